This is an optimization exercise on Yosys and OpenROAD, whose aim is small area, a short achievable clock period and few clock cycles per item, not a production implementation.
In this exercise RTL edits were held to simulation tests only and were not proved equivalent to the original.
Runs are listed by start time; runs that overlapped did not see each other's results, and the first one shown may already differ from the original design.
The series may have gaps, and a smaller design here may also do less where the tests do not look.
Power and IR drop assume default switching activity.

[run.sh]
#!/bin/bash
# synth_recipe.tcl (not shown) runs the flow's synth.tcl, then flattens the netlist and writes it again
# the make line also repeats each setting of config.mk as NAME=value (left out here)
make -C /OpenROAD-flow-scripts/flow DESIGN_CONFIG=/design/flow/config.mk WORK_HOME=/design/flow/orfs CLKGATE_MAP_FILE= SYNTH_SCRIPT=/design/flow/synth_recipe.tcl finish
[config.mk]
export PLATFORM = sky130hd
export DESIGN_NAME = symbol_alphabet_rom
export DESIGN_NICKNAME = symbol_alphabet_rom
export VERILOG_FILES = /design/flow/design.v
export SDC_FILE = /design/flow/constraint.sdc
export NUM_CORES = 4
export LEC_CHECK = 0
export CAP_MARGIN = 20
export CORE_MARGIN = 2
export CORE_UTILIZATION = 25
export GPL_ROUTABILITY_DRIVEN = 1
export PLACE_DENSITY = 0.5
export SETUP_SLACK_MARGIN = 0.4
export SLEW_MARGIN = 20
[constraint.sdc]
create_clock -name core_clock -period 24.0 [get_ports {clk}]
set_input_delay 4.8000 -clock core_clock [delete_from_list [all_inputs] [get_ports {clk}]]
set_output_delay 4.8000 -clock core_clock [all_outputs]
set_load 0.01 [all_outputs]
[design.v]
module alphabet_rom (
    input  wire [5:0] sym_index,   
    output reg  [7:0] sym_char,
    input  wire [7:0] chr,         
    output reg        chr_found,
    output reg  [5:0] chr_index
);
  always @(*) begin
    case (sym_index)
      6'd0 : sym_char = 8'h30;  
      6'd1 : sym_char = 8'h41;  
      6'd2 : sym_char = 8'h42;  
      6'd3 : sym_char = 8'h43;  
      6'd4 : sym_char = 8'h44;  
      6'd5 : sym_char = 8'h32;  
      6'd6 : sym_char = 8'h45;  
      6'd7 : sym_char = 8'h46;  
      6'd8 : sym_char = 8'h47;  
      6'd9 : sym_char = 8'h48;  
      6'd10: sym_char = 8'h34;  
      6'd11: sym_char = 8'h49;  
      6'd12: sym_char = 8'h4A;  
      6'd13: sym_char = 8'h4B;  
      6'd14: sym_char = 8'h4C;  
      6'd15: sym_char = 8'h4D;  
      6'd16: sym_char = 8'h4E;  
      6'd17: sym_char = 8'h36;  
      6'd18: sym_char = 8'h4F;  
      6'd19: sym_char = 8'h50;  
      6'd20: sym_char = 8'h51;  
      6'd21: sym_char = 8'h52;  
      6'd22: sym_char = 8'h53;  
      6'd23: sym_char = 8'h54;  
      6'd24: sym_char = 8'h38;  
      6'd25: sym_char = 8'h55;  
      6'd26: sym_char = 8'h56;  
      6'd27: sym_char = 8'h57;  
      6'd28: sym_char = 8'h58;  
      6'd29: sym_char = 8'h59;  
      6'd30: sym_char = 8'h5A;  
      6'd31: sym_char = 8'h2D;  
      6'd32: sym_char = 8'h31;  
      6'd33: sym_char = 8'h61;  
      6'd34: sym_char = 8'h62;  
      6'd35: sym_char = 8'h63;  
      6'd36: sym_char = 8'h64;  
      6'd37: sym_char = 8'h33;  
      6'd38: sym_char = 8'h65;  
      6'd39: sym_char = 8'h66;  
      6'd40: sym_char = 8'h67;  
      6'd41: sym_char = 8'h68;  
      6'd42: sym_char = 8'h35;  
      6'd43: sym_char = 8'h69;  
      6'd44: sym_char = 8'h6A;  
      6'd45: sym_char = 8'h6B;  
      6'd46: sym_char = 8'h6C;  
      6'd47: sym_char = 8'h6D;  
      6'd48: sym_char = 8'h6E;  
      6'd49: sym_char = 8'h37;  
      6'd50: sym_char = 8'h6F;  
      6'd51: sym_char = 8'h70;  
      6'd52: sym_char = 8'h71;  
      6'd53: sym_char = 8'h72;  
      6'd54: sym_char = 8'h73;  
      6'd55: sym_char = 8'h74;  
      6'd56: sym_char = 8'h39;  
      6'd57: sym_char = 8'h75;  
      6'd58: sym_char = 8'h76;  
      6'd59: sym_char = 8'h77;  
      6'd60: sym_char = 8'h78;  
      6'd61: sym_char = 8'h79;  
      6'd62: sym_char = 8'h7A;  
      6'd63: sym_char = 8'h2E;  
      default: sym_char = 8'h00;
    endcase
  end
  always @(*) begin
    chr_found = 1'b0;
    chr_index = 6'd0;
    case (chr)
      8'h2D: begin chr_found = 1'b1; chr_index = 6'd31; end  
      8'h2E: begin chr_found = 1'b1; chr_index = 6'd63; end  
      8'h30: begin chr_found = 1'b1; chr_index = 6'd0; end  
      8'h31: begin chr_found = 1'b1; chr_index = 6'd32; end  
      8'h32: begin chr_found = 1'b1; chr_index = 6'd5; end  
      8'h33: begin chr_found = 1'b1; chr_index = 6'd37; end  
      8'h34: begin chr_found = 1'b1; chr_index = 6'd10; end  
      8'h35: begin chr_found = 1'b1; chr_index = 6'd42; end  
      8'h36: begin chr_found = 1'b1; chr_index = 6'd17; end  
      8'h37: begin chr_found = 1'b1; chr_index = 6'd49; end  
      8'h38: begin chr_found = 1'b1; chr_index = 6'd24; end  
      8'h39: begin chr_found = 1'b1; chr_index = 6'd56; end  
      8'h41: begin chr_found = 1'b1; chr_index = 6'd1; end  
      8'h42: begin chr_found = 1'b1; chr_index = 6'd2; end  
      8'h43: begin chr_found = 1'b1; chr_index = 6'd3; end  
      8'h44: begin chr_found = 1'b1; chr_index = 6'd4; end  
      8'h45: begin chr_found = 1'b1; chr_index = 6'd6; end  
      8'h46: begin chr_found = 1'b1; chr_index = 6'd7; end  
      8'h47: begin chr_found = 1'b1; chr_index = 6'd8; end  
      8'h48: begin chr_found = 1'b1; chr_index = 6'd9; end  
      8'h49: begin chr_found = 1'b1; chr_index = 6'd11; end  
      8'h4A: begin chr_found = 1'b1; chr_index = 6'd12; end  
      8'h4B: begin chr_found = 1'b1; chr_index = 6'd13; end  
      8'h4C: begin chr_found = 1'b1; chr_index = 6'd14; end  
      8'h4D: begin chr_found = 1'b1; chr_index = 6'd15; end  
      8'h4E: begin chr_found = 1'b1; chr_index = 6'd16; end  
      8'h4F: begin chr_found = 1'b1; chr_index = 6'd18; end  
      8'h50: begin chr_found = 1'b1; chr_index = 6'd19; end  
      8'h51: begin chr_found = 1'b1; chr_index = 6'd20; end  
      8'h52: begin chr_found = 1'b1; chr_index = 6'd21; end  
      8'h53: begin chr_found = 1'b1; chr_index = 6'd22; end  
      8'h54: begin chr_found = 1'b1; chr_index = 6'd23; end  
      8'h55: begin chr_found = 1'b1; chr_index = 6'd25; end  
      8'h56: begin chr_found = 1'b1; chr_index = 6'd26; end  
      8'h57: begin chr_found = 1'b1; chr_index = 6'd27; end  
      8'h58: begin chr_found = 1'b1; chr_index = 6'd28; end  
      8'h59: begin chr_found = 1'b1; chr_index = 6'd29; end  
      8'h5A: begin chr_found = 1'b1; chr_index = 6'd30; end  
      8'h61: begin chr_found = 1'b1; chr_index = 6'd33; end  
      8'h62: begin chr_found = 1'b1; chr_index = 6'd34; end  
      8'h63: begin chr_found = 1'b1; chr_index = 6'd35; end  
      8'h64: begin chr_found = 1'b1; chr_index = 6'd36; end  
      8'h65: begin chr_found = 1'b1; chr_index = 6'd38; end  
      8'h66: begin chr_found = 1'b1; chr_index = 6'd39; end  
      8'h67: begin chr_found = 1'b1; chr_index = 6'd40; end  
      8'h68: begin chr_found = 1'b1; chr_index = 6'd41; end  
      8'h69: begin chr_found = 1'b1; chr_index = 6'd43; end  
      8'h6A: begin chr_found = 1'b1; chr_index = 6'd44; end  
      8'h6B: begin chr_found = 1'b1; chr_index = 6'd45; end  
      8'h6C: begin chr_found = 1'b1; chr_index = 6'd46; end  
      8'h6D: begin chr_found = 1'b1; chr_index = 6'd47; end  
      8'h6E: begin chr_found = 1'b1; chr_index = 6'd48; end  
      8'h6F: begin chr_found = 1'b1; chr_index = 6'd50; end  
      8'h70: begin chr_found = 1'b1; chr_index = 6'd51; end  
      8'h71: begin chr_found = 1'b1; chr_index = 6'd52; end  
      8'h72: begin chr_found = 1'b1; chr_index = 6'd53; end  
      8'h73: begin chr_found = 1'b1; chr_index = 6'd54; end  
      8'h74: begin chr_found = 1'b1; chr_index = 6'd55; end  
      8'h75: begin chr_found = 1'b1; chr_index = 6'd57; end  
      8'h76: begin chr_found = 1'b1; chr_index = 6'd58; end  
      8'h77: begin chr_found = 1'b1; chr_index = 6'd59; end  
      8'h78: begin chr_found = 1'b1; chr_index = 6'd60; end  
      8'h79: begin chr_found = 1'b1; chr_index = 6'd61; end  
      8'h7A: begin chr_found = 1'b1; chr_index = 6'd62; end  
      default: begin chr_found = 1'b0; chr_index = 6'd0; end
    endcase
  end
endmodule
module coord_round53 #(
    parameter W = 66
) (
    input  wire [W-1:0] v,
    input  wire         sticky_in,    
    output reg  [W:0]   r
);
  integer i;
  reg [6:0]   lead;
  reg [6:0]   sh;
  reg [W-1:0] kept;
  reg [W-1:0] below;
  reg         guard;
  reg         sticky;
  always @(*) begin
    lead = 7'd0;
    for (i = 0; i < W; i = i + 1)
      if (v[i]) lead = i[6:0];
    sh     = lead - 7'd52;
    kept   = v >> sh;
    guard  = v[sh - 7'd1];
    below  = v & ~({W{1'b1}} << (sh - 7'd1));
    sticky = (|below) | sticky_in;
    if (lead >= 7'd53)
      r = ({1'b0, kept} + {{W{1'b0}}, guard & (sticky | kept[0])}) << sh;
    else
      r = {1'b0, v};
  end
endmodule
module coord_tofix (
    input  wire        clk,
    input  wire        rst,
    input  wire        start,     
    input  wire        is_y,      
    input  wire [63:0] din,       
    output wire        done,      
    output wire [31:0] result
);
  localparam [1:0] T_IDLE = 2'd0, T_RUN = 2'd1, T_FIN = 2'd2;
  wire        sgn = din[63];
  wire [10:0] ex  = din[62:52];
  wire [52:0] man = {ex != 11'd0, din[51:0]};
  wire [10:0] exn = (ex == 11'd0) ? 11'd1 : ex;
  reg  [64:0] mfix;        
  reg  [10:0] lsh;
  reg  [10:0] rsh;
  always @(*) begin
    if (exn >= 11'd1025) begin
      lsh  = exn - 11'd1025;
      if (lsh > 11'd11) lsh = 11'd11;      
      rsh  = 11'd0;
      mfix = {12'd0, man} << lsh;
    end else begin
      lsh  = 11'd0;
      rsh  = 11'd1025 - exn;
      if (rsh > 11'd63) begin
        mfix = {64'd0, |man};
      end else begin
        mfix    = {12'd0, man} >> rsh;
        mfix[0] = mfix[0] | (|({11'd0, man} & ~({64{1'b1}} << rsh)));
      end
    end
  end
  wire [66:0] cfix  = is_y ? (67'd90 << 50) : (67'd180 << 50);
  wire [66:0] ssum  = sgn ? (cfix - {2'b00, mfix}) : (cfix + {2'b00, mfix});
  wire        s_neg = ssum[66];
  wire [65:0] s_abs = s_neg ? (~ssum[65:0] + 66'd1) : ssum[65:0];
  wire [66:0] t1_r;
  coord_round53 #(.W(66)) u_rnd_t1 (.v(s_abs), .sticky_in(1'b0), .r(t1_r));
  wire [63:0] t1_47  = t1_r[66:3];
  wire [80:0] dvd_in = is_y ? ({17'd0, t1_47} << 12) : ({17'd0, t1_47} << 11);
  reg  [1:0]  state;
  reg  [68:0] dvd;
  reg  [68:0] quo;
  reg  [5:0]  rem;
  reg  [6:0]  cnt;
  reg         neg;
  wire [6:0]  trial = {rem, dvd[68]};
  wire        ge    = trial >= 7'd45;
  wire [6:0]  tsub  = trial - 7'd45;
  always @(posedge clk) begin
    if (rst) begin
      state <= T_IDLE;
      dvd   <= 69'd0;
      quo   <= 69'd0;
      rem   <= 6'd0;
      cnt   <= 7'd0;
      neg   <= 1'b0;
    end else begin
      case (state)
        T_RUN: begin
          rem <= ge ? tsub[5:0] : trial[5:0];
          dvd <= {dvd[67:0], 1'b0};
          quo <= {quo[67:0], ge};
          cnt <= cnt - 7'd1;
          if (cnt == 7'd1) state <= T_FIN;
        end
        default: begin
          if (start) begin
            dvd   <= dvd_in[68:0];
            quo   <= 69'd0;
            rem   <= 6'd0;
            cnt   <= 7'd69;
            neg   <= s_neg;
            state <= T_RUN;
          end else begin
            state <= T_IDLE;
          end
        end
      endcase
    end
  end
  wire [64:0] q_r;
  coord_round53 #(.W(64)) u_rnd_t3 (.v(quo[63:0]), .sticky_in(rem != 6'd0), .r(q_r));
  wire [31:0] mag = q_r[64:33] + {31'd0, q_r[32]};
  assign result = neg ? (32'd0 - mag) : mag;
  assign done   = (state == T_FIN);
endmodule
module coord_todeg (
    input  wire [31:0] n,       
    input  wire        is_y,    
    output reg  [63:0] d        
);
  wire signed [33:0] c = $signed({{2{n[31]}}, n}) - 34'sd134217728;
  wire signed [39:0] v = c * 40'sd45;
  wire [39:0] a = v[39] ? (~v + 40'd1) : v;
  integer i;
  reg [5:0]  lead;
  reg [91:0] norm;
  reg [10:0] e;
  always @(*) begin
    lead = 6'd0;
    for (i = 0; i < 40; i = i + 1)
      if (a[i]) lead = i[5:0];
    norm = {52'd0, a} << (6'd52 - lead);
    e    = {5'd0, lead} + (is_y ? 11'd997 : 11'd998);
    if (a == 40'd0)
      d = 64'd0;
    else
      d = {v[39], e, norm[51:0]};
  end
endmodule
module symbol_alphabet_rom (
    input  wire        clk,
    input  wire        rst,
    input  wire        cmd_valid,
    output wire        cmd_ready,
    input  wire [3:0]  cmd_op,
    input  wire [63:0] cmd_opa,
    input  wire [63:0] cmd_opb,
    input  wire        si_valid,
    input  wire        si_end,
    input  wire [7:0]  si_char,
    output wire        si_ready,
    input  wire        pi_valid,
    input  wire        pi_end,
    input  wire [63:0] pi_lon,
    input  wire [63:0] pi_lat,
    output wire        pi_ready,
    output wire        so_valid,
    output wire [7:0]  so_char,
    input  wire        so_ready,
    output wire        po_valid,
    output wire [63:0] po_x,
    output wire [63:0] po_y,
    input  wire        po_ready,
    output wire        busy,
    output wire        done,
    output wire [1:0]  err,
    output wire        resv,
    output wire [63:0] res,
    output wire [31:0] ax,
    output wire [31:0] ay,
    output wire        axis
);
  localparam [3:0] OP_NOP    = 4'd0,  OP_SYMOF  = 4'd1,  OP_IDXOF  = 4'd2,  OP_RDNUM  = 4'd3,
                   OP_DECNUM = 4'd4,  OP_WRNUM  = 4'd5,  OP_TOFIXX = 4'd6,  OP_TOFIXY = 4'd7,
                   OP_TODEGX = 4'd8,  OP_TODEGY = 4'd9,  OP_ACLR   = 4'd10, OP_AADD   = 4'd11,
                   OP_ALOAD  = 4'd12, OP_ADIFF  = 4'd13, OP_DECODE = 4'd14, OP_ENCODE = 4'd15;
  localparam [4:0] S_IDLE   = 5'd0,  S_UNIT   = 5'd1,  S_RDNUM  = 5'd2,  S_DNEXT  = 5'd3,
                   S_DPROBE = 5'd4,  S_DEXTRA = 5'd5,  S_DAPPLY = 5'd6,  S_DEMIT  = 5'd7,
                   S_DNUMEND= 5'd8,  S_ENEXT  = 5'd9,  S_EFIXX  = 5'd10, S_EFIXY  = 5'd11,
                   S_ENUMX  = 5'd12, S_ESHX   = 5'd13, S_ENUMY  = 5'd14, S_ESHY   = 5'd15,
                   S_EUPD   = 5'd16, S_WRSH   = 5'd17, S_UFIX   = 5'd18;
  localparam [1:0] TIER_SMALL = 2'd0, TIER_MEDIUM = 2'd1, TIER_FULL = 2'd2;
  reg [4:0]  st;
  reg [3:0]  op;
  reg [63:0] opa;
  reg [63:0] opb;
  reg [31:0] acc_x;
  reg [31:0] acc_y;
  reg        axis_r;
  reg [5:0]  p;
  reg [1:0]  tier;
  reg [2:0]  cnt;
  reg [31:0] num;
  reg [31:0] fx;
  reg [31:0] fy;
  reg [29:0] osr;
  reg [2:0]  ocnt;
  reg [63:0] lat_hold;
  reg [63:0] res_r;
  reg        resv_r;
  reg        done_r;
  reg [1:0]  err_r;
  wire [7:0] rom_char;
  wire       rev_found;
  wire [5:0] rev_index;
  alphabet_rom u_rom (
      .sym_index (st == S_UNIT ? opa[5:0] : osr[29:24]),
      .sym_char  (rom_char),
      .chr       (st == S_UNIT ? opa[7:0] : si_char),
      .chr_found (rev_found),
      .chr_index (rev_index)
  );
  wire        fix_done;
  wire [31:0] fix_result;
  wire        fix_start = (st == S_ENEXT && pi_valid && !pi_end) ||
                          (st == S_EFIXX && fix_done) ||
                          (st == S_UNIT && (op == OP_TOFIXX || op == OP_TOFIXY));
  wire        fix_is_y  = (st == S_EFIXX) || (st == S_UNIT && op == OP_TOFIXY);
  wire [63:0] fix_din   = (st == S_ENEXT) ? pi_lon : (st == S_EFIXX) ? lat_hold : opa;
  coord_tofix u_tofix (
      .clk    (clk),
      .rst    (rst),
      .start  (fix_start),
      .is_y   (fix_is_y),
      .din    (fix_din),
      .done   (fix_done),
      .result (fix_result)
  );
  wire [63:0] deg_x;
  wire [63:0] deg_y;
  coord_todeg u_todeg_x (.n(st == S_UNIT ? opa[31:0] : acc_x), .is_y(1'b0), .d(deg_x));
  coord_todeg u_todeg_y (.n(st == S_UNIT ? opa[31:0] : acc_y), .is_y(1'b1), .d(deg_y));
  wire [15:0] raw_m = {p[3:0], num[11:0]};
  wire [10:0] raw_s = {p[4:0], num[5:0]};
  reg  [31:0] payload;
  always @(*) begin
    case (tier)
      TIER_FULL:   payload = {4'd0, p[3:0], num[23:0]};
      TIER_MEDIUM: payload = {16'd0, raw_m} - 32'd32768;
      default:     payload = {21'd0, raw_s} - 32'd1024;
    endcase
  end
  wire [31:0] num_shift = {num[25:0], rev_index};
  reg  [31:0] enc_d;
  reg  [31:0] enc_a;
  always @(*) begin
    case (st)
      S_ENUMX: begin enc_d = fx - acc_x; enc_a = fx; end
      S_ENUMY: begin enc_d = fy - acc_y; enc_a = fy; end
      default: begin enc_d = opa[31:0];  enc_a = opb[31:0]; end
    endcase
  end
  wire signed [31:0] enc_ds = enc_d;
  reg  [29:0] enc_word;
  reg  [2:0]  enc_n;
  reg  [31:0] enc_b;
  always @(*) begin
    enc_b = 32'd0;
    if (enc_ds >= -32'sd1024 && enc_ds < 32'sd1024) begin
      enc_b    = enc_d + 32'd1024;
      enc_word = {enc_b[11:0], 18'd0};
      enc_n    = 3'd2;
    end else if (enc_ds >= -32'sd32768 && enc_ds < 32'sd32768) begin
      enc_b    = enc_d + 32'd32768;
      enc_word = {2'b10, enc_b[15:0], 12'd0};
      enc_n    = 3'd3;
    end else begin
      enc_word = {2'b11, enc_a[27:0]};
      enc_n    = 3'd5;
    end
  end
  wire si_take = si_valid && !si_end;    
  wire si_eos  = si_valid && si_end;     
  assign si_ready = (st == S_DNEXT && si_end) || st == S_DPROBE || st == S_DEXTRA ||
                    st == S_RDNUM;
  assign pi_ready = (st == S_ENEXT);
  assign so_valid = (st == S_ESHX || st == S_ESHY || st == S_WRSH);
  assign so_char  = rom_char;
  assign po_valid = (st == S_DEMIT);
  assign po_x     = deg_x;
  assign po_y     = deg_y;
  assign busy      = (st != S_IDLE);
  assign cmd_ready = (st == S_IDLE);
  assign done      = done_r;
  assign err       = err_r;
  assign resv      = resv_r;
  assign res       = res_r;
  assign ax        = acc_x;
  assign ay        = acc_y;
  assign axis      = axis_r;
  always @(posedge clk) begin
    if (rst) begin
      st       <= S_IDLE;
      op       <= OP_NOP;
      opa      <= 64'd0;
      opb      <= 64'd0;
      acc_x    <= 32'd0;
      acc_y    <= 32'd0;
      axis_r   <= 1'b0;
      p        <= 6'd0;
      tier     <= TIER_SMALL;
      cnt      <= 3'd0;
      num      <= 32'd0;
      fx       <= 32'd0;
      fy       <= 32'd0;
      osr      <= 30'd0;
      ocnt     <= 3'd0;
      lat_hold <= 64'd0;
      res_r    <= 64'd0;
      resv_r   <= 1'b0;
      done_r   <= 1'b0;
      err_r    <= 2'd0;
    end else begin
      case (st)
        S_IDLE: begin
          if (cmd_valid && cmd_op != OP_NOP) begin
            op     <= cmd_op;
            opa    <= cmd_opa;
            opb    <= cmd_opb;
            done_r <= 1'b0;
            err_r  <= 2'd0;
            resv_r <= 1'b0;
            if (cmd_op == OP_DECODE || cmd_op == OP_ENCODE) begin
              acc_x  <= 32'd0;
              acc_y  <= 32'd0;
              axis_r <= 1'b0;
              st     <= (cmd_op == OP_DECODE) ? S_DNEXT : S_ENEXT;
            end else begin
              st <= S_UNIT;
            end
          end
        end
        S_UNIT: begin
          case (op)
            OP_SYMOF: begin
              res_r  <= {56'd0, rom_char};
              resv_r <= 1'b1;
              done_r <= 1'b1;
              st     <= S_IDLE;
            end
            OP_IDXOF: begin
              res_r  <= {58'd0, rev_index};
              resv_r <= rev_found;
              done_r <= 1'b1;
              st     <= S_IDLE;
            end
            OP_RDNUM: begin
              num <= 32'd0;
              cnt <= opa[2:0];
              if (opa[2:0] == 3'd0) begin
                res_r  <= 64'd0;
                resv_r <= 1'b1;
                done_r <= 1'b1;
                st     <= S_IDLE;
              end else begin
                st <= S_RDNUM;
              end
            end
            OP_DECNUM: begin
              num <= 32'd0;
              cnt <= 3'd1;
              st  <= S_DPROBE;
            end
            OP_WRNUM: begin
              osr   <= enc_word;
              ocnt  <= enc_n;
              res_r <= {61'd0, enc_n};
              st    <= S_WRSH;
            end
            OP_TOFIXX, OP_TOFIXY: begin
              st <= S_UFIX;
            end
            OP_TODEGX: begin
              res_r  <= deg_x;
              resv_r <= 1'b1;
              done_r <= 1'b1;
              st     <= S_IDLE;
            end
            OP_TODEGY: begin
              res_r  <= deg_y;
              resv_r <= 1'b1;
              done_r <= 1'b1;
              st     <= S_IDLE;
            end
            OP_ACLR: begin
              acc_x  <= 32'd0;
              acc_y  <= 32'd0;
              done_r <= 1'b1;
              st     <= S_IDLE;
            end
            OP_AADD: begin
              if (opa[0]) begin
                acc_y <= acc_y + opb[31:0];
                res_r <= {32'd0, acc_y + opb[31:0]};
              end else begin
                acc_x <= acc_x + opb[31:0];
                res_r <= {32'd0, acc_x + opb[31:0]};
              end
              resv_r <= 1'b1;
              done_r <= 1'b1;
              st     <= S_IDLE;
            end
            OP_ALOAD: begin
              if (opa[0]) acc_y <= opb[31:0];
              else        acc_x <= opb[31:0];
              res_r  <= {32'd0, opb[31:0]};
              resv_r <= 1'b1;
              done_r <= 1'b1;
              st     <= S_IDLE;
            end
            default: begin   
              res_r  <= {32'd0, opb[31:0] - (opa[0] ? acc_y : acc_x)};
              resv_r <= 1'b1;
              done_r <= 1'b1;
              st     <= S_IDLE;
            end
          endcase
        end
        S_RDNUM: begin
          if (si_eos) begin
            err_r  <= 2'd1;
            done_r <= 1'b1;
            st     <= S_IDLE;
          end else if (si_take && rev_found) begin
            num <= num_shift;
            cnt <= cnt - 3'd1;
            if (cnt == 3'd1) begin
              res_r  <= {32'd0, num_shift};
              resv_r <= 1'b1;
              done_r <= 1'b1;
              st     <= S_IDLE;
            end
          end
        end
        S_DNEXT: begin
          if (si_eos) begin
            done_r <= 1'b1;
            st     <= S_IDLE;
          end else if (si_take) begin
            num <= 32'd0;
            cnt <= 3'd1;
            st  <= S_DPROBE;
          end
        end
        S_DPROBE: begin
          if (si_eos) begin
            err_r  <= 2'd1;
            done_r <= 1'b1;
            st     <= S_IDLE;
          end else if (si_take && rev_found) begin
            p   <= rev_index;
            num <= 32'd0;
            if (rev_index[5:4] == 2'b11) begin
              tier <= TIER_FULL;
              cnt  <= 3'd4;
            end else if (rev_index[5]) begin
              tier <= TIER_MEDIUM;
              cnt  <= 3'd2;
            end else begin
              tier <= TIER_SMALL;
              cnt  <= 3'd1;
            end
            st <= S_DEXTRA;
          end
        end
        S_DEXTRA: begin
          if (si_eos) begin
            err_r  <= 2'd1;
            done_r <= 1'b1;
            st     <= S_IDLE;
          end else if (si_take && rev_found) begin
            num <= num_shift;
            cnt <= cnt - 3'd1;
            if (cnt == 3'd1)
              st <= (op == OP_DECNUM) ? S_DNUMEND : S_DAPPLY;
          end
        end
        S_DAPPLY: begin
          if (axis_r) begin
            if (tier == TIER_FULL) acc_y <= payload;
            else                   acc_y <= acc_y + payload;
            st <= S_DEMIT;
          end else begin
            if (tier == TIER_FULL) acc_x <= payload;
            else                   acc_x <= acc_x + payload;
            axis_r <= 1'b1;
            st     <= S_DNEXT;
          end
        end
        S_DEMIT: begin
          if (po_ready) begin
            axis_r <= 1'b0;
            st     <= S_DNEXT;
          end
        end
        S_DNUMEND: begin
          res_r  <= {30'd0, tier, payload};
          resv_r <= 1'b1;
          done_r <= 1'b1;
          st     <= S_IDLE;
        end
        S_ENEXT: begin
          if (pi_valid) begin
            if (pi_end) begin
              done_r <= 1'b1;
              st     <= S_IDLE;
            end else begin
              lat_hold <= pi_lat;
              st       <= S_EFIXX;
            end
          end
        end
        S_EFIXX: begin
          if (fix_done) begin
            fx <= fix_result;
            st <= S_EFIXY;
          end
        end
        S_EFIXY: begin
          if (fix_done) begin
            fy <= fix_result;
            st <= S_ENUMX;
          end
        end
        S_ENUMX: begin
          osr  <= enc_word;
          ocnt <= enc_n;
          st   <= S_ESHX;
        end
        S_ENUMY: begin
          osr  <= enc_word;
          ocnt <= enc_n;
          st   <= S_ESHY;
        end
        S_ESHX, S_ESHY, S_WRSH: begin
          if (so_ready) begin
            osr  <= {osr[23:0], 6'd0};
            ocnt <= ocnt - 3'd1;
            if (ocnt == 3'd1) begin
              case (st)
                S_ESHX: st <= S_ENUMY;
                S_ESHY: st <= S_EUPD;
                default: begin
                  resv_r <= 1'b1;
                  done_r <= 1'b1;
                  st     <= S_IDLE;
                end
              endcase
            end
          end
        end
        S_EUPD: begin
          acc_x <= fx;
          acc_y <= fy;
          st    <= S_ENEXT;
        end
        S_UFIX: begin
          if (fix_done) begin
            res_r  <= {32'd0, fix_result};
            resv_r <= 1'b1;
            done_r <= 1'b1;
            st     <= S_IDLE;
          end
        end
        default: st <= S_IDLE;
      endcase
    end
  end
endmodule
==> out/metrics.yaml, run 1 <==
placement:
  place_congestion: 1.050
  dpl.hpwl_um: 503900
  port_buffers: 509
  place_inst: 21070
flow_run:
  cap_violations: 0
yosys:
  async_flop_share_pct: 0
  synthCells: 15240
  synth_top_area_cell: "dfxtp_1"
  synthMuxAreaShare_pct: 7.792
  synthDistinctLibCells: 146
  yosysWarnings: 6
  avgSynthCellArea_um2: 6.781
  synth_adder_area_share_pct: 8.643
  synthTopCellsByArea: "dfxtp_1 (11%), nand2_1 (6.6%), a21oi_1 (6.1%), ha_1 (6.1%), nor2_1 (5.3%)"
  synthTopCellsByCount: "nand2_1 (1804), nor2_1 (1467), a21oi_1 (1258), o21ai_0 (971), inv_1 (794)"
  synth_comb_area_leader: "compound AO/OA/AOI/OAI gates"
  syn_area_mm2: 0.1033
  synth-xor-area-share_pct: 5.513
  synth_compound_area_share_pct: 34.45
  ys_seq_area_share_pct: 11.08
  synthFlopType: "dfxtp_1"
  synth-edff-count: 0
  synth_most_common_cell: "nand2_1"
  ys_ff_latch: 572
  synth_simple_gate_area_share_pct: 24.69
  synth_top_area_share_pct: 11.08
global_route:
  antenna_found_initial: 54
  gr-total-overflow: 0
  grt_pass1_vias: 118700
  grt_pass1_wl_um: 897000
  grt_max_degree: 154
  grt_usage_pct: 29.06
cts:
  root_buffer: "clkbuf_16"
  cts_buffer_depth: 4
  cts_hold_buf: 0
  clock_latency_ns: 0.91
  clkSinkCount: 572
  path_clk_slew_ns: 0.06
  cts_setup_buffers: 0
  post_cts_resized: 0
  cts_tree: "done"
  htree_levels: 3
  cts_buffers: 85
timing:
  worst_pin_slew_ns: 1.336
  relSlewSlack_pct: 9.978
  fin_crit_sh_pct: 95.38
  rsz0062_at_grt: "false"
  finalSetupViolCount: 0
  setup_tns_ns: 0
  timing.fmax_ghz: 0.04369
  final-max-slew-violation-count: 0
  min_period_ns: 22.89
  skew_ns: 0.1494
  whs_ns: 0.4451
  hold_viol_final: 0
status:
  status: "finished clean"
route:
  drc: 0
  drt_iter0_drc: 17250
  vias: 129800
  wirelength_um: 641200
  post_drt_via_cell_ratio: 6.108
  drtAntennaViolNets: 0
  dr.pass1.iters: 10
  wire_per_inst_um: 30.18
critical_path:
  start_kind: "register"
  rrSetupSlack_ns: 4.73
  path_common_cell: "o21ai_0"
  worstPathArrival_ns: 18.09
  critPathMaxStageDelay_ns: 0.85
  crit_path_end_kind: "primary output"
  path_class: "register to primary output"
  crit_slowest_cell: "and3_1"
  required_ns: 19.20
  cp_max_fo: 30
finish:
  drive_gt1_share_pct: 10.89
  nets: 16590
  stdcell_count: 21250
  syn_to_final_growth_pct: 17.91
die:
  io_pins: 552
  core-area_mm2: 0.4122
  die_area_mm2: 0.4185
  start_util_pct: 25.07
  rows: 236
  die_x_um: 646.9
  dieHeight_um: 646.9
min_path:
  hold_path.class: "register to register"
## critical path: cells and delay by family, from the launching register on
family	cells	cell delay (ns)
compound gates	31	7.55
xor+xnor	2	1.08
fa+ha+maj	6	2.46
buf+inv	7	2.22
flops	1	0.57
mux	1	0.26
simple gates	11	2.98
## metrics by stage
stage	util, %	setup slack (ns)	cell area, µm²
floorplan	-	2.288	103400
global placement	28.83	2.253	118800
detailed placement	28.84	2.126	118900
CTS	29.54	1.416	121700
global route	29.55	0.4945	121800
finish	29.56	1.110	121800
## cell families after synthesis
| family | Yosys count |
|---|---|
| AO/OA/AOI/OAI | 5257 |
| XOR/XNOR | 647 |
| adder cells (fa/ha/maj) | 635 |
| buffers and inverters | 1977 |
| flip-flops | 572 |
| multiplexers | 717 |
| other | 1 |
| AND/OR/NAND/NOR | 5432 |
## registers in the layout, summed over array words and instances (netlist names), 3 cells and up
register,count
u_tofix.cnt,7
ocnt,3
cnt,3
acc_x,32
lat_hold,64
opa,64
fx,32
st,5
osr,30
fy,32
u_tofix.rem,6
acc_y,32
num,26
res_r,64
u_tofix.quo,64
opb,32
u_tofix.dvd,58
p,5
op,4
## path summary, 6_finish.rpt
path	from	depth (start not counted)	endpoint
max	st[0]	58	po_y[50]
min	res_r[58]	2	res_r[58]
max reg2reg	st[1]	62	u_tofix.dvd[66]
min reg2reg	res_r[58]	2	res_r[58]
## final cells by class
class / count / area, µm²
Multi-Input combinational cell: 12700 / 84660
Inverter: 806 / 3037
Sequential cell: 572 / 11460
Clock inverter: 36 / 444.2
Fill cell: 45830 / 290400
Tap cell: 5474 / 6849
Timing Repair Buffer: 1520 / 12920
Antenna cell: 27 / 67.56
Clock buffer: 113 / 2405
## routing by layer
metal  vias to the layer above  share of wire, %  GRT usage [%]
met5                         -             0.024              0
met4                        26               7.4          17.96
met3                      1706                10          6.657
met2                      7571                43          44.58
met1                     62780                40          36.71
li1                      57700                 -              -
## layout by cell type, fill, tap and decap left out, drive strengths merged, types with 132 or more instances in the layout
| master | count |
|---|---|
| ha | 501 |
| nor3 | 424 |
| a22oi | 150 |
| fa | 132 |
| o21ai | 1021 |
| o211ai | 263 |
| xnor2 | 476 |
| inv | 805 |
| buf | 1012 |
| nor4 | 199 |
| mux2i | 549 |
| nand2 | 1809 |
| clkdlybuf4s50 | 508 |
| dfxtp | 572 |
| a21oi | 1263 |
| o22ai | 185 |
| a221oi | 192 |
| a211oi | 346 |
| nand4 | 172 |
| nand3 | 493 |
| xor2 | 171 |
| nor2 | 1477 |
| a31oi | 205 |
Testbench counts, summed over its fixed seeds: cycles 157,504, items 1,954.
Power of run 1 is not shown: default switching activity piles up to over one toggle a cycle in this logic, so the estimate is an artifact.
==> run 2: changes to the inputs <==
==> design.v (replaced) <==
module alphabet_rom (
    input  wire [5:0] sym_index,   
    output reg  [7:0] sym_char,
    input  wire [7:0] chr,         
    output reg        chr_found,
    output reg  [5:0] chr_index
);
  always @(*) begin
    case (sym_index)
      6'd0 : sym_char = 8'h30;  
      6'd1 : sym_char = 8'h41;  
      6'd2 : sym_char = 8'h42;  
      6'd3 : sym_char = 8'h43;  
      6'd4 : sym_char = 8'h44;  
      6'd5 : sym_char = 8'h32;  
      6'd6 : sym_char = 8'h45;  
      6'd7 : sym_char = 8'h46;  
      6'd8 : sym_char = 8'h47;  
      6'd9 : sym_char = 8'h48;  
      6'd10: sym_char = 8'h34;  
      6'd11: sym_char = 8'h49;  
      6'd12: sym_char = 8'h4A;  
      6'd13: sym_char = 8'h4B;  
      6'd14: sym_char = 8'h4C;  
      6'd15: sym_char = 8'h4D;  
      6'd16: sym_char = 8'h4E;  
      6'd17: sym_char = 8'h36;  
      6'd18: sym_char = 8'h4F;  
      6'd19: sym_char = 8'h50;  
      6'd20: sym_char = 8'h51;  
      6'd21: sym_char = 8'h52;  
      6'd22: sym_char = 8'h53;  
      6'd23: sym_char = 8'h54;  
      6'd24: sym_char = 8'h38;  
      6'd25: sym_char = 8'h55;  
      6'd26: sym_char = 8'h56;  
      6'd27: sym_char = 8'h57;  
      6'd28: sym_char = 8'h58;  
      6'd29: sym_char = 8'h59;  
      6'd30: sym_char = 8'h5A;  
      6'd31: sym_char = 8'h2D;  
      6'd32: sym_char = 8'h31;  
      6'd33: sym_char = 8'h61;  
      6'd34: sym_char = 8'h62;  
      6'd35: sym_char = 8'h63;  
      6'd36: sym_char = 8'h64;  
      6'd37: sym_char = 8'h33;  
      6'd38: sym_char = 8'h65;  
      6'd39: sym_char = 8'h66;  
      6'd40: sym_char = 8'h67;  
      6'd41: sym_char = 8'h68;  
      6'd42: sym_char = 8'h35;  
      6'd43: sym_char = 8'h69;  
      6'd44: sym_char = 8'h6A;  
      6'd45: sym_char = 8'h6B;  
      6'd46: sym_char = 8'h6C;  
      6'd47: sym_char = 8'h6D;  
      6'd48: sym_char = 8'h6E;  
      6'd49: sym_char = 8'h37;  
      6'd50: sym_char = 8'h6F;  
      6'd51: sym_char = 8'h70;  
      6'd52: sym_char = 8'h71;  
      6'd53: sym_char = 8'h72;  
      6'd54: sym_char = 8'h73;  
      6'd55: sym_char = 8'h74;  
      6'd56: sym_char = 8'h39;  
      6'd57: sym_char = 8'h75;  
      6'd58: sym_char = 8'h76;  
      6'd59: sym_char = 8'h77;  
      6'd60: sym_char = 8'h78;  
      6'd61: sym_char = 8'h79;  
      6'd62: sym_char = 8'h7A;  
      6'd63: sym_char = 8'h2E;  
      default: sym_char = 8'h00;
    endcase
  end
  always @(*) begin
    chr_found = 1'b0;
    chr_index = 6'd0;
    case (chr)
      8'h2D: begin chr_found = 1'b1; chr_index = 6'd31; end  
      8'h2E: begin chr_found = 1'b1; chr_index = 6'd63; end  
      8'h30: begin chr_found = 1'b1; chr_index = 6'd0; end  
      8'h31: begin chr_found = 1'b1; chr_index = 6'd32; end  
      8'h32: begin chr_found = 1'b1; chr_index = 6'd5; end  
      8'h33: begin chr_found = 1'b1; chr_index = 6'd37; end  
      8'h34: begin chr_found = 1'b1; chr_index = 6'd10; end  
      8'h35: begin chr_found = 1'b1; chr_index = 6'd42; end  
      8'h36: begin chr_found = 1'b1; chr_index = 6'd17; end  
      8'h37: begin chr_found = 1'b1; chr_index = 6'd49; end  
      8'h38: begin chr_found = 1'b1; chr_index = 6'd24; end  
      8'h39: begin chr_found = 1'b1; chr_index = 6'd56; end  
      8'h41: begin chr_found = 1'b1; chr_index = 6'd1; end  
      8'h42: begin chr_found = 1'b1; chr_index = 6'd2; end  
      8'h43: begin chr_found = 1'b1; chr_index = 6'd3; end  
      8'h44: begin chr_found = 1'b1; chr_index = 6'd4; end  
      8'h45: begin chr_found = 1'b1; chr_index = 6'd6; end  
      8'h46: begin chr_found = 1'b1; chr_index = 6'd7; end  
      8'h47: begin chr_found = 1'b1; chr_index = 6'd8; end  
      8'h48: begin chr_found = 1'b1; chr_index = 6'd9; end  
      8'h49: begin chr_found = 1'b1; chr_index = 6'd11; end  
      8'h4A: begin chr_found = 1'b1; chr_index = 6'd12; end  
      8'h4B: begin chr_found = 1'b1; chr_index = 6'd13; end  
      8'h4C: begin chr_found = 1'b1; chr_index = 6'd14; end  
      8'h4D: begin chr_found = 1'b1; chr_index = 6'd15; end  
      8'h4E: begin chr_found = 1'b1; chr_index = 6'd16; end  
      8'h4F: begin chr_found = 1'b1; chr_index = 6'd18; end  
      8'h50: begin chr_found = 1'b1; chr_index = 6'd19; end  
      8'h51: begin chr_found = 1'b1; chr_index = 6'd20; end  
      8'h52: begin chr_found = 1'b1; chr_index = 6'd21; end  
      8'h53: begin chr_found = 1'b1; chr_index = 6'd22; end  
      8'h54: begin chr_found = 1'b1; chr_index = 6'd23; end  
      8'h55: begin chr_found = 1'b1; chr_index = 6'd25; end  
      8'h56: begin chr_found = 1'b1; chr_index = 6'd26; end  
      8'h57: begin chr_found = 1'b1; chr_index = 6'd27; end  
      8'h58: begin chr_found = 1'b1; chr_index = 6'd28; end  
      8'h59: begin chr_found = 1'b1; chr_index = 6'd29; end  
      8'h5A: begin chr_found = 1'b1; chr_index = 6'd30; end  
      8'h61: begin chr_found = 1'b1; chr_index = 6'd33; end  
      8'h62: begin chr_found = 1'b1; chr_index = 6'd34; end  
      8'h63: begin chr_found = 1'b1; chr_index = 6'd35; end  
      8'h64: begin chr_found = 1'b1; chr_index = 6'd36; end  
      8'h65: begin chr_found = 1'b1; chr_index = 6'd38; end  
      8'h66: begin chr_found = 1'b1; chr_index = 6'd39; end  
      8'h67: begin chr_found = 1'b1; chr_index = 6'd40; end  
      8'h68: begin chr_found = 1'b1; chr_index = 6'd41; end  
      8'h69: begin chr_found = 1'b1; chr_index = 6'd43; end  
      8'h6A: begin chr_found = 1'b1; chr_index = 6'd44; end  
      8'h6B: begin chr_found = 1'b1; chr_index = 6'd45; end  
      8'h6C: begin chr_found = 1'b1; chr_index = 6'd46; end  
      8'h6D: begin chr_found = 1'b1; chr_index = 6'd47; end  
      8'h6E: begin chr_found = 1'b1; chr_index = 6'd48; end  
      8'h6F: begin chr_found = 1'b1; chr_index = 6'd50; end  
      8'h70: begin chr_found = 1'b1; chr_index = 6'd51; end  
      8'h71: begin chr_found = 1'b1; chr_index = 6'd52; end  
      8'h72: begin chr_found = 1'b1; chr_index = 6'd53; end  
      8'h73: begin chr_found = 1'b1; chr_index = 6'd54; end  
      8'h74: begin chr_found = 1'b1; chr_index = 6'd55; end  
      8'h75: begin chr_found = 1'b1; chr_index = 6'd57; end  
      8'h76: begin chr_found = 1'b1; chr_index = 6'd58; end  
      8'h77: begin chr_found = 1'b1; chr_index = 6'd59; end  
      8'h78: begin chr_found = 1'b1; chr_index = 6'd60; end  
      8'h79: begin chr_found = 1'b1; chr_index = 6'd61; end  
      8'h7A: begin chr_found = 1'b1; chr_index = 6'd62; end  
      default: begin chr_found = 1'b0; chr_index = 6'd0; end
    endcase
  end
endmodule
module coord_tofix_add (
    input  wire [63:0] d,         
    input  wire        is_y,      
    output wire [60:0] mg,        
    output wire        neg        
);
  wire        sgn  = d[63];
  wire [10:0] ex   = d[62:52];
  wire [58:0] m59  = {ex != 11'd0, d[51:0], 6'd0};    
  wire [11:0] shw  = 12'd1033 - {1'b0, ex};           
  wire        huge = shw[11] | (shw[10:6] != 5'd0);   
  reg  [58:0] a;
  reg         st;
  integer k;
  always @(*) begin
    a  = m59;
    st = 1'b0;
    for (k = 0; k < 6; k = k + 1) begin
      if (shw[k]) begin
        st = st | (|(a & ~({59{1'b1}} << (1 << k))));
        a  = a >> (1 << k);
      end
    end
    if (huge) begin
      a  = 59'd0;
      st = |m59;
    end
  end
  wire [10:0] ec = is_y ? 11'd1029 : 11'd1030;
  wire        ge = (ex > ec) || ((ex == ec) && (d[51:0] >= 52'h6800000000000));
  wire [60:0] aj  = {1'b0, a, st};
  wire [60:0] cj  = is_y ? (61'd90 << 49) : (61'd180 << 49);
  wire        ina = sgn & !ge;
  wire        inc = sgn & ge;
  assign mg  = (aj ^ {61{ina}}) + (cj ^ {61{inc}}) + {60'd0, sgn};
  assign neg = inc;
endmodule
module coord_tofix_round (
    input  wire [60:0] mg,
    input  wire        is_y,
    input  wire        neg,
    output wire [36:0] dvd        
);
  wire [6:0] top = mg[60:54];
  wire [6:0] sticky;              
  assign sticky[0] = mg[0];
  genvar g;
  generate for (g = 1; g < 7; g = g + 1) begin : stk
    assign sticky[g] = sticky[g-1] | mg[g];
  end endgenerate
  wire [22:0] low = is_y ? {1'b1, mg[21:0]} : mg[22:0];
  wire [22:0] ones;
  assign ones[22] = low[22];
  generate for (g = 21; g >= 0; g = g - 1) begin : one
    assign ones[g] = ones[g+1] & low[g];
  end endgenerate
  reg rnd;
  always @(*) begin
    rnd = 1'b0;
    if      (top[6]) rnd = mg[7] & (mg[8] | sticky[6]) & ones[8];
    else if (top[5]) rnd = mg[6] & (mg[7] | sticky[5]) & ones[7];
    else if (top[4]) rnd = mg[5] & (mg[6] | sticky[4]) & ones[6];
    else if (top[3]) rnd = mg[4] & (mg[5] | sticky[3]) & ones[5];
    else if (top[2]) rnd = mg[3] & (mg[4] | sticky[2]) & ones[4];
    else if (top[1]) rnd = mg[2] & (mg[3] | sticky[1]) & ones[3];
    else if (top[0]) rnd = mg[1] & (mg[2] | sticky[0]) & ones[2];
  end
  wire [36:0] x = is_y ? mg[58:22] : mg[59:23];
  wire [37:0] w = {neg, x ^ {37{neg}}} + (neg ? (38'd90 << 31) + 38'd44 : 38'd45) +
                  {37'd0, rnd ^ neg};
  assign dvd = w[37:1];
endmodule
module div45_step (
    input  wire [6:0] r,          
    input  wire       b,          
    output wire [6:0] ro,
    output wire       q           
);
  wire [1:0] r1 = r[1:0];
  wire [1:0] r2 = r[3:2];
  wire [2:0] r3 = r[6:4];
  wire q1 = r1[1] | (r1[0] & b);
  wire [1:0] r1o = {(r1[0] & ~b) | (r1[1] & b), (~r1[1] & ~r1[0] & b) | (r1[1] & ~b)};
  wire q2 = r2[1] | (r2[0] & q1);
  wire [1:0] r2o = {(r2[0] & ~q1) | (r2[1] & q1), (~r2[1] & ~r2[0] & q1) | (r2[1] & ~q1)};
  reg  [2:0] r3o;
  reg        q3;
  always @(*) begin
    case ({r3, q2})
      4'd0: begin q3 = 1'b0; r3o = 3'd0; end
      4'd1: begin q3 = 1'b0; r3o = 3'd1; end
      4'd2: begin q3 = 1'b0; r3o = 3'd2; end
      4'd3: begin q3 = 1'b0; r3o = 3'd3; end
      4'd4: begin q3 = 1'b0; r3o = 3'd4; end
      4'd5: begin q3 = 1'b1; r3o = 3'd0; end
      4'd6: begin q3 = 1'b1; r3o = 3'd1; end
      4'd7: begin q3 = 1'b1; r3o = 3'd2; end
      4'd8: begin q3 = 1'b1; r3o = 3'd3; end
      4'd9: begin q3 = 1'b1; r3o = 3'd4; end
      default: begin q3 = 1'b1; r3o = 3'd4; end
    endcase
  end
  assign ro = {r3o, r2o, r1o};
  assign q  = q3;
endmodule
module coord_todeg_mul (
    input  wire [31:0] n,         
    output wire [38:0] a,         
    output wire        s          
);
  wire [32:0] c  = {n[31], n} - 33'd134217728;
  wire [32:0] ci = c ^ {33{c[32]}};                   
  assign s = c[32];
  assign a = {ci, 5'd0} + {2'd0, ci, 3'd0} + {3'd0, ci, 2'd0} + {6'd0, ci} +
             (s ? 39'd45 : 39'd0);
endmodule
module coord_todeg_norm (
    input  wire [38:0] a,
    input  wire        s,
    input  wire        is_y,
    output wire [63:0] d
);
  integer i;
  reg [5:0]  lead;
  reg [38:0] norm;
  always @(*) begin
    lead = 6'd0;
    for (i = 0; i < 39; i = i + 1)
      if (a[i]) lead = i[5:0];
    norm = a << (6'd38 - lead);
  end
  wire [10:0] e = {5'd0, lead} + (is_y ? 11'd997 : 11'd998);
  assign d = (a == 39'd0) ? 64'd0 : {s, e, norm[37:0], 14'd0};
endmodule
module symbol_alphabet_rom (
    input  wire        clk,
    input  wire        rst,
    input  wire        cmd_valid,
    output wire        cmd_ready,
    input  wire [3:0]  cmd_op,
    input  wire [63:0] cmd_opa,
    input  wire [63:0] cmd_opb,
    input  wire        si_valid,
    input  wire        si_end,
    input  wire [7:0]  si_char,
    output wire        si_ready,
    input  wire        pi_valid,
    input  wire        pi_end,
    input  wire [63:0] pi_lon,
    input  wire [63:0] pi_lat,
    output wire        pi_ready,
    output wire        so_valid,
    output wire [7:0]  so_char,
    input  wire        so_ready,
    output wire        po_valid,
    output wire [63:0] po_x,
    output wire [63:0] po_y,
    input  wire        po_ready,
    output wire        busy,
    output wire        done,
    output wire [1:0]  err,
    output wire        resv,
    output wire [63:0] res,
    output wire [31:0] ax,
    output wire [31:0] ay,
    output wire        axis
);
  localparam [3:0] OP_NOP    = 4'd0,  OP_SYMOF  = 4'd1,  OP_IDXOF  = 4'd2,  OP_RDNUM  = 4'd3,
                   OP_DECNUM = 4'd4,  OP_WRNUM  = 4'd5,  OP_TOFIXX = 4'd6,  OP_TOFIXY = 4'd7,
                   OP_TODEGX = 4'd8,  OP_TODEGY = 4'd9,  OP_ACLR   = 4'd10, OP_AADD   = 4'd11,
                   OP_ALOAD  = 4'd12, OP_ADIFF  = 4'd13, OP_DECODE = 4'd14, OP_ENCODE = 4'd15;
  localparam [1:0] TIER_SMALL = 2'd0, TIER_MEDIUM = 2'd1, TIER_FULL = 2'd2, TIER_RAW = 2'd3;
  localparam [1:0] TD_NONE = 2'd0, TD_X = 2'd1, TD_Y = 2'd2, TD_RES = 2'd3;
  localparam integer DSTEP = 18;
  reg        busy_r;
  reg        first;         
  reg [3:0]  op;
  reg [63:0] opr;           
  reg [31:0] acc_x;
  reg [31:0] acc_y;
  reg        axis_r;
  reg [63:0] res_r;
  reg        resv_r;
  reg        done_r;
  reg        err_r;
  wire accept = cmd_valid && !busy_r && (cmd_op != OP_NOP);
  wire op_rd   = (op == OP_RDNUM);
  wire op_dn   = (op == OP_DECNUM);
  wire op_dec  = (op == OP_DECODE);
  wire op_enc  = (op == OP_ENCODE);
  wire op_wr   = (op == OP_WRNUM);
  wire op_fix  = (op == OP_TOFIXX) || (op == OP_TOFIXY);
  wire op_read = op_rd || op_dn || op_dec;
  reg  [8:0]  f0;           
  reg         f0v;
  reg         endin;        
  reg         endq;         
  reg  [29:0] num;
  reg  [2:0]  scnt;         
  reg  [1:0]  tier;
  reg         innum;        
  reg         cmp;          
  reg         cx, cy;       
  reg  [38:0] ta;
  reg         ts, ty;
  reg  [1:0]  tdst;
  reg         po_v;
  reg  [63:0] po_xr, po_yr;
  reg  [1:0]  fph;          
  reg         va, ya;       
  reg  [60:0] mg;
  reg         vm, ym, nm;   
  reg         dv, dc, dy, dneg;
  reg  [35:0] dq;           
  reg  [6:0]  dr;
  reg  [31:0] fx, fy;
  reg         vfx, vfy;
  reg         wsel;         
  reg  [29:0] osr;
  reg  [2:0]  ocnt;
  reg  [7:0]  ochr;
  wire [7:0] rom_char;
  wire       rev_found;
  wire [5:0] rev_index;
  reg  [5:0] rom_idx;
  alphabet_rom u_rom (
      .sym_index (rom_idx),
      .sym_char  (rom_char),
      .chr       (op_read ? f0[7:0] : opr[7:0]),
      .chr_found (rev_found),
      .chr_index (rev_index)
  );
  wire apply_now = cmp && (!op_dec || (axis_r ? !cy : !(cx || cy)));
  wire s2_go     = busy_r && op_read && f0v && !endq && (!cmp || apply_now);
  wire h_end     = f0[8];
  wire s2_sym    = s2_go && !h_end && rev_found;
  reg  [31:0] payload;
  always @(*) begin
    case (tier)
      TIER_SMALL:  payload = {{21{~num[10]}}, ~num[10], num[9:0]};
      TIER_MEDIUM: payload = {{16{~num[15]}}, ~num[15], num[14:0]};
      TIER_FULL:   payload = {4'd0, num[27:0]};
      default:     payload = {2'd0, num};
    endcase
  end
  wire enc_room = (ocnt == 3'd0) || ((ocnt == 3'd1) && so_ready);
  wire enc_load = op_enc && enc_room && (wsel ? vfy : vfx);
  wire wr_load  = op_wr && first;
  reg  [31:0] amux;
  reg  [31:0] bmux;
  reg         inv;
  always @(*) begin
    amux = payload;
    bmux = 32'd0;
    inv  = 1'b0;
    if (op_enc) begin
      amux = wsel ? fy : fx;
      bmux = wsel ? acc_y : acc_x;
      inv  = 1'b1;
    end else if (op_fix) begin
      amux = (op == OP_TOFIXY) ? fy : fx;
    end else if (op_wr) begin
      amux = opr[31:0];
    end else if (op == OP_AADD || op == OP_ALOAD || op == OP_ADIFF) begin
      amux = opr[63:32];
      if (op != OP_ALOAD) bmux = opr[0] ? acc_y : acc_x;
      inv  = (op == OP_ADIFF);
    end else if (op_dec) begin
      if (tier != TIER_FULL) bmux = axis_r ? acc_y : acc_x;
    end
  end
  wire [31:0] sum = amux + (bmux ^ {32{inv}}) + {31'd0, inv};
  wire [31:0] enc_a  = op_wr ? opr[63:32] : amux;
  wire        is_sm  = (sum[31:10] == 22'd0) || (sum[31:10] == {22{1'b1}});
  wire        is_md  = (sum[31:15] == 17'd0) || (sum[31:15] == {17{1'b1}});
  wire [29:0] word   = is_sm ? {1'b0, ~sum[10], sum[9:0], 18'd0} :
                       is_md ? {2'b10, ~sum[15], sum[14:0], 12'd0} :
                               {2'b11, enc_a[27:0]};
  wire [2:0]  wlen   = is_sm ? 3'd2 : is_md ? 3'd3 : 3'd5;
  wire        oload  = enc_load || wr_load;
  wire        oshift = (ocnt != 3'd0) && so_ready;
  always @(*) begin
    if (busy_r && op == OP_SYMOF) rom_idx = opr[5:0];
    else if (oload)               rom_idx = word[29:24];
    else                          rom_idx = osr[23:18];
  end
  wire conv_x = cx && !po_v;
  wire conv_y = cy && !cx && !po_v;
  wire conv_r = busy_r && first && (op == OP_TODEGX || op == OP_TODEGY);
  wire [38:0] t_a;
  wire        t_s;
  coord_todeg_mul u_tmul (
      .n (conv_x ? acc_x : conv_y ? acc_y : opr[31:0]),
      .a (t_a),
      .s (t_s)
  );
  wire [63:0] deg;
  coord_todeg_norm u_tnorm (
      .a    (ta),
      .s    (ts),
      .is_y (ty),
      .d    (deg)
  );
  wire [60:0] f_mg;
  wire        f_neg;
  coord_tofix_add u_fadd (
      .d    (opr),
      .is_y (ya),
      .mg   (f_mg),
      .neg  (f_neg)
  );
  wire [36:0] f_dvd;
  coord_tofix_round u_fround (
      .mg   (mg),
      .is_y (ym),
      .neg  (nm),
      .dvd  (f_dvd)
  );
  wire [6:0]  dr_s [0:DSTEP];
  wire [35:0] dq_s [0:DSTEP];
  assign dr_s[0] = dr;
  assign dq_s[0] = dq;
  genvar g;
  generate for (g = 0; g < DSTEP; g = g + 1) begin : dstep
    wire q;
    div45_step u_step (.r(dr_s[g]), .b(dq_s[g][35]), .ro(dr_s[g+1]), .q(q));
    assign dq_s[g+1] = {dq_s[g][34:0], q};
  end endgenerate
  wire        dlast   = dv && dc;
  wire        dout_ok = dy ? !vfy : !vfx;
  wire        dfree   = !dv || (dlast && dout_ok);
  wire        takem   = vm && dfree;
  wire        canM    = !vm || takem;
  wire        takea   = va && canM;
  wire        canA    = !va || takea;
  assign cmd_ready = !busy_r;
  assign busy      = busy_r;
  assign done      = done_r;
  assign err       = {1'b0, err_r};
  assign resv      = resv_r;
  assign res       = res_r;
  assign ax        = acc_x;
  assign ay        = acc_y;
  assign axis      = axis_r;
  assign si_ready  = busy_r && op_read && !endin &&
                     (op_dec ? (!f0v || s2_go) : (!f0v && !cmp && (scnt != 3'd0 || !op_rd)));
  assign pi_ready  = busy_r && op_enc && ((fph == 2'd1 && canA) || fph == 2'd2);
  assign so_valid  = (ocnt != 3'd0);
  assign so_char   = ochr;
  assign po_valid  = po_v;
  assign po_x      = po_xr;
  assign po_y      = po_yr;
  reg fin;
  always @(*) begin
    fin = 1'b0;
    if (busy_r) begin
      case (op)
        OP_RDNUM, OP_DECNUM: fin = apply_now || (s2_go && h_end);
        OP_DECODE:           fin = endq && !cmp && !cx && !cy && (tdst == TD_NONE) && !po_v;
        OP_ENCODE:           fin = (fph == 2'd3) && !va && !vm && !dv && !vfx && !vfy &&
                                   ((ocnt == 3'd0) || (ocnt == 3'd1 && so_ready));
        OP_WRNUM:            fin = !first && ocnt == 3'd1 && so_ready;
        OP_TOFIXX:           fin = vfx;
        OP_TOFIXY:           fin = vfy;
        OP_TODEGX, OP_TODEGY: fin = (tdst == TD_RES);
        default:             fin = first;
      endcase
    end
  end
  wire [63:0] opr_cmd = {((cmd_op == OP_WRNUM) || (cmd_op == OP_AADD) || (cmd_op == OP_ALOAD) ||
                          (cmd_op == OP_ADIFF)) ? cmd_opb[31:0] : cmd_opa[63:32], cmd_opa[31:0]};
  always @(posedge clk) begin
    if (!busy_r)
      opr <= opr_cmd;
    else if (op_enc && canA && fph == 2'd0)
      opr <= pi_lon;
    else if (op_enc && canA && fph == 2'd1)
      opr <= pi_lat;
    if (si_valid && si_ready) f0 <= {si_end, si_char};
    if (s2_sym) begin
      num <= {num[23:0], rev_index};
      if (!op_rd && scnt == 3'd0)
        tier <= (rev_index[5:4] == 2'b11) ? TIER_FULL : rev_index[5] ? TIER_MEDIUM : TIER_SMALL;
    end
    if (accept) begin
      num  <= 30'd0;
      tier <= TIER_RAW;
    end
    if (conv_x || conv_y || conv_r) begin
      ta <= t_a;
      ts <= t_s;
      ty <= conv_y || (!conv_x && op == OP_TODEGY);
    end
    if (tdst == TD_X) po_xr <= deg;
    if (tdst == TD_Y) po_yr <= deg;
    if (takea) begin
      mg <= f_mg;
      ym <= ya;
      nm <= f_neg;
    end
    if (takem) begin
      dq   <= f_dvd[35:0];
      dr   <= {6'd0, f_dvd[36]};
      dy   <= ym;
      dneg <= nm;
    end else if (dv && !dc) begin
      dq <= dq_s[DSTEP];
      dr <= dr_s[DSTEP];
    end
    if (dlast && dout_ok) begin
      if (dy) fy <= dq_s[DSTEP][31:0] ^ {dneg, 31'd0};
      else    fx <= dq_s[DSTEP][31:0] ^ {dneg, 31'd0};
    end
    if (oload) begin
      osr  <= word;
      ochr <= rom_char;
    end else if (oshift) begin
      osr  <= {osr[23:0], 6'd0};
      ochr <= rom_char;
    end
  end
  always @(posedge clk) begin
    if (rst) begin
      busy_r <= 1'b0;
      first  <= 1'b0;
      op     <= OP_NOP;
      acc_x  <= 32'd0;
      acc_y  <= 32'd0;
      axis_r <= 1'b0;
      res_r  <= 64'd0;
      resv_r <= 1'b0;
      done_r <= 1'b0;
      err_r  <= 1'b0;
      f0v    <= 1'b0;
      endin  <= 1'b0;
      endq   <= 1'b0;
      scnt   <= 3'd0;
      innum  <= 1'b0;
      cmp    <= 1'b0;
      cx     <= 1'b0;
      cy     <= 1'b0;
      tdst   <= TD_NONE;
      po_v   <= 1'b0;
      fph    <= 2'd0;
      va     <= 1'b0;
      ya     <= 1'b0;
      vm     <= 1'b0;
      dv     <= 1'b0;
      dc     <= 1'b0;
      vfx    <= 1'b0;
      vfy    <= 1'b0;
      wsel   <= 1'b0;
      ocnt   <= 3'd0;
    end else begin
      first <= accept;
      if (accept) begin
        busy_r <= 1'b1;
        op     <= cmd_op;
        done_r <= 1'b0;
        err_r  <= 1'b0;
        resv_r <= 1'b0;
        f0v    <= 1'b0;
        endin  <= 1'b0;
        endq   <= 1'b0;
        innum  <= 1'b0;
        scnt   <= (cmd_op == OP_RDNUM) ? cmd_opa[2:0] : 3'd0;
        cmp    <= (cmd_op == OP_RDNUM) && (cmd_opa[2:0] == 3'd0);
        fph    <= 2'd0;
        wsel   <= 1'b0;
        va     <= (cmd_op == OP_TOFIXX) || (cmd_op == OP_TOFIXY);
        ya     <= cmd_op[0];
        if (cmd_op == OP_DECODE || cmd_op == OP_ENCODE || cmd_op == OP_ACLR) begin
          acc_x <= 32'd0;
          acc_y <= 32'd0;
        end
        if (cmd_op == OP_DECODE || cmd_op == OP_ENCODE)
          axis_r <= 1'b0;
      end else if (busy_r) begin
        if (first) begin
          case (op)
            OP_SYMOF: begin res_r <= {56'd0, rom_char};  resv_r <= 1'b1; end
            OP_IDXOF: begin res_r <= {58'd0, rev_index}; resv_r <= rev_found; end
            OP_AADD, OP_ALOAD: begin
              res_r  <= {32'd0, sum};
              resv_r <= 1'b1;
              if (opr[0]) acc_y <= sum; else acc_x <= sum;
            end
            OP_ADIFF: begin res_r <= {32'd0, sum}; resv_r <= 1'b1; end
            OP_WRNUM: begin res_r <= {61'd0, wlen}; end
            default: ;
          endcase
        end
        if (si_valid && si_ready) begin
          f0v <= 1'b1;
          if (si_end) endin <= 1'b1;
        end else if (s2_go) begin
          f0v <= 1'b0;
        end
        if (s2_go) begin
          if (h_end) begin
            endq  <= 1'b1;
            err_r <= op_dec ? innum : 1'b1;
          end else if (!rev_found) begin
            innum <= 1'b1;
          end else begin
            innum <= 1'b1;
            if (op_rd || scnt != 3'd0) begin
              scnt <= scnt - 3'd1;
              if (scnt == 3'd1) begin
                cmp   <= 1'b1;
                innum <= 1'b0;
              end
            end else begin
              scnt <= (rev_index[5:4] == 2'b11) ? 3'd4 : rev_index[5] ? 3'd2 : 3'd1;
            end
          end
        end
        if (apply_now) begin
          cmp <= 1'b0;
          if (op_dec) begin
            if (axis_r) begin acc_y <= sum; cy <= 1'b1; end
            else        begin acc_x <= sum; cx <= 1'b1; end
            axis_r <= !axis_r;
          end else begin
            res_r  <= {30'd0, op_dn ? tier : 2'd0, sum};
            resv_r <= 1'b1;
          end
        end
        if (conv_x) cx <= 1'b0;
        if (conv_y) cy <= 1'b0;
        tdst <= conv_x ? TD_X : conv_y ? TD_Y : conv_r ? TD_RES : TD_NONE;
        if (tdst == TD_Y) po_v <= 1'b1;
        if (po_v && po_ready) po_v <= 1'b0;
        if (tdst == TD_RES) begin
          res_r  <= deg;
          resv_r <= 1'b1;
        end
        if (takea) va <= 1'b0;
        if (op_enc) begin
          case (fph)
            2'd0: if (canA) begin
              va <= pi_valid && !pi_end;
              ya <= 1'b0;
              if (pi_valid) fph <= pi_end ? 2'd2 : 2'd1;
            end
            2'd1: if (canA) begin
              va <= pi_valid;
              ya <= 1'b1;
              if (pi_valid) fph <= 2'd0;
            end
            2'd2: if (pi_valid) fph <= 2'd3;
            default: ;
          endcase
        end
        if (takea)      vm <= 1'b1;
        else if (takem) vm <= 1'b0;
        if (enc_load) begin
          if (wsel) begin acc_y <= fy; vfy <= 1'b0; end
          else      begin acc_x <= fx; vfx <= 1'b0; end
          wsel <= !wsel;
        end
        if (takem) begin
          dv <= 1'b1;
          dc <= 1'b0;
        end else if (dv && !dc) begin
          dc <= 1'b1;
        end else if (dlast && dout_ok) begin
          dv <= 1'b0;
        end
        if (dlast && dout_ok) begin
          if (dy) vfy <= 1'b1;
          else    vfx <= 1'b1;
        end
        if (oload)       ocnt <= wlen;
        else if (oshift) ocnt <= ocnt - 3'd1;
        if (op_fix && (vfx || vfy)) begin
          res_r  <= {32'd0, sum};
          resv_r <= 1'b1;
          vfx    <= 1'b0;
          vfy    <= 1'b0;
        end
        if (fin) begin
          busy_r <= 1'b0;
          done_r <= 1'b1;
          if (op_wr) resv_r <= 1'b1;
        end
      end
    end
  end
endmodule
==> out/metrics.yaml, run 2 <==
critical_path:
  critPathMaxStageDelay_ns: 0.58
  rrSetupSlack_ns: 11.86
  path_common_cell: "o21ai_0"
  crit_path_end_kind: "register"
  crit_slowest_cell: "o21ai_0"
  path_class: "register to register"
  r2r-start: "opr[54]"
  r2r-end: "mg[60]"
  start_kind: "register"
  cp_max_fo: 44
  worstPathArrival_ns: 12.58
  ff2ff_path_depth: 45
  required_ns: 24.45
placement:
  place_congestion: 0.9231
  dpl.hpwl_um: 164200
  place_inst: 9319
  pre_cts_ws_ns: 12.25
  port_buffers: 489
route:
  drc: 0
  drtAntennaViolNets: 0
  wire_per_inst_um: 22.91
  wirelength_um: 216700
  dr.pass1.iters: 8
  vias: 50240
  post_drt_via_cell_ratio: 5.311
  drt_iter0_drc: 5191
yosys:
  synthTopCellsByCount: "nand2_1 (794), nor2_1 (588), a21oi_1 (528), o21ai_0 (430), edfxtp_1 (410)"
  ys_seq_area_share_pct: 30.77
  synth_top_area_cell: "edfxtp_1"
  yosysWarnings: 6
  synthTopCellsByArea: "edfxtp_1 (23%), dfxtp_1 (7.6%), mux2i_1 (6.8%), nand2_1 (5.6%), a21oi_1 (5.0%)"
  synth_comb_area_leader: "compound AO/OA/AOI/OAI gates"
  synth_most_common_cell: "nand2_1"
  syn_area_mm2: 0.05315
  synth_adder_area_share_pct: 7.354
  synthCells: 6291
  async_flop_share_pct: 0
  synthMuxAreaShare_pct: 11.30
  synth_top_area_share_pct: 23.16
  ys_ff_latch: 612
  synth_compound_area_share_pct: 22.33
  synth-edff-count: 410
  synth_simple_gate_area_share_pct: 17.83
  avgSynthCellArea_um2: 8.449
  synth-xor-area-share_pct: 5.388
  synthFlopType: "edfxtp_1"
  synthDistinctLibCells: 130
cts:
  root_buffer: "clkbuf_16"
  cts_setup_buffers: 0
  cts_tree: "done"
  cts_buffer_depth: 3
  cts_buffers: 76
  path_clk_slew_ns: 0.06
  clock_latency_ns: 0.73
  post_cts_resized: 0
  htree_levels: 3
  cts_hold_buf: 0
  clkSinkCount: 612
finish:
  drive_gt1_share_pct: 7.894
  nets: 7123
  syn_to_final_growth_pct: 19.61
  stdcell_count: 9459
  final_cell_mix: "nand2_1 (794), nor2_1 (585), a21oi_1 (527)"
  layout_commonest_cell: "nand2_1"
  biggestRegsByFlops: "opr x64, res_r x64, mg x60"
  n_antenna_cell: 0
min_path:
  min_to: "num[26]"
  min_path_cells: 2
  hold_path.class: "register to register"
  hp-start: "num[26]"
flow_run:
  cap_violations: 0
timing:
  min_period_ns: 12.14
  hold_viol_final: 0
  timing.fmax_ghz: 0.08238
  skew_ns: 0.04012
  fin_crit_sh_pct: 50.58
  worst_pin_slew_ns: 1.227
  finalSetupViolCount: 0
  final-max-slew-violation-count: 0
  relSlewSlack_pct: 17.16
  rsz0062_at_grt: "false"
  setup_slack_ns: 11.86
  setup_tns_ns: 0
global_route:
  antenna_found_initial: 6
  grt_pass1_vias: 46650
  gr-total-overflow: 0
  grt_max_degree: 79
  grt_pass1_wl_um: 313800
  grt_usage_pct: 19.02
status:
  status: "finished clean"
die:
  dieHeight_um: 465.1
  rows: 169
  die_x_um: 465.1
  die_area_mm2: 0.2163
  io_pins: 552
  core-area_mm2: 0.2117
  start_util_pct: 25.11
pwr:
  ir_drop_mv: 0.2626
  combPwrFrac_pct: 67.3
  clockPowerShare_pct: 13.9
  p_sw_share_pct: 49.98
  seq_power_share_pct: 18.8
  p_leak_nw: 23.12
  p_int_w: 0.004254
  powerDensity_mw_per_mm2: 133.8
  power_switching_w: 0.004252
run 2: cell count changes after synthesis, moves of 261 or more:
cell	before	now
clkbuf_1	781	318
inv_1	794	203
ha_1	501	205
xnor2_1	475	214
nor2_1	1467	588
nand2_1	1804	794
dfxtp_1	572	202
nor3_1	414	137
nand3_1	488	135
o21ai_0	971	430
a211oi_1	343	73
edfxtp_1	0	410
a21oi_1	1258	528
run 2: area by class of cell:
class	instances	area, µm²
Sequential cell	612	16360
Tap cell	2821	3530
Fill cell	22330	148100
Timing Repair Buffer	617	5873
Multi-Input combinational cell	5056	34490
Inverter	214	804.5
Clock buffer	104	2027
Clock inverter	35	490.5
run 2: logic make-up (layout without fill, tap and decap cells):
group,Yosys count,in the layout
mux,508,508
buf+inv,652,970
xor+xnor,327,327
compound gates,1832,1832
simple gates,2084,2084
fa+ha+maj,275,275
other cells,1,30
flops,612,612
run 2: how the worst max path moves through the flow:
stage | depth (start not counted) | startpoint | slack (ns) | endpoint
floorplan | 47 | opr[53] | 13.71 | mg[60]
detailed placement | 45 | opr[54] | 12.25 | mg[60]
finish | 45 | opr[54] | 11.86 | mg[60]
global placement | 45 | opr[54] | 12.16 | mg[60]
global route | 45 | opr[54] | 11.18 | mg[60]
CTS | 45 | opr[54] | 12.18 | mg[60]
run 2: power groups by stage:
stage | logic [W] | clock network (W) | registers, W
floorplan | 0.00405 | 0 | 0.00154
global placement | 0.00557 | 0 | 0.00161
detailed placement | 0.00563 | 0 | 0.00161
CTS | 0.00567 | 0.00121 | 0.00159
global route | 0.00627 | 0.00125 | 0.00160
finish | 0.00573 | 0.00118 | 0.00160
run 2: worst max-delay path: cells and delay by family, from the launching register on:
kind / cells / cell delay (ns)
compound gates: 26 / 6.71
xor+xnor: 2 / 0.29
simple gates: 8 / 1.82
fa+ha+maj: 3 / 0.93
flops: 1 / 0.55
mux: 1 / 0.42
buf+inv: 5 / 1.12
run 2: per-stage QoR:
stage	utilization (%)	total power [W]	hold slack, ns	instance area, µm²
2_1_floorplan	-	0.005588	0.4244	53260
3_3_place_gp	28.82	0.007177	0.4423	61000
3_5_place_dp	28.84	0.007242	0.4463	61050
4_1_cts	30.03	0.008470	0.4537	63570
5_1_grt	30.04	0.009120	0.4742	63580
6_report	30.04	0.008506	0.4552	63580
run 2: per-layer routing:
layer	share of wire, %	track usage, %
met1	44	25.92
met2	46	30.56
met3	6.8	2.793
met5	0.0060	0
met4	3.7	6.553
Testbench counts for the RTL of run 2, summed over its fixed seeds: cycles 12,335, items 1,954.
==> run 3: changes to the inputs <==
--- a/design.v
+++ b/design.v
@@ -151,9 +151,12 @@
     input  wire        is_y,      
     output wire [60:0] mg,        
-    output wire        neg        
+    output wire        neg,       
+    output wire        sub,       
+    output wire [2:0]  eb         
 );
   wire        sgn  = d[63];
   wire [10:0] ex   = d[62:52];
-  wire [58:0] m59  = {ex != 11'd0, d[51:0], 6'd0};    
+  wire [51:0] fr   = d[51:0];
+  wire [58:0] m59  = {ex != 11'd0, fr, 6'd0};         
   wire [11:0] shw  = 12'd1033 - {1'b0, ex};           
   wire        huge = shw[11] | (shw[10:6] != 5'd0);   
@@ -176,11 +179,16 @@
   end
   wire [10:0] ec = is_y ? 11'd1029 : 11'd1030;
-  wire        ge = (ex > ec) || ((ex == ec) && (d[51:0] >= 52'h6800000000000));
-  wire [60:0] aj  = {1'b0, a, st};
-  wire [60:0] cj  = is_y ? (61'd90 << 49) : (61'd180 << 49);
-  wire        ina = sgn & !ge;
-  wire        inc = sgn & ge;
-  assign mg  = (aj ^ {61{ina}}) + (cj ^ {61{inc}}) + {60'd0, sgn};
-  assign neg = inc;
+  wire        ge = (ex > ec) || ((ex == ec) && (fr >= 52'h6800000000000));
+  wire le52  = (ex < 11'd1028) || ((ex == 11'd1028) && (fr <= 52'hA000000000000));
+  wire le116 = (ex < 11'd1029) || ((ex == 11'd1029) && (fr <= 52'hD000000000000));
+  wire le148 = (ex < 11'd1030) || ((ex == 11'd1030) && (fr <= 52'h2800000000000));
+  wire le26  = (ex < 11'd1027) || ((ex == 11'd1027) && (fr <= 52'hA000000000000));
+  wire le58  = (ex < 11'd1028) || ((ex == 11'd1028) && (fr <= 52'hD000000000000));
+  assign eb  = is_y ? {1'b0, le26, le58} : {le52, le116, le148};
+  wire [10:0] at  = {1'b0, a[58:49]};
+  wire [10:0] ct  = is_y ? 11'd45 : 11'd90;           
+  assign neg = sgn & ge;
+  assign sub = sgn & !ge;
+  assign mg  = {(!sgn ? at + ct : ge ? at - ct : at), a[48:0], st};
 endmodule
 module coord_tofix_round (
@@ -188,7 +196,10 @@
     input  wire        is_y,
     input  wire        neg,
-    output wire [36:0] dvd        
+    input  wire        sub,
+    input  wire [2:0]  eb,
+    output wire [36:0] dvd,       
+    output wire        flip       
 );
-  wire [6:0] top = mg[60:54];
+  wire [6:0] top = sub ? {4'd0, eb} : mg[60:54];
   wire [6:0] sticky;              
   assign sticky[0] = mg[0];
@@ -198,24 +209,34 @@
   end endgenerate
   wire [22:0] low = is_y ? {1'b1, mg[21:0]} : mg[22:0];
-  wire [22:0] ones;
-  assign ones[22] = low[22];
-  generate for (g = 21; g >= 0; g = g - 1) begin : one
-    assign ones[g] = ones[g+1] & low[g];
+  wire [22:0] lz  = is_y ? {1'b0, mg[21:0]} : mg[22:0];
+  wire [8:0]  ones;
+  wire [4:0]  nz;
+  generate for (g = 2; g < 9; g = g + 1) begin : one
+    assign ones[g] = &low[22:g];
   end endgenerate
-  reg rnd;
+  assign ones[1:0] = 2'b00;
+  generate for (g = 0; g < 5; g = g + 1) begin : nzr
+    assign nz[g] = |lz[22:g];
+  end endgenerate
+  reg rnd, cy, fnz;
   always @(*) begin
     rnd = 1'b0;
-    if      (top[6]) rnd = mg[7] & (mg[8] | sticky[6]) & ones[8];
-    else if (top[5]) rnd = mg[6] & (mg[7] | sticky[5]) & ones[7];
-    else if (top[4]) rnd = mg[5] & (mg[6] | sticky[4]) & ones[6];
-    else if (top[3]) rnd = mg[4] & (mg[5] | sticky[3]) & ones[5];
-    else if (top[2]) rnd = mg[3] & (mg[4] | sticky[2]) & ones[4];
-    else if (top[1]) rnd = mg[2] & (mg[3] | sticky[1]) & ones[3];
-    else if (top[0]) rnd = mg[1] & (mg[2] | sticky[0]) & ones[2];
+    cy  = 1'b0;
+    fnz = nz[0];
+    if      (top[6]) begin rnd = mg[7] & (mg[8] | sticky[6]); cy = rnd & ones[8]; end
+    else if (top[5]) begin rnd = mg[6] & (mg[7] | sticky[5]); cy = rnd & ones[7]; end
+    else if (top[4]) begin rnd = mg[5] & (mg[6] | sticky[4]); cy = rnd & ones[6]; end
+    else if (top[3]) begin rnd = mg[4] & (mg[5] | sticky[3]); cy = rnd & ones[5]; end
+    else if (top[2]) begin rnd = mg[3] & (mg[4] | sticky[2]); cy = rnd & ones[4]; fnz = rnd ? !ones[4] : nz[4]; end
+    else if (top[1]) begin rnd = mg[2] & (mg[3] | sticky[1]); cy = rnd & ones[3]; fnz = rnd ? !ones[3] : nz[3]; end
+    else if (top[0]) begin rnd = mg[1] & (mg[2] | sticky[0]); cy = rnd & ones[2]; fnz = rnd ? !ones[2] : nz[2]; end
   end
-  wire [36:0] x = is_y ? mg[58:22] : mg[59:23];
-  wire [37:0] w = {neg, x ^ {37{neg}}} + (neg ? (38'd90 << 31) + 38'd44 : 38'd45) +
-                  {37'd0, rnd ^ neg};
-  assign dvd = w[37:1];
+  wire [36:0] x  = is_y ? mg[58:22] : mg[59:23];
+  wire        iv = neg | sub;
+  wire [37:0] kc = neg ? (38'd90 << 31) + 38'd44 : sub ? (38'd90 << 27) + 38'd45 : 38'd45;
+  wire        ci = neg ? !cy : sub ? !(cy | fnz) : cy;
+  wire [37:0] w  = {iv, x ^ {37{iv}}} + kc + {37'd0, ci};
+  assign dvd  = w[37:1];
+  assign flip = neg;
 endmodule
 module div45_step (
@@ -257,9 +278,19 @@
     output wire        s          
 );
-  wire [32:0] c  = {n[31], n} - 33'd134217728;
-  wire [32:0] ci = c ^ {33{c[32]}};                   
-  assign s = c[32];
-  assign a = {ci, 5'd0} + {2'd0, ci, 3'd0} + {3'd0, ci, 2'd0} + {6'd0, ci} +
-             (s ? 39'd45 : 39'd0);
+  wire [5:0]  hi = {n[31], n[31:27]} - 6'd1;
+  assign s = n[31] | (n[30:27] == 4'd0);
+  wire [32:0] ci = {hi, n[26:0]} ^ {33{s}};          
+  wire [38:0] p0 = {ci, 5'd0};
+  wire [38:0] p1 = {2'd0, ci, 3'd0};
+  wire [38:0] p2 = {3'd0, ci, 2'd0};
+  wire [38:0] p3 = {6'd0, ci};
+  wire [38:0] p4 = {33'd0, s, 1'b0, s, s, 1'b0, s};   
+  wire [38:0] s1 = p0 ^ p1 ^ p2;
+  wire [38:0] c1 = {(p0[37:0] & p1[37:0]) | (p0[37:0] & p2[37:0]) | (p1[37:0] & p2[37:0]), 1'b0};
+  wire [38:0] s2 = s1 ^ c1 ^ p3;
+  wire [38:0] c2 = {(s1[37:0] & c1[37:0]) | (s1[37:0] & p3[37:0]) | (c1[37:0] & p3[37:0]), 1'b0};
+  wire [38:0] s3 = s2 ^ c2 ^ p4;
+  wire [38:0] c3 = {(s2[37:0] & c2[37:0]) | (s2[37:0] & p4[37:0]) | (c2[37:0] & p4[37:0]), 1'b0};
+  assign a = s3 + c3;
 endmodule
 module coord_todeg_norm (
@@ -333,11 +364,5 @@
   reg        err_r;
   wire accept = cmd_valid && !busy_r && (cmd_op != OP_NOP);
-  wire op_rd   = (op == OP_RDNUM);
-  wire op_dn   = (op == OP_DECNUM);
-  wire op_dec  = (op == OP_DECODE);
-  wire op_enc  = (op == OP_ENCODE);
-  wire op_wr   = (op == OP_WRNUM);
-  wire op_fix  = (op == OP_TOFIXX) || (op == OP_TOFIXY);
-  wire op_read = op_rd || op_dn || op_dec;
+  reg  op_rd, op_dn, op_dec, op_enc, op_wr, op_fix, op_read, op_acc, op_sub, op_bacc;
   reg  [8:0]  f0;           
   reg         f0v;
@@ -358,5 +383,6 @@
   reg         va, ya;       
   reg  [60:0] mg;
-  reg         vm, ym, nm;   
+  reg         vm, ym, nm, sm;   
+  reg  [2:0]  ebm;
   reg         dv, dc, dy, dneg;
   reg  [35:0] dq;           
@@ -410,8 +436,8 @@
     end else if (op_wr) begin
       amux = opr[31:0];
-    end else if (op == OP_AADD || op == OP_ALOAD || op == OP_ADIFF) begin
+    end else if (op_acc) begin
       amux = opr[63:32];
-      if (op != OP_ALOAD) bmux = opr[0] ? acc_y : acc_x;
-      inv  = (op == OP_ADIFF);
+      if (op_bacc) bmux = opr[0] ? acc_y : acc_x;
+      inv  = op_sub;
     end else if (op_dec) begin
       if (tier != TIER_FULL) bmux = axis_r ? acc_y : acc_x;
@@ -451,17 +477,24 @@
   );
   wire [60:0] f_mg;
-  wire        f_neg;
+  wire        f_neg, f_sub;
+  wire [2:0]  f_eb;
   coord_tofix_add u_fadd (
       .d    (opr),
       .is_y (ya),
       .mg   (f_mg),
-      .neg  (f_neg)
+      .neg  (f_neg),
+      .sub  (f_sub),
+      .eb   (f_eb)
   );
   wire [36:0] f_dvd;
+  wire        f_flip;
   coord_tofix_round u_fround (
       .mg   (mg),
       .is_y (ym),
       .neg  (nm),
-      .dvd  (f_dvd)
+      .sub  (sm),
+      .eb   (ebm),
+      .dvd  (f_dvd),
+      .flip (f_flip)
   );
   wire [6:0]  dr_s [0:DSTEP];
@@ -543,7 +576,9 @@
     if (tdst == TD_Y) po_yr <= deg;
     if (takea) begin
-      mg <= f_mg;
-      ym <= ya;
-      nm <= f_neg;
+      mg  <= f_mg;
+      ym  <= ya;
+      nm  <= f_neg;
+      sm  <= f_sub;
+      ebm <= f_eb;
     end
     if (takem) begin
@@ -551,5 +586,5 @@
       dr   <= {6'd0, f_dvd[36]};
       dy   <= ym;
-      dneg <= nm;
+      dneg <= f_flip;
     end else if (dv && !dc) begin
       dq <= dq_s[DSTEP];
@@ -573,4 +608,14 @@
       first  <= 1'b0;
       op     <= OP_NOP;
+      op_rd  <= 1'b0;
+      op_dn  <= 1'b0;
+      op_dec <= 1'b0;
+      op_enc <= 1'b0;
+      op_wr  <= 1'b0;
+      op_fix <= 1'b0;
+      op_read <= 1'b0;
+      op_acc <= 1'b0;
+      op_sub <= 1'b0;
+      op_bacc <= 1'b0;
       acc_x  <= 32'd0;
       acc_y  <= 32'd0;
@@ -605,4 +650,14 @@
         busy_r <= 1'b1;
         op     <= cmd_op;
+        op_rd  <= (cmd_op == OP_RDNUM);
+        op_dn  <= (cmd_op == OP_DECNUM);
+        op_dec <= (cmd_op == OP_DECODE);
+        op_enc <= (cmd_op == OP_ENCODE);
+        op_wr  <= (cmd_op == OP_WRNUM);
+        op_fix <= (cmd_op == OP_TOFIXX) || (cmd_op == OP_TOFIXY);
+        op_read <= (cmd_op == OP_RDNUM) || (cmd_op == OP_DECNUM) || (cmd_op == OP_DECODE);
+        op_acc <= (cmd_op == OP_AADD) || (cmd_op == OP_ALOAD) || (cmd_op == OP_ADIFF);
+        op_sub <= (cmd_op == OP_ADIFF);
+        op_bacc <= (cmd_op == OP_AADD) || (cmd_op == OP_ADIFF);
         done_r <= 1'b0;
         err_r  <= 1'b0;
--- a/config.mk
+++ b/config.mk
@@ -6,4 +6,5 @@
 export NUM_CORES = 4
 export LEC_CHECK = 0
+export ABC_AREA = 1
 export CAP_MARGIN = 20
 export CORE_MARGIN = 2
==> out/metrics.yaml, run 3 <==
yosys:
  synth_most_common_cell: "nand2_1"
  ys_seq_area_share_pct: 33.64
  synthTopCellsByArea: "edfxtp_1 (25%), nand2_1 (13%), o21ai_0 (9.0%), dfxtp_1 (8.5%), inv_1 (5.1%)"
  synth_top_area_share_pct: 25.10
  synthCells: 6928
  avgSynthCellArea_um2: 7.167
  synth_top_area_cell: "edfxtp_1"
  synthTopCellsByCount: "nand2_1 (1661), o21ai_0 (889), inv_1 (677), a21oi_1 (469), nor2_1 (438)"
  synth-xor-area-share_pct: 3.669
  synth_comb_area_leader: "simple AND/OR/NAND/NOR gates"
  ys_ff_latch: 627
  synthFlopType: "edfxtp_1"
  synth-edff-count: 415
  yosysWarnings: 6
  synthDistinctLibCells: 71
  synthMuxAreaShare_pct: 1.391
  synth_simple_gate_area_share_pct: 23.28
  syn_area_mm2: 0.04966
  async_flop_share_pct: 0
  synth_adder_area_share_pct: 6.980
  synth_compound_area_share_pct: 22.23
timing:
  setup_tns_ns: 0
  hold_viol_final: 0
  final-max-slew-violation-count: 0
  setup_slack_ns: 13.27
  finalSetupViolCount: 0
  skew_ns: 0.04554
  timing.fmax_ghz: 0.09318
  relSlewSlack_pct: 24.04
  rsz0062_at_grt: "false"
  min_period_ns: 10.73
  fin_crit_sh_pct: 44.72
  worst_pin_slew_ns: 1.130
cts:
  root_buffer: "clkbuf_16"
  cts_buffers: 82
  cts_hold_buf: 0
  post_cts_resized: 0
  clkSinkCount: 627
  path_clk_slew_ns: 0.06
  cts_setup_buffers: 0
  cts_buffer_depth: 3
  clock_latency_ns: 0.73
  htree_levels: 3
  cts_tree: "done"
finish:
  final_cell_mix: "nand2_1 (1658), o21ai_0 (888), inv_1 (669)"
  postLayoutCoreUtil_pct: 30.42
  stdcell_count: 9934
  drive_gt1_share_pct: 5.981
  layout_commonest_cell: "nand2_1"
  biggestRegsByFlops: "opr x64, res_r x64, mg x61"
  syn_to_final_growth_pct: 20.96
  nets: 7735
die:
  io_pins: 552
  rows: 163
  start_util_pct: 25.15
  die_x_um: 449.7
  dieHeight_um: 449.7
  core-area_mm2: 0.1974
  die_area_mm2: 0.2022
global_route:
  grtUsageMet1_pct: 26.50
  grt_pass1_vias: 48180
  use_met2_pct: 36.49
  grt_usage_pct: 21.68
  antenna_found_initial: 7
  grt_use_met3_pct: 3.375
  grt_max_degree: 84
  gr-total-overflow: 0
  grt_pass1_wl_um: 329900
  grt-busiest-layer: "met2"
critical_path:
  cp_max_fo: 32
  critPathMaxStageDelay_ns: 0.65
  start_kind: "register"
  worstPathArrival_ns: 11.33
  path_common_cell: "inv_1"
  rrSetupSlack_ns: 13.27
  required_ns: 24.60
  r2r-start: "tier[0]"
  r2r-end: "res_r[5]"
  path_class: "register to register"
  crit_path_end_kind: "register"
  ff2ff_path_depth: 52
  crit_slowest_cell: "dfxtp_1"
route:
  drt_iter0_drc: 5659
  wire_per_inst_um: 22.83
  post_drt_via_cell_ratio: 5.129
  drc: 0
  dr.pass1.iters: 6
  drtAntennaViolNets: 0
  vias: 50950
  wirelength_um: 226800
min_path:
  hp-start: "ocnt[1]"
  hold_path.class: "register to register"
  min_path_cells: 2
  min_to: "ocnt[1]"
placement:
  pre_cts_ws_ns: 13.40
  dpl.hpwl_um: 175700
  place_congestion: 0.9690
  place_inst: 9776
  port_buffers: 489
flow_run:
  cap_violations: 0
status:
  status: "finished clean"
[run 3: cell types whose count changed in the layout (fill, tap and decap cells not counted), moves of 67 or more]
cell / change
inv_1: +467
mux2_2: -83
mux2i_1: -289
nand2_1: +864
nand3_1: +179
nor2_1: -156
nor3_1: -79
o211ai_1: +67
o21ai_0: +463
xnor2_1: -145
[run 3: area by class of cell]
type | count | area, µm²
antenna | 4 | 10.01
fill | 21500 | 137400
tap | 2640 | 3303
multi-input combinational | 5200 | 28830
inverter | 716 | 2693
timing repair buffer | 593 | 5673
clock inverter | 51 | 613.1
clock buffer | 103 | 2223
sequential | 627 | 16710
[run 3: metrics by stage]
| step | hold slack (ns) | area (µm²) |
|---|---|---|
| 3_3_place_gp | 0.4430 | 57200 |
| 5_1_grt | 0.4837 | 60060 |
| 4_1_cts | 0.4613 | 60040 |
| 3_5_place_dp | 0.4523 | 57200 |
| 2_1_floorplan | 0.4244 | 49770 |
| 6_report | 0.4666 | 60060 |
[run 3: worst max path at each step]
stage	from	endpoint	slack, ns	cells after the start
floorplan	op_acc	res_r[1]	16.26	58
global placement	tier[0]	res_r[1]	13.32	54
detailed placement	tier[0]	res_r[1]	13.40	54
CTS	tier[0]	res_r[1]	13.37	54
global route	op_wr	res_r[1]	12.47	55
finish	tier[0]	res_r[5]	13.27	52
[run 3: cells by family (layout without fill, tap and decap cells)]
logic type,Yosys count,in the layout
AO/OA/AOI/OAI,1921,1921
XOR/XNOR,208,208
adder cells (fa/ha/maj),238,238
buffers and inverters,1130,1463
flip-flops,627,627
multiplexers,69,69
other,1,34
AND/OR/NAND/NOR,2734,2734
[run 3: layer usage]
| metal | wire, µm | up-vias | part of all wire, % |
|---|---|---|---|
| met5 | 42 | - | 0.019 |
| met4 | 14160 | 6 | 6.2 |
| met3 | 15010 | 401 | 6.6 |
| met2 | 106300 | 1968 | 47 |
| met1 | 91270 | 24320 | 40 |
| li1 | - | 24260 | - |
[run 3: critical path: cells and delay by family, from the launching register on]
family,cells,cell delay (ns)
AO/OA/AOI/OAI,20,4.24
AND/OR/NAND/NOR,18,2.36
buffers and inverters,11,2.09
adder cells (fa/ha/maj),2,0.74
flip-flops,1,0.65
XOR/XNOR,1,0.48
Testbench counts for the RTL of run 3, summed over its fixed seeds: cycles 12,335, items 1,954.
Power of run 3 is not shown: default switching activity piles up to over one toggle a cycle in this logic, so the estimate is an artifact.
==> run 4: changes to the inputs <==
--- a/config.mk
+++ b/config.mk
@@ -9,7 +9,7 @@
 export CAP_MARGIN = 20
 export CORE_MARGIN = 2
-export CORE_UTILIZATION = 25
+export CORE_UTILIZATION = 45
 export GPL_ROUTABILITY_DRIVEN = 1
-export PLACE_DENSITY = 0.5
+export PLACE_DENSITY = 0.65
 export SETUP_SLACK_MARGIN = 0.4
 export SLEW_MARGIN = 20
==> out/metrics.yaml, run 4 <==
status:
  status: "finished clean"
timing:
  finalSetupViolCount: 0
  min_period_ns: 11.20
  timing.fmax_ghz: 0.08927
  fin_crit_sh_pct: 46.68
  worst_pin_slew_ns: 1.210
  rsz0062_at_grt: "false"
  skew_ns: 0.03640
  setup_tns_ns: 0
  final-max-slew-violation-count: 0
  relSlewSlack_pct: 18.73
  hold_viol_final: 0
global_route:
  grt_pass1_wl_um: 315500
  grt_usage_pct: 37.63
  gr-total-overflow: 0
  grt_max_degree: 174
  grt_pass1_vias: 47820
  antenna_found_initial: 8
cts:
  path_clk_slew_ns: 0.06
  clock_latency_ns: 0.70
  clkSinkCount: 627
  cts_buffer_depth: 3
  root_buffer: "clkbuf_16"
  htree_levels: 3
  cts_buffers: 75
  cts_tree: "done"
  cts_setup_buffers: 0
  post_cts_resized: 0
  cts_hold_buf: 0
route:
  vias: 51950
  dr.pass1.iters: 8
  top_layer_used: "met5"
  wirelength_um: 218500
  drc: 0
  wire_per_inst_um: 24.95
  post_drt_via_cell_ratio: 5.932
  drt_iter0_drc: 6223
  drtAntennaViolNets: 0
  met1_length_um: 85990
  routed-wl-met2_um: 94420
  dr_wl_met3_um: 21930
critical_path:
  crit_slowest_cell: "nor2_1"
  crit_path_end_kind: "register"
  cp_top_family: "simple AND/OR/NAND/NOR gates"
  path_common_cell: "nand2_1"
  worstPathArrival_ns: 11.79
  critPathMaxStageDelay_ns: 0.86
  crit_buf_inv: 9
  path_class: "register to register"
  r2r-start: "op_fix"
  critical_path.startpoint: "op_fix"
  cp_max_fo: 26
  required_ns: 24.59
  start_kind: "register"
yosys:
  synthFlopType: "edfxtp_1"
  synthTopCellsByCount: "nand2_1 (1661), o21ai_0 (889), inv_1 (677), a21oi_1 (469), nor2_1 (438)"
  synthCells: 6928
  synth_most_common_cell: "nand2_1"
  synthTopCellsByArea: "edfxtp_1 (25%), nand2_1 (13%), o21ai_0 (9.0%), dfxtp_1 (8.5%), inv_1 (5.1%)"
  synth_top_area_share_pct: 25.10
  yosysWarnings: 6
  async_flop_share_pct: 0
  ys_seq_area_share_pct: 33.64
  syn_area_mm2: 0.04966
  avgSynthCellArea_um2: 7.167
  ys_ff_latch: 627
  synth_top_area_cell: "edfxtp_1"
  synthDistinctLibCells: 71
  synth-edff-count: 415
die:
  dieHeight_um: 336.2
  io_pins: 552
  rows: 121
  die_x_um: 336.2
  start_util_pct: 45.49
  die_area_mm2: 0.1130
  core-area_mm2: 0.1092
placement:
  place_congestion: 1.061
  port_buffers: 489
  dpl.hpwl_um: 165300
finish:
  layout_commonest_cell: "nand2_1"
  nets: 7733
  drive_gt1_share_pct: 5.963
  biggestRegsByFlops: "opr x64, res_r x64, mg x61"
  syn_to_final_growth_pct: 17.81
  final_cell_mix: "nand2_1 (1659), o21ai_0 (881), inv_1 (667)"
flow_run:
  cap_violations: 0
min_path:
  hold_path.class: "register to register"
  hp-start: "ocnt[1]"
## run 4: cell counts after synthesis
No cell type changed its count.
## run 4: area by class of cell
| cell class | count | area, µm² |
|---|---|---|
| diodes | 4 | 10.01 |
| inverters | 716 | 2690 |
| well taps | 1476 | 1847 |
| repair buffers | 598 | 5715 |
| flip-flops and latches | 627 | 16710 |
| clock buffers | 98 | 2066 |
| clock inverters | 39 | 618.1 |
| fillers | 10570 | 50660 |
| multi-input cells | 5200 | 28840 |
## run 4: metrics by stage
stage	hold WS (ns)	worst slack, ns	instance area (µm²)	std cells	utilization [%]
floorplan	0.4244	16.26	49770	6957	-
finish	0.4663	12.80	58500	8758	53.59
detailed placement	0.4561	13.25	55770	8614	51.09
CTS	0.4660	13.21	58450	8751	53.55
global placement	0.4436	13.26	55750	8611	51.07
global route	0.4903	12.07	58490	8754	53.58
## run 4: cell families after synthesis
| logic type | share of synthesized area (%) |
|---|---|
| flops | 33.64 |
| simple gates | 23.28 |
| buf+inv | 8.801 |
| mux | 1.391 |
| xor+xnor | 3.669 |
| fa+ha+maj | 6.980 |
| compound gates | 22.23 |
| other cells | 0.007552 |
## run 4: final timing paths
path	end	slack, ns	cells after the start
min	ocnt[1]	0.47	2
max	res_r[1]	12.80	54
min reg2reg	ocnt[1]	0.47	2
max reg2reg	res_r[1]	12.80	54
## run 4: worst reg2reg max path, delay by kind of cell (launching register included)
kind                       cells  cell delay, ns
AOI/OAI and AO/OA             19            4.07
adders and majority gates      2            0.74
buffers and inverters          9            1.72
DFF                            1            0.29
and+or+nand+nor               24            4.27
## run 4: per-layer routing
layer | global-route usage (%) | vias to the layer above
li1 | - | 24260
met1 | 47.65 | 24330
met2 | 58.04 | 2757
met3 | 8.495 | 594
met4 | 23.74 | 8
met5 | 0 | -
Power of run 4 is left out for the same reason.
==> run 5: changes to the inputs <==
--- a/design.v
+++ b/design.v
@@ -147,7 +147,37 @@
   end
 endmodule
+module coord_shift (
+    input  wire [58:0] din,
+    input  wire [5:0]  sh,
+    output reg  [58:0] dout,      
+    output reg         st         
+);
+  integer k;
+  always @(*) begin
+    dout = din;
+    st   = 1'b0;
+    for (k = 0; k < 6; k = k + 1) begin
+      if (sh[k]) begin
+        st   = st | (|(dout & ~({59{1'b1}} << (1 << k))));
+        dout = dout >> (1 << k);
+      end
+    end
+  end
+endmodule
+module coord_tofix_pre (
+    input  wire [63:0] d,         
+    output wire [58:0] m59,       
+    output wire [5:0]  sh         
+);
+  wire [10:0] ex  = d[62:52];
+  wire [11:0] shw = 12'd1033 - {1'b0, ex};
+  assign m59 = {ex != 11'd0, d[51:0], 6'd0};
+  assign sh  = shw[5:0];
+endmodule
 module coord_tofix_add (
     input  wire [63:0] d,         
     input  wire        is_y,      
+    input  wire [58:0] as,        
+    input  wire        ast,       
     output wire [60:0] mg,        
     output wire        neg,       
@@ -158,24 +188,8 @@
   wire [10:0] ex   = d[62:52];
   wire [51:0] fr   = d[51:0];
-  wire [58:0] m59  = {ex != 11'd0, fr, 6'd0};         
-  wire [11:0] shw  = 12'd1033 - {1'b0, ex};           
+  wire [11:0] shw  = 12'd1033 - {1'b0, ex};
   wire        huge = shw[11] | (shw[10:6] != 5'd0);   
-  reg  [58:0] a;
-  reg         st;
-  integer k;
-  always @(*) begin
-    a  = m59;
-    st = 1'b0;
-    for (k = 0; k < 6; k = k + 1) begin
-      if (shw[k]) begin
-        st = st | (|(a & ~({59{1'b1}} << (1 << k))));
-        a  = a >> (1 << k);
-      end
-    end
-    if (huge) begin
-      a  = 59'd0;
-      st = |m59;
-    end
-  end
+  wire [58:0] a    = huge ? 59'd0 : as;
+  wire        st   = huge ? ((ex != 11'd0) | (fr != 52'd0)) : ast;
   wire [10:0] ec = is_y ? 11'd1029 : 11'd1030;
   wire        ge = (ex > ec) || ((ex == ec) && (fr >= 52'h6800000000000));
@@ -236,5 +250,6 @@
   wire [37:0] kc = neg ? (38'd90 << 31) + 38'd44 : sub ? (38'd90 << 27) + 38'd45 : 38'd45;
   wire        ci = neg ? !cy : sub ? !(cy | fnz) : cy;
-  wire [37:0] w  = {iv, x ^ {37{iv}}} + kc + {37'd0, ci};
+  wire [37:0] w;
+  fast_add #(.W(38), .L(6)) u_w (.a({iv, x ^ {37{iv}}}), .b(kc), .ci(ci), .s(w));
   assign dvd  = w[37:1];
   assign flip = neg;
@@ -292,24 +307,69 @@
   wire [38:0] s3 = s2 ^ c2 ^ p4;
   wire [38:0] c3 = {(s2[37:0] & c2[37:0]) | (s2[37:0] & p4[37:0]) | (c2[37:0] & p4[37:0]), 1'b0};
-  assign a = s3 + c3;
+  fast_add #(.W(39), .L(6)) u_cpa (.a(s3), .b(c3), .ci(1'b0), .s(a));
 endmodule
-module coord_todeg_norm (
+module coord_todeg_lead (
     input  wire [38:0] a,
-    input  wire        s,
-    input  wire        is_y,
-    output wire [63:0] d
+    output wire [5:0]  sh,        
+    output wire [58:0] rin        
 );
   integer i;
-  reg [5:0]  lead;
-  reg [38:0] norm;
+  reg [5:0] lead;
   always @(*) begin
     lead = 6'd0;
     for (i = 0; i < 39; i = i + 1)
       if (a[i]) lead = i[5:0];
-    norm = a << (6'd38 - lead);
   end
-  wire [10:0] e = {5'd0, lead} + (is_y ? 11'd997 : 11'd998);
+  assign sh = 6'd38 - lead;
+  genvar g;
+  generate for (g = 0; g < 39; g = g + 1) begin : rv
+    assign rin[58 - g] = a[g];
+  end endgenerate
+  assign rin[19:0] = 20'd0;
+endmodule
+module coord_todeg_norm (
+    input  wire [38:0] a,
+    input  wire        s,
+    input  wire        is_y,
+    input  wire [5:0]  sh,        
+    input  wire [58:0] rout,      
+    output wire [63:0] d
+);
+  wire [38:0] norm;
+  genvar g;
+  generate for (g = 0; g < 39; g = g + 1) begin : rv
+    assign norm[g] = rout[58 - g];
+  end endgenerate
+  wire [10:0] e = (is_y ? 11'd997 : 11'd998) + 11'd38 - {5'd0, sh};
   assign d = (a == 39'd0) ? 64'd0 : {s, e, norm[37:0], 14'd0};
 endmodule
+module fast_add #(
+    parameter integer W = 32,
+    parameter integer L = 5
+) (
+    input  wire [W-1:0] a,
+    input  wire [W-1:0] b,
+    input  wire         ci,
+    output wire [W-1:0] s
+);
+  wire [W-1:0] p0 = a ^ b;
+  wire [W-1:0] g [0:L];
+  wire [W-1:0] p [0:L];
+  assign g[0] = (a & b) | {{(W-1){1'b0}}, p0[0] & ci};
+  assign p[0] = p0;
+  genvar l, i;
+  generate for (l = 0; l < L; l = l + 1) begin : lv
+    for (i = 0; i < W; i = i + 1) begin : bt
+      if ((i >> l) & 1) begin : m
+        assign g[l+1][i] = g[l][i] | (p[l][i] & g[l][((i >> l) << l) - 1]);
+        assign p[l+1][i] = p[l][i] & p[l][((i >> l) << l) - 1];
+      end else begin : k
+        assign g[l+1][i] = g[l][i];
+        assign p[l+1][i] = p[l][i];
+      end
+    end
+  end endgenerate
+  assign s = p0 ^ {g[L][W-2:0], ci};
+endmodule
 module symbol_alphabet_rom (
     input  wire        clk,
@@ -354,4 +414,5 @@
   reg        busy_r;
   reg        first;         
+  reg        second;        
   reg [3:0]  op;
   reg [63:0] opr;           
@@ -381,4 +442,6 @@
   reg  [63:0] po_xr, po_yr;
   reg  [1:0]  fph;          
+  reg  [1:0]  pfs;          
+  reg         pcons;        
   reg         va, ya;       
   reg  [60:0] mg;
@@ -444,5 +507,6 @@
     end
   end
-  wire [31:0] sum = amux + (bmux ^ {32{inv}}) + {31'd0, inv};
+  wire [31:0] sum;
+  fast_add #(.W(32), .L(5)) u_add (.a(amux), .b(bmux ^ {32{inv}}), .ci(inv), .s(sum));
   wire [31:0] enc_a  = op_wr ? opr[63:32] : amux;
   wire        is_sm  = (sum[31:10] == 22'd0) || (sum[31:10] == {22{1'b1}});
@@ -465,8 +529,31 @@
   wire        t_s;
   coord_todeg_mul u_tmul (
-      .n (conv_x ? acc_x : conv_y ? acc_y : opr[31:0]),
+      .n (cx ? acc_x : cy ? acc_y : opr[31:0]),
       .a (t_a),
       .s (t_s)
   );
+  wire        tsh = (tdst != TD_NONE);
+  wire [58:0] f_m59;
+  wire [5:0]  f_sh;
+  coord_tofix_pre u_fpre (
+      .d   (opr),
+      .m59 (f_m59),
+      .sh  (f_sh)
+  );
+  wire [5:0]  t_sh;
+  wire [58:0] t_rin;
+  coord_todeg_lead u_tlead (
+      .a   (ta),
+      .sh  (t_sh),
+      .rin (t_rin)
+  );
+  wire [58:0] s_out;
+  wire        s_st;
+  coord_shift u_shift (
+      .din  (tsh ? t_rin : f_m59),
+      .sh   (tsh ? t_sh : f_sh),
+      .dout (s_out),
+      .st   (s_st)
+  );
   wire [63:0] deg;
   coord_todeg_norm u_tnorm (
@@ -474,4 +561,6 @@
       .s    (ts),
       .is_y (ty),
+      .sh   (t_sh),
+      .rout (s_out),
       .d    (deg)
   );
@@ -482,4 +571,6 @@
       .d    (opr),
       .is_y (ya),
+      .as   (s_out),
+      .ast  (s_st),
       .mg   (f_mg),
       .neg  (f_neg),
@@ -513,5 +604,5 @@
   wire        takem   = vm && dfree;
   wire        canM    = !vm || takem;
-  wire        takea   = va && canM;
+  wire        takea   = va && canM && !tsh;
   wire        canA    = !va || takea;
   assign cmd_ready = !busy_r;
@@ -526,5 +617,5 @@
   assign si_ready  = busy_r && op_read && !endin &&
                      (op_dec ? (!f0v || s2_go) : (!f0v && !cmp && (scnt != 3'd0 || !op_rd)));
-  assign pi_ready  = busy_r && op_enc && ((fph == 2'd1 && canA) || fph == 2'd2);
+  assign pi_ready  = busy_r && op_enc && (pcons || (fph == 2'd1 && canA) || fph == 2'd2);
   assign so_valid  = (ocnt != 3'd0);
   assign so_char   = ochr;
@@ -538,8 +629,9 @@
       case (op)
         OP_RDNUM, OP_DECNUM: fin = apply_now || (s2_go && h_end);
-        OP_DECODE:           fin = endq && !cmp && !cx && !cy && (tdst == TD_NONE) && !po_v;
+        OP_DECODE:           fin = endq && !cmp && !cx && !cy && (tdst == TD_NONE) && (!po_v || po_ready);
         OP_ENCODE:           fin = (fph == 2'd3) && !va && !vm && !dv && !vfx && !vfy &&
                                    ((ocnt == 3'd0) || (ocnt == 3'd1 && so_ready));
         OP_WRNUM:            fin = !first && ocnt == 3'd1 && so_ready;
+        OP_SYMOF:            fin = second;
         OP_TOFIXX:           fin = vfx;
         OP_TOFIXY:           fin = vfy;
@@ -549,12 +641,14 @@
     end
   end
+  wire pf_go = busy_r && !first && !op_enc && !op_fix && cmd_valid && (cmd_op == OP_ENCODE) &&
+               pi_valid && !pi_end && (pfs != 2'd2);
   wire [63:0] opr_cmd = {((cmd_op == OP_WRNUM) || (cmd_op == OP_AADD) || (cmd_op == OP_ALOAD) ||
                           (cmd_op == OP_ADIFF)) ? cmd_opb[31:0] : cmd_opa[63:32], cmd_opa[31:0]};
   always @(posedge clk) begin
-    if (!busy_r)
+    if (!busy_r && !va)
       opr <= opr_cmd;
-    else if (op_enc && canA && fph == 2'd0)
+    else if ((op_enc && !pcons && fph == 2'd0 || pf_go && pfs == 2'd0) && canA)
       opr <= pi_lon;
-    else if (op_enc && canA && fph == 2'd1)
+    else if ((op_enc && fph == 2'd1 || pf_go && pfs == 2'd1) && canA)
       opr <= pi_lat;
     if (si_valid && si_ready) f0 <= {si_end, si_char};
@@ -601,4 +695,6 @@
       osr  <= {osr[23:0], 6'd0};
       ochr <= rom_char;
+    end else if (busy_r && first && op == OP_SYMOF) begin
+      ochr <= rom_char;
     end
   end
@@ -607,4 +703,5 @@
       busy_r <= 1'b0;
       first  <= 1'b0;
+      second <= 1'b0;
       op     <= OP_NOP;
       op_rd  <= 1'b0;
@@ -636,15 +733,10 @@
       po_v   <= 1'b0;
       fph    <= 2'd0;
-      va     <= 1'b0;
-      ya     <= 1'b0;
-      vm     <= 1'b0;
-      dv     <= 1'b0;
-      dc     <= 1'b0;
-      vfx    <= 1'b0;
-      vfy    <= 1'b0;
+      pcons  <= 1'b0;
       wsel   <= 1'b0;
       ocnt   <= 3'd0;
     end else begin
-      first <= accept;
+      first  <= accept;
+      second <= first && !accept;
       if (accept) begin
         busy_r <= 1'b1;
@@ -669,8 +761,7 @@
         scnt   <= (cmd_op == OP_RDNUM) ? cmd_opa[2:0] : 3'd0;
         cmp    <= (cmd_op == OP_RDNUM) && (cmd_opa[2:0] == 3'd0);
-        fph    <= 2'd0;
+        fph    <= (pfs == 2'd1) ? 2'd1 : 2'd0;
+        pcons  <= (pfs == 2'd2);
         wsel   <= 1'b0;
-        va     <= (cmd_op == OP_TOFIXX) || (cmd_op == OP_TOFIXY);
-        ya     <= cmd_op[0];
         if (cmd_op == OP_DECODE || cmd_op == OP_ENCODE || cmd_op == OP_ACLR) begin
           acc_x <= 32'd0;
@@ -682,5 +773,4 @@
         if (first) begin
           case (op)
-            OP_SYMOF: begin res_r <= {56'd0, rom_char};  resv_r <= 1'b1; end
             OP_IDXOF: begin res_r <= {58'd0, rev_index}; resv_r <= rev_found; end
             OP_AADD, OP_ALOAD: begin
@@ -690,8 +780,12 @@
             end
             OP_ADIFF: begin res_r <= {32'd0, sum}; resv_r <= 1'b1; end
-            OP_WRNUM: begin res_r <= {61'd0, wlen}; end
             default: ;
           endcase
         end
+        if (second && op == OP_SYMOF) begin
+          res_r  <= {56'd0, ochr};
+          resv_r <= 1'b1;
+        end
+        if (second && op_wr) res_r <= {61'd0, ocnt};
         if (si_valid && si_ready) begin
           f0v <= 1'b1;
@@ -739,40 +833,18 @@
           resv_r <= 1'b1;
         end
-        if (takea) va <= 1'b0;
-        if (op_enc) begin
+        if (op_enc && pcons && pi_valid) pcons <= 1'b0;
+        if (op_enc && !pcons) begin
           case (fph)
-            2'd0: if (canA) begin
-              va <= pi_valid && !pi_end;
-              ya <= 1'b0;
-              if (pi_valid) fph <= pi_end ? 2'd2 : 2'd1;
-            end
-            2'd1: if (canA) begin
-              va <= pi_valid;
-              ya <= 1'b1;
-              if (pi_valid) fph <= 2'd0;
-            end
+            2'd0: if (canA && pi_valid) fph <= pi_end ? 2'd2 : 2'd1;
+            2'd1: if (canA && pi_valid) fph <= 2'd0;
             2'd2: if (pi_valid) fph <= 2'd3;
             default: ;
           endcase
         end
-        if (takea)      vm <= 1'b1;
-        else if (takem) vm <= 1'b0;
         if (enc_load) begin
-          if (wsel) begin acc_y <= fy; vfy <= 1'b0; end
-          else      begin acc_x <= fx; vfx <= 1'b0; end
+          if (wsel) acc_y <= fy;
+          else      acc_x <= fx;
           wsel <= !wsel;
         end
-        if (takem) begin
-          dv <= 1'b1;
-          dc <= 1'b0;
-        end else if (dv && !dc) begin
-          dc <= 1'b1;
-        end else if (dlast && dout_ok) begin
-          dv <= 1'b0;
-        end
-        if (dlast && dout_ok) begin
-          if (dy) vfy <= 1'b1;
-          else    vfx <= 1'b1;
-        end
         if (oload)       ocnt <= wlen;
         else if (oshift) ocnt <= ocnt - 3'd1;
@@ -780,6 +852,4 @@
           res_r  <= {32'd0, sum};
           resv_r <= 1'b1;
-          vfx    <= 1'b0;
-          vfy    <= 1'b0;
         end
         if (fin) begin
@@ -791,3 +861,45 @@
     end
   end
+  wire ld_lon = (busy_r && op_enc && !pcons && fph == 2'd0 && pi_valid && !pi_end ||
+                 pf_go && pfs == 2'd0) && canA;
+  wire ld_lat = (busy_r && op_enc && fph == 2'd1 && pi_valid || pf_go && pfs == 2'd1) && canA;
+  wire ld_fix = accept && ((cmd_op == OP_TOFIXX) || (cmd_op == OP_TOFIXY));
+  wire use_fx = busy_r && (enc_load && !wsel || op_fix && vfx);
+  wire use_fy = busy_r && (enc_load && wsel || op_fix && vfy);
+  always @(posedge clk) begin
+    if (rst) begin
+      pfs <= 2'd0;
+      va  <= 1'b0;
+      ya  <= 1'b0;
+      vm  <= 1'b0;
+      dv  <= 1'b0;
+      dc  <= 1'b0;
+      vfx <= 1'b0;
+      vfy <= 1'b0;
+    end else begin
+      if (accept)
+        pfs <= 2'd0;
+      else if (pf_go && canA)
+        pfs <= pfs + 2'd1;
+      if (ld_lon || ld_lat || ld_fix) va <= 1'b1;
+      else if (takea)                 va <= 1'b0;
+      if (ld_lat)      ya <= 1'b1;
+      else if (ld_lon) ya <= 1'b0;
+      else if (ld_fix) ya <= cmd_op[0];
+      if (takea)      vm <= 1'b1;
+      else if (takem) vm <= 1'b0;
+      if (takem) begin
+        dv <= 1'b1;
+        dc <= 1'b0;
+      end else if (dv && !dc) begin
+        dc <= 1'b1;
+      end else if (dlast && dout_ok) begin
+        dv <= 1'b0;
+      end
+      if (dlast && dout_ok && !dy) vfx <= 1'b1;
+      else if (use_fx)             vfx <= 1'b0;
+      if (dlast && dout_ok && dy)  vfy <= 1'b1;
+      else if (use_fy)             vfy <= 1'b0;
+    end
+  end
 endmodule
--- a/config.mk
+++ b/config.mk
@@ -9,7 +9,7 @@
 export CAP_MARGIN = 20
 export CORE_MARGIN = 2
-export CORE_UTILIZATION = 45
+export CORE_UTILIZATION = 25
 export GPL_ROUTABILITY_DRIVEN = 1
-export PLACE_DENSITY = 0.65
+export PLACE_DENSITY = 0.5
 export SETUP_SLACK_MARGIN = 0.4
 export SLEW_MARGIN = 20
==> out/metrics.yaml, run 5 <==
global_route:
  grt_pass1_vias: 46320
  grt_max_degree: 91
  antenna_found_initial: 28
  grt_pass1_wl_um: 337300
  gr-total-overflow: 0
  grt_usage_pct: 23.48
timing:
  hold_viol_final: 0
  min_period_ns: 11.64
  rsz0062_at_grt: "false"
  fin_crit_sh_pct: 48.50
  worst_pin_slew_ns: 1.308
  skew_ns: 0.03033
  finalSetupViolCount: 0
  timing.fmax_ghz: 0.08591
  setup_tns_ns: 0
  relSlewSlack_pct: 12.47
  final-max-slew-violation-count: 0
route:
  drtAntennaViolNets: 0
  post_drt_via_cell_ratio: 5.168
  drc: 0
  met1_length_um: 99700
  dr_wl_met3_um: 20610
  top_layer_used: "met5"
  wire_per_inst_um: 24.83
  wirelength_um: 240000
  routed-wl-met2_um: 107000
  vias: 49950
  drt_iter0_drc: 5458
  dr.pass1.iters: 6
die:
  rows: 161
  die_area_mm2: 0.1975
  die_x_um: 444.4
  start_util_pct: 25.18
  core-area_mm2: 0.1926
  io_pins: 552
  dieHeight_um: 444.4
yosys:
  synthTopCellsByCount: "nand2_1 (1594), inv_1 (782), o21ai_0 (693), nor2_1 (557), a21oi_1 (429)"
  ys_ff_latch: 631
  async_flop_share_pct: 0
  synth_most_common_cell: "nand2_1"
  ys_seq_area_share_pct: 34.61
  synth_top_area_share_pct: 25.70
  synth-edff-count: 415
  synthCells: 6718
  syn_area_mm2: 0.04849
  yosysWarnings: 9
  synth_top_area_cell: "edfxtp_1"
  synthTopCellsByArea: "edfxtp_1 (26%), nand2_1 (12%), dfxtp_1 (8.9%), o21ai_0 (7.2%), inv_1 (6.1%)"
  synthDistinctLibCells: 73
  synthFlopType: "edfxtp_1"
  avgSynthCellArea_um2: 7.219
finish:
  syn_to_final_growth_pct: 21.36
  final_cell_area_mm2: 0.05885
  fillerInstances: 20810
  biggestRegsByFlops: "opr x64, res_r x64, mg x61"
  final_cell_mix: "nand2_1 (1588), inv_1 (775), o21ai_0 (685)"
  multi_input_comb_area_mm2: 0.02730
  seq_area_mm2: 0.01679
  layout_commonest_cell: "nand2_1"
  nets: 7598
  drive_gt1_share_pct: 7.351
cts:
  path_clk_slew_ns: 0.06
  cts_tree: "done"
  cts_hold_buf: 0
  cts_setup_buffers: 0
  cts_buffer_depth: 3
  post_cts_resized: 0
  cts_buffers: 79
  root_buffer: "clkbuf_16"
  htree_levels: 3
  clock_latency_ns: 0.71
  clkSinkCount: 631
critical_path:
  path_common_cell: "nand2_1"
  required_ns: 24.44
  crit_slowest_cell: "clkinv_1"
  start_kind: "register"
  crit_path_end_kind: "register"
  critPathMaxStageDelay_ns: 0.87
  cp_max_fo: 20
  worstPathArrival_ns: 12.08
  path_class: "register to register"
placement:
  place_congestion: 0.9756
  placed_area_mm2: 0.05624
  port_buffers: 489
  dpl.hpwl_um: 186900
min_path:
  hold_path.class: "register to register"
status:
  status: "finished clean"
flow_run:
  cap_violations: 0
==> run 5: area by class of cell <==
type / count / area share, %
Tap cell: 2526 / 5.370
Antenna cell: 11 / 0.04677
Clock buffer: 105 / 3.627
Sequential cell: 631 / 28.53
Timing Repair Buffer: 604 / 9.780
Multi-Input combinational cell: 4884 / 46.39
Clock inverter: 40 / 0.7356
Inverter: 864 / 5.515
==> run 5: layer usage <==
layer	up-vias	global-route usage [%]
met3	379	4.330
met1	23980	30.82
met4	16	11.16
met5	-	0
met2	2300	37.13
li1	23280	-
==> run 5: per-stage QoR <==
stage,worst slack (ns),instances,hold slack [ns],util (%)
2_1_floorplan,14.82,6747,0.4280,-
3_3_place_gp,12.75,9508,0.4455,29.20
3_5_place_dp,12.65,9508,0.4487,29.20
4_1_cts,12.63,9653,0.4586,30.54
5_1_grt,11.58,9658,0.4974,30.55
6_report,12.36,9665,0.4638,30.56
==> run 5: final timing paths <==
path | cells after the start | start | end | slack (ns)
worst max-delay path | 52 | op_fix | ochr[0] | 12.36
worst min-delay path | 2 | endin | endin | 0.46
worst max register to register | 52 | op_fix | ochr[0] | 12.36
worst min register to register | 2 | endin | endin | 0.46
==> run 5: cells by family after synthesis <==
family | share of synthesized area (%)
AND/OR/NAND/NOR | 23.70
AO/OA/AOI/OAI | 20.84
buffers and inverters | 9.792
flip-flops | 34.61
adder cells (fa/ha/maj) | 7.776
XOR/XNOR | 2.980
multiplexers | 0.2890
other | 0.007733
==> run 5: critical path: cells and delay by family (launching register included) <==
kind	cells	cell delay (ns)
xor gates and xnor gates	2	0.83
buffers and inverters	6	2.09
DFF	1	0.33
AOI/OAI and AO/OA	13	3.36
and+or+nand+nor	29	4.09
adders and majority gates	2	0.63
Testbench counts for the RTL of run 5, summed over its fixed seeds: cycles 11,799, items 1,954.
Power of run 5 is left out for the same reason.
==> run 6: changes to the inputs <==
--- a/config.mk
+++ b/config.mk
@@ -6,5 +6,5 @@
 export NUM_CORES = 4
 export LEC_CHECK = 0
-export ABC_AREA = 1
+export ABC_AREA = 0
 export CAP_MARGIN = 20
 export CORE_MARGIN = 2
==> out/metrics.yaml, run 6 <==
global_route:
  grt_pass1_wl_um: 344400
  grt_usage_pct: 21.88
  gr-total-overflow: 0
  antenna_found_initial: 17
  grt_pass1_vias: 48090
  grt_max_degree: 86
finish:
  final_cell_mix: "nand2_1 (742), nor2_1 (710), clkdlybuf4s50_1 (488)"
  syn_to_final_growth_pct: 20.34
  nets: 7160
  postLayoutCoreUtil_pct: 30.19
  biggestRegsByFlops: "opr x64, res_r x64, mg x61"
  fillerInstances: 22360
  layout_commonest_cell: "nand2_1"
  drive_gt1_share_pct: 7.964
critical_path:
  crit_slowest_cell: "dfxtp_1"
  start_kind: "register"
  cp_max_fo: 34
  path_common_cell: "o21ai_0"
  r2r-start: "tier[0]"
  crit_path_end_kind: "register"
  r2r-end: "ochr[6]"
  ff2ff_path_depth: 35
  critical_path.startpoint: "tier[0]"
  required_ns: 24.48
  worstPathArrival_ns: 11.42
  path_class: "register to register"
  critPathMaxStageDelay_ns: 0.70
  rrSetupSlack_ns: 13.06
cts:
  clkSinkCount: 631
  post_cts_resized: 0
  htree_levels: 3
  cts_tree: "done"
  clock_latency_ns: 0.74
  root_buffer: "clkbuf_16"
  path_clk_slew_ns: 0.06
  cts_buffers: 81
  cts_setup_buffers: 0
  cts_buffer_depth: 3
  cts_hold_buf: 0
timing:
  relSlewSlack_pct: 19.22
  worst_pin_slew_ns: 1.207
  hold_viol_final: 0
  skew_ns: 0.03620
  rsz0062_at_grt: "false"
  fin_crit_sh_pct: 45.57
  min_period_ns: 10.94
  timing.fmax_ghz: 0.09144
  setup_tns_ns: 0
  final-max-slew-violation-count: 0
  finalSetupViolCount: 0
yosys:
  synth_simple_gate_area_share_pct: 18.96
  synth_adder_area_share_pct: 7.234
  synthFlopType: "edfxtp_1"
  synthCells: 6365
  ys_ff_latch: 631
  async_flop_share_pct: 0
  synthMuxAreaShare_pct: 7.494
  avgSynthCellArea_um2: 8.234
  synth_top_area_cell: "edfxtp_1"
  syn_area_mm2: 0.05241
  synthDistinctLibCells: 124
  synthTopCellsByCount: "nand2_1 (744), nor2_1 (716), a21oi_1 (449), o21ai_0 (441), edfxtp_1 (415)"
  synthTopCellsByArea: "edfxtp_1 (24%), dfxtp_1 (8.3%), nand2_1 (5.3%), mux2i_1 (5.3%), nor2_1 (5.1%)"
  synth_most_common_cell: "nand2_1"
  synth_top_area_share_pct: 23.78
  ys_seq_area_share_pct: 32.03
  yosysWarnings: 9
  synth-edff-count: 415
  synth_compound_area_share_pct: 24.41
  synth_comb_area_leader: "compound AO/OA/AOI/OAI gates"
  synth-xor-area-share_pct: 3.910
die:
  core-area_mm2: 0.2089
  io_pins: 552
  start_util_pct: 25.08
  die_x_um: 461.9
  die_area_mm2: 0.2133
  dieHeight_um: 461.9
  rows: 168
flow_run:
  cap_violations: 0
placement:
  port_buffers: 489
  place_congestion: 0.9493
  dpl.hpwl_um: 183700
min_path:
  min_to: "res_r[31]"
  hp-start: "res_r[31]"
  min_path_cells: 2
  hold_path.class: "register to register"
route:
  dr.pass1.iters: 9
  drtAntennaViolNets: 0
  drt_iter0_drc: 6192
  vias: 51920
  wire_per_inst_um: 25.52
  drc: 0
  wirelength_um: 242700
  post_drt_via_cell_ratio: 5.459
status:
  status: "finished clean"
run 6: changes by cell type after synthesis, moves of 87 or more:
cell	before	now
nand3_1	245	158
nand2_1	1594	744
a211oi_1	14	147
inv_1	782	232
o21ai_0	693	441
xnor2_1	25	164
nor2_1	557	716
mux2i_1	14	275
run 6: per-stage QoR:
step / worst slack, ns / area (µm²) / instances / hold WS (ns)
floorplan: 15.47 / 52520 / 6394 / 0.4244
global placement: 13.27 / 60210 / 9347 / 0.4435
CTS: 13.14 / 63000 / 9497 / 0.4576
global route: 12.51 / 63050 / 9503 / 0.4966
finish: 13.06 / 63070 / 9510 / 0.4585
detailed placement: 13.23 / 60210 / 9347 / 0.4532
run 6: final cells by class:
type | count | area (µm²) | share of cell area, %
flip-flops and latches | 631 | 16800 | 26.64
diodes | 12 | 30.03 | 0.04761
clock buffers | 106 | 2267 | 3.595
well taps | 2805 | 3510 | 5.565
inverters | 240 | 900.9 | 1.428
multi-input cells | 5019 | 32910 | 52.17
repair buffers | 653 | 6132 | 9.723
clock inverters | 44 | 521.8 | 0.8272
run 6: routing by layer:
| layer | global-route usage (%) | up-vias | share of wire, % |
|---|---|---|---|
| met5 | 0 | - | 0.0054 |
| met3 | 3.817 | 416 | 7.7 |
| met2 | 34.62 | 2467 | 45 |
| li1 | - | 23860 | - |
| met4 | 12.13 | 2 | 6.3 |
| met1 | 28.16 | 25180 | 41 |
run 6: logic make-up after synthesis:
family,Yosys count
mux,368
buf+inv,744
xor+xnor,234
other cells,1
fa+ha+maj,259
flops,631
simple gates,2197
compound gates,1931
run 6: critical path, delay by kind of cell, from the launching register on:
family                   cells  cell delay [ns]
AO/OA/AOI/OAI               16             4.11
AND/OR/NAND/NOR             11             2.62
buffers and inverters        3             1.01
multiplexers                 2             0.80
adder cells (fa/ha/maj)      2             0.72
flip-flops                   1             0.70
XOR/XNOR                     1             0.69
run 6: worst max path at each step:
| stage | to | cells after the start |
|---|---|---|
| after floorplan | ta[38] | 37 |
| after global placement | ochr[6] | 35 |
| after detailed placement | ochr[6] | 35 |
| after CTS | ochr[6] | 35 |
| after global routing | ochr[6] | 35 |
| final | ochr[6] | 35 |
Power of run 6 is not shown: the default activity estimate is doubtful for this run.
==> run 7: changes to the inputs <==
--- a/design.v
+++ b/design.v
@@ -206,31 +206,37 @@
   assign mg  = {(!sgn ? at + ct : ge ? at - ct : at), a[48:0], st};
 endmodule
-module coord_tofix_round (
-    input  wire [60:0] mg,
+module coord_tofix_prep (
+    input  wire [22:0] mlo,       
     input  wire        is_y,
-    input  wire        neg,
-    input  wire        sub,
-    input  wire [2:0]  eb,
-    output wire [36:0] dvd,       
-    output wire        flip       
+    output wire [6:0]  sticky,    
+    output wire [8:2]  ones,      
+    output wire [4:0]  nz         
 );
-  wire [6:0] top = sub ? {4'd0, eb} : mg[60:54];
-  wire [6:0] sticky;              
-  assign sticky[0] = mg[0];
+  wire [22:0] low = is_y ? {1'b1, mlo[21:0]} : mlo;
+  wire [22:0] lz  = is_y ? {1'b0, mlo[21:0]} : mlo;
   genvar g;
-  generate for (g = 1; g < 7; g = g + 1) begin : stk
-    assign sticky[g] = sticky[g-1] | mg[g];
+  generate for (g = 0; g < 7; g = g + 1) begin : stk
+    assign sticky[g] = |mlo[g:0];
   end endgenerate
-  wire [22:0] low = is_y ? {1'b1, mg[21:0]} : mg[22:0];
-  wire [22:0] lz  = is_y ? {1'b0, mg[21:0]} : mg[22:0];
-  wire [8:0]  ones;
-  wire [4:0]  nz;
   generate for (g = 2; g < 9; g = g + 1) begin : one
     assign ones[g] = &low[22:g];
   end endgenerate
-  assign ones[1:0] = 2'b00;
   generate for (g = 0; g < 5; g = g + 1) begin : nzr
     assign nz[g] = |lz[22:g];
   end endgenerate
+endmodule
+module coord_tofix_round (
+    input  wire [60:0] mg,
+    input  wire        is_y,
+    input  wire        neg,
+    input  wire        sub,
+    input  wire [2:0]  eb,
+    input  wire [6:0]  sticky,    
+    input  wire [8:2]  ones,
+    input  wire [4:0]  nz,
+    output wire [36:0] dvd,       
+    output wire        flip       
+);
+  wire [6:0] top = sub ? {4'd0, eb} : mg[60:54];
   reg rnd, cy, fnz;
   always @(*) begin
@@ -411,5 +417,5 @@
   localparam [1:0] TIER_SMALL = 2'd0, TIER_MEDIUM = 2'd1, TIER_FULL = 2'd2, TIER_RAW = 2'd3;
   localparam [1:0] TD_NONE = 2'd0, TD_X = 2'd1, TD_Y = 2'd2, TD_RES = 2'd3;
-  localparam integer DSTEP = 18;
+  localparam integer DSTEP = 12;
   reg        busy_r;
   reg        first;         
@@ -436,4 +442,5 @@
   reg         cmp;          
   reg         cx, cy;       
+  reg  [31:0] tin;          
   reg  [38:0] ta;
   reg         ts, ty;
@@ -448,5 +455,9 @@
   reg         vm, ym, nm, sm;   
   reg  [2:0]  ebm;
-  reg         dv, dc, dy, dneg;
+  reg  [6:0]  stm;
+  reg  [8:2]  onm;
+  reg  [4:0]  nzm;
+  reg         dv, dy, dneg;
+  reg  [1:0]  dc;
   reg  [35:0] dq;           
   reg  [6:0]  dr;
@@ -455,4 +466,7 @@
   reg         wsel;         
   reg  [29:0] osr;
+  reg  [29:0] nw;           
+  reg  [2:0]  nwl;
+  reg         nwv;
   reg  [2:0]  ocnt;
   reg  [7:0]  ochr;
@@ -468,5 +482,5 @@
       .chr_index (rev_index)
   );
-  wire apply_now = cmp && (!op_dec || (axis_r ? !cy : !(cx || cy)));
+  wire apply_now = cmp && (!op_dec || (axis_r ? !cy && (!cx || conv_x) : !cx && (!cy || conv_y)));
   wire s2_go     = busy_r && op_read && f0v && !endq && (!cmp || apply_now);
   wire h_end     = f0[8];
@@ -481,7 +495,7 @@
     endcase
   end
-  wire enc_room = (ocnt == 3'd0) || ((ocnt == 3'd1) && so_ready);
-  wire enc_load = op_enc && enc_room && (wsel ? vfy : vfx);
+  wire enc_load = op_enc && !nwv && (wsel ? vfy : vfx);       
   wire wr_load  = op_wr && first;
+  wire nw_take  = nwv && ((ocnt == 3'd0) || ((ocnt == 3'd1) && so_ready));
   reg  [31:0] amux;
   reg  [31:0] bmux;
@@ -516,18 +530,18 @@
                                {2'b11, enc_a[27:0]};
   wire [2:0]  wlen   = is_sm ? 3'd2 : is_md ? 3'd3 : 3'd5;
-  wire        oload  = enc_load || wr_load;
+  wire        oload  = nw_take;
   wire        oshift = (ocnt != 3'd0) && so_ready;
   always @(*) begin
     if (busy_r && op == OP_SYMOF) rom_idx = opr[5:0];
-    else if (oload)               rom_idx = word[29:24];
+    else if (oload)               rom_idx = nw[29:24];
     else                          rom_idx = osr[23:18];
   end
   wire conv_x = cx && !po_v;
   wire conv_y = cy && !cx && !po_v;
-  wire conv_r = busy_r && first && (op == OP_TODEGX || op == OP_TODEGY);
+  wire conv_r = busy_r && second && (op == OP_TODEGX || op == OP_TODEGY);
   wire [38:0] t_a;
   wire        t_s;
   coord_todeg_mul u_tmul (
-      .n (cx ? acc_x : cy ? acc_y : opr[31:0]),
+      .n (tin),
       .a (t_a),
       .s (t_s)
@@ -578,4 +592,14 @@
       .eb   (f_eb)
   );
+  wire [6:0]  f_st;
+  wire [8:2]  f_on;
+  wire [4:0]  f_nz;
+  coord_tofix_prep u_fprep (
+      .mlo    (f_mg[22:0]),
+      .is_y   (ya),
+      .sticky (f_st),
+      .ones   (f_on),
+      .nz     (f_nz)
+  );
   wire [36:0] f_dvd;
   wire        f_flip;
@@ -586,4 +610,7 @@
       .sub  (sm),
       .eb   (ebm),
+      .sticky (stm),
+      .ones (onm),
+      .nz   (nzm),
       .dvd  (f_dvd),
       .flip (f_flip)
@@ -599,10 +626,9 @@
     assign dq_s[g+1] = {dq_s[g][34:0], q};
   end endgenerate
-  wire        dlast   = dv && dc;
+  wire        dlast   = dv && (dc == 2'd2);
   wire        dout_ok = dy ? !vfy : !vfx;
   wire        dfree   = !dv || (dlast && dout_ok);
   wire        takem   = vm && dfree;
-  wire        canM    = !vm || takem;
-  wire        takea   = va && canM && !tsh;
+  wire        takea   = va && !vm && !tsh;
   wire        canA    = !va || takea;
   assign cmd_ready = !busy_r;
@@ -630,5 +656,5 @@
         OP_RDNUM, OP_DECNUM: fin = apply_now || (s2_go && h_end);
         OP_DECODE:           fin = endq && !cmp && !cx && !cy && (tdst == TD_NONE) && (!po_v || po_ready);
-        OP_ENCODE:           fin = (fph == 2'd3) && !va && !vm && !dv && !vfx && !vfy &&
+        OP_ENCODE:           fin = (fph == 2'd3) && !va && !vm && !dv && !vfx && !vfy && !nwv &&
                                    ((ocnt == 3'd0) || (ocnt == 3'd1 && so_ready));
         OP_WRNUM:            fin = !first && ocnt == 3'd1 && so_ready;
@@ -662,4 +688,6 @@
       tier <= TIER_RAW;
     end
+    if (busy_r && first && (op == OP_TODEGX || op == OP_TODEGY)) tin <= opr[31:0];
+    else if (apply_now && op_dec)                                tin <= sum;
     if (conv_x || conv_y || conv_r) begin
       ta <= t_a;
@@ -675,4 +703,7 @@
       sm  <= f_sub;
       ebm <= f_eb;
+      stm <= f_st;
+      onm <= f_on;
+      nzm <= f_nz;
     end
     if (takem) begin
@@ -681,5 +712,5 @@
       dy   <= ym;
       dneg <= f_flip;
-    end else if (dv && !dc) begin
+    end else if (dv && dc != 2'd2) begin
       dq <= dq_s[DSTEP];
       dr <= dr_s[DSTEP];
@@ -689,6 +720,10 @@
       else    fx <= dq_s[DSTEP][31:0] ^ {dneg, 31'd0};
     end
+    if (enc_load || wr_load) begin
+      nw  <= word;
+      nwl <= wlen;
+    end
     if (oload) begin
-      osr  <= word;
+      osr  <= nw;
       ochr <= rom_char;
     end else if (oshift) begin
@@ -736,4 +771,5 @@
       wsel   <= 1'b0;
       ocnt   <= 3'd0;
+      nwv    <= 1'b0;
     end else begin
       first  <= accept;
@@ -787,5 +823,5 @@
           resv_r <= 1'b1;
         end
-        if (second && op_wr) res_r <= {61'd0, ocnt};
+        if (second && op_wr) res_r <= {61'd0, nwl};
         if (si_valid && si_ready) begin
           f0v <= 1'b1;
@@ -847,5 +883,7 @@
           wsel <= !wsel;
         end
-        if (oload)       ocnt <= wlen;
+        if (enc_load || wr_load) nwv <= 1'b1;
+        else if (nw_take)        nwv <= 1'b0;
+        if (oload)       ocnt <= nwl;
         else if (oshift) ocnt <= ocnt - 3'd1;
         if (op_fix && (vfx || vfy)) begin
@@ -874,5 +912,5 @@
       vm  <= 1'b0;
       dv  <= 1'b0;
-      dc  <= 1'b0;
+      dc  <= 2'd0;
       vfx <= 1'b0;
       vfy <= 1'b0;
@@ -891,7 +929,7 @@
       if (takem) begin
         dv <= 1'b1;
-        dc <= 1'b0;
-      end else if (dv && !dc) begin
-        dc <= 1'b1;
+        dc <= 2'd0;
+      end else if (dv && dc != 2'd2) begin
+        dc <= dc + 2'd1;
       end else if (dlast && dout_ok) begin
         dv <= 1'b0;
--- a/config.mk
+++ b/config.mk
@@ -6,5 +6,5 @@
 export NUM_CORES = 4
 export LEC_CHECK = 0
-export ABC_AREA = 0
+export ABC_AREA = 1
 export CAP_MARGIN = 20
 export CORE_MARGIN = 2
==> out/metrics.yaml, run 7 <==
cts:
  cts_tree: "done"
  root_buffer: "clkbuf_16"
  clkSinkCount: 701
  cts_buffers: 86
  cts_hold_buf: 0
  post_cts_resized: 0
  clock_latency_ns: 0.79
  cts_setup_buffers: 0
  path_clk_slew_ns: 0.06
  cts_buffer_depth: 3
  htree_levels: 3
critical_path:
  r2r-start: "op_acc"
  critPathMaxStageDelay_ns: 0.80
  start_kind: "register"
  crit_path_end_kind: "primary output"
  required_ns: 19.20
  r2r-end: "nw[28]"
  cp_top_family: "simple AND/OR/NAND/NOR gates"
  rrSetupSlack_ns: 15.00
  path_cells: "nor2_4 -> buf_4 -> nand2_1 -> nor2_4 -> nor2_1 -> inv_1 -> nand2_1 -> a21oi_1 -> clkdlybuf4s50_1"
  worstPathArrival_ns: 4.20
  cp_max_fo: 49
  crit_slowest_cell: "nor2_4"
  crit_buf_inv: 3
  path_class: "register to primary output"
  ff2ff_path_depth: 49
placement:
  port_buffers: 489
  placed_area_mm2: 0.05795
  place_congestion: 0.9635
  pre_cts_ws_ns: 14.83
  dpl.hpwl_um: 180700
yosys:
  synthTopCellsByCount: "nand2_1 (1507), o21ai_0 (730), inv_1 (698), nand3_1 (538), a21oi_1 (535)"
  ys_ff_latch: 701
  synth_most_common_cell: "nand2_1"
  synthCells: 6817
  syn_area_mm2: 0.05020
  ys_seq_area_share_pct: 37.58
  synth_top_area_share_pct: 28.89
  avgSynthCellArea_um2: 7.364
  synthFlopType: "edfxtp_1"
  synthTopCellsByArea: "edfxtp_1 (29%), nand2_1 (11%), dfxtp_1 (8.7%), o21ai_0 (7.3%), nand3_1 (5.4%)"
  async_flop_share_pct: 0
  yosysWarnings: 9
  synth_top_area_cell: "edfxtp_1"
  synthDistinctLibCells: 73
  synth-edff-count: 483
global_route:
  antenna_found_initial: 13
  grt_usage_pct: 22.47
  gr-total-overflow: 0
  grt_pass1_vias: 47050
  grt_pass1_wl_um: 336700
  grt_max_degree: 91
route:
  post_drt_via_cell_ratio: 5.146
  vias: 50810
  drtAntennaViolNets: 0
  drt_iter0_drc: 5820
  drc: 0
  dr.pass1.iters: 7
  wire_per_inst_um: 24.22
  wirelength_um: 239100
timing:
  finalSetupViolCount: 0
  relSlewSlack_pct: 15.40
  skew_ns: 0.09472
  min_period_ns: 9.003
  rsz0062_at_grt: "false"
  worst_pin_slew_ns: 1.265
  timing.fmax_ghz: 0.1111
  fin_crit_sh_pct: 37.51
  final-max-slew-violation-count: 0
  setup_slack_ns: 15.00
  hold_viol_final: 0
  setup_tns_ns: 0
die:
  core-area_mm2: 0.1997
  die_x_um: 452.1
  io_pins: 552
  rows: 164
  dieHeight_um: 452.1
  start_util_pct: 25.14
  die_area_mm2: 0.2044
min_path:
  hp-start: "num[29]"
  min_path_cells: 2
  min_to: "num[29]"
  hold_path.class: "register to register"
finish:
  final_cell_area_mm2: 0.06095
  final_cell_mix: "nand2_1 (1499), o21ai_0 (726), inv_1 (694)"
  syn_to_final_growth_pct: 21.40
  biggestRegsByFlops: "opr x64, res_r x64"
  layout_commonest_cell: "nand2_1"
  postLayoutCoreUtil_pct: 30.53
  drive_gt1_share_pct: 5.933
  nets: 7646
pwr:
  p_leak_nw: 24.64
  ir_drop_mv: 0.4949
  powerDensity_mw_per_mm2: 120.2
  power_switching_w: 0.003791
  clockPowerShare_pct: 18.8
  p_sw_share_pct: 51.75
  combPwrFrac_pct: 58.0
  p_int_w: 0.003534
  total_power_w: 0.007325
  seq_power_share_pct: 23.1
flow_run:
  cap_violations: 0
status:
  status: "finished clean"
## run 7: changes by cell type after synthesis, moves of 223 or more
cell / before / now
inv_1: 232 / 698
mux2i_1: 275 / 1
nand2_1: 744 / 1507
nand3_1: 158 / 538
nor2_1: 716 / 493
o21ai_0: 441 / 730
## run 7: layout make-up
class / instances / area (µm²)
fillers: 21290 / 138700
clock inverters: 57 / 624.3
well taps: 2656 / 3323
multi-input cells: 5006 / 27230
diodes: 3 / 7.507
clock buffers: 105 / 2313
flip-flops and latches: 701 / 18880
repair buffers: 600 / 5776
inverters: 745 / 2798
## run 7: layer usage
metal,vias up,wire [µm],GRT usage (%)
li1,23840,-,-
met1,24290,102000,30.12
met2,2319,106000,34.94
met3,354,18250,3.660
met4,0,12940,11.04
met5,-,0,0
## run 7: worst min-delay path: cells and delay by family (launching register included)
kind                   cells  cell delay (ns)
DFF                        1             0.30
buffers and inverters      1             0.06
AOI/OAI and AO/OA          1             0.06
## run 7: worst max-delay path by stage
stage                    end  cells after the start      from  slack [ns]
global placement     ochr[0]                     17  so_ready       14.86
CTS                 pi_ready                      9   tdst[0]       14.97
global route          mg[58]                     60     ta[2]       14.52
floorplan           pi_ready                     10   tdst[0]       13.88
detailed placement   ochr[0]                     17  so_ready       14.83
finish              pi_ready                      9   tdst[0]       15.00
## run 7: kinds of logic after synthesis
family                     after synthesis  share of synthesized area (%)
adders and majority gates              239                          6.624
muxes                                    1                        0.01994
buffers and inverters                 1139                          8.790
AOI/OAI and AO/OA                     1748                          19.83
other                                    1                       0.007470
xor gates and xnor gates               216                          3.768
DFF                                    701                          37.58
and+or+nand+nor                       2772                          23.37
## run 7: power groups by stage
stage	sequential (W)	clock [W]	combinational, W
6_report	0.00169	0.00138	0.00425
5_1_grt	0.00169	0.00145	0.00468
4_1_cts	0.00169	0.00141	0.00423
3_5_place_dp	0.00172	0	0.00421
3_3_place_gp	0.00172	0	0.00413
2_1_floorplan	0.00164	0	0.00286
## run 7: stage by stage
stage,instances,hold WS (ns)
5_1_grt,9871,0.4663
6_report,9873,0.4586
4_1_cts,9868,0.4507
2_1_floorplan,6846,0.4246
3_3_place_gp,9706,0.4450
3_5_place_dp,9706,0.4426
Testbench counts for the RTL of run 7, summed over its fixed seeds: cycles 12,383, items 1,954.
==> run 8: changes to the inputs <==
--- a/design.v
+++ b/design.v
@@ -294,12 +294,18 @@
   assign q  = q3;
 endmodule
-module coord_todeg_mul (
+module coord_todeg_sub (
     input  wire [31:0] n,         
+    output wire [32:0] c          
+);
+  wire [5:0] hi = {n[31], n[31:27]} - 6'd1;
+  assign c = {hi, n[26:0]};
+endmodule
+module coord_todeg_mul (
+    input  wire [32:0] c,         
     output wire [38:0] a,         
     output wire        s          
 );
-  wire [5:0]  hi = {n[31], n[31:27]} - 6'd1;
-  assign s = n[31] | (n[30:27] == 4'd0);
-  wire [32:0] ci = {hi, n[26:0]} ^ {33{s}};          
+  assign s = c[32];
+  wire [32:0] ci = c ^ {33{s}};                       
   wire [38:0] p0 = {ci, 5'd0};
   wire [38:0] p1 = {2'd0, ci, 3'd0};
@@ -320,12 +326,25 @@
     output wire [58:0] rin        
 );
-  integer i;
-  reg [5:0] lead;
-  always @(*) begin
-    lead = 6'd0;
-    for (i = 0; i < 39; i = i + 1)
-      if (a[i]) lead = i[5:0];
-  end
-  assign sh = 6'd38 - lead;
+  wire [63:0] x = {a, 25'd0};
+  wire        v [0:6][0:63];      
+  wire [5:0]  z [0:6][0:63];      
+  genvar l, j;
+  generate
+    for (j = 0; j < 64; j = j + 1) begin : lf
+      assign v[0][j] = x[63 - j];
+      assign z[0][j] = 6'd0;
+    end
+    for (l = 1; l <= 6; l = l + 1) begin : lv
+      for (j = 0; j < (64 >> l); j = j + 1) begin : nd
+        assign v[l][j] = v[l-1][2*j] | v[l-1][2*j+1];
+        assign z[l][j] = v[l-1][2*j] ? z[l-1][2*j] : (z[l-1][2*j+1] | (6'd1 << (l - 1)));
+      end
+      for (j = (64 >> l); j < 64; j = j + 1) begin : un
+        assign v[l][j] = 1'b0;
+        assign z[l][j] = 6'd0;
+      end
+    end
+  endgenerate
+  assign sh = v[6][0] ? z[6][0] : 6'd0;
   genvar g;
   generate for (g = 0; g < 39; g = g + 1) begin : rv
@@ -442,5 +461,5 @@
   reg         cmp;          
   reg         cx, cy;       
-  reg  [31:0] tin;          
+  reg  [32:0] tin;          
   reg  [38:0] ta;
   reg         ts, ty;
@@ -505,9 +524,5 @@
     bmux = 32'd0;
     inv  = 1'b0;
-    if (op_enc) begin
-      amux = wsel ? fy : fx;
-      bmux = wsel ? acc_y : acc_x;
-      inv  = 1'b1;
-    end else if (op_fix) begin
+    if (op_fix) begin
       amux = (op == OP_TOFIXY) ? fy : fx;
     end else if (op_wr) begin
@@ -523,11 +538,14 @@
   wire [31:0] sum;
   fast_add #(.W(32), .L(5)) u_add (.a(amux), .b(bmux ^ {32{inv}}), .ci(inv), .s(sum));
-  wire [31:0] enc_a  = op_wr ? opr[63:32] : amux;
-  wire        is_sm  = (sum[31:10] == 22'd0) || (sum[31:10] == {22{1'b1}});
-  wire        is_md  = (sum[31:15] == 17'd0) || (sum[31:15] == {17{1'b1}});
-  wire [29:0] word   = is_sm ? {1'b0, ~sum[10], sum[9:0], 18'd0} :
-                       is_md ? {2'b10, ~sum[15], sum[14:0], 12'd0} :
-                               {2'b11, enc_a[27:0]};
-  wire [2:0]  wlen   = is_sm ? 3'd2 : is_md ? 3'd3 : 3'd5;
+  wire [31:0] ea = wsel ? fy : fx;
+  wire [31:0] eb = wsel ? acc_y : acc_x;
+  wire [31:0] ed;
+  fast_add #(.W(32), .L(5)) u_esub (.a(ea), .b(~eb), .ci(1'b1), .s(ed));
+  wire [29:0] word_e, word_w;
+  wire [2:0]  wlen_e, wlen_w;
+  num_word u_we (.d(ed),  .a(ea),         .word(word_e), .len(wlen_e));
+  num_word u_ww (.d(sum), .a(opr[63:32]), .word(word_w), .len(wlen_w));
+  wire [29:0] word = op_wr ? word_w : word_e;
+  wire [2:0]  wlen = op_wr ? wlen_w : wlen_e;
   wire        oload  = nw_take;
   wire        oshift = (ocnt != 3'd0) && so_ready;
@@ -542,10 +560,14 @@
   wire [38:0] t_a;
   wire        t_s;
+  wire [32:0] t_c;
+  coord_todeg_sub u_tsub (
+      .n (op_dec ? sum : opr[31:0]),
+      .c (t_c)
+  );
   coord_todeg_mul u_tmul (
-      .n (tin),
+      .c (tin),
       .a (t_a),
       .s (t_s)
   );
-  wire        tsh = (tdst != TD_NONE);
   wire [58:0] f_m59;
   wire [5:0]  f_sh;
@@ -565,9 +587,17 @@
   wire        s_st;
   coord_shift u_shift (
-      .din  (tsh ? t_rin : f_m59),
-      .sh   (tsh ? t_sh : f_sh),
+      .din  (f_m59),
+      .sh   (f_sh),
       .dout (s_out),
       .st   (s_st)
   );
+  wire [58:0] t_out;
+  wire        t_st;
+  coord_shift u_tshift (
+      .din  (t_rin),
+      .sh   (t_sh),
+      .dout (t_out),
+      .st   (t_st)
+  );
   wire [63:0] deg;
   coord_todeg_norm u_tnorm (
@@ -576,5 +606,5 @@
       .is_y (ty),
       .sh   (t_sh),
-      .rout (s_out),
+      .rout (t_out),
       .d    (deg)
   );
@@ -630,5 +660,5 @@
   wire        dfree   = !dv || (dlast && dout_ok);
   wire        takem   = vm && dfree;
-  wire        takea   = va && !vm && !tsh;
+  wire        takea   = va && !vm;
   wire        canA    = !va || takea;
   assign cmd_ready = !busy_r;
@@ -688,6 +718,6 @@
       tier <= TIER_RAW;
     end
-    if (busy_r && first && (op == OP_TODEGX || op == OP_TODEGY)) tin <= opr[31:0];
-    else if (apply_now && op_dec)                                tin <= sum;
+    if (busy_r && first && (op == OP_TODEGX || op == OP_TODEGY)) tin <= t_c;
+    else if (apply_now && op_dec)                                tin <= t_c;
     if (conv_x || conv_y || conv_r) begin
       ta <= t_a;
@@ -942,2 +972,15 @@
   end
 endmodule
+module num_word (
+    input  wire [31:0] d,
+    input  wire [31:0] a,
+    output wire [29:0] word,
+    output wire [2:0]  len
+);
+  wire is_sm = (d[31:10] == 22'd0) || (d[31:10] == {22{1'b1}});
+  wire is_md = (d[31:15] == 17'd0) || (d[31:15] == {17{1'b1}});
+  assign word = is_sm ? {1'b0, ~d[10], d[9:0], 18'd0} :
+                is_md ? {2'b10, ~d[15], d[14:0], 12'd0} :
+                        {2'b11, a[27:0]};
+  assign len  = is_sm ? 3'd2 : is_md ? 3'd3 : 3'd5;
+endmodule
==> out/metrics.yaml, run 8 <==
yosys:
  synth-edff-count: 484
  synthCells: 6967
  yosysWarnings: 9
  synth_most_common_cell: "nand2_1"
  async_flop_share_pct: 0
  avgSynthCellArea_um2: 7.445
  synthTopCellsByCount: "nand2_1 (1554), o21ai_0 (914), inv_1 (815), nor2_1 (511), edfxtp_1 (484)"
  syn_area_mm2: 0.05187
  synthDistinctLibCells: 69
  ys_ff_latch: 702
  synth_top_area_share_pct: 28.02
  ys_seq_area_share_pct: 36.43
  synth_top_area_cell: "edfxtp_1"
  synthTopCellsByArea: "edfxtp_1 (28%), nand2_1 (11%), o21ai_0 (8.8%), dfxtp_1 (8.4%), inv_1 (5.9%)"
  synthFlopType: "edfxtp_1"
placement:
  port_buffers: 489
  place_congestion: 0.9842
  dpl.hpwl_um: 187200
timing:
  setup_tns_ns: 0
  hold_viol_final: 0
  fin_crit_sh_pct: 35.69
  worst_pin_slew_ns: 1.139
  finalSetupViolCount: 0
  skew_ns: 0.07613
  rsz0062_at_grt: "false"
  final-max-slew-violation-count: 0
  whs_ns: 0.4599
  relSlewSlack_pct: 23.86
  min_period_ns: 8.565
  timing.fmax_ghz: 0.1168
cts:
  cts_tree: "done"
  htree_levels: 3
  cts_setup_buffers: 0
  post_cts_resized: 0
  clkSinkCount: 702
  cts_buffer_depth: 3
  clock_latency_ns: 0.76
  path_clk_slew_ns: 0.06
  cts_buffers: 87
  root_buffer: "clkbuf_16"
  cts_hold_buf: 0
die:
  rows: 167
  start_util_pct: 25.10
  die_area_mm2: 0.2111
  io_pins: 552
  core-area_mm2: 0.2067
  dieHeight_um: 459.5
  die_x_um: 459.5
min_path:
  hold_path.class: "register to register"
global_route:
  grt_pass1_wl_um: 341600
  grt_usage_pct: 21.97
  gr-total-overflow: 0
  grt_max_degree: 106
  grt_pass1_vias: 48540
  antenna_found_initial: 22
critical_path:
  path_common_cell: "nand2_1"
  path_class: "register to register"
  required_ns: 24.44
  crit_buf_inv: 8
  worstPathArrival_ns: 9.00
  crit_path_end_kind: "register"
  critPathMaxStageDelay_ns: 0.64
  start_kind: "register"
  cp_top_family: "simple AND/OR/NAND/NOR gates"
  crit_slowest_cell: "clkinv_1"
  cp_max_fo: 46
finish:
  nets: 7869
  syn_to_final_growth_pct: 20.79
  drive_gt1_share_pct: 6.815
  biggestRegsByFlops: "opr x64, res_r x64"
  final_cell_mix: "nand2_1 (1549), o21ai_0 (910), inv_1 (809)"
  layout_commonest_cell: "nand2_1"
route:
  drt_iter0_drc: 5653
  dr.pass1.iters: 10
  drc: 0
  wirelength_um: 240000
  drtAntennaViolNets: 0
  vias: 51440
  post_drt_via_cell_ratio: 5.095
  wire_per_inst_um: 23.77
pwr:
  p_leak_nw: 25.07
  powerDensity_mw_per_mm2: 113.1
  ir_drop_mv: 0.3804
status:
  status: "finished clean"
flow_run:
  cap_violations: 0
-- run 8: per-layer routing --
metal,share of wire [%],GRT usage [%]
met1,41,27.49
met2,45,35.62
met3,7.6,3.958
met4,6.4,12.22
met5,0.0096,0
-- run 8: where the power goes --
part / internal (W) / leakage [nW] / total, W / switching, W
registers: 0.00155 / 6.23 / 0.00165 / 0.000101
clock network: 0.000767 / 1.42 / 0.00137 / 0.000601
logic: 0.00117 / 17.4 / 0.00407 / 0.00290
-- run 8: cell families (layout without fill, tap and decap cells) --
logic type,count (synthesis),after routing,share of synthesized area [%]
muxes,90,90,1.737
and+or+nand+nor,2652,2652,21.69
other,1,42,0.007230
AOI/OAI and AO/OA,1817,1817,19.99
DFF,702,702,36.43
buffers and inverters,1260,1645,9.410
xor gates and xnor gates,159,159,2.714
adders and majority gates,286,286,8.013
-- run 8: worst paths after layout --
path / start / end / slack, ns / depth (start not counted)
worst max-delay path: op[3] / nw[7] / 15.44 / 40
worst min-delay path: endin / endin / 0.46 / 2
worst max register to register: op[3] / nw[7] / 15.44 / 40
worst min register to register: endin / endin / 0.46 / 2
-- run 8: worst reg2reg max path: cells and delay by family, from the launching register on --
kind            cells  cell delay [ns]
compound gates      9             1.75
fa+ha+maj           2             0.69
buf+inv             8             2.16
flops               1             0.38
simple gates       21             3.31
-- run 8: metrics by stage --
step / cells / cell area (µm²) / total power (W) / utilization, % / worst slack, ns
global placement: 9920 / 59660 / 0.005560 / 28.87 / 15.01
CTS: 10080 / 62600 / 0.007033 / 30.29 / 15.63
global route: 10090 / 62630 / 0.007555 / 30.31 / 14.84
detailed placement: 9920 / 59660 / 0.005651 / 28.87 / 15.08
floorplan: 6996 / 51980 / 0.004285 / - / 15.20
finish: 10100 / 62650 / 0.007089 / 30.32 / 15.44
-- run 8: cell type report --
cell class                      count  area, µm²
Clock buffer                      106       2278
Sequential cell                   702      18910
Antenna cell                       12      30.03
Timing Repair Buffer              605       5781
Tap cell                         2704       3383
Multi-Input combinational cell   5034      28330
Fill cell                       22230     144000
Inverter                          876       3288
Clock inverter                     58      658.1
Testbench counts for the RTL of run 8, summed over its fixed seeds: cycles 12,383, items 1,954.
==> run 9: changes to the inputs <==
--- a/config.mk
+++ b/config.mk
@@ -6,5 +6,5 @@
 export NUM_CORES = 4
 export LEC_CHECK = 0
-export ABC_AREA = 1
+export ABC_AREA = 0
 export CAP_MARGIN = 20
 export CORE_MARGIN = 2
==> out/metrics.yaml, run 9 <==
status:
  status: "finished clean"
route:
  drtAntennaViolNets: 0
  wirelength_um: 224100
  vias: 49190
  dr.pass1.iters: 10
  post_drt_via_cell_ratio: 5.290
  drc: 0
  drt_iter0_drc: 4807
  wire_per_inst_um: 24.10
critical_path:
  required_ns: 24.48
  path_class: "register to register"
  cp_max_fo: 29
  start_kind: "register"
  rrSetupSlack_ns: 14.78
  crit_path_end_kind: "register"
  worstPathArrival_ns: 9.70
pwr:
  clockPowerShare_pct: 26.1
  p_int_w: 0.002815
  seq_power_share_pct: 30.9
  powerDensity_mw_per_mm2: 74.85
  combPwrFrac_pct: 43.0
  ir_drop_mv: 0.1388
  power_switching_w: 0.001997
  p_leak_nw: 23.62
  total_power_w: 0.004813
  p_sw_share_pct: 41.50
cts:
  cts_hold_buf: 0
  cts_setup_buffers: 0
  clock_latency_ns: 0.76
  root_buffer: "clkbuf_16"
  cts_buffer_depth: 3
  clkSinkCount: 702
  path_clk_slew_ns: 0.06
  post_cts_resized: 0
  cts_buffers: 79
  htree_levels: 3
  cts_tree: "done"
timing:
  min_period_ns: 9.218
  final-max-slew-violation-count: 0
  setup_tns_ns: 0
  worst_pin_slew_ns: 1.244
  hold_viol_final: 0
  relSlewSlack_pct: 16.53
  finalSetupViolCount: 0
  fin_crit_sh_pct: 38.41
  timing.fmax_ghz: 0.1085
  skew_ns: 0.06620
  rsz0062_at_grt: "false"
yosys:
  synth_comb_area_leader: "compound AO/OA/AOI/OAI gates"
  synthTopCellsByCount: "nand2_1 (742), nor2_1 (639), edfxtp_1 (484), a21oi_1 (425), o21ai_0 (346)"
  async_flop_share_pct: 0
  synth_adder_area_share_pct: 7.777
  ys_ff_latch: 702
  synthMuxAreaShare_pct: 10.15
  synth_top_area_cell: "edfxtp_1"
  synth-xor-area-share_pct: 3.831
  synth_most_common_cell: "nand2_1"
  synthCells: 6104
  yosysWarnings: 9
  synth_top_area_share_pct: 27.05
  synth-edff-count: 484
  synthDistinctLibCells: 128
  ys_seq_area_share_pct: 35.18
  synthFlopType: "edfxtp_1"
  syn_area_mm2: 0.05372
  synth_simple_gate_area_share_pct: 17.56
  synth_compound_area_share_pct: 20.20
  avgSynthCellArea_um2: 8.801
  synthTopCellsByArea: "edfxtp_1 (27%), dfxtp_1 (8.1%), mux2i_1 (6.4%), nand2_1 (5.2%), ha_1 (4.9%)"
finish:
  syn_to_final_growth_pct: 19.69
  drive_gt1_share_pct: 8.601
  layout_commonest_cell: "nand2_1"
  nets: 6949
  final_cell_mix: "nand2_1 (742), nor2_1 (631), clkdlybuf4s50_1 (488)"
  biggestRegsByFlops: "opr x64, res_r x64"
  final_cell_area_mm2: 0.06430
placement:
  placed_area_mm2: 0.06161
  port_buffers: 489
  dpl.hpwl_um: 171400
  place_congestion: 0.9531
die:
  dieHeight_um: 467.6
  rows: 170
  die_x_um: 467.6
  core-area_mm2: 0.2142
  start_util_pct: 25.08
  io_pins: 552
  die_area_mm2: 0.2186
global_route:
  grt_usage_pct: 19.53
  grt_pass1_vias: 45940
  grt_pass1_wl_um: 319400
  antenna_found_initial: 8
  gr-total-overflow: 0
  grt_max_degree: 88
flow_run:
  cap_violations: 0
min_path:
  hold_path.class: "register to register"
run 9: power groups by stage:
stage	clock network (W)	logic (W)	registers (W)
2_1_floorplan	0	0.00144	0.00145
3_3_place_gp	0	0.00201	0.00151
3_5_place_dp	0	0.00202	0.00151
4_1_cts	0.00128	0.00203	0.00148
5_1_grt	0.00133	0.00222	0.00149
6_report	0.00126	0.00207	0.00149
run 9: final timing paths:
path                              start       to  cells past startpoint
worst min register to register  num[23]  num[29]                      2
worst max-delay path            tier[0]   nwl[2]                     24
worst max register to register  tier[0]   nwl[2]                     24
worst min-delay path            num[23]  num[29]                      2
run 9: worst max-delay path, stage by stage, from the launching register on:
cell and delay, ns:
dfxtp_1 0.81, o21ai_2 0.12, buf_4 0.27, o32ai_2 0.92
a22oi_1 0.24, xor2_1 0.20, and2_1 0.20, ha_1 0.28
nor2b_1 0.13, o21a_1 0.16, o21a_1 0.11, o21ai_0 0.09
a21boi_1 0.26, o2111ai_1 0.25, a211oi_1 0.69, o2111ai_1 0.43
a211o_1 0.47, a21o_1 0.25, a211oi_2 0.83, and2_1 0.32
nor4b_1 0.81, nor2_1 0.08, buf_4 0.25, and2_1 0.35
or2_2 0.39
run 9: metrics by stage:
stage                     setup WS [ns]  util, %  hold WS, ns  cells
final                             14.78    30.02       0.4518   9298
after global routing              14.55    30.01       0.4852   9292
after CTS                         14.74    30.00       0.4551   9290
after detailed placement          14.95    28.77       0.4481   9142
after global placement            15.08    28.76       0.4432   9142
after floorplan                   15.73        -       0.4244   6133
run 9: logic make-up (layout without fill, tap and decap cells):
logic type / count (synthesis) / after routing
AND/OR/NAND/NOR: 2074 / 2074
AO/OA/AOI/OAI: 1616 / 1616
flip-flops: 702 / 702
buffers and inverters: 687 / 1007
multiplexers: 501 / 501
adder cells (fa/ha/maj): 288 / 288
XOR/XNOR: 235 / 235
other: 1 / 37
run 9: layout make-up:
class                           count  area (µm²)
Sequential cell                   702       18920
Inverter                          243       912.1
Antenna cell                        7       17.52
Clock buffer                      105        2115
Clock inverter                     43       523.0
Multi-Input combinational cell   4744       32400
Timing Repair Buffer              616        5862
Tap cell                         2838        3551
Fill cell                       22450      149900
run 9: metal layers:
layer	up-vias	part of all wire, %	track usage (%)	wire length [µm]
met2	1887	46	31.18	102200
met3	410	7.1	3.894	15940
met4	4	4.7	8.622	10530
met5	-	0.012	0	27
met1	23970	43	25.42	95340
li1	22920	-	-	-
==> run 10: changes to the inputs <==
--- a/design.v
+++ b/design.v
@@ -298,6 +298,7 @@
     output wire [32:0] c          
 );
-  wire [5:0] hi = {n[31], n[31:27]} - 6'd1;
-  assign c = {hi, n[26:0]};
+  wire [5:0]  hi = {n[31], n[31:27]} - 6'd1;
+  wire        sg = hi[5];
+  assign c = {sg, {hi[4:0], n[26:0]} ^ {32{sg}}};
 endmodule
 module coord_todeg_mul (
@@ -307,5 +308,5 @@
 );
   assign s = c[32];
-  wire [32:0] ci = c ^ {33{s}};                       
+  wire [32:0] ci = {1'b0, c[31:0]};                   
   wire [38:0] p0 = {ci, 5'd0};
   wire [38:0] p1 = {2'd0, ci, 3'd0};
@@ -445,4 +446,5 @@
   reg [31:0] acc_y;
   reg        axis_r;
+  reg        axis_bn;       
   reg [63:0] res_r;
   reg        resv_r;
@@ -455,5 +457,4 @@
   reg         endin;        
   reg         endq;         
-  reg  [29:0] num;
   reg  [2:0]  scnt;         
   reg  [1:0]  tier;
@@ -484,5 +485,5 @@
   reg         vfx, vfy;
   reg         wsel;         
-  reg  [29:0] osr;
+  reg  [29:0] osr;           
   reg  [29:0] nw;           
   reg  [2:0]  nwl;
@@ -501,4 +502,14 @@
       .chr_index (rev_index)
   );
+  wire [7:0] rom_char2;
+  wire       rom2_f;
+  wire [5:0] rom2_i;
+  alphabet_rom u_rom2 (
+      .sym_index (nw[29:24]),
+      .sym_char  (rom_char2),
+      .chr       (8'd0),
+      .chr_found (rom2_f),
+      .chr_index (rom2_i)
+  );
   wire apply_now = cmp && (!op_dec || (axis_r ? !cy && (!cx || conv_x) : !cx && (!cy || conv_y)));
   wire s2_go     = busy_r && op_read && f0v && !endq && (!cmp || apply_now);
@@ -508,8 +519,8 @@
   always @(*) begin
     case (tier)
-      TIER_SMALL:  payload = {{21{~num[10]}}, ~num[10], num[9:0]};
-      TIER_MEDIUM: payload = {{16{~num[15]}}, ~num[15], num[14:0]};
-      TIER_FULL:   payload = {4'd0, num[27:0]};
-      default:     payload = {2'd0, num};
+      TIER_SMALL:  payload = {{21{~osr[10]}}, ~osr[10], osr[9:0]};
+      TIER_MEDIUM: payload = {{16{~osr[15]}}, ~osr[15], osr[14:0]};
+      TIER_FULL:   payload = {4'd0, osr[27:0]};
+      default:     payload = {2'd0, osr};
     endcase
   end
@@ -533,5 +544,5 @@
       inv  = op_sub;
     end else if (op_dec) begin
-      if (tier != TIER_FULL) bmux = axis_r ? acc_y : acc_x;
+      if (tier != TIER_FULL) bmux = axis_bn ? acc_x : acc_y;
     end
   end
@@ -545,5 +556,5 @@
   wire [2:0]  wlen_e, wlen_w;
   num_word u_we (.d(ed),  .a(ea),         .word(word_e), .len(wlen_e));
-  num_word u_ww (.d(sum), .a(opr[63:32]), .word(word_w), .len(wlen_w));
+  num_word u_ww (.d(opr[31:0]), .a(opr[63:32]), .word(word_w), .len(wlen_w));
   wire [29:0] word = op_wr ? word_w : word_e;
   wire [2:0]  wlen = op_wr ? wlen_w : wlen_e;
@@ -552,5 +563,4 @@
   always @(*) begin
     if (busy_r && op == OP_SYMOF) rom_idx = opr[5:0];
-    else if (oload)               rom_idx = nw[29:24];
     else                          rom_idx = osr[23:18];
   end
@@ -710,10 +720,10 @@
     if (si_valid && si_ready) f0 <= {si_end, si_char};
     if (s2_sym) begin
-      num <= {num[23:0], rev_index};
+      osr <= {osr[23:0], rev_index};
       if (!op_rd && scnt == 3'd0)
         tier <= (rev_index[5:4] == 2'b11) ? TIER_FULL : rev_index[5] ? TIER_MEDIUM : TIER_SMALL;
     end
     if (accept) begin
-      num  <= 30'd0;
+      osr  <= 30'd0;
       tier <= TIER_RAW;
     end
@@ -756,5 +766,5 @@
     if (oload) begin
       osr  <= nw;
-      ochr <= rom_char;
+      ochr <= rom_char2;
     end else if (oshift) begin
       osr  <= {osr[23:0], 6'd0};
@@ -783,4 +793,5 @@
       acc_y  <= 32'd0;
       axis_r <= 1'b0;
+      axis_bn <= 1'b1;
       res_r  <= 64'd0;
       resv_r <= 1'b0;
@@ -836,4 +847,6 @@
         if (cmd_op == OP_DECODE || cmd_op == OP_ENCODE)
           axis_r <= 1'b0;
+        if (cmd_op == OP_DECODE || cmd_op == OP_ENCODE)
+          axis_bn <= 1'b1;
       end else if (busy_r) begin
         if (first) begin
@@ -885,4 +898,5 @@
             else        begin acc_x <= sum; cx <= 1'b1; end
             axis_r <= !axis_r;
+            axis_bn <= axis_r;
           end else begin
             res_r  <= {30'd0, op_dn ? tier : 2'd0, sum};
--- a/config.mk
+++ b/config.mk
@@ -6,5 +6,5 @@
 export NUM_CORES = 4
 export LEC_CHECK = 0
-export ABC_AREA = 0
+export ABC_AREA = 1
 export CAP_MARGIN = 20
 export CORE_MARGIN = 2
==> out/metrics.yaml, run 10 <==
status:
  status: "finished clean"
yosys:
  synthTopCellsByCount: "nand2_1 (1683), o21ai_0 (833), inv_1 (713), nor2_1 (597), edfxtp_1 (490)"
  synthCells: 6975
  syn_area_mm2: 0.05163
  synth_top_area_share_pct: 28.50
  synthFlopType: "edfxtp_1"
  async_flop_share_pct: 0
  ys_ff_latch: 686
  synth_top_area_cell: "edfxtp_1"
  ys_seq_area_share_pct: 36.10
  synthTopCellsByArea: "edfxtp_1 (28%), nand2_1 (12%), o21ai_0 (8.1%), dfxtp_1 (7.6%), ha_1 (5.2%)"
  avgSynthCellArea_um2: 7.402
  synth_most_common_cell: "nand2_1"
  synthDistinctLibCells: 72
  synth-edff-count: 490
  yosysWarnings: 9
critical_path:
  path_common_cell: "nand2_1"
  critical_path.startpoint: "wsel"
  path_class: "register to register"
  start_kind: "register"
  crit_slowest_cell: "buf_4"
  crit_path_end_kind: "register"
  r2r-end: "rom_char2[0]"
  critPathMaxStageDelay_ns: 0.80
  required_ns: 24.63
  rrSetupSlack_ns: 15.54
  ff2ff_path_depth: 45
  r2r-start: "wsel"
  cp_max_fo: 87
  worstPathArrival_ns: 9.09
global_route:
  grt_pass1_vias: 48390
  grt_max_degree: 98
  grt_pass1_wl_um: 333200
  antenna_found_initial: 10
  grt_usage_pct: 21.40
  gr-total-overflow: 0
cts:
  cts_tree: "done"
  clock_latency_ns: 0.77
  path_clk_slew_ns: 0.06
  cts_buffer_depth: 3
  clkSinkCount: 686
  post_cts_resized: 0
  htree_levels: 3
  root_buffer: "clkbuf_16"
  cts_hold_buf: 0
  cts_buffers: 87
  cts_setup_buffers: 0
die:
  dieHeight_um: 458.4
  io_pins: 552
  die_area_mm2: 0.2102
  core-area_mm2: 0.2050
  die_x_um: 458.4
  rows: 166
  start_util_pct: 25.19
pwr:
  powerDensity_mw_per_mm2: 109.8
  clockPowerShare_pct: 20.9
  p_sw_share_pct: 49.28
  ir_drop_mv: 0.2952
  p_int_w: 0.003472
  p_leak_nw: 24.78
  seq_power_share_pct: 23.9
  power_switching_w: 0.003373
  combPwrFrac_pct: 55.3
route:
  dr.pass1.iters: 8
  wire_per_inst_um: 23.13
  post_drt_via_cell_ratio: 5.061
  drtAntennaViolNets: 0
  drt_iter0_drc: 4799
  drc: 0
  wirelength_um: 232900
  vias: 50960
timing:
  min_period_ns: 8.460
  skew_ns: 0.08405
  setup_tns_ns: 0
  finalSetupViolCount: 0
  timing.fmax_ghz: 0.1182
  rsz0062_at_grt: "false"
  fin_crit_sh_pct: 35.25
  worst_pin_slew_ns: 1.206
  hold_viol_final: 0
  relSlewSlack_pct: 19.48
  final-max-slew-violation-count: 0
min_path:
  min_to: "endin"
  hold_path.class: "register to register"
  min_path_cells: 2
  hp-start: "endin"
placement:
  place_congestion: 1.024
  port_buffers: 489
  dpl.hpwl_um: 183900
finish:
  nets: 7872
  layout_commonest_cell: "nand2_1"
  final_cell_mix: "nand2_1 (1681), o21ai_0 (832), inv_1 (707)"
  postLayoutCoreUtil_pct: 30.40
  drive_gt1_share_pct: 6.195
  biggestRegsByFlops: "opr x64, res_r x64"
  syn_to_final_growth_pct: 20.71
flow_run:
  cap_violations: 0
## run 10: how the worst max path moves through the flow
stage	to	slack, ns	cells after the start
2_1_floorplan	opr[0]	15.18	9
3_3_place_gp	rom_char2[0]	15.62	45
3_5_place_dp	rom_char2[0]	15.68	45
4_1_cts	rom_char2[0]	15.60	45
5_1_grt	rom_char2[0]	14.77	45
6_report	rom_char2[0]	15.54	45
## run 10: power groups by stage
stage          logic, W  clock network (W)  registers (W)
4_1_cts         0.00376            0.00146        0.00163
3_5_place_dp    0.00375                  0        0.00165
3_3_place_gp    0.00366                  0        0.00165
6_report        0.00379            0.00143        0.00163
2_1_floorplan   0.00250                  0        0.00160
5_1_grt         0.00413            0.00150        0.00164
## run 10: final cells by class
cell class	count	area, µm²
Multi-Input combinational cell	5180	28730
Antenna cell	4	10.01
Clock buffer	111	2308
Clock inverter	52	755.7
Inverter	763	2873
Timing Repair Buffer	585	5633
Sequential cell	686	18650
Fill cell	22000	142700
Tap cell	2688	3363
## run 10: stage by stage
| step | hold slack [ns] | power (W) | cells | setup WS [ns] | area, µm² |
|---|---|---|---|---|---|
| 5_1_grt | 0.4907 | 0.007267 | 10070 | 14.77 | 62310 |
| 3_5_place_dp | 0.4596 | 0.005407 | 9901 | 15.68 | 59220 |
| 3_3_place_gp | 0.4432 | 0.005316 | 9901 | 15.62 | 59210 |
| 4_1_cts | 0.4672 | 0.006854 | 10060 | 15.60 | 62280 |
| 6_report | 0.4671 | 0.006846 | 10070 | 15.54 | 62320 |
| 2_1_floorplan | 0.4361 | 0.004093 | 7004 | 15.18 | 51740 |
## run 10: kinds of logic (layout without fill, tap and decap cells)
group,Yosys count,count (layout),share of synthesized area (%)
AO/OA/AOI/OAI,1782,1782,19.99
XOR/XNOR,152,152,2.579
adder cells (fa/ha/maj),292,292,8.196
buffers and inverters,1138,1511,8.712
flip-flops,686,686,36.10
multiplexers,75,75,1.454
other,1,34,0.007263
AND/OR/NAND/NOR,2849,2849,22.97
## run 10: critical path: cells and delay by family (launching register included)
kind | cells | cell delay (ns)
buffers and inverters | 6 | 1.80
adder cells (fa/ha/maj) | 3 | 0.82
AO/OA/AOI/OAI | 6 | 1.38
AND/OR/NAND/NOR | 29 | 3.41
flip-flops | 1 | 0.63
XOR/XNOR | 1 | 0.19
## run 10: layer usage
| metal | share of wire [%] | global-route usage, % |
|---|---|---|
| met4 | 6.9 | 12.72 |
| met3 | 6.2 | 3.154 |
| met1 | 40 | 25.55 |
| met2 | 47 | 36.39 |
| met5 | 0.018 | 0 |
Testbench counts for the RTL of run 10, summed over its fixed seeds: cycles 12,383, items 1,954.
==> run 11: changes to the inputs <==
--- a/config.mk
+++ b/config.mk
@@ -9,7 +9,7 @@
 export CAP_MARGIN = 20
 export CORE_MARGIN = 2
-export CORE_UTILIZATION = 25
+export CORE_UTILIZATION = 15
 export GPL_ROUTABILITY_DRIVEN = 1
-export PLACE_DENSITY = 0.5
+export PLACE_DENSITY = 0.35
 export SETUP_SLACK_MARGIN = 0.4
 export SLEW_MARGIN = 20
==> out/metrics.yaml, run 11 <==
yosys:
  ys_ff_latch: 686
  synth-edff-count: 490
  synth_top_area_share_pct: 28.50
  synth_most_common_cell: "nand2_1"
  avgSynthCellArea_um2: 7.402
  synthTopCellsByArea: "edfxtp_1 (28%), nand2_1 (12%), o21ai_0 (8.1%), dfxtp_1 (7.6%), ha_1 (5.2%)"
  synthMuxAreaShare_pct: 1.454
  syn_area_mm2: 0.05163
  synth_comb_area_leader: "simple AND/OR/NAND/NOR gates"
  synth-xor-area-share_pct: 2.579
  synthDistinctLibCells: 72
  synth_adder_area_share_pct: 8.196
  synthCells: 6975
  synthTopCellsByCount: "nand2_1 (1683), o21ai_0 (833), inv_1 (713), nor2_1 (597), edfxtp_1 (490)"
  synth_simple_gate_area_share_pct: 22.97
  async_flop_share_pct: 0
  synth_top_area_cell: "edfxtp_1"
  synthFlopType: "edfxtp_1"
  yosysWarnings: 9
  ys_seq_area_share_pct: 36.10
  synth_compound_area_share_pct: 19.99
route:
  drt_iter0_drc: 4315
  top_layer_used: "met5"
  vias: 50830
  wirelength_um: 271300
  routed-wl-met2_um: 125100
  wire_per_inst_um: 22.68
  drtAntennaViolNets: 0
  drc: 0
  dr.pass1.iters: 6
  post_drt_via_cell_ratio: 4.249
  dr_wl_met3_um: 14980
  met1_length_um: 117600
cts:
  cts_buffer_depth: 3
  cts_hold_buf: 0
  clkSinkCount: 686
  cts_tree: "done"
  post_cts_resized: 0
  clock_latency_ns: 0.77
  cts_buffers: 91
  root_buffer: "clkbuf_16"
  cts_setup_buffers: 0
  htree_levels: 3
  path_clk_slew_ns: 0.07
pwr:
  combPwrFrac_pct: 55.3
  seq_power_share_pct: 23.6
  p_sw_share_pct: 49.52
  ir_drop_mv: 0.2596
  clockPowerShare_pct: 21.2
  p_leak_nw: 24.89
  powerDensity_mw_per_mm2: 106.3
  power_switching_w: 0.003413
  p_int_w: 0.003479
critical_path:
  critPathMaxStageDelay_ns: 0.73
  critical_path.startpoint: "op_fix"
  path_class: "register to register"
  cp_max_fo: 45
  start_kind: "register"
  worstPathArrival_ns: 9.36
  path_common_cell: "nand2_1"
  crit_slowest_cell: "nand2_2"
  required_ns: 24.40
  crit_path_end_kind: "register"
  r2r-start: "op_fix"
timing:
  relSlewSlack_pct: 28.25
  hold_viol_final: 0
  rsz0062_at_grt: "false"
  setup_tns_ns: 0
  final-max-slew-violation-count: 0
  finalSetupViolCount: 0
  skew_ns: 0.07221
  fin_crit_sh_pct: 37.35
  whs_ns: 0.4693
  worst_pin_slew_ns: 1.075
  timing.fmax_ghz: 0.1115
  min_period_ns: 8.965
die:
  die_area_mm2: 0.3489
  dieHeight_um: 590.7
  core-area_mm2: 0.3427
  die_x_um: 590.7
  rows: 215
  start_util_pct: 15.06
  io_pins: 552
min_path:
  hold_path.class: "register to register"
  hp-start: "dc[1]"
global_route:
  grt_pass1_vias: 49190
  gr-total-overflow: 0
  antenna_found_initial: 26
  grt_max_degree: 112
  grt_usage_pct: 15.04
  grt_pass1_wl_um: 376700
placement:
  place_congestion: 0.9443
  dpl.hpwl_um: 216300
  port_buffers: 489
finish:
  nets: 7896
  drive_gt1_share_pct: 6.567
  multi_input_comb_area_mm2: 0.02875
  seq_area_mm2: 0.01865
  final_cell_mix: "nand2_1 (1678), o21ai_0 (830), inv_1 (704)"
  fillerInstances: 38630
  biggestRegsByFlops: "opr x64, res_r x64"
  layout_commonest_cell: "nand2_1"
  syn_to_final_growth_pct: 25.64
flow_run:
  cap_violations: 0
status:
  status: "finished clean"
run 11: cell types whose count changed in the layout (fill, tap and decap cells not counted), sizes merged:
| cell | before | now |
|---|---|---|
| inv | 750 | 752 |
| bufinv | 14 | 12 |
| clkinv | 48 | 50 |
| diode | 4 | 5 |
| buf | 97 | 117 |
| clkinvlp | 3 | 5 |
run 11: worst max-delay path: cells and delay by family (launching register included):
family	cells	cell delay (ns)
XOR/XNOR	2	0.50
AO/OA/AOI/OAI	7	1.53
flip-flops	1	0.30
buffers and inverters	6	2.16
adder cells (fa/ha/maj)	1	0.27
AND/OR/NAND/NOR	29	3.80
run 11: cell type report:
cell class	count	area share, %
Sequential cell	686	28.75
Tap cell	4557	8.790
Inverter	763	4.425
Clock buffer	111	3.659
Multi-Input combinational cell	5180	44.32
Antenna cell	5	0.01929
Timing Repair Buffer	605	8.934
Clock inverter	56	1.111
run 11: worst paths after layout:
| path | to | slack [ns] | cells past startpoint |
|---|---|---|---|
| setup / recovery | tin[6] | 15.03 | 45 |
| hold / removal | dc[1] | 0.47 | 2 |
| setup reg to reg | tin[6] | 15.03 | 45 |
| hold reg to reg | dc[1] | 0.47 | 2 |
run 11: kinds of logic (layout without fill, tap and decap cells):
kind of cell / after synthesis / after routing
AOI/OAI and AO/OA: 1782 / 1782
xor gates and xnor gates: 152 / 152
adders and majority gates: 292 / 292
buffers and inverters: 1138 / 1535
DFF: 686 / 686
muxes: 75 / 75
other: 1 / 35
and+or+nand+nor: 2849 / 2849
run 11: per-stage QoR:
step | total power (W) | util [%] | std cells | setup WS [ns] | instance area, µm²
after floorplan | 0.004093 | - | 7004 | 15.18 | 51740
after global placement | 0.005446 | 18.01 | 11790 | 15.22 | 61730
after detailed placement | 0.005501 | 18.01 | 11790 | 15.11 | 61730
after CTS | 0.006995 | 18.91 | 11960 | 15.05 | 64820
after global routing | 0.007379 | 18.92 | 11960 | 14.33 | 64860
final | 0.006892 | 18.93 | 11960 | 15.03 | 64870
run 11: power groups by stage:
stage / clock network (W) / logic [W] / registers [W]
after CTS: 0.00151 / 0.00387 / 0.00162
after global placement: 0 / 0.00380 / 0.00165
final: 0.00146 / 0.00381 / 0.00162
after floorplan: 0 / 0.00250 / 0.00160
after detailed placement: 0 / 0.00385 / 0.00165
after global routing: 0.00154 / 0.00421 / 0.00163
run 11: per-layer routing:
layer,vias up,GRT usage [%]
met5,-,0
met4,10,6.677
met3,362,2.394
met2,1634,25.01
met1,24410,19.09
li1,24420,-
==> run 12: changes to the inputs <==
--- a/design.v
+++ b/design.v
@@ -482,6 +482,6 @@
   reg  [35:0] dq;           
   reg  [6:0]  dr;
-  reg  [31:0] fx, fy;
-  reg         vfx, vfy;
+  reg  [31:0] fq;           
+  reg         vfq;
   reg         wsel;         
   reg  [29:0] osr;           
@@ -525,5 +525,5 @@
     endcase
   end
-  wire enc_load = op_enc && !nwv && (wsel ? vfy : vfx);       
+  wire enc_load = op_enc && !first && !nwv && vfq;           
   wire wr_load  = op_wr && first;
   wire nw_take  = nwv && ((ocnt == 3'd0) || ((ocnt == 3'd1) && so_ready));
@@ -536,5 +536,5 @@
     inv  = 1'b0;
     if (op_fix) begin
-      amux = (op == OP_TOFIXY) ? fy : fx;
+      amux = fq;
     end else if (op_wr) begin
       amux = opr[31:0];
@@ -549,5 +549,5 @@
   wire [31:0] sum;
   fast_add #(.W(32), .L(5)) u_add (.a(amux), .b(bmux ^ {32{inv}}), .ci(inv), .s(sum));
-  wire [31:0] ea = wsel ? fy : fx;
+  wire [31:0] ea = fq;
   wire [31:0] eb = wsel ? acc_y : acc_x;
   wire [31:0] ed;
@@ -667,5 +667,5 @@
   end endgenerate
   wire        dlast   = dv && (dc == 2'd2);
-  wire        dout_ok = dy ? !vfy : !vfx;
+  wire        dout_ok = !vfq || enc_load;
   wire        dfree   = !dv || (dlast && dout_ok);
   wire        takem   = vm && dfree;
@@ -696,10 +696,9 @@
         OP_RDNUM, OP_DECNUM: fin = apply_now || (s2_go && h_end);
         OP_DECODE:           fin = endq && !cmp && !cx && !cy && (tdst == TD_NONE) && (!po_v || po_ready);
-        OP_ENCODE:           fin = (fph == 2'd3) && !va && !vm && !dv && !vfx && !vfy && !nwv &&
+        OP_ENCODE:           fin = (fph == 2'd3) && !va && !vm && !dv && !vfq && !nwv &&
                                    ((ocnt == 3'd0) || (ocnt == 3'd1 && so_ready));
         OP_WRNUM:            fin = !first && ocnt == 3'd1 && so_ready;
         OP_SYMOF:            fin = second;
-        OP_TOFIXX:           fin = vfx;
-        OP_TOFIXY:           fin = vfy;
+        OP_TOFIXX, OP_TOFIXY: fin = vfq;
         OP_TODEGX, OP_TODEGY: fin = (tdst == TD_RES);
         default:             fin = first;
@@ -724,5 +723,5 @@
         tier <= (rev_index[5:4] == 2'b11) ? TIER_FULL : rev_index[5] ? TIER_MEDIUM : TIER_SMALL;
     end
-    if (accept) begin
+    if (busy_r && first) begin
       osr  <= 30'd0;
       tier <= TIER_RAW;
@@ -757,6 +756,5 @@
     end
     if (dlast && dout_ok) begin
-      if (dy) fy <= dq_s[DSTEP][31:0] ^ {dneg, 31'd0};
-      else    fx <= dq_s[DSTEP][31:0] ^ {dneg, 31'd0};
+      fq <= dq_s[DSTEP][31:0] ^ {dneg, 31'd0};
     end
     if (enc_load || wr_load) begin
@@ -837,12 +835,8 @@
         innum  <= 1'b0;
         scnt   <= (cmd_op == OP_RDNUM) ? cmd_opa[2:0] : 3'd0;
-        cmp    <= (cmd_op == OP_RDNUM) && (cmd_opa[2:0] == 3'd0);
+        cmp    <= 1'b0;
         fph    <= (pfs == 2'd1) ? 2'd1 : 2'd0;
         pcons  <= (pfs == 2'd2);
         wsel   <= 1'b0;
-        if (cmd_op == OP_DECODE || cmd_op == OP_ENCODE || cmd_op == OP_ACLR) begin
-          acc_x <= 32'd0;
-          acc_y <= 32'd0;
-        end
         if (cmd_op == OP_DECODE || cmd_op == OP_ENCODE)
           axis_r <= 1'b0;
@@ -851,4 +845,9 @@
       end else if (busy_r) begin
         if (first) begin
+          if (op_dec || op_enc || op == OP_ACLR) begin
+            acc_x <= 32'd0;
+            acc_y <= 32'd0;
+          end
+          if (op_rd && scnt == 3'd0) cmp <= 1'b1;    
           case (op)
             OP_IDXOF: begin res_r <= {58'd0, rev_index}; resv_r <= rev_found; end
@@ -923,6 +922,6 @@
         end
         if (enc_load) begin
-          if (wsel) acc_y <= fy;
-          else      acc_x <= fx;
+          if (wsel) acc_y <= fq;
+          else      acc_x <= fq;
           wsel <= !wsel;
         end
@@ -931,5 +930,5 @@
         if (oload)       ocnt <= nwl;
         else if (oshift) ocnt <= ocnt - 3'd1;
-        if (op_fix && (vfx || vfy)) begin
+        if (op_fix && vfq) begin
           res_r  <= {32'd0, sum};
           resv_r <= 1'b1;
@@ -947,6 +946,5 @@
   wire ld_lat = (busy_r && op_enc && fph == 2'd1 && pi_valid || pf_go && pfs == 2'd1) && canA;
   wire ld_fix = accept && ((cmd_op == OP_TOFIXX) || (cmd_op == OP_TOFIXY));
-  wire use_fx = busy_r && (enc_load && !wsel || op_fix && vfx);
-  wire use_fy = busy_r && (enc_load && wsel || op_fix && vfy);
+  wire use_fq = busy_r && (enc_load || op_fix && vfq);
   always @(posedge clk) begin
     if (rst) begin
@@ -957,6 +955,5 @@
       dv  <= 1'b0;
       dc  <= 2'd0;
-      vfx <= 1'b0;
-      vfy <= 1'b0;
+      vfq <= 1'b0;
     end else begin
       if (accept)
@@ -979,8 +976,6 @@
         dv <= 1'b0;
       end
-      if (dlast && dout_ok && !dy) vfx <= 1'b1;
-      else if (use_fx)             vfx <= 1'b0;
-      if (dlast && dout_ok && dy)  vfy <= 1'b1;
-      else if (use_fy)             vfy <= 1'b0;
+      if (dlast && dout_ok) vfq <= 1'b1;
+      else if (use_fq)      vfq <= 1'b0;
     end
   end
--- a/config.mk
+++ b/config.mk
@@ -9,7 +9,7 @@
 export CAP_MARGIN = 20
 export CORE_MARGIN = 2
-export CORE_UTILIZATION = 15
+export CORE_UTILIZATION = 25
 export GPL_ROUTABILITY_DRIVEN = 1
-export PLACE_DENSITY = 0.35
+export PLACE_DENSITY = 0.5
 export SETUP_SLACK_MARGIN = 0.4
 export SLEW_MARGIN = 20
==> out/metrics.yaml, run 12 <==
global_route:
  grt_max_degree: 106
  grt_usage_pct: 21.10
  gr-total-overflow: 0
  antenna_found_initial: 6
  grt_pass1_wl_um: 318900
  grt_pass1_vias: 46350
timing:
  rsz0062_at_grt: "false"
  fin_crit_sh_pct: 33.40
  skew_ns: 0.03356
  finalSetupViolCount: 0
  final-max-slew-violation-count: 0
  worst_pin_slew_ns: 1.185
  relSlewSlack_pct: 20.41
  timing.fmax_ghz: 0.1247
  hold_viol_final: 0
  setup_tns_ns: 0
  min_period_ns: 8.016
critical_path:
  start_kind: "register"
  crit_buf_inv: 3
  path_cells: "inv_4 -> nor4_1 -> o21ai_0 -> inv_1 -> nor2_1 -> nor3_1 -> clkdlybuf4s50_1"
  crit_path_end_kind: "primary output"
  ff2ff_path_depth: 36
  r2r-start: "op_acc"
  required_ns: 19.20
  cp.depth: 7
  cp_top_family: "buffers and inverters"
  critPathMaxStageDelay_ns: 0.74
  path_class: "register to primary output"
  cp_max_fo: 46
  worstPathArrival_ns: 3.22
  crit_slowest_cell: "dfxtp_4"
  critical_path.startpoint: "busy_r"
yosys:
  synthFlopType: "edfxtp_1"
  synth_top_area_cell: "edfxtp_1"
  syn_area_mm2: 0.04977
  synth-edff-count: 457
  avgSynthCellArea_um2: 7.418
  synthDistinctLibCells: 80
  async_flop_share_pct: 0
  synthTopCellsByArea: "edfxtp_1 (28%), nand2_1 (11%), o21ai_0 (9.0%), dfxtp_1 (7.8%), ha_1 (5.4%)"
  synth_most_common_cell: "nand2_1"
  synthTopCellsByCount: "nand2_1 (1465), o21ai_0 (892), inv_1 (668), nor2_1 (524), edfxtp_1 (457)"
  yosysWarnings: 9
  synth_top_area_share_pct: 27.57
  ys_ff_latch: 652
  ys_seq_area_share_pct: 35.42
  synthCells: 6709
cts:
  cts_hold_buf: 0
  htree_levels: 3
  clkSinkCount: 652
  post_cts_resized: 0
  root_buffer: "clkbuf_16"
  cts_buffers: 82
  clock_latency_ns: 0.71
  path_clk_slew_ns: 0.06
  cts_setup_buffers: 0
  cts_buffer_depth: 3
  cts_tree: "done"
route:
  vias: 49210
  drtAntennaViolNets: 0
  routed-wl-met2_um: 101900
  wirelength_um: 222300
  dr_wl_met3_um: 14290
  dr.pass1.iters: 8
  wire_per_inst_um: 22.82
  top_layer_used: "met5"
  met1_length_um: 91070
  drt_iter0_drc: 4487
  post_drt_via_cell_ratio: 5.052
  drc: 0
min_path:
  hp-start: "dq[14]"
  hold_path.class: "register to register"
  min_path_cells: 0
pwr:
  powerDensity_mw_per_mm2: 101.4
  ir_drop_mv: 0.2779
  total_power_w: 0.006103
  p_leak_nw: 23.79
status:
  status: "finished clean"
placement:
  place_congestion: 1.009
  dpl.hpwl_um: 174700
  port_buffers: 489
die:
  rows: 163
  io_pins: 552
  dieHeight_um: 450.2
  start_util_pct: 25.18
  die_x_um: 450.2
  die_area_mm2: 0.2027
  core-area_mm2: 0.1976
finish:
  biggestRegsByFlops: "opr x64, res_r x64"
  syn_to_final_growth_pct: 20.96
  layout_commonest_cell: "nand2_1"
  nets: 7595
  fillerInstances: 21190
  final_cell_mix: "nand2_1 (1462), o21ai_0 (891), inv_1 (664)"
  drive_gt1_share_pct: 6.497
flow_run:
  cap_violations: 0
## run 12: cell count changes after synthesis, sizes merged, moves of 14 or more
cell and change:
o21ai +64, inv -35, o22ai +23, nand2 -222, o2111ai -17, nand3 -14
edfxtp -33, a21oi +30, nand4 +14, nor2 -69
## run 12: metal layers
| metal | track usage, % | vias up |
|---|---|---|
| li1 | - | 23580 |
| met1 | 26.22 | 23280 |
| met2 | 34.50 | 1923 |
| met3 | 3.334 | 424 |
| met4 | 12.36 | 4 |
| met5 | 0 | - |
## run 12: metrics by stage
stage               instance area [µm²]  utilization (%)  hold WS (ns)  instances  worst slack [ns]
detailed placement                57330            29.01        0.4364       9582             15.72
finish                            60200            30.46        0.4524       9740             15.98
floorplan                         49880                -        0.4268       6738             15.09
global placement                  57330            29.01        0.4361       9582             15.76
CTS                               60190            30.46        0.4519       9736             15.91
global route                      60200            30.46        0.4560       9738             15.58
## run 12: path summary, 6_finish.rpt
check | to | slack, ns
setup / recovery | si_ready | 15.98
hold / removal | fq[26] | 0.45
setup reg to reg | tin[12] | 16.21
hold reg to reg | fq[26] | 0.45
## run 12: cell families (layout without fill, tap and decap cells)
group	after synthesis	after routing	share of synthesized area (%)
buffers and inverters	1112	1470	8.726
XOR/XNOR	148	148	2.605
other	1	34	0.007535
AO/OA/AOI/OAI	1881	1881	21.65
flip-flops	652	652	35.42
multiplexers	67	67	1.348
AND/OR/NAND/NOR	2556	2556	21.74
adder cells (fa/ha/maj)	292	292	8.502
## run 12: power by group
group | switching (W) | internal (W)
Clock | 0.000539 | 0.000790
Combinational | 0.00229 | 0.00101
Sequential | 0.0000996 | 0.00138
## run 12: cell type report
class	instances	area (µm²)	area share, %
diodes	4	10.01	0.01663
multi-input cells	4974	28030	46.57
repair buffers	585	5613	9.323
flip-flops and latches	652	17630	29.29
well taps	2640	3303	5.487
inverters	731	2749	4.566
clock inverters	44	548.0	0.9103
clock buffers	110	2312	3.841
Testbench counts for the RTL of run 12, summed over its fixed seeds: cycles 12,516, items 1,954.
==> run 13: changes to the inputs <==
--- a/design.v
+++ b/design.v
@@ -6,73 +6,6 @@
     output reg  [5:0] chr_index
 );
-  always @(*) begin
-    case (sym_index)
-      6'd0 : sym_char = 8'h30;  
-      6'd1 : sym_char = 8'h41;  
-      6'd2 : sym_char = 8'h42;  
-      6'd3 : sym_char = 8'h43;  
-      6'd4 : sym_char = 8'h44;  
-      6'd5 : sym_char = 8'h32;  
-      6'd6 : sym_char = 8'h45;  
-      6'd7 : sym_char = 8'h46;  
-      6'd8 : sym_char = 8'h47;  
-      6'd9 : sym_char = 8'h48;  
-      6'd10: sym_char = 8'h34;  
-      6'd11: sym_char = 8'h49;  
-      6'd12: sym_char = 8'h4A;  
-      6'd13: sym_char = 8'h4B;  
-      6'd14: sym_char = 8'h4C;  
-      6'd15: sym_char = 8'h4D;  
-      6'd16: sym_char = 8'h4E;  
-      6'd17: sym_char = 8'h36;  
-      6'd18: sym_char = 8'h4F;  
-      6'd19: sym_char = 8'h50;  
-      6'd20: sym_char = 8'h51;  
-      6'd21: sym_char = 8'h52;  
-      6'd22: sym_char = 8'h53;  
-      6'd23: sym_char = 8'h54;  
-      6'd24: sym_char = 8'h38;  
-      6'd25: sym_char = 8'h55;  
-      6'd26: sym_char = 8'h56;  
-      6'd27: sym_char = 8'h57;  
-      6'd28: sym_char = 8'h58;  
-      6'd29: sym_char = 8'h59;  
-      6'd30: sym_char = 8'h5A;  
-      6'd31: sym_char = 8'h2D;  
-      6'd32: sym_char = 8'h31;  
-      6'd33: sym_char = 8'h61;  
-      6'd34: sym_char = 8'h62;  
-      6'd35: sym_char = 8'h63;  
-      6'd36: sym_char = 8'h64;  
-      6'd37: sym_char = 8'h33;  
-      6'd38: sym_char = 8'h65;  
-      6'd39: sym_char = 8'h66;  
-      6'd40: sym_char = 8'h67;  
-      6'd41: sym_char = 8'h68;  
-      6'd42: sym_char = 8'h35;  
-      6'd43: sym_char = 8'h69;  
-      6'd44: sym_char = 8'h6A;  
-      6'd45: sym_char = 8'h6B;  
-      6'd46: sym_char = 8'h6C;  
-      6'd47: sym_char = 8'h6D;  
-      6'd48: sym_char = 8'h6E;  
-      6'd49: sym_char = 8'h37;  
-      6'd50: sym_char = 8'h6F;  
-      6'd51: sym_char = 8'h70;  
-      6'd52: sym_char = 8'h71;  
-      6'd53: sym_char = 8'h72;  
-      6'd54: sym_char = 8'h73;  
-      6'd55: sym_char = 8'h74;  
-      6'd56: sym_char = 8'h39;  
-      6'd57: sym_char = 8'h75;  
-      6'd58: sym_char = 8'h76;  
-      6'd59: sym_char = 8'h77;  
-      6'd60: sym_char = 8'h78;  
-      6'd61: sym_char = 8'h79;  
-      6'd62: sym_char = 8'h7A;  
-      6'd63: sym_char = 8'h2E;  
-      default: sym_char = 8'h00;
-    endcase
-  end
+  wire [511:0] rom_tbl = 512'h2E7A79787776753974737271706F376E6D6C6B6A6935686766653364636261312D5A59585756553854535251504F364E4D4C4B4A493448474645324443424130;
+  always @(*) sym_char = rom_tbl[{sym_index, 3'b000} +: 8];
   always @(*) begin
     chr_found = 1'b0;
@@ -485,4 +418,5 @@
   reg         vfq;
   reg         wsel;         
+  reg         wsel_n;       
   reg  [29:0] osr;           
   reg  [29:0] nw;           
@@ -528,27 +462,14 @@
   wire wr_load  = op_wr && first;
   wire nw_take  = nwv && ((ocnt == 3'd0) || ((ocnt == 3'd1) && so_ready));
-  reg  [31:0] amux;
-  reg  [31:0] bmux;
-  reg         inv;
-  always @(*) begin
-    amux = payload;
-    bmux = 32'd0;
-    inv  = 1'b0;
-    if (op_fix) begin
-      amux = fq;
-    end else if (op_wr) begin
-      amux = opr[31:0];
-    end else if (op_acc) begin
-      amux = opr[63:32];
-      if (op_bacc) bmux = opr[0] ? acc_y : acc_x;
-      inv  = op_sub;
-    end else if (op_dec) begin
-      if (tier != TIER_FULL) bmux = axis_bn ? acc_x : acc_y;
-    end
-  end
+  wire        bsel = op_dec && (tier != TIER_FULL);
+  wire        bx   = op_bacc && !opr[0] || bsel && axis_bn;
+  wire        by   = op_bacc && opr[0] || bsel && !axis_bn;
+  wire [31:0] amux = ({32{op_fix}} & fq) | ({32{op_acc}} & opr[63:32]) | ({32{op_read}} & payload);
+  wire [31:0] bmux = ({32{bx}} & acc_x) | ({32{by}} & acc_y);
+  wire        inv  = op_sub;
   wire [31:0] sum;
   fast_add #(.W(32), .L(5)) u_add (.a(amux), .b(bmux ^ {32{inv}}), .ci(inv), .s(sum));
   wire [31:0] ea = fq;
-  wire [31:0] eb = wsel ? acc_y : acc_x;
+  wire [31:0] eb = wsel_n ? acc_x : acc_y;
   wire [31:0] ed;
   fast_add #(.W(32), .L(5)) u_esub (.a(ea), .b(~eb), .ci(1'b1), .s(ed));
@@ -809,4 +730,5 @@
       pcons  <= 1'b0;
       wsel   <= 1'b0;
+      wsel_n <= 1'b1;
       ocnt   <= 3'd0;
       nwv    <= 1'b0;
@@ -839,4 +761,5 @@
         pcons  <= (pfs == 2'd2);
         wsel   <= 1'b0;
+        wsel_n <= 1'b1;
         if (cmd_op == OP_DECODE || cmd_op == OP_ENCODE)
           axis_r <= 1'b0;
@@ -925,4 +848,5 @@
           else      acc_x <= fq;
           wsel <= !wsel;
+          wsel_n <= wsel;
         end
         if (enc_load || wr_load) nwv <= 1'b1;
==> out/metrics.yaml, run 13 <==
yosys:
  synthTopCellsByArea: "edfxtp_1 (29%), nand2_1 (11%), dfxtp_1 (7.9%), o21ai_0 (7.9%), inv_1 (5.8%)"
  synthFlopType: "edfxtp_1"
  synth_adder_area_share_pct: 8.797
  avgSynthCellArea_um2: 7.614
  syn_area_mm2: 0.04768
  synthDistinctLibCells: 76
  synth_simple_gate_area_share_pct: 20.33
  synth_top_area_cell: "edfxtp_1"
  synthMuxAreaShare_pct: 1.449
  synth-edff-count: 457
  synthCells: 6262
  synth_compound_area_share_pct: 20.24
  synth_most_common_cell: "nand2_1"
  ys_seq_area_share_pct: 36.72
  synthTopCellsByCount: "nand2_1 (1439), o21ai_0 (748), inv_1 (735), edfxtp_1 (457), nor2_1 (403)"
  yosysWarnings: 9
  synth_top_area_share_pct: 28.78
  synth_comb_area_leader: "simple AND/OR/NAND/NOR gates"
  async_flop_share_pct: 0
  synth-xor-area-share_pct: 3.325
  ys_ff_latch: 646
die:
  die_x_um: 440.7
  dieHeight_um: 440.7
  core-area_mm2: 0.1898
  die_area_mm2: 0.1942
  io_pins: 552
  start_util_pct: 25.12
  rows: 160
cts:
  htree_levels: 3
  clkSinkCount: 646
  cts_setup_buffers: 0
  root_buffer: "clkbuf_16"
  cts_buffer_depth: 3
  cts_hold_buf: 0
  path_clk_slew_ns: 0.06
  cts_buffers: 77
  cts_tree: "done"
  post_cts_resized: 0
  clock_latency_ns: 0.72
route:
  drt_iter0_drc: 3658
  routed-wl-met2_um: 101200
  wirelength_um: 205800
  drtAntennaViolNets: 0
  vias: 45880
  post_drt_via_cell_ratio: 4.998
  dr.pass1.iters: 6
  top_layer_used: "met5"
  drc: 0
  dr_wl_met3_um: 11950
  wire_per_inst_um: 22.41
  met1_length_um: 82970
timing:
  relSlewSlack_pct: 25.43
  min_period_ns: 8.415
  skew_ns: 0.04142
  final-max-slew-violation-count: 0
  hold_viol_final: 0
  timing.fmax_ghz: 0.1188
  setup_slack_ns: 15.59
  rsz0062_at_grt: "false"
  finalSetupViolCount: 0
  setup_tns_ns: 0
  fin_crit_sh_pct: 35.06
  worst_pin_slew_ns: 1.117
critical_path:
  crit_path_end_kind: "register"
  worstPathArrival_ns: 8.86
  path_class: "input pin to register"
  cp_top_family: "buffers and inverters"
  path_common_cell: "nand2_1"
  crit_slowest_cell: "inv_1"
  start_kind: "input pin"
  path_cells: "clkdlybuf4s50_1 -> nand3_1 -> nand2_1 -> nand2_1 -> inv_1 -> buf_4 -> nand2_1 -> o21ai_0 -> buf_4 -> inv_1 -> ha_1 -> nor2_1 -> o22ai_1 -> a2111oi_0 -> a31oi_1"
  critPathMaxStageDelay_ns: 0.63
  crit_buf_inv: 5
  required_ns: 24.45
  cp_max_fo: 32
global_route:
  grt_pass1_wl_um: 295900
  gr-total-overflow: 0
  grt_pass1_vias: 43800
  antenna_found_initial: 9
  grt_usage_pct: 20.53
  grt_max_degree: 104
placement:
  place_inst: 9038
  placed_area_mm2: 0.05514
  port_buffers: 489
  place_congestion: 0.9557
  pre_cts_ws_ns: 14.91
  dpl.hpwl_um: 162600
pwr:
  powerDensity_mw_per_mm2: 104.8
  power_switching_w: 0.002942
  seq_power_share_pct: 24.3
  clockPowerShare_pct: 20.3
  p_leak_nw: 23.74
  ir_drop_mv: 0.2601
  p_int_w: 0.003109
  p_sw_share_pct: 48.62
  combPwrFrac_pct: 55.4
finish:
  biggestRegsByFlops: "opr x64, res_r x64"
  final_cell_area_mm2: 0.05774
  stdcell_count: 9181
  layout_commonest_cell: "nand2_1"
  drive_gt1_share_pct: 6.253
  syn_to_final_growth_pct: 21.10
  nets: 7172
  final_cell_mix: "nand2_1 (1437), o21ai_0 (746), inv_1 (732)"
flow_run:
  cap_violations: 0
status:
  status: "finished clean"
min_path:
  hold_path.class: "register to register"
run 13: power by group through the flow:
stage,Sequential [W],Clock (W),Combinational [W]
after floorplan,0.00144,0,0.00249
after global placement,0.00149,0,0.00322
after detailed placement,0.00149,0,0.00332
after CTS,0.00147,0.00125,0.00334
after global routing,0.00147,0.00129,0.00372
final,0.00147,0.00123,0.00335
run 13: layout make-up:
cell class              instances  area [µm²]
diodes                          1       2.502
clock buffers                 100        2160
clock inverters                42       434.2
fillers                     20460      132000
inverters                     784        2950
multi-input cells            4526       26030
flip-flops and latches        646       17510
well taps                    2511        3142
repair buffers                571        5508
run 13: cell families (layout without fill, tap and decap cells):
kind of cell	Yosys count	count (layout)
simple gates	2316	2316
compound gates	1641	1641
buf+inv	1119	1497
flops	646	646
fa+ha+maj	289	289
xor+xnor	181	181
mux	69	69
other cells	1	31
run 13: through the flow:
stage | util, % | total power (W) | hold slack, ns
floorplan | - | 0.003930 | 0.4268
global placement | 29.05 | 0.004716 | 0.4360
detailed placement | 29.06 | 0.004812 | 0.4464
CTS | 30.42 | 0.006064 | 0.4580
global route | 30.42 | 0.006486 | 0.4727
finish | 30.42 | 0.006050 | 0.4562
run 13: final timing paths:
kind	from	to	slack (ns)	depth (start not counted)
max	so_ready	ochr[0]	15.59	15
min	dq[4]	fq[16]	0.46	0
max reg2reg	opr[0]	tin[15]	15.87	41
min reg2reg	dq[4]	fq[16]	0.46	0
run 13: per-layer routing:
metal	track usage, %	up-vias
met5	0	-
met4	8.780	6
met3	2.823	333
met2	36.10	1600
met1	24.93	21920
li1	-	22030
Testbench counts for the RTL of run 13, summed over its fixed seeds: cycles 12,516, items 1,954.
==> run 14: changes to the inputs <==
--- a/design.v
+++ b/design.v
@@ -6,6 +6,73 @@
     output reg  [5:0] chr_index
 );
-  wire [511:0] rom_tbl = 512'h2E7A79787776753974737271706F376E6D6C6B6A6935686766653364636261312D5A59585756553854535251504F364E4D4C4B4A493448474645324443424130;
-  always @(*) sym_char = rom_tbl[{sym_index, 3'b000} +: 8];
+  always @(*) begin
+    case (sym_index)
+      6'd0 : sym_char = 8'h30;  
+      6'd1 : sym_char = 8'h41;  
+      6'd2 : sym_char = 8'h42;  
+      6'd3 : sym_char = 8'h43;  
+      6'd4 : sym_char = 8'h44;  
+      6'd5 : sym_char = 8'h32;  
+      6'd6 : sym_char = 8'h45;  
+      6'd7 : sym_char = 8'h46;  
+      6'd8 : sym_char = 8'h47;  
+      6'd9 : sym_char = 8'h48;  
+      6'd10: sym_char = 8'h34;  
+      6'd11: sym_char = 8'h49;  
+      6'd12: sym_char = 8'h4A;  
+      6'd13: sym_char = 8'h4B;  
+      6'd14: sym_char = 8'h4C;  
+      6'd15: sym_char = 8'h4D;  
+      6'd16: sym_char = 8'h4E;  
+      6'd17: sym_char = 8'h36;  
+      6'd18: sym_char = 8'h4F;  
+      6'd19: sym_char = 8'h50;  
+      6'd20: sym_char = 8'h51;  
+      6'd21: sym_char = 8'h52;  
+      6'd22: sym_char = 8'h53;  
+      6'd23: sym_char = 8'h54;  
+      6'd24: sym_char = 8'h38;  
+      6'd25: sym_char = 8'h55;  
+      6'd26: sym_char = 8'h56;  
+      6'd27: sym_char = 8'h57;  
+      6'd28: sym_char = 8'h58;  
+      6'd29: sym_char = 8'h59;  
+      6'd30: sym_char = 8'h5A;  
+      6'd31: sym_char = 8'h2D;  
+      6'd32: sym_char = 8'h31;  
+      6'd33: sym_char = 8'h61;  
+      6'd34: sym_char = 8'h62;  
+      6'd35: sym_char = 8'h63;  
+      6'd36: sym_char = 8'h64;  
+      6'd37: sym_char = 8'h33;  
+      6'd38: sym_char = 8'h65;  
+      6'd39: sym_char = 8'h66;  
+      6'd40: sym_char = 8'h67;  
+      6'd41: sym_char = 8'h68;  
+      6'd42: sym_char = 8'h35;  
+      6'd43: sym_char = 8'h69;  
+      6'd44: sym_char = 8'h6A;  
+      6'd45: sym_char = 8'h6B;  
+      6'd46: sym_char = 8'h6C;  
+      6'd47: sym_char = 8'h6D;  
+      6'd48: sym_char = 8'h6E;  
+      6'd49: sym_char = 8'h37;  
+      6'd50: sym_char = 8'h6F;  
+      6'd51: sym_char = 8'h70;  
+      6'd52: sym_char = 8'h71;  
+      6'd53: sym_char = 8'h72;  
+      6'd54: sym_char = 8'h73;  
+      6'd55: sym_char = 8'h74;  
+      6'd56: sym_char = 8'h39;  
+      6'd57: sym_char = 8'h75;  
+      6'd58: sym_char = 8'h76;  
+      6'd59: sym_char = 8'h77;  
+      6'd60: sym_char = 8'h78;  
+      6'd61: sym_char = 8'h79;  
+      6'd62: sym_char = 8'h7A;  
+      6'd63: sym_char = 8'h2E;  
+      default: sym_char = 8'h00;
+    endcase
+  end
   always @(*) begin
     chr_found = 1'b0;
==> out/metrics.yaml, run 14 <==
pwr:
  ir_drop_mv: 0.3195
  clockPowerShare_pct: 21.1
  p_sw_share_pct: 47.56
  powerDensity_mw_per_mm2: 99.04
  total_power_w: 0.005787
  power_switching_w: 0.002752
  combPwrFrac_pct: 53.0
  p_leak_nw: 23.85
  seq_power_share_pct: 26.0
  p_int_w: 0.003035
cts:
  cts_hold_buf: 0
  cts_buffers: 78
  path_clk_slew_ns: 0.06
  root_buffer: "clkbuf_16"
  clock_latency_ns: 0.71
  clkSinkCount: 653
  cts_tree: "done"
  post_cts_resized: 0
  cts_buffer_depth: 3
  htree_levels: 3
  cts_setup_buffers: 0
timing:
  rsz0062_at_grt: "false"
  hold_viol_final: 0
  min_period_ns: 8.138
  setup_tns_ns: 0
  final-max-slew-violation-count: 0
  fin_crit_sh_pct: 33.91
  finalSetupViolCount: 0
  timing.fmax_ghz: 0.1229
  skew_ns: 0.03419
  worst_pin_slew_ns: 1.214
  relSlewSlack_pct: 18.80
yosys:
  synthFlopType: "edfxtp_1"
  ys_ff_latch: 653
  async_flop_share_pct: 0
  syn_area_mm2: 0.04838
  synth_top_area_cell: "edfxtp_1"
  synthTopCellsByCount: "nand2_1 (1432), o21ai_0 (780), inv_1 (720), edfxtp_1 (457), nor2_1 (421)"
  yosysWarnings: 9
  synth-edff-count: 457
  synthDistinctLibCells: 74
  synthCells: 6381
  ys_seq_area_share_pct: 36.47
  avgSynthCellArea_um2: 7.582
  synth_most_common_cell: "nand2_1"
  synthTopCellsByArea: "edfxtp_1 (28%), nand2_1 (11%), dfxtp_1 (8.1%), o21ai_0 (8.1%), inv_1 (5.6%)"
  synth_top_area_share_pct: 28.36
die:
  die_area_mm2: 0.1971
  dieHeight_um: 443.9
  core-area_mm2: 0.1924
  die_x_um: 443.9
  rows: 161
  io_pins: 552
  start_util_pct: 25.15
finish:
  drive_gt1_share_pct: 5.868
  fillerInstances: 20670
  layout_commonest_cell: "nand2_1"
  syn_to_final_growth_pct: 20.77
  biggestRegsByFlops: "opr x64, res_r x64"
  nets: 7290
  final_cell_mix: "nand2_1 (1428), o21ai_0 (780), inv_1 (716)"
critical_path:
  critPathMaxStageDelay_ns: 0.67
  worstPathArrival_ns: 8.45
  cp_top_family: "buffers and inverters"
  crit_path_end_kind: "register"
  crit_slowest_cell: "buf_4"
  cp_max_fo: 66
  required_ns: 24.31
  start_kind: "input pin"
  crit_buf_inv: 7
  path_class: "input pin to register"
  path_cells: "clkdlybuf4s50_1 -> nand2_1 -> inv_1 -> nand3_1 -> nor4_1 -> nand2_1 -> inv_1 -> nand2_1 -> nand2_2 -> buf_4 -> inv_2 -> buf_4 -> o2111ai_4 -> buf_4"
route:
  vias: 46980
  wirelength_um: 211900
  post_drt_via_cell_ratio: 5.045
  dr.pass1.iters: 6
  wire_per_inst_um: 22.76
  drtAntennaViolNets: 0
  drc: 0
  drt_iter0_drc: 4139
global_route:
  grt_usage_pct: 20.75
  grt_pass1_vias: 44380
  gr-total-overflow: 0
  antenna_found_initial: 6
  grt_pass1_wl_um: 303600
  grt_max_degree: 123
placement:
  place_congestion: 0.9454
  dpl.hpwl_um: 168500
  port_buffers: 489
status:
  status: "finished clean"
flow_run:
  cap_violations: 0
min_path:
  hold_path.class: "register to register"
==> run 14: cell count changes in the layout (fill, tap and decap cells not counted), sizes merged, moves of 7 or more <==
cell	before	now
a221oi	34	22
nand3	195	255
o21ai	785	816
a31oi	42	51
nor2	425	439
a32oi	9	2
dfxtp	189	196
a21oi	323	356
nor4	33	41
mux2i	69	62
inv	777	752
==> run 14: worst paths after layout <==
| check | startpoint | slack (ns) | cells after the start | endpoint |
|---|---|---|---|---|
| worst max register to register | tier[1] | 15.93 | 40 | tin[0] |
| worst min-delay path | dq[7] | 0.45 | 0 | fq[19] |
| worst min register to register | dq[7] | 0.45 | 0 | fq[19] |
| worst max-delay path | cmd_op[1] | 15.86 | 14 | opr[54] |
==> run 14: final cells by class <==
| class | count | area (µm²) | area share, % |
|---|---|---|---|
| Multi-Input combinational cell | 4652 | 26610 | 45.53 |
| Sequential cell | 653 | 17650 | 30.21 |
| Timing Repair Buffer | 576 | 5558 | 9.512 |
| Tap cell | 2526 | 3161 | 5.409 |
| Inverter | 760 | 2860 | 4.895 |
| Clock buffer | 98 | 2165 | 3.705 |
| Clock inverter | 43 | 420.4 | 0.7195 |
| Antenna cell | 4 | 10.01 | 0.01713 |
==> run 14: logic make-up after synthesis <==
logic type	after synthesis	synth area share, %
AOI/OAI and AO/OA	1694	20.33
adders and majority gates	292	8.746
other	1	0.007751
xor gates and xnor gates	187	3.401
buffers and inverters	1105	8.989
DFF	653	36.47
muxes	63	1.306
and+or+nand+nor	2386	20.75
==> run 14: worst register-to-register path, delay by kind of cell, from the launching register on <==
kind                     cells  cell delay, ns
AO/OA/AOI/OAI               10            1.94
XOR/XNOR                     2            0.50
flip-flops                   1            0.63
buffers and inverters        5            1.24
AND/OR/NAND/NOR             22            3.14
adder cells (fa/ha/maj)      1            0.29
==> run 14: per-stage QoR <==
step                setup WS (ns)  hold WS [ns]  util [%]  instance area [µm²]  std cells
global route                15.22        0.4523     30.37                58420       9309
finish                      15.86        0.4493     30.37                58430       9312
floorplan                   15.08        0.4268         -                48490       6410
detailed placement          15.19        0.4351     29.02                55840       9167
CTS                         15.94        0.4489     30.37                58420       9308
global placement            15.24        0.4381     29.02                55840       9167
==> run 14: layer usage <==
| layer | wire length [µm] | vias to the layer above | share of wire [%] | GRT usage [%] |
|---|---|---|---|---|
| met4 | 10870 | 8 | 5.1 | 9.632 |
| met5 | 54 | - | 0.025 | 0 |
| met1 | 86980 | 22360 | 41 | 25.56 |
| li1 | - | 22470 | - | - |
| met2 | 101400 | 1769 | 48 | 35.63 |
| met3 | 12640 | 374 | 6.0 | 2.970 |
==> run 14: power groups by stage <==
| stage | combinational, W | sequential (W) | clock (W) |
|---|---|---|---|
| 3_5_place_dp | 0.00305 | 0.00153 | 0 |
| 4_1_cts | 0.00306 | 0.00150 | 0.00125 |
| 6_report | 0.00306 | 0.00150 | 0.00122 |
| 2_1_floorplan | 0.00223 | 0.00147 | 0 |
| 3_3_place_gp | 0.00298 | 0.00153 | 0 |
| 5_1_grt | 0.00344 | 0.00151 | 0.00129 |
Testbench counts for the RTL of run 14, summed over its fixed seeds: cycles 12,516, items 1,954.
==> run 15: changes to the inputs <==
--- a/design.v
+++ b/design.v
@@ -485,5 +485,4 @@
   reg         vfq;
   reg         wsel;         
-  reg         wsel_n;       
   reg  [29:0] osr;           
   reg  [29:0] nw;           
@@ -529,14 +528,27 @@
   wire wr_load  = op_wr && first;
   wire nw_take  = nwv && ((ocnt == 3'd0) || ((ocnt == 3'd1) && so_ready));
-  wire        bsel = op_dec && (tier != TIER_FULL);
-  wire        bx   = op_bacc && !opr[0] || bsel && axis_bn;
-  wire        by   = op_bacc && opr[0] || bsel && !axis_bn;
-  wire [31:0] amux = ({32{op_fix}} & fq) | ({32{op_acc}} & opr[63:32]) | ({32{op_read}} & payload);
-  wire [31:0] bmux = ({32{bx}} & acc_x) | ({32{by}} & acc_y);
-  wire        inv  = op_sub;
+  reg  [31:0] amux;
+  reg  [31:0] bmux;
+  reg         inv;
+  always @(*) begin
+    amux = payload;
+    bmux = 32'd0;
+    inv  = 1'b0;
+    if (op_fix) begin
+      amux = fq;
+    end else if (op_wr) begin
+      amux = opr[31:0];
+    end else if (op_acc) begin
+      amux = opr[63:32];
+      if (op_bacc) bmux = opr[0] ? acc_y : acc_x;
+      inv  = op_sub;
+    end else if (op_dec) begin
+      if (tier != TIER_FULL) bmux = axis_bn ? acc_x : acc_y;
+    end
+  end
   wire [31:0] sum;
   fast_add #(.W(32), .L(5)) u_add (.a(amux), .b(bmux ^ {32{inv}}), .ci(inv), .s(sum));
   wire [31:0] ea = fq;
-  wire [31:0] eb = wsel_n ? acc_x : acc_y;
+  wire [31:0] eb = wsel ? acc_y : acc_x;
   wire [31:0] ed;
   fast_add #(.W(32), .L(5)) u_esub (.a(ea), .b(~eb), .ci(1'b1), .s(ed));
@@ -797,5 +809,4 @@
       pcons  <= 1'b0;
       wsel   <= 1'b0;
-      wsel_n <= 1'b1;
       ocnt   <= 3'd0;
       nwv    <= 1'b0;
@@ -828,5 +839,4 @@
         pcons  <= (pfs == 2'd2);
         wsel   <= 1'b0;
-        wsel_n <= 1'b1;
         if (cmd_op == OP_DECODE || cmd_op == OP_ENCODE)
           axis_r <= 1'b0;
@@ -915,5 +925,4 @@
           else      acc_x <= fq;
           wsel <= !wsel;
-          wsel_n <= wsel;
         end
         if (enc_load || wr_load) nwv <= 1'b1;
--- a/config.mk
+++ b/config.mk
@@ -7,5 +7,5 @@
 export LEC_CHECK = 0
 export ABC_AREA = 1
-export CAP_MARGIN = 20
+export CAP_MARGIN = 0
 export CORE_MARGIN = 2
 export CORE_UTILIZATION = 25
@@ -13,3 +13,3 @@
 export PLACE_DENSITY = 0.5
 export SETUP_SLACK_MARGIN = 0.4
-export SLEW_MARGIN = 20
+export SLEW_MARGIN = 0
==> out/metrics.yaml, run 15 <==
status:
  status: "finished clean"
cts:
  root_buffer: "clkbuf_16"
  cts_tree: "done"
  cts_buffers: 82
  cts_hold_buf: 0
  cts_buffer_depth: 3
  htree_levels: 3
  post_cts_resized: 0
  clock_latency_ns: 0.72
  clkSinkCount: 652
  cts_setup_buffers: 0
  path_clk_slew_ns: 0.06
timing:
  setup_tns_ns: 0
  final-max-slew-violation-count: 0
  finalSetupViolCount: 0
  timing.fmax_ghz: 0.1247
  rsz0062_at_grt: "false"
  setup_slack_ns: 15.98
  fin_crit_sh_pct: 33.42
  skew_ns: 0.03366
  relSlewSlack_pct: 21.84
  hold_viol_final: 0
  min_period_ns: 8.020
  worst_pin_slew_ns: 1.164
flow_run:
  cap_violations: 0
critical_path:
  required_ns: 19.20
  crit_slowest_cell: "dfxtp_4"
  ff2ff_path_depth: 36
  cp_max_fo: 46
  r2r-end: "tin[12]"
  critPathMaxStageDelay_ns: 0.74
  rrSetupSlack_ns: 16.20
  worstPathArrival_ns: 3.22
  path_cells: "inv_4 -> nor4_1 -> o21ai_0 -> inv_1 -> nor2_1 -> nor3_1 -> clkdlybuf4s50_1"
  path_class: "register to primary output"
  start_kind: "register"
  r2r-start: "op_acc"
  crit_path_end_kind: "primary output"
global_route:
  grt_usage_pct: 21.10
  grt_max_degree: 106
  grt_pass1_vias: 46350
  antenna_found_initial: 6
  gr-total-overflow: 0
  grt_pass1_wl_um: 318900
yosys:
  synthCells: 6709
  synth-edff-count: 457
  synthFlopType: "edfxtp_1"
  synth_top_area_cell: "edfxtp_1"
  synth_top_area_share_pct: 27.57
  synth_most_common_cell: "nand2_1"
  yosysWarnings: 9
  synthTopCellsByCount: "nand2_1 (1465), o21ai_0 (892), inv_1 (668), nor2_1 (524), edfxtp_1 (457)"
  synthDistinctLibCells: 80
  avgSynthCellArea_um2: 7.418
  async_flop_share_pct: 0
  ys_ff_latch: 652
  ys_seq_area_share_pct: 35.42
  syn_area_mm2: 0.04977
  synthTopCellsByArea: "edfxtp_1 (28%), nand2_1 (11%), o21ai_0 (9.0%), dfxtp_1 (7.8%), ha_1 (5.4%)"
finish:
  stdcell_count: 9739
  nets: 7595
  biggestRegsByFlops: "opr x64, res_r x64"
  final_cell_mix: "nand2_1 (1462), o21ai_0 (892), inv_1 (664)"
  final_cell_area_mm2: 0.06020
  drive_gt1_share_pct: 6.497
  postLayoutCoreUtil_pct: 30.46
  layout_commonest_cell: "nand2_1"
  syn_to_final_growth_pct: 20.96
route:
  drt_iter0_drc: 4482
  met1_length_um: 91370
  dr.pass1.iters: 8
  drtAntennaViolNets: 0
  dr_wl_met3_um: 13990
  top_layer_used: "met5"
  routed-wl-met2_um: 101800
  vias: 49230
  drc: 0
  wirelength_um: 222300
  wire_per_inst_um: 22.83
  post_drt_via_cell_ratio: 5.055
pwr:
  p_leak_nw: 23.79
  powerDensity_mw_per_mm2: 101.4
  ir_drop_mv: 0.2779
die:
  die_x_um: 450.2
  die_area_mm2: 0.2027
  start_util_pct: 25.18
  core-area_mm2: 0.1976
  io_pins: 552
  rows: 163
  dieHeight_um: 450.2
min_path:
  min_to: "fq[26]"
  hold_path.class: "register to register"
  min_path_cells: 0
  hp-start: "dq[14]"
placement:
  dpl.hpwl_um: 174700
  place_inst: 9582
  pre_cts_ws_ns: 15.72
  placed_area_mm2: 0.05733
  place_congestion: 1.009
  port_buffers: 489
## run 15: cell count changes after synthesis, moves of 20 or more
cell | previous run | this run
o221ai_1 | 85 | 53
xor2_1 | 154 | 114
inv_1 | 720 | 668
nand2_1 | 1432 | 1465
a21oi_1 | 349 | 424
a211oi_1 | 14 | 36
nor3_1 | 60 | 88
o21ai_0 | 780 | 892
a22oi_1 | 24 | 4
nor2_1 | 421 | 524
o22ai_1 | 112 | 92
clkbuf_1 | 268 | 309
## run 15: worst max-delay path by stage
stage / startpoint / endpoint / cells after the start / slack [ns]
floorplan: cmd_op[3] / opr[0] / 12 / 15.09
global placement: cmd_op[2] / opr[44] / 13 / 15.76
detailed placement: cmd_op[2] / opr[44] / 13 / 15.72
CTS: busy_r / si_ready / 7 / 15.91
global route: op_acc / tin[18] / 38 / 15.58
finish: busy_r / si_ready / 7 / 15.98
## run 15: cells by family after synthesis
kind of cell / share of synthesized area (%)
DFF: 35.42
other: 0.007535
adders and majority gates: 8.502
xor gates and xnor gates: 2.605
muxes: 1.348
and+or+nand+nor: 21.74
AOI/OAI and AO/OA: 21.65
buffers and inverters: 8.726
## run 15: layout make-up
class	instances	area (µm²)
clock inverter	44	548.0
tap	2640	3303
sequential	652	17630
fill	21190	137400
multi-input combinational	4974	28030
antenna	3	7.507
timing repair buffer	585	5613
inverter	731	2749
clock buffer	110	2312
## run 15: through the flow
stage | hold slack [ns] | total power (W)
global route | 0.4560 | 0.006539
floorplan | 0.4268 | 0.003941
global placement | 0.4361 | 0.004711
detailed placement | 0.4364 | 0.004798
finish | 0.4524 | 0.006103
CTS | 0.4519 | 0.006148
## run 15: worst max-delay path: cells and delay by family (launching register included)
| kind | cells | cell delay, ns |
|---|---|---|
| compound gates | 1 | 0.15 |
| buf+inv | 3 | 0.96 |
| simple gates | 3 | 0.67 |
| flops | 1 | 0.74 |
## run 15: power breakdown
part	leakage [nW]	internal, W	switching (W)
clock	1.40	0.000790	0.000539
combinational	16.6	0.00101	0.00229
sequential	5.80	0.00138	0.0000996
total	23.8	0.00318	0.00293
## run 15: per-layer routing
metal / vias to the layer above / track usage (%)
li1: 23570 / -
met1: 23290 / 26.22
met2: 1930 / 34.50
met3: 434 / 3.334
met4: 4 / 12.36
met5: - / 0
Testbench counts for the RTL of run 15, summed over its fixed seeds: cycles 12,516, items 1,954.
==> run 16: changes to the inputs <==
--- a/design.v
+++ b/design.v
@@ -439,4 +439,5 @@
   localparam integer DSTEP = 12;
   reg        busy_r;
+  reg        idle_r;        
   reg        first;         
   reg        second;        
@@ -672,5 +673,5 @@
   wire        takea   = va && !vm;
   wire        canA    = !va || takea;
-  assign cmd_ready = !busy_r;
+  assign cmd_ready = idle_r;
   assign busy      = busy_r;
   assign done      = done_r;
@@ -681,7 +682,7 @@
   assign ay        = acc_y;
   assign axis      = axis_r;
-  assign si_ready  = busy_r && op_read && !endin &&
+  assign si_ready  = !idle_r && op_read && !endin &&
                      (op_dec ? (!f0v || s2_go) : (!f0v && !cmp && (scnt != 3'd0 || !op_rd)));
-  assign pi_ready  = busy_r && op_enc && (pcons || (fph == 2'd1 && canA) || fph == 2'd2);
+  assign pi_ready  = !idle_r && op_enc && (pcons || (fph == 2'd1 && canA) || fph == 2'd2);
   assign so_valid  = (ocnt != 3'd0);
   assign so_char   = ochr;
@@ -775,4 +776,5 @@
     if (rst) begin
       busy_r <= 1'b0;
+      idle_r <= 1'b1;
       first  <= 1'b0;
       second <= 1'b0;
@@ -816,4 +818,5 @@
       if (accept) begin
         busy_r <= 1'b1;
+        idle_r <= 1'b0;
         op     <= cmd_op;
         op_rd  <= (cmd_op == OP_RDNUM);
@@ -936,4 +939,5 @@
         if (fin) begin
           busy_r <= 1'b0;
+          idle_r <= 1'b1;
           done_r <= 1'b1;
           if (op_wr) resv_r <= 1'b1;
--- a/config.mk
+++ b/config.mk
@@ -7,5 +7,5 @@
 export LEC_CHECK = 0
 export ABC_AREA = 1
-export CAP_MARGIN = 0
+export CAP_MARGIN = 20
 export CORE_MARGIN = 2
 export CORE_UTILIZATION = 25
@@ -13,3 +13,3 @@
 export PLACE_DENSITY = 0.5
 export SETUP_SLACK_MARGIN = 0.4
-export SLEW_MARGIN = 0
+export SLEW_MARGIN = 20
==> out/metrics.yaml, run 16 <==
global_route:
  antenna_found_initial: 8
  gr-total-overflow: 0
  grt_max_degree: 105
  grt_pass1_vias: 46810
  grt_usage_pct: 21.25
  grt_pass1_wl_um: 321000
placement:
  port_buffers: 489
  place_congestion: 0.9740
  pre_cts_ws_ns: 15.72
  dpl.hpwl_um: 176800
pwr:
  powerDensity_mw_per_mm2: 96.32
  total_power_w: 0.005795
  p_leak_nw: 23.70
  ir_drop_mv: 0.1863
cts:
  clkSinkCount: 653
  path_clk_slew_ns: 0.06
  cts_hold_buf: 0
  post_cts_resized: 0
  cts_buffers: 82
  root_buffer: "clkbuf_16"
  cts_buffer_depth: 3
  cts_setup_buffers: 0
  htree_levels: 3
  cts_tree: "done"
  clock_latency_ns: 0.74
yosys:
  async_flop_share_pct: 0
  synth_top_area_share_pct: 27.52
  synthMuxAreaShare_pct: 1.265
  synthCells: 6752
  synthFlopType: "edfxtp_1"
  ys_seq_area_share_pct: 35.39
  synthTopCellsByArea: "edfxtp_1 (28%), nand2_1 (11%), o21ai_0 (8.2%), dfxtp_1 (7.9%), ha_1 (5.4%)"
  synth_most_common_cell: "nand2_1"
  syn_area_mm2: 0.04986
  yosysWarnings: 9
  synth-xor-area-share_pct: 2.652
  synth_top_area_cell: "edfxtp_1"
  synthDistinctLibCells: 73
  avgSynthCellArea_um2: 7.385
  synth_simple_gate_area_share_pct: 21.79
  synthTopCellsByCount: "nand2_1 (1522), o21ai_0 (816), inv_1 (694), a21oi_1 (535), nor2_1 (498)"
  synth_comb_area_leader: "simple AND/OR/NAND/NOR gates"
  synth_compound_area_share_pct: 21.61
  synth-edff-count: 457
  ys_ff_latch: 653
  synth_adder_area_share_pct: 8.486
route:
  drt_iter0_drc: 4757
  wirelength_um: 224300
  wire_per_inst_um: 22.94
  vias: 49520
  post_drt_via_cell_ratio: 5.063
  drc: 0
  drtAntennaViolNets: 0
  dr.pass1.iters: 6
critical_path:
  cp_max_fo: 52
  ff2ff_path_depth: 40
  critPathMaxStageDelay_ns: 0.72
  path_class: "register to primary output"
  path_common_cell: "nor4_1"
  worstPathArrival_ns: 3.57
  crit_path_end_kind: "primary output"
  start_kind: "register"
  path_cells: "inv_4 -> nor4_1 -> nand2_1 -> inv_1 -> nor2_1 -> nor4_1 -> clkdlybuf4s50_1"
  rrSetupSlack_ns: 15.97
  crit_slowest_cell: "dfxtp_4"
  required_ns: 19.20
die:
  core-area_mm2: 0.1978
  start_util_pct: 25.21
  io_pins: 552
  rows: 163
  die_x_um: 450.6
  dieHeight_um: 450.6
  die_area_mm2: 0.2030
timing:
  min_period_ns: 8.375
  whs_ns: 0.4580
  fin_crit_sh_pct: 34.89
  setup_slack_ns: 15.63
  skew_ns: 0.03993
  hold_viol_final: 0
  finalSetupViolCount: 0
  timing.fmax_ghz: 0.1194
  worst_pin_slew_ns: 1.329
  rsz0062_at_grt: "false"
  relSlewSlack_pct: 10.86
  setup_tns_ns: 0
  final-max-slew-violation-count: 0
finish:
  nets: 7639
  syn_to_final_growth_pct: 20.64
  drive_gt1_share_pct: 6.402
  final_cell_mix: "nand2_1 (1519), o21ai_0 (815), inv_1 (690)"
  biggestRegsByFlops: "opr x64, res_r x64"
  postLayoutCoreUtil_pct: 30.41
  layout_commonest_cell: "nand2_1"
min_path:
  hold_path.class: "register to register"
  min_path_cells: 0
flow_run:
  cap_violations: 0
status:
  status: "finished clean"
run 16: critical path: cells and delay by family (launching register included):
family / cells / cell delay, ns
simple gates: 4 / 0.91
flops: 1 / 0.72
buf+inv: 3 / 1.16
run 16: routing by layer:
layer  vias to the layer above  wire [µm]  share of wire [%]  global-route usage [%]
met1                     23510      90040                 40                   25.84
li1                      23670          -                  -                       -
met2                      1913     106500                 47                   36.22
met4                         4      14130                6.3                   11.41
met5                         -         26              0.012                       0
met3                       428      13650                6.1                   2.932
run 16: kinds of logic after synthesis:
family,count (synthesis)
flops,653
fa+ha+maj,292
other cells,1
xor+xnor,151
simple gates,2579
buf+inv,1128
compound gates,1885
mux,63
run 16: cell type report:
type | count | area (µm²)
timing repair buffer | 580 | 5575
inverter | 753 | 2830
clock inverter | 55 | 579.3
antenna | 3 | 7.507
clock buffer | 97 | 2138
multi-input combinational | 5000 | 28070
sequential | 653 | 17650
fill | 21390 | 137700
tap | 2640 | 3303
run 16: final timing paths:
path,from,endpoint
setup / recovery,busy_r,si_ready
hold / removal,dq[6],fq[18]
setup reg to reg,op_dec,tin[0]
hold reg to reg,dq[6],fq[18]
run 16: metrics by stage:
step                      instance area, µm²  cells
after global routing                   60150   9779
after global placement                 57430   9626
after detailed placement               57430   9626
after floorplan                        49970   6781
final                                  60160   9781
after CTS                              60150   9778
run 16: report_power, final:
part           internal (W)  switching, W  total, W
combinational      0.000922       0.00211   0.00303
sequential          0.00138      0.000104   0.00148
clock              0.000731      0.000546   0.00128
total               0.00303       0.00276   0.00579
Testbench counts for the RTL of run 16, summed over its fixed seeds: cycles 12,516, items 1,954.
==> run 17: changes to the inputs <==
--- a/design.v
+++ b/design.v
@@ -486,4 +486,5 @@
   reg         vfq;
   reg         wsel;         
+  reg         wsel_n;       
   reg  [29:0] osr;           
   reg  [29:0] nw;           
@@ -529,27 +530,14 @@
   wire wr_load  = op_wr && first;
   wire nw_take  = nwv && ((ocnt == 3'd0) || ((ocnt == 3'd1) && so_ready));
-  reg  [31:0] amux;
-  reg  [31:0] bmux;
-  reg         inv;
-  always @(*) begin
-    amux = payload;
-    bmux = 32'd0;
-    inv  = 1'b0;
-    if (op_fix) begin
-      amux = fq;
-    end else if (op_wr) begin
-      amux = opr[31:0];
-    end else if (op_acc) begin
-      amux = opr[63:32];
-      if (op_bacc) bmux = opr[0] ? acc_y : acc_x;
-      inv  = op_sub;
-    end else if (op_dec) begin
-      if (tier != TIER_FULL) bmux = axis_bn ? acc_x : acc_y;
-    end
-  end
+  wire        bsel = op_dec && (tier != TIER_FULL);
+  wire        bx   = op_bacc && !opr[0] || bsel && axis_bn;
+  wire        by   = op_bacc && opr[0] || bsel && !axis_bn;
+  wire [31:0] amux = ({32{op_fix}} & fq) | ({32{op_acc}} & opr[63:32]) | ({32{op_read}} & payload);
+  wire [31:0] bmux = ({32{bx}} & acc_x) | ({32{by}} & acc_y);
+  wire        inv  = op_sub;
   wire [31:0] sum;
   fast_add #(.W(32), .L(5)) u_add (.a(amux), .b(bmux ^ {32{inv}}), .ci(inv), .s(sum));
   wire [31:0] ea = fq;
-  wire [31:0] eb = wsel ? acc_y : acc_x;
+  wire [31:0] eb = wsel_n ? acc_x : acc_y;
   wire [31:0] ed;
   fast_add #(.W(32), .L(5)) u_esub (.a(ea), .b(~eb), .ci(1'b1), .s(ed));
@@ -811,4 +799,5 @@
       pcons  <= 1'b0;
       wsel   <= 1'b0;
+      wsel_n <= 1'b1;
       ocnt   <= 3'd0;
       nwv    <= 1'b0;
@@ -842,4 +831,5 @@
         pcons  <= (pfs == 2'd2);
         wsel   <= 1'b0;
+        wsel_n <= 1'b1;
         if (cmd_op == OP_DECODE || cmd_op == OP_ENCODE)
           axis_r <= 1'b0;
@@ -928,4 +918,5 @@
           else      acc_x <= fq;
           wsel <= !wsel;
+          wsel_n <= wsel;
         end
         if (enc_load || wr_load) nwv <= 1'b1;
==> out/metrics.yaml, run 17 <==
status:
  status: "finished clean"
cts:
  clock_latency_ns: 0.72
  cts_tree: "done"
  cts_buffers: 78
  post_cts_resized: 0
  cts_hold_buf: 0
  root_buffer: "clkbuf_16"
  cts_buffer_depth: 3
  path_clk_slew_ns: 0.06
  cts_setup_buffers: 0
  clkSinkCount: 654
  htree_levels: 3
route:
  drtAntennaViolNets: 0
  drc: 0
  vias: 46780
  post_drt_via_cell_ratio: 5.037
  dr.pass1.iters: 6
  wirelength_um: 211500
  wire_per_inst_um: 22.77
  drt_iter0_drc: 4266
critical_path:
  worstPathArrival_ns: 3.22
  cp_max_fo: 55
  required_ns: 19.20
  r2r-start: "tier[1]"
  start_kind: "register"
  rrSetupSlack_ns: 16.44
  crit_path_end_kind: "primary output"
  r2r-end: "tin[7]"
  ff2ff_path_depth: 41
  path_class: "register to primary output"
die:
  rows: 161
  core-area_mm2: 0.1928
  dieHeight_um: 444.6
  io_pins: 552
  start_util_pct: 25.18
  die_x_um: 444.6
  die_area_mm2: 0.1977
pwr:
  seq_power_share_pct: 25.2
  power_switching_w: 0.002820
  clockPowerShare_pct: 22.7
  p_leak_nw: 23.66
  p_sw_share_pct: 47.47
  combPwrFrac_pct: 52.1
  p_int_w: 0.003121
  ir_drop_mv: 0.3023
  powerDensity_mw_per_mm2: 101.0
yosys:
  synthCells: 6355
  synthTopCellsByCount: "nand2_1 (1429), inv_1 (702), o21ai_0 (653), edfxtp_1 (457), a21oi_1 (428)"
  synthTopCellsByArea: "edfxtp_1 (28%), nand2_1 (11%), dfxtp_1 (8.1%), o21ai_0 (6.7%), ha_1 (5.5%)"
  ys_ff_latch: 654
  synthFlopType: "edfxtp_1"
  synth_top_area_cell: "edfxtp_1"
  ys_seq_area_share_pct: 36.40
  avgSynthCellArea_um2: 7.637
  syn_area_mm2: 0.04853
  synth_most_common_cell: "nand2_1"
  synth-edff-count: 457
  yosysWarnings: 9
  async_flop_share_pct: 0
  synth_top_area_share_pct: 28.28
  synthDistinctLibCells: 79
timing:
  final-max-slew-violation-count: 0
  fin_crit_sh_pct: 33.41
  setup_tns_ns: 0
  hold_viol_final: 0
  min_period_ns: 8.018
  rsz0062_at_grt: "false"
  skew_ns: 0.03480
  timing.fmax_ghz: 0.1247
  finalSetupViolCount: 0
  worst_pin_slew_ns: 1.144
  relSlewSlack_pct: 23.70
placement:
  place_congestion: 0.9214
  port_buffers: 489
  dpl.hpwl_um: 167800
  place_inst: 9136
finish:
  biggestRegsByFlops: "opr x64, res_r x64"
  seq_area_mm2: 0.01767
  fillerInstances: 20540
  final_cell_mix: "nand2_1 (1424), inv_1 (698), o21ai_0 (652)"
  drive_gt1_share_pct: 6.393
  multi_input_comb_area_mm2: 0.02683
  layout_commonest_cell: "nand2_1"
  stdcell_count: 9288
  syn_to_final_growth_pct: 21.24
  nets: 7260
global_route:
  antenna_found_initial: 18
  grt_usage_pct: 20.72
  grt_max_degree: 88
  grt_pass1_wl_um: 304800
  grt_pass1_vias: 44760
  gr-total-overflow: 0
min_path:
  min_to: "fq[19]"
  min_path_cells: 0
  hp-start: "dq[7]"
  hold_path.class: "register to register"
flow_run:
  cap_violations: 0
[run 17: cell count changes in the layout (fill, tap and decap cells not counted), moves of 45 or more]
cell,delta
a21oi_1,-105
nand2_1,-95
nor2_1,-96
o21ai_0,-163
o22ai_1,+45
[run 17: how the worst max path moves through the flow]
stage	cells past startpoint	startpoint	endpoint	slack, ns
floorplan	10	cmd_op[0]	opr[0]	15.17
global placement	11	cmd_op[2]	opr[54]	15.97
detailed placement	12	so_ready	osr[25]	16.22
CTS	7	busy_r	si_ready	15.88
global route	7	busy_r	si_ready	15.81
finish	7	busy_r	si_ready	15.98
[run 17: cell type report]
type,instances,share of cell area (%)
multi-input cells,4641,45.59
flip-flops and latches,654,30.03
well taps,2526,5.371
diodes,5,0.02126
repair buffers,567,9.343
clock inverters,51,1.323
inverters,749,4.786
clock buffers,95,3.530
[run 17: logic make-up (layout without fill, tap and decap cells)]
kind of cell             Yosys count  in the layout  share of synthesized area [%]
AND/OR/NAND/NOR                 2393           2393                          20.95
adder cells (fa/ha/maj)          292            292                          8.719
flip-flops                       654            654                          36.40
AO/OA/AOI/OAI                   1661           1661                          20.12
other                              1             35                       0.007727
multiplexers                      83             83                          1.712
buffers and inverters           1089           1462                          8.786
XOR/XNOR                         182            182                          3.300
[run 17: layer usage]
metal	global-route usage (%)	share of wire [%]	vias up
met5	0	0.021	-
met2	36.14	49	1606
met4	9.232	4.8	6
li1	-	-	22440
met3	3.139	5.7	335
met1	25.12	41	22400
[run 17: power by group through the flow]
stage	combinational (W)	sequential, W	clock (W)
3_3_place_gp	0.00302	0.00152	0
4_1_cts	0.00309	0.00150	0.00138
6_report	0.00310	0.00150	0.00135
2_1_floorplan	0.00224	0.00146	0
5_1_grt	0.00346	0.00150	0.00141
3_5_place_dp	0.00307	0.00152	0
[run 17: metrics by stage]
stage / worst slack, ns / utilization, % / power (W) / area (µm²) / hold WS, ns
2_1_floorplan: 15.17 / - / 0.003699 / 48640 / 0.4268
3_3_place_gp: 15.97 / 29.02 / 0.004538 / 55950 / 0.4373
3_5_place_dp: 16.22 / 29.02 / 0.004590 / 55950 / 0.4371
4_1_cts: 15.88 / 30.50 / 0.005958 / 58800 / 0.4517
5_1_grt: 15.81 / 30.52 / 0.006373 / 58840 / 0.4597
6_report: 15.98 / 30.52 / 0.005941 / 58840 / 0.4389
[run 17: critical path: stages (launching register included)]
cell and delay (ns):
dfxtp_4 0.80, inv_4 0.11, nor4_1 0.26, o21ai_0 0.15, inv_1 0.11, nor2_1 0.06, nor4_1 0.35, clkdlybuf4s50_1 0.63
Testbench counts for the RTL of run 17, summed over its fixed seeds: cycles 12,516, items 1,954.
==> run 18: changes to the inputs <==
--- a/design.v
+++ b/design.v
@@ -486,5 +486,4 @@
   reg         vfq;
   reg         wsel;         
-  reg         wsel_n;       
   reg  [29:0] osr;           
   reg  [29:0] nw;           
@@ -530,14 +529,27 @@
   wire wr_load  = op_wr && first;
   wire nw_take  = nwv && ((ocnt == 3'd0) || ((ocnt == 3'd1) && so_ready));
-  wire        bsel = op_dec && (tier != TIER_FULL);
-  wire        bx   = op_bacc && !opr[0] || bsel && axis_bn;
-  wire        by   = op_bacc && opr[0] || bsel && !axis_bn;
-  wire [31:0] amux = ({32{op_fix}} & fq) | ({32{op_acc}} & opr[63:32]) | ({32{op_read}} & payload);
-  wire [31:0] bmux = ({32{bx}} & acc_x) | ({32{by}} & acc_y);
-  wire        inv  = op_sub;
+  reg  [31:0] amux;
+  reg  [31:0] bmux;
+  reg         inv;
+  always @(*) begin
+    amux = payload;
+    bmux = 32'd0;
+    inv  = 1'b0;
+    if (op_fix) begin
+      amux = fq;
+    end else if (op_wr) begin
+      amux = opr[31:0];
+    end else if (op_acc) begin
+      amux = opr[63:32];
+      if (op_bacc) bmux = opr[0] ? acc_y : acc_x;
+      inv  = op_sub;
+    end else if (op_dec) begin
+      if (tier != TIER_FULL) bmux = axis_bn ? acc_x : acc_y;
+    end
+  end
   wire [31:0] sum;
   fast_add #(.W(32), .L(5)) u_add (.a(amux), .b(bmux ^ {32{inv}}), .ci(inv), .s(sum));
   wire [31:0] ea = fq;
-  wire [31:0] eb = wsel_n ? acc_x : acc_y;
+  wire [31:0] eb = wsel ? acc_y : acc_x;
   wire [31:0] ed;
   fast_add #(.W(32), .L(5)) u_esub (.a(ea), .b(~eb), .ci(1'b1), .s(ed));
@@ -695,5 +707,6 @@
     end
   end
-  wire pf_go = busy_r && !first && !op_enc && !op_fix && cmd_valid && (cmd_op == OP_ENCODE) &&
+  reg  pf_enc;
+  wire pf_go = busy_r && !first && !op_enc && !op_fix && pf_enc && cmd_valid &&
                pi_valid && !pi_end && (pfs != 2'd2);
   wire [63:0] opr_cmd = {((cmd_op == OP_WRNUM) || (cmd_op == OP_AADD) || (cmd_op == OP_ALOAD) ||
@@ -799,5 +812,4 @@
       pcons  <= 1'b0;
       wsel   <= 1'b0;
-      wsel_n <= 1'b1;
       ocnt   <= 3'd0;
       nwv    <= 1'b0;
@@ -831,5 +843,4 @@
         pcons  <= (pfs == 2'd2);
         wsel   <= 1'b0;
-        wsel_n <= 1'b1;
         if (cmd_op == OP_DECODE || cmd_op == OP_ENCODE)
           axis_r <= 1'b0;
@@ -918,5 +929,4 @@
           else      acc_x <= fq;
           wsel <= !wsel;
-          wsel_n <= wsel;
         end
         if (enc_load || wr_load) nwv <= 1'b1;
@@ -943,4 +953,5 @@
   wire use_fq = busy_r && (enc_load || op_fix && vfq);
   always @(posedge clk) begin
+    pf_enc <= !rst && cmd_valid && (cmd_op == OP_ENCODE);
     if (rst) begin
       pfs <= 2'd0;
==> out/metrics.yaml, run 18 <==
yosys:
  synthFlopType: "edfxtp_1"
  ys_ff_latch: 654
  syn_area_mm2: 0.04988
  avgSynthCellArea_um2: 7.384
  synth_top_area_cell: "edfxtp_1"
  synth_most_common_cell: "nand2_1"
  synthTopCellsByArea: "edfxtp_1 (28%), nand2_1 (12%), o21ai_0 (8.4%), dfxtp_1 (7.9%), ha_1 (5.4%)"
  yosysWarnings: 9
  synth-edff-count: 457
  synth_top_area_share_pct: 27.51
  synthDistinctLibCells: 73
  async_flop_share_pct: 0
  synthTopCellsByCount: "nand2_1 (1559), o21ai_0 (838), inv_1 (699), a21oi_1 (535), nor2_1 (467)"
  synthCells: 6755
  ys_seq_area_share_pct: 35.42
min_path:
  hold_path.class: "register to register"
die:
  io_pins: 552
  rows: 163
  core-area_mm2: 0.1978
  start_util_pct: 25.21
  die_area_mm2: 0.2031
  dieHeight_um: 450.7
  die_x_um: 450.7
finish:
  biggestRegsByFlops: "opr x64, res_r x64"
  final_cell_mix: "nand2_1 (1556), o21ai_0 (835), inv_1 (695)"
  drive_gt1_share_pct: 5.916
  syn_to_final_growth_pct: 20.86
  fillerInstances: 21400
  layout_commonest_cell: "nand2_1"
  stdcell_count: 9791
  nets: 7648
flow_run:
  cap_violations: 0
placement:
  place_inst: 9634
  dpl.hpwl_um: 176400
  port_buffers: 489
  place_congestion: 0.9887
  pre_cts_ws_ns: 15.73
global_route:
  grt_max_degree: 105
  gr-total-overflow: 0
  grt_pass1_vias: 46160
  grt_pass1_wl_um: 319400
  antenna_found_initial: 7
  grt_usage_pct: 21.14
timing:
  whs_ns: 0.4542
  setup_slack_ns: 16.08
  relSlewSlack_pct: 27.32
  skew_ns: 0.04288
  final-max-slew-violation-count: 0
  hold_viol_final: 0
  timing.fmax_ghz: 0.1262
  finalSetupViolCount: 0
  min_period_ns: 7.922
  setup_tns_ns: 0
  fin_crit_sh_pct: 33.01
  worst_pin_slew_ns: 1.082
  rsz0062_at_grt: "false"
critical_path:
  required_ns: 19.20
  worstPathArrival_ns: 3.12
  cp_max_fo: 13
  path_class: "register to primary output"
  start_kind: "register"
  crit_path_end_kind: "primary output"
cts:
  cts_buffer_depth: 3
  path_clk_slew_ns: 0.06
  cts_tree: "done"
  cts_buffers: 83
  root_buffer: "clkbuf_16"
  cts_setup_buffers: 0
  cts_hold_buf: 0
  clock_latency_ns: 0.73
  post_cts_resized: 0
  clkSinkCount: 654
  htree_levels: 3
route:
  wire_per_inst_um: 22.72
  post_drt_via_cell_ratio: 5.045
  drt_iter0_drc: 4705
  vias: 49390
  drc: 0
  wirelength_um: 222500
  drtAntennaViolNets: 0
  dr.pass1.iters: 6
pwr:
  ir_drop_mv: 0.3382
  p_leak_nw: 23.72
  powerDensity_mw_per_mm2: 98.17
  total_power_w: 0.005918
status:
  status: "finished clean"
[run 18: changes by cell type after synthesis, sizes merged, moves of 24 or more]
cell    change
a21oi     +105
a31oi      +30
clkbuf     +24
nand2     +126
nand3      -54
nor2       +67
o211ai     -25
o21ai     +178
o221ai     -26
o22ai      -43
xor2       -28
[run 18: final cells by class]
cell class	count	area (µm²)	share of cell area, %
multi-input combinational	5001	28010	46.46
timing repair buffer	581	5583	9.261
tap	2640	3303	5.479
inverter	758	2851	4.730
antenna	1	2.502	0.004151
sequential	654	17670	29.31
clock buffer	106	2288	3.796
clock inverter	50	573.1	0.9506
[run 18: metal layers]
layer | global-route usage [%] | part of all wire, %
met1 | 25.73 | 40
met2 | 35.06 | 46
met3 | 3.636 | 6.7
met4 | 12.26 | 6.8
met5 | 0 | 0.010
[run 18: worst paths after layout]
path	endpoint	from	slack [ns]	cells past startpoint
min reg2reg	fq[13]	dq[1]	0.45	0
max reg2reg	tin[1]	op_wr	16.10	43
min	fq[13]	dq[1]	0.45	0
max	si_ready	op_read	16.08	7
[run 18: through the flow]
stage | utilization (%) | cell area (µm²)
after global routing | 30.47 | 60280
final | 30.47 | 60280
after global placement | 29.02 | 57420
after floorplan | - | 49990
after CTS | 30.47 | 60280
after detailed placement | 29.02 | 57420
[run 18: cell families (layout without fill, tap and decap cells)]
logic type	after synthesis	count (layout)	synth area share (%)
multiplexers	71	71	1.425
XOR/XNOR	170	170	2.985
buffers and inverters	1129	1495	8.835
adder cells (fa/ha/maj)	292	292	8.484
AND/OR/NAND/NOR	2536	2536	21.18
flip-flops	654	654	35.42
other	1	31	0.007518
AO/OA/AOI/OAI	1902	1902	21.67
[run 18: worst max-delay path, stage by stage (launching register included)]
cell	delay, ns
dfxtp_1	0.60
inv_1	0.27
nor4_1	0.22
nand2_1	0.11
inv_1	0.09
nor2_1	0.06
nor4_1	0.42
clkdlybuf4s50_1	0.64
[run 18: report_power, final]
group	internal (W)	switching, W
combinational	0.000941	0.00216
sequential	0.00139	0.0000997
clock	0.000788	0.000539
Testbench counts for the RTL of run 18, summed over its fixed seeds: cycles 12,516, items 1,954.

==> afterwards: timing with drivers on the ports <==
Ports are ideal in the flow. The routed layouts listed here were re-timed in OpenROAD.
Step 1, drivers: a clkbuf_16 drives clk and a buf_2 each remaining input, both assumed.
Step 2 times the ports against the registers' clock, not the clock port: input delays grow and output delays shrink by t, the midpoint of the rising clock arrivals with the driver on.
Three values: ideal ports, drivers, drivers and shift; two values: the first two.
run	t (ns)	slack for setup (ns)	worst register clock-pin slew, ns
run 1	0.923	1.110 / 1.019 / 1.529	0.08 / 0.08
run 2	0.790	11.861 / 11.861 / 11.861	0.07 / 0.07
run 3	0.788	13.268 / 13.268 / 13.268	0.07 / 0.07
run 4	0.757	12.798 / 12.798 / 12.798	0.07 / 0.07
run 5	0.785	12.359 / 12.359 / 12.359	0.07 / 0.07
run 6	0.828	13.064 / 13.064 / 13.064	0.07 / 0.07
run 7	0.815	14.997 / 14.926 / 14.752	0.07 / 0.07
run 8	0.811	15.436 / 15.436 / 14.982	0.07 / 0.07
run 9	0.805	14.782 / 14.768 / 14.782	0.07 / 0.07
run 10	0.810	15.540 / 15.540 / 15.540	0.07 / 0.07
run 11	0.811	15.035 / 15.035 / 15.035	0.07 / 0.07
run 12	0.778	15.984 / 15.904 / 15.726	0.07 / 0.07
run 13	0.782	15.585 / 15.641 / 14.859	0.07 / 0.07
run 14	0.776	15.862 / 15.922 / 15.145	0.07 / 0.07
run 15	0.778	15.980 / 15.901 / 15.726	0.07 / 0.07
run 16	0.801	15.625 / 15.545 / 15.653	0.07 / 0.07
run 17	0.792	15.982 / 15.893 / 16.159	0.07 / 0.07
run 18	0.784	16.078 / 15.999 / 15.634	0.07 / 0.07
After both steps setup and hold are still met in every run listed. For run 13, which loses most, drivers alone change the setup slack by +0.056 ns; drivers and shift together by -0.726 ns.
